From an optimization exercise on the open Yosys and OpenROAD flow, aimed at small area, a short achievable clock period and few clock cycles per item; shortcuts taken in it are not production practice. RTL that was checked went through simulation tests only; none was proved equivalent to the original. The runs stand in the order in which they began. Some may have run side by side, so a run need not build on the results above it, and the first need not be the original design. Not every run is shown, and edits may drop behaviour that the tests do not exercise. For runs 2 to 6 and 10 to 20, only the layout was checked, not whether the RTL still works.

<file path="flow/run.sh">
#!/bin/bash
# synth_recipe.tcl (not shown) runs the flow's synth.tcl, then flattens the netlist and writes it again
# the make line also repeats each setting of config.mk as NAME=value (left out here)
make -C /OpenROAD-flow-scripts/flow DESIGN_CONFIG=/design/flow/config.mk WORK_HOME=/design/flow/orfs CLKGATE_MAP_FILE= SYNTH_SCRIPT=/design/flow/synth_recipe.tcl finish
</file>
<file path="flow/config.mk">
export PLATFORM = sky130hd
export DESIGN_NAME = sge_fsk_mod
export DESIGN_NICKNAME = sge_fsk_mod
export VERILOG_FILES = /design/flow/design.v
export SDC_FILE = /design/flow/constraint.sdc
export NUM_CORES = 4
export LEC_CHECK = 0
export CAP_MARGIN = 20
export CORE_MARGIN = 2
export CORE_UTILIZATION = 40
export SLEW_MARGIN = 20
</file>
<file path="flow/constraint.sdc">
create_clock -name core_clock -period 8.5 [get_ports {clk}]
set_input_delay 1.7000 -clock core_clock [delete_from_list [all_inputs] [get_ports {clk}]]
set_output_delay 1.7000 -clock core_clock [all_outputs]
set_load 0.01 [all_outputs]
</file>
<file path="flow/design.v">
module sge_fsk_mod (
    input  wire       clk,
    input  wire       rst,
    input  wire       cfg_msb_first,    
    input  wire       cfg_invert_ss,    
    input  wire       in_valid,
    output wire       in_ready,
    input  wire [7:0] in_data,
    input  wire       in_last,
    output wire       out_valid,
    input  wire       out_ready,
    output wire [7:0] out_sample,
    output wire       out_last
);
    localparam [31:0] FTW_MARK  = 32'h06666666;    
    localparam [31:0] FTW_SPACE = 32'h0BBBBBBC;    
    localparam [5:0]  NS_BIT    = 6'd40;           
    localparam [7:0]  SYNC_BYTE = 8'hAB;
    localparam [2:0] S_IDLE    = 3'd0;
    localparam [2:0] S_LEADER  = 3'd1;
    localparam [2:0] S_SYNC0   = 3'd2;
    localparam [2:0] S_SYNC1   = 3'd3;
    localparam [2:0] S_FETCH   = 3'd4;    
    localparam [2:0] S_DATA    = 3'd5;
    localparam [2:0] S_TRAILER = 3'd6;
    function [7:0] sine;
        input [7:0] idx;
        begin
            case (idx)
            8'd0: sine = 8'h00;    
            8'd1: sine = 8'h03;    
            8'd2: sine = 8'h06;    
            8'd3: sine = 8'h09;    
            8'd4: sine = 8'h0C;    
            8'd5: sine = 8'h10;    
            8'd6: sine = 8'h13;    
            8'd7: sine = 8'h16;    
            8'd8: sine = 8'h19;    
            8'd9: sine = 8'h1C;    
            8'd10: sine = 8'h1F;    
            8'd11: sine = 8'h22;    
            8'd12: sine = 8'h25;    
            8'd13: sine = 8'h28;    
            8'd14: sine = 8'h2B;    
            8'd15: sine = 8'h2E;    
            8'd16: sine = 8'h31;    
            8'd17: sine = 8'h33;    
            8'd18: sine = 8'h36;    
            8'd19: sine = 8'h39;    
            8'd20: sine = 8'h3C;    
            8'd21: sine = 8'h3F;    
            8'd22: sine = 8'h41;    
            8'd23: sine = 8'h44;    
            8'd24: sine = 8'h47;    
            8'd25: sine = 8'h49;    
            8'd26: sine = 8'h4C;    
            8'd27: sine = 8'h4E;    
            8'd28: sine = 8'h51;    
            8'd29: sine = 8'h53;    
            8'd30: sine = 8'h55;    
            8'd31: sine = 8'h58;    
            8'd32: sine = 8'h5A;    
            8'd33: sine = 8'h5C;    
            8'd34: sine = 8'h5E;    
            8'd35: sine = 8'h60;    
            8'd36: sine = 8'h62;    
            8'd37: sine = 8'h64;    
            8'd38: sine = 8'h66;    
            8'd39: sine = 8'h68;    
            8'd40: sine = 8'h6A;    
            8'd41: sine = 8'h6B;    
            8'd42: sine = 8'h6D;    
            8'd43: sine = 8'h6F;    
            8'd44: sine = 8'h70;    
            8'd45: sine = 8'h71;    
            8'd46: sine = 8'h73;    
            8'd47: sine = 8'h74;    
            8'd48: sine = 8'h75;    
            8'd49: sine = 8'h76;    
            8'd50: sine = 8'h78;    
            8'd51: sine = 8'h79;    
            8'd52: sine = 8'h7A;    
            8'd53: sine = 8'h7A;    
            8'd54: sine = 8'h7B;    
            8'd55: sine = 8'h7C;    
            8'd56: sine = 8'h7D;    
            8'd57: sine = 8'h7D;    
            8'd58: sine = 8'h7E;    
            8'd59: sine = 8'h7E;    
            8'd60: sine = 8'h7E;    
            8'd61: sine = 8'h7F;    
            8'd62: sine = 8'h7F;    
            8'd63: sine = 8'h7F;    
            8'd64: sine = 8'h7F;    
            8'd65: sine = 8'h7F;    
            8'd66: sine = 8'h7F;    
            8'd67: sine = 8'h7F;    
            8'd68: sine = 8'h7E;    
            8'd69: sine = 8'h7E;    
            8'd70: sine = 8'h7E;    
            8'd71: sine = 8'h7D;    
            8'd72: sine = 8'h7D;    
            8'd73: sine = 8'h7C;    
            8'd74: sine = 8'h7B;    
            8'd75: sine = 8'h7A;    
            8'd76: sine = 8'h7A;    
            8'd77: sine = 8'h79;    
            8'd78: sine = 8'h78;    
            8'd79: sine = 8'h76;    
            8'd80: sine = 8'h75;    
            8'd81: sine = 8'h74;    
            8'd82: sine = 8'h73;    
            8'd83: sine = 8'h71;    
            8'd84: sine = 8'h70;    
            8'd85: sine = 8'h6F;    
            8'd86: sine = 8'h6D;    
            8'd87: sine = 8'h6B;    
            8'd88: sine = 8'h6A;    
            8'd89: sine = 8'h68;    
            8'd90: sine = 8'h66;    
            8'd91: sine = 8'h64;    
            8'd92: sine = 8'h62;    
            8'd93: sine = 8'h60;    
            8'd94: sine = 8'h5E;    
            8'd95: sine = 8'h5C;    
            8'd96: sine = 8'h5A;    
            8'd97: sine = 8'h58;    
            8'd98: sine = 8'h55;    
            8'd99: sine = 8'h53;    
            8'd100: sine = 8'h51;    
            8'd101: sine = 8'h4E;    
            8'd102: sine = 8'h4C;    
            8'd103: sine = 8'h49;    
            8'd104: sine = 8'h47;    
            8'd105: sine = 8'h44;    
            8'd106: sine = 8'h41;    
            8'd107: sine = 8'h3F;    
            8'd108: sine = 8'h3C;    
            8'd109: sine = 8'h39;    
            8'd110: sine = 8'h36;    
            8'd111: sine = 8'h33;    
            8'd112: sine = 8'h31;    
            8'd113: sine = 8'h2E;    
            8'd114: sine = 8'h2B;    
            8'd115: sine = 8'h28;    
            8'd116: sine = 8'h25;    
            8'd117: sine = 8'h22;    
            8'd118: sine = 8'h1F;    
            8'd119: sine = 8'h1C;    
            8'd120: sine = 8'h19;    
            8'd121: sine = 8'h16;    
            8'd122: sine = 8'h13;    
            8'd123: sine = 8'h10;    
            8'd124: sine = 8'h0C;    
            8'd125: sine = 8'h09;    
            8'd126: sine = 8'h06;    
            8'd127: sine = 8'h03;    
            8'd128: sine = 8'h00;    
            8'd129: sine = 8'hFD;    
            8'd130: sine = 8'hFA;    
            8'd131: sine = 8'hF7;    
            8'd132: sine = 8'hF4;    
            8'd133: sine = 8'hF0;    
            8'd134: sine = 8'hED;    
            8'd135: sine = 8'hEA;    
            8'd136: sine = 8'hE7;    
            8'd137: sine = 8'hE4;    
            8'd138: sine = 8'hE1;    
            8'd139: sine = 8'hDE;    
            8'd140: sine = 8'hDB;    
            8'd141: sine = 8'hD8;    
            8'd142: sine = 8'hD5;    
            8'd143: sine = 8'hD2;    
            8'd144: sine = 8'hCF;    
            8'd145: sine = 8'hCD;    
            8'd146: sine = 8'hCA;    
            8'd147: sine = 8'hC7;    
            8'd148: sine = 8'hC4;    
            8'd149: sine = 8'hC1;    
            8'd150: sine = 8'hBF;    
            8'd151: sine = 8'hBC;    
            8'd152: sine = 8'hB9;    
            8'd153: sine = 8'hB7;    
            8'd154: sine = 8'hB4;    
            8'd155: sine = 8'hB2;    
            8'd156: sine = 8'hAF;    
            8'd157: sine = 8'hAD;    
            8'd158: sine = 8'hAB;    
            8'd159: sine = 8'hA8;    
            8'd160: sine = 8'hA6;    
            8'd161: sine = 8'hA4;    
            8'd162: sine = 8'hA2;    
            8'd163: sine = 8'hA0;    
            8'd164: sine = 8'h9E;    
            8'd165: sine = 8'h9C;    
            8'd166: sine = 8'h9A;    
            8'd167: sine = 8'h98;    
            8'd168: sine = 8'h96;    
            8'd169: sine = 8'h95;    
            8'd170: sine = 8'h93;    
            8'd171: sine = 8'h91;    
            8'd172: sine = 8'h90;    
            8'd173: sine = 8'h8F;    
            8'd174: sine = 8'h8D;    
            8'd175: sine = 8'h8C;    
            8'd176: sine = 8'h8B;    
            8'd177: sine = 8'h8A;    
            8'd178: sine = 8'h88;    
            8'd179: sine = 8'h87;    
            8'd180: sine = 8'h86;    
            8'd181: sine = 8'h86;    
            8'd182: sine = 8'h85;    
            8'd183: sine = 8'h84;    
            8'd184: sine = 8'h83;    
            8'd185: sine = 8'h83;    
            8'd186: sine = 8'h82;    
            8'd187: sine = 8'h82;    
            8'd188: sine = 8'h82;    
            8'd189: sine = 8'h81;    
            8'd190: sine = 8'h81;    
            8'd191: sine = 8'h81;    
            8'd192: sine = 8'h81;    
            8'd193: sine = 8'h81;    
            8'd194: sine = 8'h81;    
            8'd195: sine = 8'h81;    
            8'd196: sine = 8'h82;    
            8'd197: sine = 8'h82;    
            8'd198: sine = 8'h82;    
            8'd199: sine = 8'h83;    
            8'd200: sine = 8'h83;    
            8'd201: sine = 8'h84;    
            8'd202: sine = 8'h85;    
            8'd203: sine = 8'h86;    
            8'd204: sine = 8'h86;    
            8'd205: sine = 8'h87;    
            8'd206: sine = 8'h88;    
            8'd207: sine = 8'h8A;    
            8'd208: sine = 8'h8B;    
            8'd209: sine = 8'h8C;    
            8'd210: sine = 8'h8D;    
            8'd211: sine = 8'h8F;    
            8'd212: sine = 8'h90;    
            8'd213: sine = 8'h91;    
            8'd214: sine = 8'h93;    
            8'd215: sine = 8'h95;    
            8'd216: sine = 8'h96;    
            8'd217: sine = 8'h98;    
            8'd218: sine = 8'h9A;    
            8'd219: sine = 8'h9C;    
            8'd220: sine = 8'h9E;    
            8'd221: sine = 8'hA0;    
            8'd222: sine = 8'hA2;    
            8'd223: sine = 8'hA4;    
            8'd224: sine = 8'hA6;    
            8'd225: sine = 8'hA8;    
            8'd226: sine = 8'hAB;    
            8'd227: sine = 8'hAD;    
            8'd228: sine = 8'hAF;    
            8'd229: sine = 8'hB2;    
            8'd230: sine = 8'hB4;    
            8'd231: sine = 8'hB7;    
            8'd232: sine = 8'hB9;    
            8'd233: sine = 8'hBC;    
            8'd234: sine = 8'hBF;    
            8'd235: sine = 8'hC1;    
            8'd236: sine = 8'hC4;    
            8'd237: sine = 8'hC7;    
            8'd238: sine = 8'hCA;    
            8'd239: sine = 8'hCD;    
            8'd240: sine = 8'hCF;    
            8'd241: sine = 8'hD2;    
            8'd242: sine = 8'hD5;    
            8'd243: sine = 8'hD8;    
            8'd244: sine = 8'hDB;    
            8'd245: sine = 8'hDE;    
            8'd246: sine = 8'hE1;    
            8'd247: sine = 8'hE4;    
            8'd248: sine = 8'hE7;    
            8'd249: sine = 8'hEA;    
            8'd250: sine = 8'hED;    
            8'd251: sine = 8'hF0;    
            8'd252: sine = 8'hF4;    
            8'd253: sine = 8'hF7;    
            8'd254: sine = 8'hFA;    
            8'd255: sine = 8'hFD;    
            default: sine = 8'h00;
        endcase
        end
    endfunction
    reg  [2:0]  state;
    reg  [31:0] phase;
    reg  [5:0]  samp;        
    reg  [3:0]  bit_idx;     
    reg  [7:0]  byte_q;      
    reg         last_q;      
    wire in_frame  = (state == S_SYNC0) || (state == S_SYNC1) || (state == S_DATA);
    wire in_tone   = (state == S_LEADER) || (state == S_TRAILER);
    wire frame_msb = (state == S_DATA) ? cfg_msb_first : 1'b1;
    reg cur_bit;
    always @(*) begin
        if (!in_frame)
            cur_bit = 1'b1;                                    
        else if (bit_idx < 4'd4)
            cur_bit = cfg_invert_ss;                           
        else if (bit_idx < 4'd12)
            cur_bit = frame_msb ? byte_q[4'd11 - bit_idx] : byte_q[bit_idx - 4'd4];
        else
            cur_bit = !cfg_invert_ss;                          
    end
    wire [31:0] ftw = cur_bit ? FTW_MARK : FTW_SPACE;
    assign out_valid  = in_frame || in_tone;
    assign out_sample = sine(phase[31:24]);
    assign out_last   = (state == S_TRAILER) && (bit_idx == 4'd1) && (samp == NS_BIT - 6'd1);
    assign in_ready   = (state == S_FETCH);
    wire out_fire = out_valid && out_ready;
    wire bit_end  = (samp == NS_BIT - 6'd1);
    wire frame_end = bit_end && (bit_idx == 4'd15);
    wire tone_end  = bit_end && (bit_idx == 4'd1);    
    always @(posedge clk) begin
        if (rst) begin
            state   <= S_IDLE;
            phase   <= 32'd0;
            samp    <= 6'd0;
            bit_idx <= 4'd0;
            byte_q  <= 8'd0;
            last_q  <= 1'b0;
        end else begin
            case (state)
                S_IDLE: begin
                    if (in_valid) begin
                        state   <= S_LEADER;
                        samp    <= 6'd0;
                        bit_idx <= 4'd0;
                    end
                end
                S_FETCH: begin
                    if (in_valid) begin
                        state   <= S_DATA;
                        byte_q  <= in_data;
                        last_q  <= in_last;
                        samp    <= 6'd0;
                        bit_idx <= 4'd0;
                    end
                end
                default: begin
                    if (out_fire) begin
                        phase <= phase + ftw;
                        if (bit_end) begin
                            samp    <= 6'd0;
                            bit_idx <= bit_idx + 4'd1;
                        end else begin
                            samp <= samp + 6'd1;
                        end
                        case (state)
                            S_LEADER: if (tone_end) begin
                                state   <= S_SYNC0;
                                byte_q  <= SYNC_BYTE;
                                bit_idx <= 4'd0;
                            end
                            S_SYNC0: if (frame_end) begin
                                state   <= S_SYNC1;
                                byte_q  <= SYNC_BYTE;
                                bit_idx <= 4'd0;
                            end
                            S_SYNC1: if (frame_end) state <= S_FETCH;
                            S_DATA: if (frame_end) begin
                                state   <= last_q ? S_TRAILER : S_FETCH;
                                bit_idx <= 4'd0;
                            end
                            S_TRAILER: if (tone_end) state <= S_IDLE;
                            default: ;
                        endcase
                    end
                end
            endcase
        end
    end
endmodule
</file>
==> results of run 1 <==
## cell usage in the layout (no fill, tap or decap), types with 8 or more instances in the layout
cell type        netlist  routed
nand2b_1              12      12
buf_4                  4      18
dfxtp_1               61      61
xnor2_1               20      20
and3_1                10      10
a21oi_1               99      98
nand4_1               11      11
ha_1                  35      35
or3_1                  8       8
a211oi_1              16      16
clkbuf_16              0       9
o21a_1                11      11
o21ai_0               47      47
nor2_1               102     102
o211ai_1              23      23
a311oi_1              14      14
a221oi_1               9       9
inv_1                 25      25
xor2_1                10      10
a21o_1                10      10
a31oi_1               11      11
nor3_1                32      32
clkdlybuf4s50_1        0      24
nand3_1               31      31
nand2_1              108     108
o31ai_1                9       9
## worst max-delay path by stage
stage | start | end | slack, ps | cells past startpoint
after detailed placement | cfg_msb_first | out_sample[0]$_DFF_P_ | 520 | 26
final | cfg_msb_first | out_sample[0]$_DFF_P_ | 780 | 26
after CTS | cfg_msb_first | out_sample[0]$_DFF_P_ | 860 | 26
after global placement | cfg_msb_first | out_sample[1]$_DFF_P_ | 460 | 24
after floorplan | cfg_msb_first | out_sample[2]$_DFF_P_ | 850 | 27
after global routing | cfg_msb_first | out_sample[0]$_DFF_P_ | 270 | 24
## state kept, by name, indices dropped and copies added, names as in the netlist
| name | flops |
|---|---|
| state | 3 |
| byte_q | 8 |
| bit_idx | 4 |
| last_q | 1 |
| out_sample | 8 |
| samp | 6 |
| phase | 31 |
## final cells by class
class                      instances  area, um2
clock buffer                      12        246
clock inverter                     4       95.1
fill                            1633       8690
inverter                          28        110
multi-input combinational        749       4670
sequential                        61       1220
tap                              216        270
timing repair buffer              45        408
## worst max-delay path, cell delays in order
cell and delay [ps]:
clkdlybuf4s50_1 410, or3_1 440, and3_1 220, nor2_1 80, o22ai_1 80, a21oi_1 160
a21oi_1 90, or3b_2 440, nand3_1 110, inv_1 260, ha_1 460, o211ai_1 150
a211oi_1 360, o211ai_1 190, a21oi_1 350, o21bai_1 180, mux2_2 290, o21ai_0 90
buf_4 210, ha_1 480, buf_4 240, nand2_1 90, a31o_1 220, a311oi_2 190
o21ai_1 110, a311o_1 350
## cell families after synthesis
group,Yosys count,share of synthesized area (%)
AND/OR/NAND/NOR,359,27.2
AO/OA/AOI/OAI,317,33.8
buffers and inverters,104,7.53
flip-flops,61,19.2
adder cells (fa/ha/maj),35,6.88
XOR/XNOR,30,4.13
multiplexers,8,1.28
## metrics by stage
step | util, % | instance area [um2] | instances | hold slack, ps | setup WS (ps)
after floorplan | - | 6360 | 914 | 429 | 850
after global placement | 42.4 | 6670 | 1098 | 440 | 456
after detailed placement | 42.4 | 6670 | 1098 | 448 | 522
after CTS | 44.6 | 7010 | 1114 | 454 | 858
after global routing | 44.7 | 7020 | 1115 | 458 | 270
final | 44.7 | 7020 | 1115 | 452 | 777
## routing by layer
metal  track usage (%)  vias to the layer above  share of wire (%)
met5                 0                        -                  0
met4              11.0                        0                3.3
met3              2.83                       60                6.6
met2              37.0                      317                 45
met1              31.6                     3166                 46
li1                  -                     3329                  -
==> impl_metrics.toml, run 1 <==
[worst_setup_path]
ff2ff_path_depth = 26
worst_setup_path_end_kind = "flop"
r2r_end = "out_sample[0]$_DFF_P_"
cp-start-kind = "primary input"
timing.rr.start = "state[2]$_SDFFE_PP0P_"
critPathMaxFanout = 13
cp.arrival_ps = 7960
ff2ff_setup_slack_ps = 1430
cp_data_required_time_ps = 8740
crit_type = "in2reg"

[clocking]
numClockSinks = 61
hold_buffers = 0
clockBufferDepth = 2
cts-root-buf = "clkbuf_16"
post_cts_buffers = 0
cts.repair.resized = 0
clk_latency_ps = 350
cts_max_level = 3
cts_tree = "built"
cts_buffers = 9
clk_pin_slew_ps = 60

[layout]
nets = 944
synthToLayoutAreaGrowth_pct = 10.3
diodes = 0
drive_above_1_share_pct = 7.45

[place]
routabilityCongestion = 0.928
dpl.hpwl_um = 13300
port_buffers = 25

[die]
die_h_um = 130
die_x_um = 130
ios = 26
num_rows = 46
dieArea_um2 = 16900
core_um2 = 15700
start_util_pct = 40.5

[run]
drv_cap = 0

[drt]
routed_via_density = 6.16
drc = 0
ant_nets = 0
finalWirelength_um = 19400
first_pass_iters = 5
wl_per_cell_um = 17.4
drtIter0Drc = 572
vias = 6872

[logic_synthesis]
avgSynthCellArea_um2 = 6.96
synth_cell_types = 90
ys_ff_latch = 61
synth_largest_area_cell = "dfxtp_1"
ys_warn_count = 1
synth_edf_count = 0
synthFlopType = "dfxtp_1"
synthArstFlopShare_pct = 0
synth_common_cells = "nand2_1 (108), nor2_1 (102), a21oi_1 (99)"
synth_cells = 914
yosysMostFrequentCell = "nand2_1"
ys_seq_area_share_pct = 19.2
yosysTopAreaCellShare_pct = 19.2
synth_area_leaders = "dfxtp_1 (19%), a21oi_1 (7.8%), ha_1 (6.9%)"
syn_area_um2 = 6360

[timing]
max_freq_mhz = 129
setup_viol = 0
hold_violations = 0
timing.final.max_slew_violations = 0
slew_headroom_pct = 37.4
min_period_over_period_pct = 90.9
rsz0062_at_grt = "no"
finalSetupTns_ps = 0
fin_crit_ps = 7720
worstMarginPinSlew_ps = 940
finalClockSkew_ps = 8.80

[worst_hold_path]
holdPathStages = 2
whs_endpoint = "byte_q[2]$_SDFFE_PP0P_"
hold_start = "byte_q[2]$_SDFFE_PP0P_"
hp-class = "reg2reg"

[global_routing]
grt.total_usage_pct = 23.4
grt_pass1_vias = 6266
grt_overflow_total = 0
grt_pass1_wl_um = 31800
antenna_found_initial = 0
grt_max_degree = 57

[outcome]
status = "finished clean"
Testbench counts, summed over its fixed seeds: cycles 107,658, samples 107,520.
Power of run 1 is not shown: the default activity estimate is doubtful for this run.
==> run 2: changes to the inputs <==
==> flow/design.v (replaced) <==
module sge_fsk_mod (
    input  wire       clk,
    input  wire       rst,
    input  wire       cfg_msb_first,    
    input  wire       cfg_invert_ss,    
    input  wire       in_valid,
    output wire       in_ready,
    input  wire [7:0] in_data,
    input  wire       in_last,
    output wire       out_valid,
    input  wire       out_ready,
    output wire [7:0] out_sample,
    output wire       out_last
);
    localparam [31:0] FTW_MARK  = 32'h06666666;    
    localparam [31:0] FTW_SPACE = 32'h0BBBBBBC;    
    localparam [7:0]  SYNC_BYTE = 8'hAB;
    localparam [2:0] M_IDLE  = 3'd0;
    localparam [2:0] M_LEAD  = 3'd1;
    localparam [2:0] M_SYNC0 = 3'd2;
    localparam [2:0] M_SYNC1 = 3'd3;
    localparam [2:0] M_DATA  = 3'd4;
    localparam [2:0] M_TRAIL = 3'd5;
    function [6:0] qsin;
        input [6:0] k;
        begin
            case (k)
            7'd0: qsin = 7'd0;
            7'd1: qsin = 7'd3;
            7'd2: qsin = 7'd6;
            7'd3: qsin = 7'd9;
            7'd4: qsin = 7'd12;
            7'd5: qsin = 7'd16;
            7'd6: qsin = 7'd19;
            7'd7: qsin = 7'd22;
            7'd8: qsin = 7'd25;
            7'd9: qsin = 7'd28;
            7'd10: qsin = 7'd31;
            7'd11: qsin = 7'd34;
            7'd12: qsin = 7'd37;
            7'd13: qsin = 7'd40;
            7'd14: qsin = 7'd43;
            7'd15: qsin = 7'd46;
            7'd16: qsin = 7'd49;
            7'd17: qsin = 7'd51;
            7'd18: qsin = 7'd54;
            7'd19: qsin = 7'd57;
            7'd20: qsin = 7'd60;
            7'd21: qsin = 7'd63;
            7'd22: qsin = 7'd65;
            7'd23: qsin = 7'd68;
            7'd24: qsin = 7'd71;
            7'd25: qsin = 7'd73;
            7'd26: qsin = 7'd76;
            7'd27: qsin = 7'd78;
            7'd28: qsin = 7'd81;
            7'd29: qsin = 7'd83;
            7'd30: qsin = 7'd85;
            7'd31: qsin = 7'd88;
            7'd32: qsin = 7'd90;
            7'd33: qsin = 7'd92;
            7'd34: qsin = 7'd94;
            7'd35: qsin = 7'd96;
            7'd36: qsin = 7'd98;
            7'd37: qsin = 7'd100;
            7'd38: qsin = 7'd102;
            7'd39: qsin = 7'd104;
            7'd40: qsin = 7'd106;
            7'd41: qsin = 7'd107;
            7'd42: qsin = 7'd109;
            7'd43: qsin = 7'd111;
            7'd44: qsin = 7'd112;
            7'd45: qsin = 7'd113;
            7'd46: qsin = 7'd115;
            7'd47: qsin = 7'd116;
            7'd48: qsin = 7'd117;
            7'd49: qsin = 7'd118;
            7'd50: qsin = 7'd120;
            7'd51: qsin = 7'd121;
            7'd52: qsin = 7'd122;
            7'd53: qsin = 7'd122;
            7'd54: qsin = 7'd123;
            7'd55: qsin = 7'd124;
            7'd56: qsin = 7'd125;
            7'd57: qsin = 7'd125;
            7'd58: qsin = 7'd126;
            7'd59: qsin = 7'd126;
            7'd60: qsin = 7'd126;
            7'd61: qsin = 7'd127;
            7'd62: qsin = 7'd127;
            7'd63: qsin = 7'd127;
            7'd64: qsin = 7'd127;            default: qsin = 7'd0;
            endcase
        end
    endfunction
    function [7:0] sine;
        input [7:0] i;
        reg [6:0] k;
        reg [6:0] m;
        begin
            k = i[6] ? (7'd0 - i[6:0]) : i[6:0];
            m = qsin(k);
            sine = i[7] ? (8'd0 - {1'b0, m}) : {1'b0, m};
        end
    endfunction
    reg  [2:0]  mode;       
    reg  [3:0]  bidx;       
    reg  [5:0]  samp;       
    reg         tone_q;     
    reg  [31:1] phase;      
    reg         last_q;     
    reg         ir_q;       
    reg         ov_q;
    reg  [7:0]  os_q;
    reg         ol_q;
    assign in_ready   = ir_q;
    assign out_valid  = ov_q;
    assign out_sample = os_q;
    assign out_last   = ol_q;
    wire bit_end   = (samp == 6'd39);
    wire frame_end = bit_end && (bidx == 4'd15);
    wire stall     = (mode == M_DATA) && (bidx == 4'd0) && (samp == 6'd0) && !in_valid;
    wire have      = (mode != M_IDLE) && !stall;
    wire load      = have && (!ov_q || out_ready);
    reg  [2:0] n_mode;
    reg  [3:0] n_bidx;
    always @(*) begin
        n_mode = mode;
        n_bidx = bidx + 4'd1;
        if (frame_end) begin
            case (mode)
                M_LEAD:  n_mode = M_SYNC0;
                M_SYNC0: n_mode = M_SYNC1;
                M_SYNC1: n_mode = M_DATA;
                M_DATA:  n_mode = last_q ? M_TRAIL : M_DATA;
                default: n_mode = in_valid ? M_LEAD : M_IDLE;
            endcase
            if (n_mode == M_LEAD || n_mode == M_TRAIL)
                n_bidx = 4'd14;
        end
    end
    wire       n_tonepart = (n_mode == M_LEAD) || (n_mode == M_TRAIL);
    wire [2:0] d_idx = cfg_msb_first ? {n_bidx[2], ~n_bidx[1:0]} : {~n_bidx[2], n_bidx[1:0]};
    wire [2:0] s_idx = {n_bidx[2], ~n_bidx[1:0]};
    reg n_bit;
    always @(*) begin
        if (n_tonepart)
            n_bit = 1'b1;
        else if (n_bidx < 4'd4)
            n_bit = cfg_invert_ss;
        else if (n_bidx < 4'd12)
            n_bit = (n_mode == M_DATA) ? in_data[d_idx] : SYNC_BYTE[s_idx];
        else
            n_bit = !cfg_invert_ss;
    end
    always @(posedge clk) begin
        if (rst) begin
            mode  <= M_IDLE;
            phase <= 31'd0;
            ir_q  <= 1'b0;
            ov_q  <= 1'b0;
        end else begin
            if (ir_q && in_valid)
                ir_q <= 1'b0;
            if (mode == M_IDLE && in_valid)
                mode <= M_LEAD;
            if (!ov_q || out_ready)
                ov_q <= have;
            if (load) begin
                phase <= phase + (tone_q ? FTW_MARK[31:1] : FTW_SPACE[31:1]);
                if (bit_end)
                    mode <= n_mode;
                if ((mode == M_DATA) && (bidx == 4'd11) && bit_end)
                    ir_q <= 1'b1;
            end
        end
    end
    always @(posedge clk) begin
        if (ir_q && in_valid)
            last_q <= in_last;
        if (mode == M_IDLE) begin
            bidx   <= 4'd14;
            samp   <= 6'd0;
            tone_q <= 1'b1;
        end
        if (load) begin
            os_q <= sine(phase[31:24]);
            ol_q <= (mode == M_TRAIL) && frame_end;
            if (bit_end) begin
                samp   <= 6'd0;
                bidx   <= n_bidx;
                tone_q <= n_bit;
            end else begin
                samp <= samp + 6'd1;
            end
        end
    end
endmodule
==> run 2 against run 1 <==
- still clean on timing, DRC and antenna
- worst setup slack gained 3200 ps
- clock skew fell by 2.8 ps
- sequential share of layout area is 5.4 points higher
- die area decreased by 21%
- core utilization increased by 2.4 points
- area after synthesis is 21% lower
- fmax up 73%
- register-to-register slack improved by 2600 ps
- synthesized cell count is 31% lower
- first-iteration DRC count down 27%
- non-clock buffer count shrank 14
- critical endpoint is now os_q[6]$_DFFE_PP_
- highest routed layer unchanged
==> impl_metrics.toml, run 2 <==
[outcome]
status = "finished clean"

[drt]
ant_nets = 0
finalWirelength_um = 12300
drc = 0
first_pass_iters = 5
wl_per_cell_um = 15.3
vias = 4713
drtIter0Drc = 417
routed_via_density = 5.85

[layout]
most-common-layout-cells = "nor2_1 (63), a21oi_1 (52), nand2_1 (52), dfxtp_1 (41), ha_1 (33)"
nets = 680
final_common_cell = "nor2_1"
fillers = 1211
drive_above_1_share_pct = 8.01
register_area_um2 = 1300
diodes = 0
fin_util_pct = 47.1
design_area_um2 = 5700
top_register = "phase"
multi_input_area_um2 = 3470
largest_register_ffs = 31
synthToLayoutAreaGrowth_pct = 13.8

[timing]
worstMarginPinSlew_ps = 928
slew_headroom_pct = 37.5
finalWorstSetupSlack_ps = 4030
setup_viol = 0
rsz0062_at_grt = "no"
finalClockSkew_ps = 6.04
hold_violations = 0
finalSetupTns_ps = 0
max_freq_mhz = 223
min_period_over_period_pct = 52.6
fin_crit_ps = 4470
timing.final.max_slew_violations = 0

[logic_synthesis]
synthFlopType = "dfxtp_1"
synth_cell_types = 77
synth_edf_count = 16
yosysMostFrequentCell = "nor2_1"
ys_warn_count = 1
synth_common_cells = "nor2_1 (63), a21oi_1 (52), nand2_1 (52)"
synthArstFlopShare_pct = 0
ys_ff_latch = 57
yosysTopAreaCellShare_pct = 16.4
syn_area_um2 = 5010
synth_cells = 627
synth_area_leaders = "dfxtp_1 (16%), edfxtp_1 (9.6%), ha_1 (8.2%)"
avgSynthCellArea_um2 = 7.99
synth_largest_area_cell = "dfxtp_1"
ys_seq_area_share_pct = 26.0

[die]
core_um2 = 12100
start_util_pct = 41.3
ios = 26
die_h_um = 116
num_rows = 40
die_x_um = 116
dieArea_um2 = 13400

[worst_setup_path]
cp_cell_sequence = "inv_1, ha_1, nand2b_1, xor2_1, a21boi_0, o221a_2, o41a_1, inv_1, ha_1, o211ai_1, o41ai_2, xor2_1"
crit_type = "reg2reg"
cp.arrival_ps = 4540
cp_data_required_time_ps = 8570
worst_setup_path_end_kind = "flop"
max_stage_delay_ps = 770
critPathMaxFanout = 15
cpMaxStageDelayCell = "dfxtp_1"
cp-start-kind = "flop"

[clocking]
numClockSinks = 57
cts_tree = "built"
cts_max_level = 3
cts-root-buf = "clkbuf_16"
cts_buffers = 9
clk_latency_ps = 330
clockBufferDepth = 2
clk_pin_slew_ps = 50
hold_buffers = 0
cts.repair.resized = 0
post_cts_buffers = 0

[global_routing]
antenna_found_initial = 0
grt.total_usage_pct = 18.4
grt_max_degree = 47
grt_pass1_vias = 4224
grt_overflow_total = 0
grt_pass1_wl_um = 20200

[worst_hold_path]
hp-class = "reg2reg"

[run]
drv_cap = 0

[place]
port_buffers = 25
routabilityCongestion = 0.896
placed_cell_area_um2 = 5360
place_ws_ps = 3880
dpl.hpwl_um = 8620
-- run 2: changes by cell type after synthesis, moves of 10 or more --
| cell | change |
|---|---|
| nand2_1 | -56 |
| a21oi_1 | -47 |
| nor2_1 | -39 |
| buf_2 | -21 |
| dfxtp_1 | -20 |
| o21ai_0 | -17 |
| edfxtp_1 | +16 |
| nor3_1 | -14 |
| nand3_1 | -11 |
| a311oi_1 | -10 |
| o211ai_1 | -10 |
-- run 2: final cells by class --
| cell class | instances | share of cell area [%] |
|---|---|---|
| clock buffers | 10 | 4.02 |
| clock inverters | 6 | 1.87 |
| inverters | 23 | 1.51 |
| multi-input cells | 510 | 60.9 |
| flip-flops and latches | 57 | 22.8 |
| well taps | 168 | 3.69 |
| repair buffers | 31 | 5.18 |
-- run 2: stage by stage --
| step | cells | hold slack, ps |
|---|---|---|
| 2_1_floorplan | 627 | 436 |
| 6_report | 805 | 455 |
| 3_5_place_dp | 789 | 450 |
| 3_3_place_gp | 789 | 444 |
| 5_1_grt | 805 | 477 |
| 4_1_cts | 805 | 456 |
-- run 2: final timing paths --
kind | slack [ps] | endpoint | cells after the start | start
setup reg to reg | 4030 | os_q[6]$_DFFE_PP_ | 12 | phase[24]$_SDFFE_PP0P_
hold reg to reg | 450 | phase[23]$_SDFFE_PP0P_ | 2 | phase[23]$_SDFFE_PP0P_
hold / removal | 450 | phase[23]$_SDFFE_PP0P_ | 2 | phase[23]$_SDFFE_PP0P_
setup / recovery | 4030 | os_q[6]$_DFFE_PP_ | 12 | phase[24]$_SDFFE_PP0P_
-- run 2: kinds of logic (layout without fill, tap and decap cells) --
family	count (synthesis)	count (layout)	synth area share, %
AND/OR/NAND/NOR	231	231	23.4
AO/OA/AOI/OAI	191	191	26.6
buffers and inverters	60	70	4.77
flip-flops	57	57	26.0
XOR/XNOR	36	36	6.45
adder cells (fa/ha/maj)	33	33	8.25
multiplexers	19	19	4.52
-- run 2: critical path, delay by kind of cell, from the launching register on --
kind | cells | cell delay [ps]
AND/OR/NAND/NOR | 1 | 250
AO/OA/AOI/OAI | 5 | 1380
flip-flops | 1 | 770
XOR/XNOR | 2 | 860
adder cells (fa/ha/maj) | 2 | 570
buffers and inverters | 2 | 380
-- run 2: layer usage --
layer  global-route usage [%]  vias to the layer above  share of wire (%)  routed length, um
li1                         -                     2351                  -                  -
met1                     25.0                     2230                 48               5890
met2                     30.3                      114                 47               5820
met3                     2.20                       18                3.6                438
met4                     6.11                        0                1.4                176
met5                        0                        -                  0                  0
Power of run 2 is not shown: the default activity estimate is doubtful for this run.
==> run 3: changes to the inputs <==
--- a/flow/design.v
+++ b/flow/design.v
@@ -12,8 +12,6 @@
     output wire [7:0] out_sample,
     output wire       out_last
 );
-    localparam [31:0] FTW_MARK  = 32'h06666666;    
-    localparam [31:0] FTW_SPACE = 32'h0BBBBBBC;    
     localparam [7:0]  SYNC_BYTE = 8'hAB;
     localparam [2:0] M_IDLE  = 3'd0;
     localparam [2:0] M_LEAD  = 3'd1;
@@ -21,6 +19,25 @@
     localparam [2:0] M_SYNC1 = 3'd3;
     localparam [2:0] M_DATA  = 3'd4;
     localparam [2:0] M_TRAIL = 3'd5;
+    reg  [2:0]  mode;       
+    reg  [3:0]  bidx;       
+    reg  [5:0]  samp;       
+    reg         tone_q;     
+    reg         nbit_q;     
+    reg         last_q;     
+    reg         ir_q;       
+    reg         ov_q;
+    reg  [7:0]  os_q;
+    reg         ol_q;
+    assign in_ready   = ir_q;
+    assign out_valid  = ov_q;
+    assign out_sample = os_q;
+    assign out_last   = ol_q;
+    wire bit_end   = (samp == 6'd39);
+    wire frame_end = bit_end && (bidx == 4'd15);
+    wire stall     = (mode == M_DATA) && (bidx == 4'd0) && (samp == 6'd0) && !in_valid;
+    wire have      = (mode != M_IDLE) && !stall;
+    wire load      = have && (!ov_q || out_ready);
     function [6:0] qsin;
         input [6:0] k;
         begin
@@ -89,10 +106,74 @@
             7'd61: qsin = 7'd127;
             7'd62: qsin = 7'd127;
             7'd63: qsin = 7'd127;
-            7'd64: qsin = 7'd127;            default: qsin = 7'd0;
+            7'd64: qsin = 7'd127;
+            default: qsin = 7'd0;
             endcase
         end
     endfunction
+    reg  [3:1] ph1;    
+    reg  [7:4] ph4;    
+    reg         c4;
+    reg  [11:8] ph8;    
+    reg         c8;
+    reg  [15:12] ph12;    
+    reg         c12;
+    reg  [19:16] ph16;    
+    reg         c16;
+    reg  [23:20] ph20;    
+    reg         c20;
+    reg  [31:24] ph24;    
+    reg         c24;
+    wire        tone_a6 = ahead6 ? nbit_q : tone_q;
+    wire [3:0] sum1 = {1'b0, ph1} + (tone_a6 ? 4'd3 : 4'd6) + 1'b0;
+    wire        tone_a5 = ahead5 ? nbit_q : tone_q;
+    wire [4:0] sum4 = {1'b0, ph4} + (tone_a5 ? 5'd6 : 5'd11) + c4;
+    wire        tone_a4 = ahead4 ? nbit_q : tone_q;
+    wire [4:0] sum8 = {1'b0, ph8} + (tone_a4 ? 5'd6 : 5'd11) + c8;
+    wire        tone_a3 = ahead3 ? nbit_q : tone_q;
+    wire [4:0] sum12 = {1'b0, ph12} + (tone_a3 ? 5'd6 : 5'd11) + c12;
+    wire        tone_a2 = ahead2 ? nbit_q : tone_q;
+    wire [4:0] sum16 = {1'b0, ph16} + (tone_a2 ? 5'd6 : 5'd11) + c16;
+    wire        tone_a1 = ahead1 ? nbit_q : tone_q;
+    wire [4:0] sum20 = {1'b0, ph20} + (tone_a1 ? 5'd6 : 5'd11) + c20;
+    wire [8:0] sum24 = {1'b0, ph24} + (tone_q ? 9'd6 : 9'd11) + c24;
+    always @(posedge clk) begin
+        if (rst) begin
+            ph1 <= 3'd2;
+            ph4 <= 4'd15;
+            c4 <= 1'b1;
+            ph8 <= 4'd9;
+            c8 <= 1'b0;
+            ph12 <= 4'd3;
+            c12 <= 1'b0;
+            ph16 <= 4'd12;
+            c16 <= 1'b1;
+            ph20 <= 4'd6;
+            c20 <= 1'b0;
+            ph24 <= 8'd0;
+            c24 <= 1'b0;
+        end else if (load) begin
+            ph1 <= sum1[2:0];
+            c4 <= sum1[3];
+            ph4 <= sum4[3:0];
+            c8 <= sum4[4];
+            ph8 <= sum8[3:0];
+            c12 <= sum8[4];
+            ph12 <= sum12[3:0];
+            c16 <= sum12[4];
+            ph16 <= sum16[3:0];
+            c20 <= sum16[4];
+            ph20 <= sum20[3:0];
+            c24 <= sum20[4];
+            ph24 <= sum24[7:0];
+        end
+    end
+    wire ahead1 = (samp >= 6'd39);
+    wire ahead2 = (samp >= 6'd38);
+    wire ahead3 = (samp >= 6'd37);
+    wire ahead4 = (samp >= 6'd36);
+    wire ahead5 = (samp >= 6'd35);
+    wire ahead6 = (samp >= 6'd34);
     function [7:0] sine;
         input [7:0] i;
         reg [6:0] k;
@@ -103,37 +184,18 @@
             sine = i[7] ? (8'd0 - {1'b0, m}) : {1'b0, m};
         end
     endfunction
-    reg  [2:0]  mode;       
-    reg  [3:0]  bidx;       
-    reg  [5:0]  samp;       
-    reg         tone_q;     
-    reg  [31:1] phase;      
-    reg         last_q;     
-    reg         ir_q;       
-    reg         ov_q;
-    reg  [7:0]  os_q;
-    reg         ol_q;
-    assign in_ready   = ir_q;
-    assign out_valid  = ov_q;
-    assign out_sample = os_q;
-    assign out_last   = ol_q;
-    wire bit_end   = (samp == 6'd39);
-    wire frame_end = bit_end && (bidx == 4'd15);
-    wire stall     = (mode == M_DATA) && (bidx == 4'd0) && (samp == 6'd0) && !in_valid;
-    wire have      = (mode != M_IDLE) && !stall;
-    wire load      = have && (!ov_q || out_ready);
     reg  [2:0] n_mode;
     reg  [3:0] n_bidx;
     always @(*) begin
         n_mode = mode;
         n_bidx = bidx + 4'd1;
-        if (frame_end) begin
+        if (bidx == 4'd15) begin
             case (mode)
                 M_LEAD:  n_mode = M_SYNC0;
                 M_SYNC0: n_mode = M_SYNC1;
                 M_SYNC1: n_mode = M_DATA;
                 M_DATA:  n_mode = last_q ? M_TRAIL : M_DATA;
-                default: n_mode = in_valid ? M_LEAD : M_IDLE;
+                default: n_mode = M_LEAD;     
             endcase
             if (n_mode == M_LEAD || n_mode == M_TRAIL)
                 n_bidx = 4'd14;
@@ -155,10 +217,9 @@
     end
     always @(posedge clk) begin
         if (rst) begin
-            mode  <= M_IDLE;
-            phase <= 31'd0;
-            ir_q  <= 1'b0;
-            ov_q  <= 1'b0;
+            mode <= M_IDLE;
+            ir_q <= 1'b0;
+            ov_q <= 1'b0;
         end else begin
             if (ir_q && in_valid)
                 ir_q <= 1'b0;
@@ -167,15 +228,15 @@
             if (!ov_q || out_ready)
                 ov_q <= have;
             if (load) begin
-                phase <= phase + (tone_q ? FTW_MARK[31:1] : FTW_SPACE[31:1]);
-                if (bit_end)
-                    mode <= n_mode;
+                if (frame_end)
+                    mode <= (mode == M_TRAIL) ? (in_valid ? M_LEAD : M_IDLE) : n_mode;
                 if ((mode == M_DATA) && (bidx == 4'd11) && bit_end)
                     ir_q <= 1'b1;
             end
         end
     end
     always @(posedge clk) begin
+        nbit_q <= n_bit;
         if (ir_q && in_valid)
             last_q <= in_last;
         if (mode == M_IDLE) begin
@@ -184,12 +245,12 @@
             tone_q <= 1'b1;
         end
         if (load) begin
-            os_q <= sine(phase[31:24]);
+            os_q <= sine(ph24);
             ol_q <= (mode == M_TRAIL) && frame_end;
             if (bit_end) begin
                 samp   <= 6'd0;
                 bidx   <= n_bidx;
-                tone_q <= n_bit;
+                tone_q <= nbit_q;
             end else begin
                 samp <= samp + 6'd1;
             end
--- a/flow/config.mk
+++ b/flow/config.mk
@@ -5,7 +5,9 @@
 export SDC_FILE = /design/flow/constraint.sdc
 export NUM_CORES = 4
 export LEC_CHECK = 0
+export ABC_AREA = 1
 export CAP_MARGIN = 20
 export CORE_MARGIN = 2
 export CORE_UTILIZATION = 40
+export SETUP_SLACK_MARGIN = 5
 export SLEW_MARGIN = 20
==> run 3 against run 2 <==
- still clean
- clock skew shrank 1.3 ps
- first-iteration DRC count shrank 51%
- register-to-register slack improved by 1400 ps
- fmax increased by 35%
- highest routed layer unchanged
==> impl_metrics.toml, run 3 <==
[worst_setup_path]
cp.arrival_ps = 3400
max_stage_delay_ps = 480
critPathMaxFanout = 43
ff2ff_setup_slack_ps = 5380
cp_data_required_time_ps = 8580
crit_type = "in2reg"
cp-start-kind = "primary input"
cp_cell_sequence = "clkdlybuf4s50_1, nor3_1, nand3_1, nand3_4, buf_12, clkinv_1, buf_8, nand2_1, nor3b_1"
worst_setup_path_end_kind = "flop"
cpMaxStageDelayCell = "clkdlybuf4s50_1"

[layout]
nets = 739
multi_input_area_um2 = 2760
diodes = 0
final_common_cell = "nand2_1"
fillers = 1153
most-common-layout-cells = "nand2_1 (155), inv_1 (90), nand3_1 (71), a21oi_1 (52), o21ai_0 (48)"
register_area_um2 = 1440
synthToLayoutAreaGrowth_pct = 15.1
drive_above_1_share_pct = 6.83

[logic_synthesis]
avgSynthCellArea_um2 = 7.03
synth_cell_types = 45
synth_edf_count = 16
yosysMostFrequentCell = "nand2_1"
synth_largest_area_cell = "dfxtp_1"
synthFlopType = "dfxtp_1"
synth_common_cells = "nand2_1 (155), inv_1 (92), nand3_1 (72)"
synthArstFlopShare_pct = 0
synth_cells = 661
ys_ff_latch = 64
syn_area_um2 = 4650
ys_seq_area_share_pct = 31.0
ys_warn_count = 1
yosysTopAreaCellShare_pct = 20.7
synth_area_leaders = "dfxtp_1 (21%), nand2_1 (13%), edfxtp_1 (10%)"

[clocking]
cts_buffers = 9
clk_latency_ps = 330
cts_tree = "built"
numClockSinks = 64
clockBufferDepth = 2
cts_max_level = 3
clk_pin_slew_ps = 50
cts-root-buf = "clkbuf_16"
hold_buffers = 0

[die]
start_util_pct = 40.9
ios = 26
core_um2 = 11400
die_x_um = 112
num_rows = 39
dieArea_um2 = 12500
die_h_um = 112

[timing]
hold_violations = 0
max_freq_mhz = 301
finalSetupTns_ps = 0
fin_crit_ps = 3320
rsz0062_at_grt = "no"
min_period_over_period_pct = 39.1
timing.final.max_slew_violations = 0
slew_headroom_pct = 59.0
worstMarginPinSlew_ps = 610
finalClockSkew_ps = 4.70
setup_viol = 0

[drt]
drtIter0Drc = 206
first_pass_iters = 5
m1WireLength_um = 4790
met2_length_um = 5310
wl_per_cell_um = 12.8
top_layer = "met4"
routed_via_density = 5.18
drc = 0
vias = 4306
finalWirelength_um = 10600
ant_nets = 0
wl_met3_um = 410

[worst_hold_path]
hp-class = "reg2reg"

[place]
port_buffers = 25
routabilityCongestion = 0.875
dpl.hpwl_um = 7630

[global_routing]
grt_pass1_vias = 4074
antenna_found_initial = 0
grt_pass1_wl_um = 18300
grt_overflow_total = 0
grt.total_usage_pct = 17.3
grt_max_degree = 44

[outcome]
status = "finished clean"

[run]
drv_cap = 0
[run 3: logic make-up (layout without fill, tap and decap cells)]
group | count (synthesis) | after routing | synth area share, %
XOR/XNOR | 16 | 16 | 3.02
AO/OA/AOI/OAI | 129 | 129 | 15.5
AND/OR/NAND/NOR | 296 | 296 | 28.5
flip-flops | 64 | 64 | 31.0
buffers and inverters | 115 | 142 | 9.94
adder cells (fa/ha/maj) | 41 | 41 | 12.0
[run 3: area by class of cell]
type | count | share of cell area (%)
Inverter | 97 | 6.81
Clock buffer | 10 | 4.28
Tap cell | 143 | 3.35
Sequential cell | 64 | 27.0
Clock inverter | 6 | 0.959
Timing Repair Buffer | 29 | 5.94
Multi-Input combinational cell | 482 | 51.7
[run 3: worst paths after layout]
path / startpoint / to / cells past startpoint
min reg2reg: ph1[1]$_SDFFE_PP0P_ / ph1[1]$_SDFFE_PP0P_ / 2
min: ph1[1]$_SDFFE_PP0P_ / ph1[1]$_SDFFE_PP0P_ / 2
max: in_valid / samp[2]$_SDFFCE_PP0P_ / 9
max reg2reg: ph24[24]$_SDFFE_PP0P_ / os_q[6]$_DFFE_PP_ / 20
[run 3: critical path, delay by kind of cell]
family                 cells  cell delay (ps)
buffers and inverters      4              950
AND/OR/NAND/NOR            5              750
[run 3: stage by stage]
step / hold WS, ps / cells / util (%) / setup slack (ps) / area (um2)
2_1_floorplan: 440 / 661 / - / 5580 / 4650
3_3_place_gp: 453 / 814 / 44.0 / 4660 / 5000
3_5_place_dp: 463 / 814 / 44.0 / 4590 / 5000
4_1_cts: 471 / 830 / 46.5 / 5020 / 5290
5_1_grt: 489 / 831 / 47.0 / 5020 / 5350
6_report: 468 / 831 / 47.0 / 5180 / 5350
[run 3: what timing repair did]
| action | CTS | global route |
|---|---|---|
| gates resized for setup | 1 | 12 |
| gates cloned | 0 | 1 |
| setup buffers | 0 | 0 |
| setup endpoints to repair | 7 | 22 |
| endpoints found under the hold margin | 0 | 0 |
[run 3: routing by layer]
layer  global-route usage [%]  vias up
met5                        0        -
met4                     4.53        0
met3                     3.32       14
met2                     30.5       87
met1                     21.7     1978
li1                         -     2227
Power of run 3 is not shown: the default activity estimate is doubtful for this run.
==> run 4: changes to the inputs <==
--- a/flow/config.mk
+++ b/flow/config.mk
@@ -5,7 +5,7 @@
 export SDC_FILE = /design/flow/constraint.sdc
 export NUM_CORES = 4
 export LEC_CHECK = 0
-export ABC_AREA = 1
+export ABC_CLOCK_PERIOD_IN_PS = 3000
 export CAP_MARGIN = 20
 export CORE_MARGIN = 2
 export CORE_UTILIZATION = 40
==> run 4 against run 3 <==
- register-to-register slack got worse by 290 ps
- core utilization increased by 2.0 points
- sequential share of layout area decreased by 3.9 points
- clock skew decreased by 1.1 ps
- die area increased by 13%
- sequential cell count unchanged
- cell count decreased by 0.12%
- clock-buffer cell count unchanged
- via count increased by 6.4%
- wire length increased by 16%
- global-route usage increased by 0.75 points
- critical endpoint is now os_q[6]$_DFFE_PP_
- largest cell class unchanged
==> impl_metrics.toml, run 4 <==
[outcome]
status = "finished clean"

[global_routing]
grt_overflow_total = 0
grt_max_degree = 43
grt_pass1_wl_um = 21000
antenna_found_initial = 0
grt_pass1_vias = 4288
grt.total_usage_pct = 18.1

[worst_setup_path]
crit_type = "reg2reg"
worst_setup_path_end_kind = "flop"
cp.arrival_ps = 3490
critPathMaxFanout = 10
cp-start-kind = "flop"
cp_data_required_time_ps = 8570
ff2ff_path_depth = 16

[logic_synthesis]
synth_area_leaders = "dfxtp_1 (18%), edfxtp_1 (9.1%), ha_1 (8.3%)"
synthFlopType = "dfxtp_1"
synth_cells = 630
synth_edf_count = 16
syn_area_um2 = 5280
ys_seq_area_share_pct = 27.3
yosysMostFrequentCell = "nor2_1"
ys_warn_count = 1
synth_cell_types = 79
synthArstFlopShare_pct = 0
synth_common_cells = "nor2_1 (58), dfxtp_1 (48), nand2_1 (47)"
ys_ff_latch = 64
yosysTopAreaCellShare_pct = 18.2
synth_largest_area_cell = "dfxtp_1"
avgSynthCellArea_um2 = 8.38

[place]
dp_cells = 790
place_ws_ps = 3350
port_buffers = 25
dpl.hpwl_um = 8240
routabilityCongestion = 0.886

[timing]
finalSetupTns_ps = 0
rsz0062_at_grt = "yes"
slew_headroom_pct = 31.4
worstMarginPinSlew_ps = 1020
finalWorstSetupSlack_ps = 5090
max_freq_mhz = 293
timing.final.max_slew_violations = 0
min_period_over_period_pct = 40.2
finalClockSkew_ps = 3.59
setup_viol = 0
hold_violations = 0
fin_crit_ps = 3410

[drt]
drc = 0
ant_nets = 0
first_pass_iters = 5
finalWirelength_um = 12300
vias = 4581
drtIter0Drc = 323
wl_per_cell_um = 14.9
routed_via_density = 5.52

[layout]
fin_cells = 830
final_common_cell = "nor2_1"
nets = 709
most-common-layout-cells = "nor2_1 (58), nand2_1 (46), dfxtp_1 (44), inv_1 (40), a21oi_1 (33)"
drive_above_1_share_pct = 16.9
diodes = 0
synthToLayoutAreaGrowth_pct = 18.8

[clocking]
clk_latency_ps = 330
cts_max_level = 3
clk_pin_slew_ps = 50
numClockSinks = 64
hold_buffers = 0
cts-root-buf = "clkbuf_16"
cts_buffers = 9
clockBufferDepth = 2
cts_tree = "built"

[worst_hold_path]
holdPathStages = 2
hp-class = "reg2reg"

[run]
drv_cap = 0

[die]
num_rows = 41
core_um2 = 12800
start_util_pct = 41.3
die_x_um = 119
ios = 26
die_h_um = 119
dieArea_um2 = 14100
-- run 4: changes by cell type in the layout (fill, tap and decap cells not counted), sizes merged, moves of 23 or more --
cell,previous run,this run
xnor2,3,26
inv,96,43
nor2b,0,24
buf,3,27
nand3,75,16
nand2,166,48
nor3,7,30
-- run 4: stage by stage --
| stage | hold slack, ps | utilization (%) | area [um2] |
|---|---|---|---|
| after CTS | 459 | 47.8 | 6110 |
| after detailed placement | 452 | 43.4 | 5540 |
| final | 460 | 49.1 | 6270 |
| after global placement | 442 | 43.4 | 5540 |
| after floorplan | 435 | - | 5280 |
| after global routing | 481 | 49.1 | 6270 |
-- run 4: final timing paths --
kind,from,to,slack (ps)
min,ph12[15]$_SDFFE_PP0P_,ph12[15]$_SDFFE_PP0P_,460
max reg2reg,ph24[24]$_SDFFE_PP0P_,os_q[6]$_DFFE_PP_,5090
max,ph24[24]$_SDFFE_PP0P_,os_q[6]$_DFFE_PP_,5090
min reg2reg,ph12[15]$_SDFFE_PP0P_,ph12[15]$_SDFFE_PP0P_,460
-- run 4: logic make-up (layout without fill, tap and decap cells) --
kind of cell,count (synthesis),after routing,synth area share [%]
AO/OA/AOI/OAI,165,165,22.9
XOR/XNOR,34,34,6.35
adder cells (fa/ha/maj),42,42,10.8
buffers and inverters,87,115,7.70
flip-flops,64,64,27.3
multiplexers,17,17,3.84
AND/OR/NAND/NOR,221,221,21.1
-- run 4: cell type report --
class	count	area, um2
Inverter	46	185
Clock inverter	6	35.0
Sequential cell	64	1450
Fill cell	1229	6500
Multi-Input combinational cell	479	3610
Clock buffer	10	239
Tap cell	172	215
Timing Repair Buffer	53	532
-- run 4: critical path, cell delays in order, from the launching register on --
cell and delay, ps:
dfxtp_2 340, buf_12 120, clkinvlp_4 120, ha_4 290, nand2_2 90, o21ai_4 120
ha_4 230, mux2i_2 160, o32ai_2 110, a21oi_1 150, o32ai_1 120, o311a_1 410
or2_2 340, ha_1 220, nand3_1 100, o31ai_2 80, xor2_1 150
-- run 4: metal layers --
metal / up-vias / routed length [um] / GRT usage [%]
li1: 2302 / - / -
met1: 2154 / 5850 / 24.9
met2: 105 / 5800 / 28.6
met3: 20 / 509 / 3.74
met4: 0 / 184 / 5.28
met5: - / 0 / 0
-- run 4: repair_timing --
action	4_1_cts	5_1_grt
pin swaps	6	6
cloned	2	0
setup buffers	11	11
setup endpoints to repair	75	52
gates resized for setup	37	14
Power of run 4 is not shown: the default activity estimate is doubtful for this run.
==> run 5: changes to the inputs <==
--- a/flow/design.v
+++ b/flow/design.v
@@ -26,6 +26,7 @@
     reg         nbit_q;     
     reg         last_q;     
     reg         ir_q;       
+    reg         iv_q;       
     reg         ov_q;
     reg  [7:0]  os_q;
     reg         ol_q;
@@ -35,7 +36,7 @@
     assign out_last   = ol_q;
     wire bit_end   = (samp == 6'd39);
     wire frame_end = bit_end && (bidx == 4'd15);
-    wire stall     = (mode == M_DATA) && (bidx == 4'd0) && (samp == 6'd0) && !in_valid;
+    wire stall     = (mode == M_DATA) && (bidx == 4'd0) && (samp == 6'd0) && !iv_q;
     wire have      = (mode != M_IDLE) && !stall;
     wire load      = have && (!ov_q || out_ready);
     function [6:0] qsin;
@@ -124,33 +125,34 @@
     reg         c20;
     reg  [31:24] ph24;    
     reg         c24;
+    wire        tone_a7 = ahead7 ? nbit_q : tone_q;
+    wire [3:0] sum1 = {1'b0, ph1} + (tone_a7 ? 4'd3 : 4'd6) + 1'b0;
     wire        tone_a6 = ahead6 ? nbit_q : tone_q;
-    wire [3:0] sum1 = {1'b0, ph1} + (tone_a6 ? 4'd3 : 4'd6) + 1'b0;
+    wire [4:0] sum4 = {1'b0, ph4} + (tone_a6 ? 5'd6 : 5'd11) + c4;
     wire        tone_a5 = ahead5 ? nbit_q : tone_q;
-    wire [4:0] sum4 = {1'b0, ph4} + (tone_a5 ? 5'd6 : 5'd11) + c4;
+    wire [4:0] sum8 = {1'b0, ph8} + (tone_a5 ? 5'd6 : 5'd11) + c8;
     wire        tone_a4 = ahead4 ? nbit_q : tone_q;
-    wire [4:0] sum8 = {1'b0, ph8} + (tone_a4 ? 5'd6 : 5'd11) + c8;
+    wire [4:0] sum12 = {1'b0, ph12} + (tone_a4 ? 5'd6 : 5'd11) + c12;
     wire        tone_a3 = ahead3 ? nbit_q : tone_q;
-    wire [4:0] sum12 = {1'b0, ph12} + (tone_a3 ? 5'd6 : 5'd11) + c12;
+    wire [4:0] sum16 = {1'b0, ph16} + (tone_a3 ? 5'd6 : 5'd11) + c16;
     wire        tone_a2 = ahead2 ? nbit_q : tone_q;
-    wire [4:0] sum16 = {1'b0, ph16} + (tone_a2 ? 5'd6 : 5'd11) + c16;
+    wire [4:0] sum20 = {1'b0, ph20} + (tone_a2 ? 5'd6 : 5'd11) + c20;
     wire        tone_a1 = ahead1 ? nbit_q : tone_q;
-    wire [4:0] sum20 = {1'b0, ph20} + (tone_a1 ? 5'd6 : 5'd11) + c20;
-    wire [8:0] sum24 = {1'b0, ph24} + (tone_q ? 9'd6 : 9'd11) + c24;
+    wire [8:0] sum24 = {1'b0, ph24} + (tone_a1 ? 9'd6 : 9'd11) + c24;
     always @(posedge clk) begin
         if (rst) begin
-            ph1 <= 3'd2;
-            ph4 <= 4'd15;
-            c4 <= 1'b1;
-            ph8 <= 4'd9;
-            c8 <= 1'b0;
-            ph12 <= 4'd3;
+            ph1 <= 3'd5;
+            ph4 <= 4'd6;
+            c4 <= 1'b0;
+            ph8 <= 4'd15;
+            c8 <= 1'b1;
+            ph12 <= 4'd9;
             c12 <= 1'b0;
-            ph16 <= 4'd12;
-            c16 <= 1'b1;
-            ph20 <= 4'd6;
-            c20 <= 1'b0;
-            ph24 <= 8'd0;
+            ph16 <= 4'd3;
+            c16 <= 1'b0;
+            ph20 <= 4'd12;
+            c20 <= 1'b1;
+            ph24 <= 8'd6;
             c24 <= 1'b0;
         end else if (load) begin
             ph1 <= sum1[2:0];
@@ -174,16 +176,21 @@
     wire ahead4 = (samp >= 6'd36);
     wire ahead5 = (samp >= 6'd35);
     wire ahead6 = (samp >= 6'd34);
-    function [7:0] sine;
-        input [7:0] i;
-        reg [6:0] k;
-        reg [6:0] m;
-        begin
-            k = i[6] ? (7'd0 - i[6:0]) : i[6:0];
-            m = qsin(k);
-            sine = i[7] ? (8'd0 - {1'b0, m}) : {1'b0, m};
-        end
-    endfunction
+    wire ahead7 = (samp >= 6'd33);
+    reg        sg_q;
+    reg  [6:0] k_q;
+    wire [6:0] k_n = ph24[30] ? (7'd0 - ph24[30:24]) : ph24[30:24];
+    wire [6:0] m_q = qsin(k_q);
+    wire [7:0] sine_q = sg_q ? (8'd0 - {1'b0, m_q}) : {1'b0, m_q};
+    always @(posedge clk) begin
+        if (rst) begin
+            sg_q <= 1'b0;
+            k_q  <= 7'd0;
+        end else if (load) begin
+            sg_q <= ph24[31];
+            k_q  <= k_n;
+        end
+    end
     reg  [2:0] n_mode;
     reg  [3:0] n_bidx;
     always @(*) begin
@@ -220,7 +227,9 @@
             mode <= M_IDLE;
             ir_q <= 1'b0;
             ov_q <= 1'b0;
+            iv_q <= 1'b0;
         end else begin
+            iv_q <= in_valid && !ir_q;
             if (ir_q && in_valid)
                 ir_q <= 1'b0;
             if (mode == M_IDLE && in_valid)
@@ -245,7 +254,7 @@
             tone_q <= 1'b1;
         end
         if (load) begin
-            os_q <= sine(ph24);
+            os_q <= sine_q;
             ol_q <= (mode == M_TRAIL) && frame_end;
             if (bit_end) begin
                 samp   <= 6'd0;
--- a/flow/config.mk
+++ b/flow/config.mk
@@ -5,7 +5,7 @@
 export SDC_FILE = /design/flow/constraint.sdc
 export NUM_CORES = 4
 export LEC_CHECK = 0
-export ABC_CLOCK_PERIOD_IN_PS = 3000
+export ABC_AREA = 1
 export CAP_MARGIN = 20
 export CORE_MARGIN = 2
 export CORE_UTILIZATION = 40
==> run 5 against run 4 <==
- design area down 1.2%
- still clean on timing, DRC and antenna
- critical path type is now in2reg
- critical path depth up 3
- fmax up 0.36%
- wire length down 1.4%
- clock skew up 2.8 ps
- critical endpoint is now m_q[2]$_DFF_P_
- worst hold slack better by 14 ps
==> impl_metrics.toml, run 5 <==
[outcome]
status = "finished clean"

[worst_setup_path]
max_stage_delay_ps = 470
cp_top_family = "simple AND/OR/NAND/NOR gates"
crit_type = "in2reg"
cp_data_required_time_ps = 8720
cp_cell_sequence = "clkdlybuf4s50_1, inv_2, nand2_4, nand3_4, nand2_2, nand2_2, nand2_4, inv_2, ha_2, inv_2, nand3_1, nand3_1, nand2_1, inv_2, nand2_1, nand2_1, nand2_1, nand2_1, nand2_1"
critPathMaxFanout = 7
worst_setup_path_end_kind = "flop"
cp.arrival_ps = 3620
cp-start-kind = "primary input"
cp_num_buf_inv = 5
cp_common_cell = "nand2_1"
cpMaxStageDelayCell = "clkdlybuf4s50_1"

[layout]
fillers = 1301
most-common-layout-cells = "nand2_1 (157), inv_1 (90), dfxtp_1 (64), nand3_1 (61), a21oi_1 (55)"
final_common_cell = "nand2_1"
fin_cells = 940
diodes = 0
nets = 822
synthToLayoutAreaGrowth_pct = 17.4
drive_above_1_share_pct = 12.8

[logic_synthesis]
synthArstFlopShare_pct = 0
synth_area_leaders = "dfxtp_1 (24%), nand2_1 (12%), edfxtp_1 (9.1%)"
synth_edf_count = 16
synth_largest_area_cell = "dfxtp_1"
synthFlopType = "dfxtp_1"
ys_warn_count = 1
synth_cell_types = 40
yosysMostFrequentCell = "nand2_1"
synth_common_cells = "nand2_1 (163), inv_1 (97), dfxtp_1 (64), nand3_1 (64), a21oi_1 (57)"
synth_cells = 729
yosysTopAreaCellShare_pct = 24.3
ys_ff_latch = 80
syn_area_um2 = 5280
avgSynthCellArea_um2 = 7.24
ys_seq_area_share_pct = 33.4

[place]
dpl.hpwl_um = 8420
port_buffers = 25
dp_cells = 904
routabilityCongestion = 0.964

[clocking]
clockBufferDepth = 2
cts_buffers = 9
cts_tree = "built"
clk_latency_ps = 330
cts_max_level = 3
clk_pin_slew_ps = 60
cts-root-buf = "clkbuf_16"
numClockSinks = 80

[timing]
timing.final.max_slew_violations = 0
finalClockSkew_ps = 6.37
finalSetupTns_ps = 0
worstMarginPinSlew_ps = 532
min_period_over_period_pct = 40.0
rsz0062_at_grt = "yes"
slew_headroom_pct = 64.5
hold_violations = 0
setup_viol = 0
fin_crit_ps = 3400
max_freq_mhz = 294

[die]
die_h_um = 119
ios = 26
num_rows = 41
dieArea_um2 = 14100
start_util_pct = 41.5
core_um2 = 12700
die_x_um = 119

[global_routing]
grt_pass1_wl_um = 20200
grt_pass1_vias = 4353
grt_max_degree = 50
grt_overflow_total = 0
grt.total_usage_pct = 17.3
antenna_found_initial = 0

[drt]
finalWirelength_um = 12200
vias = 4655
first_pass_iters = 5
ant_nets = 0
drc = 0
wl_per_cell_um = 12.9
routed_via_density = 4.95
drtIter0Drc = 337

[worst_hold_path]
hp-class = "reg2reg"

[run]
drv_cap = 0
[run 5: worst min-delay path, delay by kind of cell, from the launching register on]
kind               cells  cell delay, ps
AOI/OAI and AO/OA      2             120
DFF                    1             320
[run 5: per-stage QoR]
step	utilization, %	setup WS, ps	cell area (um2)	hold WS [ps]
finish	48.7	5100	6190	474
detailed placement	44.1	3580	5610	460
global placement	44.1	3640	5610	451
CTS	47.7	5010	6060	478
floorplan	-	5060	5280	432
global route	48.7	4970	6190	489
[run 5: worst paths after layout]
kind / start / endpoint / slack, ps / cells past startpoint
hold / removal: ph4[5]$_SDFFE_PP1N_ / ph4[5]$_SDFFE_PP1N_ / 470 / 2
setup reg to reg: samp[1]$_SDFFCE_PP0P_ / ph24[30]$_SDFFE_PP0N_ / 5690 / 18
setup / recovery: out_ready / m_q[2]$_DFF_P_ / 5100 / 19
hold reg to reg: ph4[5]$_SDFFE_PP1N_ / ph4[5]$_SDFFE_PP1N_ / 470 / 2
[run 5: timing repair]
action | in CTS | in global routing
pin swaps | 2 | 8
gates cloned | 2 | 0
gates resized for setup | 13 | 25
setup buffers | 10 | 8
hold buffers | 0 | 0
endpoints found under the setup margin | 59 | 9
[run 5: cell families (layout without fill, tap and decap cells)]
logic type               Yosys count  count (layout)  synth area share, %
AO/OA/AOI/OAI                    135             135                 13.9
adder cells (fa/ha/maj)           44              44                 11.3
buffers and inverters            132             169                 10.3
XOR/XNOR                          18              18                 2.99
flip-flops                        80              80                 33.4
AND/OR/NAND/NOR                  320             322                 28.2
[run 5: final cells by class]
| cell class | instances | area (um2) | area share [%] |
|---|---|---|---|
| clock buffer | 14 | 284 | 4.59 |
| clock inverter | 2 | 35.0 | 0.566 |
| tap | 172 | 215 | 3.48 |
| timing repair buffer | 44 | 403 | 6.51 |
| multi-input combinational | 519 | 3070 | 49.5 |
| sequential | 80 | 1760 | 28.5 |
| inverter | 109 | 425 | 6.87 |
[run 5: routing by layer]
metal	GRT usage (%)	vias to the layer above	share of wire, %
met4	5.06	0	1.3
met1	22.9	2100	49
met3	3.02	12	3.9
met5	0	-	0
li1	-	2452	-
met2	29.0	91	46
Power of run 5 is not shown: the default activity estimate is doubtful for this run.
==> run 6: changes to the inputs <==
==> flow/flow/run.sh (new file) <==
#!/bin/bash
# The standard layout (standard.sh), with synthesis leaving full and
# half adders as plain gates for abc instead of mapping them to adder cells.
set -euo pipefail
export ADDER_MAP_FILE=
bash standard.sh finish > flow.log 2>&1
==> flow/standard.sh (new file) <==
#!/bin/bash
# synth_recipe.tcl (not shown) runs the flow's synth.tcl, then flattens the netlist and writes it again
# the make line also repeats each setting of config.mk as NAME=value (left out here)
make -C /OpenROAD-flow-scripts/flow DESIGN_CONFIG=/design/flow/config.mk WORK_HOME=/design/flow/orfs CLKGATE_MAP_FILE= SYNTH_SCRIPT=/design/flow/synth_recipe.tcl "${@:-finish}"
removed: flow/run.sh
==> run 6 against run 5 <==
- still clean
- worst hold slack got worse by 23 ps
- clock skew is 2.7 ps lower
- design area shrank 4.6%
- non-clock buffer count shrank 10
- area after synthesis shrank 3.6%
- highest routed layer unchanged
- die area is 3.4% lower
- cell count grew 5.0%
- wire length decreased by 0.11%
- critical endpoint is now m_q[1]$_DFF_P_
==> impl_metrics.toml, run 6 <==
[outcome]
status = "finished clean"

[logic_synthesis]
synthFlopType = "dfxtp_1"
synth_largest_area_cell = "dfxtp_1"
synthArstFlopShare_pct = 0
yosysTopAreaCellShare_pct = 25.2
ys_ff_latch = 80
yosysMostFrequentCell = "nand2_1"
ys_warn_count = 1
syn_area_um2 = 5090
synth_edf_count = 16
avgSynthCellArea_um2 = 6.49
synth_cells = 784
synth_cell_types = 46
ys_seq_area_share_pct = 34.6
synth_area_leaders = "dfxtp_1 (25%), nand2_1 (18%), edfxtp_1 (9.4%)"
synth_common_cells = "nand2_1 (239), inv_1 (112), nand3_1 (67)"

[timing]
finalSetupTns_ps = 0
timing.final.max_slew_violations = 0
fin_crit_ps = 3370
slew_headroom_pct = 66.3
max_freq_mhz = 296
hold_violations = 0
rsz0062_at_grt = "no"
min_period_over_period_pct = 39.7
setup_viol = 0
worstMarginPinSlew_ps = 506
finalClockSkew_ps = 3.64

[layout]
fin_util_pct = 47.2
drive_above_1_share_pct = 10.1
diodes = 0
fin_cells = 987
register_area_um2 = 1760
most-common-layout-cells = "nand2_1 (237), inv_1 (111), nand3_1 (66), dfxtp_1 (64), nor2_1 (53)"
final_common_cell = "nand2_1"
multi_input_area_um2 = 2800
synthToLayoutAreaGrowth_pct = 16.1
nets = 825
fillers = 1289

[drt]
ant_nets = 0
drc = 0
drtIter0Drc = 335
finalWirelength_um = 12200
first_pass_iters = 7
vias = 4983
routed_via_density = 5.05
wl_per_cell_um = 12.3

[clocking]
clockBufferDepth = 2
hold_buffers = 0
numClockSinks = 80
cts-root-buf = "clkbuf_16"
clk_latency_ps = 350
cts_max_level = 3
cts_tree = "built"
clk_pin_slew_ps = 60
cts_buffers = 9

[worst_hold_path]
holdPathStages = 2
whs_endpoint = "ph16[17]$_SDFFE_PP1N_"
hold_start = "ph16[17]$_SDFFE_PP1N_"
hp-class = "reg2reg"

[global_routing]
grt_max_degree = 34
grt.total_usage_pct = 19.1
grt_pass1_vias = 4597
antenna_found_initial = 0
grt_overflow_total = 0
grt_pass1_wl_um = 20600

[worst_setup_path]
ff2ff_path_depth = 17
worst_setup_path_end_kind = "flop"
critPathLaunch = "out_ready"
cp_data_required_time_ps = 8740
timing.rr.start = "samp[5]$_SDFFCE_PP0P_"
cp.arrival_ps = 3610
cp-start-kind = "primary input"
crit_type = "in2reg"
critPathMaxFanout = 9
r2r_end = "m_q[2]$_DFF_P_"
ff2ff_setup_slack_ps = 5980

[die]
start_util_pct = 40.6
dieArea_um2 = 13600
die_h_um = 117
die_x_um = 117
num_rows = 41
core_um2 = 12500
ios = 26

[place]
port_buffers = 25
dp_cells = 963
routabilityCongestion = 0.837
dpl.hpwl_um = 8410

[run]
drv_cap = 0
[run 6: changes by cell type after synthesis, sizes merged, moves of 5 or more]
cell / before / now
ha: 38 / 0
o21a: 7 / 1
inv: 109 / 119
nor3: 13 / 7
fa: 6 / 0
nor2: 44 / 65
a21oi: 58 / 44
o21ai: 55 / 60
nand4: 9 / 14
nand3: 70 / 75
nand2: 174 / 251
[run 6: layout make-up]
| class | count | area share (%) |
|---|---|---|
| well taps | 172 | 3.64 |
| multi-input cells | 565 | 47.5 |
| clock buffers | 14 | 4.83 |
| clock inverters | 2 | 0.593 |
| flip-flops and latches | 80 | 29.8 |
| repair buffers | 34 | 6.00 |
| inverters | 120 | 7.63 |
[run 6: logic make-up after synthesis]
kind of cell / after synthesis / share of synthesized area, %
simple gates: 422 / 37.4
xor+xnor: 12 / 2.07
flops: 80 / 34.6
buf+inv: 140 / 11.2
mux: 3 / 0.664
compound gates: 127 / 14.0
[run 6: critical path: stages]
cell             delay (ps)
clkdlybuf4s50_1         450
inv_1                    60
nand2_4                  70
nand3_4                 110
buf_4                   200
buf_4                   140
nand2_4                  60
nand3_4                 130
nand2_2                 140
nand3_1                 130
nand2_1                 100
nand2_1                  50
nand2_1                  50
nand3_1                 100
nand2_1                  80
nand2_1                  40
[run 6: worst max path at each step]
stage	end	cells past startpoint	slack, ps
after floorplan	ol_q$_DFFE_PN_	6	5330
after global placement	m_q[2]$_DFF_P_	12	3880
after detailed placement	m_q[2]$_DFF_P_	12	3780
after CTS	m_q[1]$_DFF_P_	16	5000
after global routing	m_q[1]$_DFF_P_	16	4990
final	m_q[1]$_DFF_P_	16	5130
[run 6: through the flow]
stage | hold slack [ps] | setup WS [ps] | area, um2
after floorplan | 428 | 5330 | 5090
after global routing | 493 | 4990 | 5910
final | 451 | 5130 | 5910
after global placement | 450 | 3880 | 5450
after detailed placement | 442 | 3780 | 5450
after CTS | 457 | 5000 | 5890
[run 6: timing repair]
item | CTS | global route
endpoints found under the setup margin | 61 | 7
setup buffers | 5 | 1
cloned | 2 | 0
resized for setup | 14 | 5
pin swaps | 1 | 1
[run 6: per-layer routing]
| layer | GRT usage, % | share of wire, % | up-vias |
|---|---|---|---|
| met4 | 8.47 | 2.0 | 0 |
| met2 | 31.0 | 45 | 119 |
| li1 | - | - | 2580 |
| met3 | 2.73 | 4.3 | 15 |
| met5 | 0 | 0 | - |
| met1 | 25.3 | 49 | 2269 |
Power of run 6 is not shown: the default activity estimate is doubtful for this run.
==> run 7: changes to the inputs <==
--- a/flow/design.v
+++ b/flow/design.v
@@ -125,34 +125,33 @@
     reg         c20;
     reg  [31:24] ph24;    
     reg         c24;
-    wire        tone_a7 = ahead7 ? nbit_q : tone_q;
-    wire [3:0] sum1 = {1'b0, ph1} + (tone_a7 ? 4'd3 : 4'd6) + 1'b0;
     wire        tone_a6 = ahead6 ? nbit_q : tone_q;
-    wire [4:0] sum4 = {1'b0, ph4} + (tone_a6 ? 5'd6 : 5'd11) + c4;
+    wire [3:0] sum1 = {1'b0, ph1} + (tone_a6 ? 4'd3 : 4'd6) + 1'b0;
     wire        tone_a5 = ahead5 ? nbit_q : tone_q;
-    wire [4:0] sum8 = {1'b0, ph8} + (tone_a5 ? 5'd6 : 5'd11) + c8;
+    wire [4:0] sum4 = {1'b0, ph4} + (tone_a5 ? 5'd6 : 5'd11) + c4;
     wire        tone_a4 = ahead4 ? nbit_q : tone_q;
-    wire [4:0] sum12 = {1'b0, ph12} + (tone_a4 ? 5'd6 : 5'd11) + c12;
+    wire [4:0] sum8 = {1'b0, ph8} + (tone_a4 ? 5'd6 : 5'd11) + c8;
     wire        tone_a3 = ahead3 ? nbit_q : tone_q;
-    wire [4:0] sum16 = {1'b0, ph16} + (tone_a3 ? 5'd6 : 5'd11) + c16;
+    wire [4:0] sum12 = {1'b0, ph12} + (tone_a3 ? 5'd6 : 5'd11) + c12;
     wire        tone_a2 = ahead2 ? nbit_q : tone_q;
-    wire [4:0] sum20 = {1'b0, ph20} + (tone_a2 ? 5'd6 : 5'd11) + c20;
+    wire [4:0] sum16 = {1'b0, ph16} + (tone_a2 ? 5'd6 : 5'd11) + c16;
     wire        tone_a1 = ahead1 ? nbit_q : tone_q;
-    wire [8:0] sum24 = {1'b0, ph24} + (tone_a1 ? 9'd6 : 9'd11) + c24;
+    wire [4:0] sum20 = {1'b0, ph20} + (tone_a1 ? 5'd6 : 5'd11) + c20;
+    wire [8:0] sum24 = {1'b0, ph24} + (tone_q ? 9'd6 : 9'd11) + c24;
     always @(posedge clk) begin
         if (rst) begin
-            ph1 <= 3'd5;
-            ph4 <= 4'd6;
-            c4 <= 1'b0;
-            ph8 <= 4'd15;
-            c8 <= 1'b1;
-            ph12 <= 4'd9;
+            ph1 <= 3'd2;
+            ph4 <= 4'd15;
+            c4 <= 1'b1;
+            ph8 <= 4'd9;
+            c8 <= 1'b0;
+            ph12 <= 4'd3;
             c12 <= 1'b0;
-            ph16 <= 4'd3;
-            c16 <= 1'b0;
-            ph20 <= 4'd12;
-            c20 <= 1'b1;
-            ph24 <= 8'd6;
+            ph16 <= 4'd12;
+            c16 <= 1'b1;
+            ph20 <= 4'd6;
+            c20 <= 1'b0;
+            ph24 <= 8'd0;
             c24 <= 1'b0;
         end else if (load) begin
             ph1 <= sum1[2:0];
@@ -176,21 +175,16 @@
     wire ahead4 = (samp >= 6'd36);
     wire ahead5 = (samp >= 6'd35);
     wire ahead6 = (samp >= 6'd34);
-    wire ahead7 = (samp >= 6'd33);
-    reg        sg_q;
-    reg  [6:0] k_q;
-    wire [6:0] k_n = ph24[30] ? (7'd0 - ph24[30:24]) : ph24[30:24];
-    wire [6:0] m_q = qsin(k_q);
-    wire [7:0] sine_q = sg_q ? (8'd0 - {1'b0, m_q}) : {1'b0, m_q};
-    always @(posedge clk) begin
-        if (rst) begin
-            sg_q <= 1'b0;
-            k_q  <= 7'd0;
-        end else if (load) begin
-            sg_q <= ph24[31];
-            k_q  <= k_n;
-        end
-    end
+    function [7:0] sine;
+        input [7:0] i;
+        reg [6:0] k;
+        reg [6:0] m;
+        begin
+            k = i[6] ? (7'd0 - i[6:0]) : i[6:0];
+            m = qsin(k);
+            sine = i[7] ? (8'd0 - {1'b0, m}) : {1'b0, m};
+        end
+    endfunction
     reg  [2:0] n_mode;
     reg  [3:0] n_bidx;
     always @(*) begin
@@ -254,7 +248,7 @@
             tone_q <= 1'b1;
         end
         if (load) begin
-            os_q <= sine_q;
+            os_q <= sine(ph24);
             ol_q <= (mode == M_TRAIL) && frame_end;
             if (bit_end) begin
                 samp   <= 6'd0;
==> flow/flow/run.sh (replaced) <==
#!/bin/bash
# The standard layout (standard.sh), with the port buffers made of
# buf_2 cells instead of the default choice.
set -euo pipefail
export BUFFER_PORTS_ARGS="-buffer_cell sky130_fd_sc_hd__buf_2"
bash standard.sh finish > flow.log 2>&1
==> run 7 against run 6 <==
- fmax up 7.6%
- highest routed layer unchanged
- critical endpoint is now os_q[6]$_DFFE_PP_
- critical path depth up 8
- still clean on timing, DRC and antenna
- cell count down 16%
==> impl_metrics.toml, run 7 <==
[layout]
most-common-layout-cells = "nand2_1 (155), inv_1 (88), nand3_1 (68), a21oi_1 (59), dfxtp_1 (48)"
multi_input_area_um2 = 2750
final_common_cell = "nand2_1"
diodes = 0
nets = 742
synthToLayoutAreaGrowth_pct = 11.3
register_area_um2 = 1460
drive_above_1_share_pct = 11.1
fin_cells = 834
fillers = 1189

[worst_setup_path]
timing.rr.start = "ph24[24]$_SDFFE_PP0P_"
cp_common_cell = "nand2_1"
r2r_end = "os_q[6]$_DFFE_PP_"
max_stage_delay_ps = 440
cpMaxStageDelayCell = "dfxtp_2"
cp-start-kind = "flop"
worst_setup_path_end_kind = "flop"
ff2ff_path_depth = 24
cp.arrival_ps = 3230
cp_data_required_time_ps = 8600
crit_type = "reg2reg"
cp_cell_sequence = "inv_2, ha_1, o21ai_4, inv_1, ha_1, inv_1, nand2_1, nand2_1, nand2_1, nand2_1, nand2_1, nand3_1, nand3_1, nand2_1, inv_1, ha_1, nand2_1, inv_1, nand2_1, nand2_1, nand2_1, nand2_1, nand2_1, inv_1"
critPathMaxFanout = 9
ff2ff_setup_slack_ps = 5360

[clocking]
numClockSinks = 65
clk_latency_ps = 340
cts_tree = "built"
cts-root-buf = "clkbuf_16"
cts_max_level = 3
clockBufferDepth = 2
cts_buffers = 9
clk_pin_slew_ps = 50
hold_buffers = 0

[timing]
max_freq_mhz = 319
min_period_over_period_pct = 36.9
fin_crit_ps = 3140
slew_headroom_pct = 61.7
finalClockSkew_ps = 4.47
finalSetupTns_ps = 0
timing.final.max_slew_violations = 0
hold_violations = 0
worstMarginPinSlew_ps = 573
rsz0062_at_grt = "no"
setup_viol = 0

[worst_hold_path]
whs_endpoint = "ph4[5]$_SDFFE_PP1P_"
hp-class = "reg2reg"
hold_start = "ph4[5]$_SDFFE_PP1P_"
holdPathStages = 2

[place]
dp_cells = 813
routabilityCongestion = 0.868
port_buffers = 25
dpl.hpwl_um = 7480

[logic_synthesis]
synth_edf_count = 16
avgSynthCellArea_um2 = 7.05
synthArstFlopShare_pct = 0
yosysTopAreaCellShare_pct = 21.1
synthFlopType = "dfxtp_1"
syn_area_um2 = 4660
synth_area_leaders = "dfxtp_1 (21%), nand2_1 (12%), edfxtp_1 (10%)"
ys_warn_count = 1
synth_common_cells = "nand2_1 (155), inv_1 (88), nand3_1 (68)"
yosysMostFrequentCell = "nand2_1"
synth_cell_types = 44
ys_ff_latch = 65
synth_largest_area_cell = "dfxtp_1"
ys_seq_area_share_pct = 31.4
synth_cells = 661

[drt]
vias = 4300
ant_nets = 0
wl_per_cell_um = 12.5
finalWirelength_um = 10400
drtIter0Drc = 261
drc = 0
routed_via_density = 5.16
first_pass_iters = 5

[global_routing]
grt_pass1_vias = 4128
grt_max_degree = 45
grt_overflow_total = 0
antenna_found_initial = 0
grt.total_usage_pct = 17.2
grt_pass1_wl_um = 17900

[die]
ios = 26
die_h_um = 112
core_um2 = 11400
dieArea_um2 = 12500
start_util_pct = 41.0
num_rows = 39
die_x_um = 112

[run]
drv_cap = 0

[outcome]
status = "finished clean"
[run 7: area by class of cell]
type / count / share of cell area (%)
inverter: 95 / 6.92
sequential: 65 / 28.2
clock inverter: 6 / 0.507
timing repair buffer: 32 / 3.43
clock buffer: 10 / 4.41
multi-input combinational: 483 / 53.1
tap: 143 / 3.45
[run 7: through the flow]
stage          area, um2  setup slack [ps]  hold WS [ps]  utilization [%]
5_1_grt             5190              5010           489             45.6
2_1_floorplan       4660              5460           440                -
3_3_place_gp        4880              5170           453             43.0
3_5_place_dp        4880              5040           459             43.0
6_report            5190              5360           472             45.6
4_1_cts             5140              5030           471             45.2
[run 7: cell families after synthesis]
logic type / synth area share (%)
xor+xnor: 3.01
mux: 0.242
fa+ha+maj: 12.0
simple gates: 28.4
buf+inv: 9.70
flops: 31.4
compound gates: 15.3
[run 7: critical path, delay by kind of cell, from the launching register on]
family / cells / cell delay, ps
fa+ha+maj: 3 / 860
simple gates: 14 / 920
buf+inv: 6 / 490
compound gates: 1 / 190
flops: 1 / 440
[run 7: repair_timing]
| action | 4_1_cts | 5_1_grt |
|---|---|---|
| setup buffers | 0 | 5 |
| setup endpoints to repair | 0 | 5 |
| hold endpoints to repair | 0 | 0 |
| gates resized for setup | 0 | 2 |
[run 7: worst max-delay path by stage]
| stage | startpoint | to | slack, ps | depth (start not counted) |
|---|---|---|---|---|
| after global placement | out_ready | samp[2]$_SDFFCE_PP0P_ | 5170 | 9 |
| after detailed placement | ph24[24]$_SDFFE_PP0P_ | os_q[6]$_DFFE_PP_ | 5040 | 24 |
| after floorplan | ph24[24]$_SDFFE_PP0P_ | os_q[6]$_DFFE_PP_ | 5460 | 24 |
| after global routing | ph24[24]$_SDFFE_PP0P_ | os_q[6]$_DFFE_PP_ | 5010 | 24 |
| final | ph24[24]$_SDFFE_PP0P_ | os_q[6]$_DFFE_PP_ | 5360 | 24 |
| after CTS | ph24[24]$_SDFFE_PP0P_ | os_q[6]$_DFFE_PP_ | 5030 | 24 |
[run 7: per-layer routing]
layer / track usage, % / wire (um) / part of all wire, %
met5: 0 / 0 / 0
met2: 29.2 / 5040 / 49
met4: 5.68 / 206 / 2.0
met1: 21.0 / 4750 / 46
met3: 4.79 / 381 / 3.7
Testbench counts for the RTL of run 7, summed over its fixed seeds: cycles 107,536, samples 107,520.
Power of run 7 is not shown: the default activity estimate is doubtful for this run.
==> run 8: changes to the inputs <==
==> flow/flow/run.sh (replaced) <==
#!/bin/bash
# The standard layout (standard.sh) with two changes:
# - after the standard synthesis, the combinational logic is mapped again by
#   abc with a stronger area script (flow/reopt.sh); every register keeps its
#   cell, name and connections;
# - the port buffers are buf_2 cells instead of the default choice.
# Synthesis leaves full and half adders as plain gates (no adder cells).
set -euo pipefail
export ADDER_MAP_FILE=
export BUFFER_PORTS_ARGS="-buffer_cell sky130_fd_sc_hd__buf_2"
R=orfs/results/$FLOW_PLATFORM/sge_fsk_mod/base
bash standard.sh synth > synth.log 2>&1
cp $R/1_2_yosys.v std_synth.v
bash flow/reopt.sh std_synth.v $R/1_2_yosys.v reopt $PWD/flow/abc_deep.script > reopt_summary.log 2>&1
rm -f $R/1_synth.odb
bash standard.sh finish > flow.log 2>&1
==> flow/flow/abc_deep.script (new file) <==
strash
&get -n
&deepsyn -T 30
&put
dch -f
map -a
==> flow/flow/cells2v.py (new file) <==
#!/usr/bin/env python3
"""Rewrite a netlist of sky130 cells: every combinational cell becomes an
assign of its liberty function; sequential cells stay as instances.
usage: cells2v.py LIBERTY IN.v OUT.v"""
import re, sys
lib, src_path, dst_path = sys.argv[1:4]
funcs, seq = {}, set()
cur = pin = None
for line in open(lib):
    m = re.match(r'\s*cell\s*\(\s*"?(\w+)"?\s*\)', line)
    if m:
        cur = m.group(1); funcs[cur] = {}; continue
    if cur and re.match(r'\s*(ff|latch|ff_bank|latch_bank)\s*\(', line):
        seq.add(cur)
    m = re.match(r'\s*pin\s*\(\s*"?(\w+)"?\s*\)', line)
    if m:
        pin = m.group(1); continue
    m = re.match(r'\s*function\s*:\s*"(.*)"', line)
    if m and cur:
        funcs[cur][pin] = m.group(1)
src = open(src_path).read()
inst_re = re.compile(r'\n(\s*)(sky130_fd_sc_hd__\w+)\s+(\S+)\s*\((.*?)\);', re.S)
assigns = []
def repl(m):
    cell, conns = m.group(2), m.group(4)
    if cell in seq:
        return m.group(0)
    pins = dict((a, b.strip()) for a, b in re.findall(r'\.(\w+)\(([^()]*)\)', conns))
    for op, f in funcs[cell].items():
        if op not in pins or not pins[op]:
            continue
        e = f.replace('!', '~').replace("'", '')
        e = re.sub(r'\b([A-Z]\w*)\b', lambda mm: '(' + pins[mm.group(1)] + ' )' if mm.group(1) in pins else mm.group(1), e)
        e = re.sub(r'(?<![\w\\$])1(?![\w\]])', "1'b1", e) if e.strip() in ('1',) else e
        if e.strip() == '0': e = "1'b0"
        if e.strip() == '1': e = "1'b1"
        assigns.append(f"  assign {pins[op]} = {e};")
    return ''
res = inst_re.sub(repl, src)
res = res.replace('endmodule', '\n'.join(assigns) + '\nendmodule')
open(dst_path, 'w').write(res)
==> flow/flow/reopt.sh (new file) <==
#!/bin/bash
# usage: reopt.sh IN_NETLIST OUT_NETLIST WORKDIR ABC_SCRIPT
# re-optimises the combinational logic of a synthesized netlist with abc;
# sequential cells and their names are kept
set -euo pipefail
IN=$1; OUT=$2; W=$3; SCR=$4
HERE=$(cd "$(dirname "$0")" && pwd)
LIB=${LIB:-$FLOW_HOME/platforms/sky130hd/lib/sky130_fd_sc_hd__tt_025C_1v80.lib}
mkdir -p $W
python3 $HERE/cells2v.py $LIB $IN $W/comb.v
DU=""
for c in sky130_fd_sc_hd__probe_p_8 sky130_fd_sc_hd__probec_p_8 'sky130_fd_sc_hd__lpflow_*'; do DU="$DU -dont_use $c"; done
cat > $W/reopt.ys <<EOY
read_liberty -lib $LIB
read_verilog $W/comb.v
hierarchy -top sge_fsk_mod
proc; opt_clean
techmap; opt -fast
abc -liberty $LIB $DU -script $SCR
opt_clean -purge
hilomap -singleton -hicell sky130_fd_sc_hd__conb_1 HI -locell sky130_fd_sc_hd__conb_1 LO
splitnets
opt_clean -purge
stat -liberty $LIB
write_verilog -noattr -noexpr -nohex -nodec $OUT
EOY
yosys -s $W/reopt.ys > $W/reopt.log 2>&1
grep "Chip area" $W/reopt.log
==> run 8 against run 7 <==
- still clean on timing, DRC and antenna
- worst setup slack got worse by 130 ps
- design area fell by 16%
- fmax fell by 4.1%
- clock-buffer cell count rose by 3
- non-clock buffer count fell by 1
- first-iteration DRC count fell by 51%
- critical path type is now in2reg
==> impl_metrics.toml, run 8 <==
[outcome]
status = "finished clean"

[timing]
min_period_over_period_pct = 38.5
setup_viol = 0
hold_violations = 0
max_freq_mhz = 306
whs_ps = 452
fin_crit_ps = 3270
finalClockSkew_ps = 10.1
worstMarginPinSlew_ps = 748
timing.final.max_slew_violations = 0
rsz0062_at_grt = "no"
slew_headroom_pct = 49.6
finalSetupTns_ps = 0

[worst_setup_path]
cp-start-kind = "primary input"
cp_top_family = "buffers and inverters"
critPathMaxFanout = 43
cp_data_required_time_ps = 8740
ff2ff_setup_slack_ps = 5270
timing.rr.start = "ph24[25]$_SDFFE_PP0P_"
cp.arrival_ps = 3510
cp_cell_sequence = "buf_2, clkinv_2, a21oi_4, buf_4, clkinv_4, nor2_4, clkinv_2, nor2_4, a211oi_1, a211oi_1"
cp_num_buf_inv = 5
cpMaxStageDelayCell = "buf_4"
ff2ff_path_depth = 17
max_stage_delay_ps = 420
r2r_end = "os_q[6]$_DFFE_PP_"
crit_type = "in2reg"
worst_setup_path_end_kind = "flop"

[drt]
routed_via_density = 5.19
wl_per_cell_um = 11.9
finalWirelength_um = 8440
drtIter0Drc = 127
ant_nets = 0
vias = 3671
first_pass_iters = 5
drc = 0

[global_routing]
grt_overflow_total = 0
grt-busiest-layer = "met2"
grt_pass1_vias = 3283
grt_max_degree = 44
met3_usage_pct = 3.12
use_met1_pct = 24.1
grt_use_met2_pct = 29.3
antenna_found_initial = 0
grt_pass1_wl_um = 14700
grt.total_usage_pct = 17.8

[die]
ios = 26
start_util_pct = 40.9
num_rows = 35
dieArea_um2 = 10200
die_h_um = 101
die_x_um = 101
core_um2 = 9200

[clocking]
cts_tree = "built"
clockBufferDepth = 2
cts_buffers = 9
cts-root-buf = "clkbuf_8"
cts_max_level = 3
clk_latency_ps = 320
numClockSinks = 65
hold_buffers = 0
clk_pin_slew_ps = 70

[place]
placed_cell_area_um2 = 4060
dpl.hpwl_um = 6170
port_buffers = 25
routabilityCongestion = 0.839

[worst_hold_path]
hp-class = "reg2reg"
holdPathStages = 2
whs_endpoint = "ph8[9]$_SDFFE_PP0P_"
hold_start = "ph8[9]$_SDFFE_PP0P_"

[layout]
nets = 606
synthToLayoutAreaGrowth_pct = 16.3
fin_util_pct = 47.5
most-common-layout-cells = "nand2_1 (96), nor2_1 (86), clkinv_1 (72), o21ai_0 (60), a21oi_1 (50)"
diodes = 0
drive_above_1_share_pct = 12.2
design_area_um2 = 4370
final_common_cell = "nand2_1"

[logic_synthesis]
avgSynthCellArea_um2 = 6.85
syn_area_um2 = 3760
ys_warn_count = 1
synth_cells = 549

[run]
drv_cap = 0
-- run 8: cell count changes in the layout (fill, tap and decap cells not counted), sizes merged, moves of 11 or more --
cell,change
ha,-35
nand2,-68
clkinv,+70
o21ai,+11
inv,-93
nand3,-58
nor2,+56
-- run 8: per-stage QoR --
step	std cells	setup slack, ps
final	707	5230
after global routing	707	4980
after CTS	702	5000
after detailed placement	686	4690
after global placement	686	4710
after floorplan	549	5020
-- run 8: worst max path at each step --
stage | endpoint | slack (ps) | cells after the start | start
after global routing | os_q[6]$_DFFE_PP_ | 4980 | 21 | ph24[30]$_SDFFE_PP0P_
after global placement | os_q[6]$_DFFE_PP_ | 4710 | 20 | ph24[24]$_SDFFE_PP0P_
final | mode[0]$_SDFF_PP0_ | 5230 | 10 | out_ready
after floorplan | mode[0]$_SDFF_PP0_ | 5020 | 8 | out_ready
after CTS | os_q[6]$_DFFE_PP_ | 5000 | 21 | ph24[30]$_SDFFE_PP0P_
after detailed placement | os_q[6]$_DFFE_PP_ | 4690 | 20 | ph24[24]$_SDFFE_PP0P_
-- run 8: metal layers --
metal  up-vias  part of all wire (%)
met5         -                     0
met4         0                  0.95
met3         4                   3.1
met2        56                    45
met1      1676                    50
li1       1935                     -
-- run 8: what timing repair did --
item / in CTS / in global routing
setup buffers: 0 / 5
pin swaps: 0 / 3
gates resized for setup: 6 / 17
endpoints found under the setup margin: 4 / 5
-- run 8: worst min-delay path, delay by kind of cell (launching register included) --
family,cells,cell delay (ps)
AO/OA/AOI/OAI,1,50
buffers and inverters,1,50
flip-flops,1,300
-- run 8: area by class of cell --
| type | instances | area [um2] |
|---|---|---|
| sequential | 65 | 1470 |
| inverter | 77 | 303 |
| fill | 932 | 4830 |
| tap | 111 | 139 |
| clock buffer | 13 | 160 |
| clock inverter | 3 | 37.5 |
| multi-input combinational | 407 | 2090 |
| timing repair buffer | 31 | 170 |
Power of run 8 is not shown: the default activity estimate is doubtful for this run.
==> run 9: changes to the inputs <==
==> flow/flow/run.sh (replaced) <==
#!/bin/bash
# The standard layout (standard.sh) with two changes:
# - after the standard synthesis, the combinational logic is mapped again by
#   abc with a stronger area script (flow/reopt.sh); every register keeps its
#   cell, name and connections;
#   before that, the logic into each register is split on the late signals
#   load and out_ready (flow/lmux.py), which then drive a mux at the register;
# - the port buffers are buf_2 cells instead of the default choice.
# Synthesis leaves full and half adders as plain gates (no adder cells).
set -euo pipefail
export ADDER_MAP_FILE=
export BUFFER_PORTS_ARGS="-buffer_cell sky130_fd_sc_hd__buf_2"
R=orfs/results/$FLOW_PLATFORM/sge_fsk_mod/base
bash standard.sh synth > synth.log 2>&1
cp $R/1_2_yosys.v std_synth.v
LATE_PORTS="load out_ready" bash flow/reopt.sh std_synth.v $R/1_2_yosys.v reopt $PWD/flow/abc_deep.script > reopt_summary.log 2>&1
rm -f $R/1_synth.odb
bash standard.sh finish > flow.log 2>&1
==> flow/flow/lmux.py (new file) <==
#!/usr/bin/env python3
"""Shannon-expand the logic that feeds each register about a few late signals:
D = s ? D(s=1) : D(s=0), the choice made by a mux2 cell right at the register,
so a late signal passes through one mux only. A signal is an input port or a
named net (its buffer/alias chain is followed to the net that computes it).
usage: lmux.py IN.v OUT.v SIG [SIG ...]   (IN.v: plain assigns + register cells)"""
import re, sys
src = open(sys.argv[1]).read()
TOK = re.compile(r"\\\S+|[A-Za-z_][A-Za-z0-9_$]*(?:\[\d+\])?|\d+'b[01]")
assign_re = re.compile(r"^\s*assign\s+(\S+)\s*=\s*(.*?);\s*$", re.M)
assigns = {}
for m in assign_re.finditer(src):
    assigns[m.group(1).strip()] = m.group(2)
def ids(e):
    return [t for t in TOK.findall(e) if not t[0].isdigit()]
# aliases: x = ((y)) chains
alias = {}
for l, e in assigns.items():
    if re.fullmatch(r"\s*\(*\s*(\\\S+|[A-Za-z_][A-Za-z0-9_$]*(?:\[\d+\])?)\s*\)*\s*", e):
        alias[l] = ids(e)[0]
def root(s):
    seen = set()
    while s in alias and s not in seen:
        seen.add(s); s = alias[s]
    return s
sigs = [root(s) for s in sys.argv[3:]]
# rewrite every use of an alias of a chosen signal to the signal itself
for l in list(assigns):
    assigns[l] = TOK.sub(lambda mm: (root(mm.group(0)) + ' ') if root(mm.group(0)) in sigs and mm.group(0) not in sigs else mm.group(0), assigns[l])
deps = {l: set(ids(e)) for l, e in assigns.items()}
def has(sig, p, memo):
    if sig in memo: return memo[sig]
    memo[sig] = False
    if sig == p: r = True
    elif sig in sigs: r = False          # stop at the other chosen signals
    elif sig in deps: r = any(has(d, p, memo) for d in deps[sig])
    else: r = False
    memo[sig] = r
    return r
def cone(sig, acc):
    if sig in acc or sig not in deps or sig in sigs: return
    acc.add(sig)
    for d in deps[sig]: cone(d, acc)
newdecl, newassign, newinst = [], [], []
cnt = [0]
def safe(s):
    return re.sub(r'[^A-Za-z0-9_]', '_', s.lstrip('\\'))
def expand(d, plist):
    if not plist: return d
    p = plist[0]
    if not has(d, p, {}):
        return expand(d, plist[1:])
    outs = []
    for val in ('1', '0'):
        cnt[0] += 1
        suf = f"_sx{cnt[0]}"
        c = set(); cone(d, c)
        ren = {s: 'sx_' + safe(s) + suf for s in c}
        for s in c:
            e = TOK.sub(lambda mm: ("1'b" + val) if mm.group(0) == p else
                        (ren[mm.group(0)] + ' ' if mm.group(0) in ren else mm.group(0)), assigns[s])
            newdecl.append(f"  wire {ren[s]};")
            newassign.append(f"  assign {ren[s]} = {e};")
            assigns[ren[s]] = e; deps[ren[s]] = set(ids(e))
        outs.append(ren[d] if d in ren else d)
    a1 = expand(outs[0], plist[1:]); a0 = expand(outs[1], plist[1:])
    cnt[0] += 1
    y = f"sx_mux{cnt[0]}"
    newdecl.append(f"  wire {y};")
    newinst.append(f"  sky130_fd_sc_hd__mux2_1 sx_mux_i{cnt[0]} (.A0({a0} ), .A1({a1} ), .S({p} ), .X({y}));")
    return y
inst_re = re.compile(r"\n(\s*)(sky130_fd_sc_hd__\w+)\s+(\S+)\s*\((.*?)\);", re.S)
def repl(m):
    if 'df' not in m.group(2): return m.group(0)
    dm = re.search(r"\.D\(([^()]*)\)", m.group(4))
    if not dm: return m.group(0)
    d = dm.group(1).strip()
    y = expand(d, sigs)
    return m.group(0) if y == d else m.group(0).replace(dm.group(0), f".D({y})")
out = inst_re.sub(repl, src)
# write the rewritten original assigns back
def fix(m):
    l = m.group(1).strip()
    return f"  assign {m.group(1)} = {assigns[l]};"
out = assign_re.sub(fix, out)
out = out.replace('endmodule', '\n'.join(newdecl + newassign + newinst) + '\nendmodule')
open(sys.argv[2], 'w').write(out)
print(f"lmux: signals {sigs}; {len(newinst)} muxes", file=sys.stderr)
--- a/flow/flow/reopt.sh
+++ b/flow/flow/reopt.sh
@@ -7,7 +7,8 @@
 HERE=$(cd "$(dirname "$0")" && pwd)
 LIB=${LIB:-$FLOW_HOME/platforms/sky130hd/lib/sky130_fd_sc_hd__tt_025C_1v80.lib}
 mkdir -p $W
-python3 $HERE/cells2v.py $LIB $IN $W/comb.v
+python3 $HERE/cells2v.py $LIB $IN $W/comb0.v
+if [ -n "${LATE_PORTS:-}" ]; then python3 $HERE/lmux.py $W/comb0.v $W/comb.v $LATE_PORTS; else cp $W/comb0.v $W/comb.v; fi
 DU=""
 for c in sky130_fd_sc_hd__probe_p_8 sky130_fd_sc_hd__probec_p_8 'sky130_fd_sc_hd__lpflow_*'; do DU="$DU -dont_use $c"; done
 cat > $W/reopt.ys <<EOY
==> run 9 against run 8 <==
- design area rose by 15%
- cell count increased by 16%
- sequential share of layout area shrank 4.4 points
- fmax up 0.73%
- die area is 17% higher
- clock-buffer cell count grew 1
- worst setup slack improved by 24 ps
- non-clock buffer count increased by 3
- core utilization shrank 1.1 points
- via count grew 13%
- global-route usage down 0.098 points
- critical path type is now reg2reg
- largest cell class unchanged
==> impl_metrics.toml, run 9 <==
[worst_setup_path]
cp_num_buf_inv = 2
cp.arrival_ps = 3350
cp-start-kind = "flop"
cp_data_required_time_ps = 8600
cp_cell_sequence = "nor2_4, a21oi_2, or2_2, nand2_4, inv_4, nor2_2, clkinv_1, nand2_1, nand2_1, o21ai_0, o311ai_0, a21oi_1, nor2_1, nor2_1, a21oi_1, o21ai_2, o21ai_1, a21oi_2, xor2_1"
r2r_end = "os_q[6]$_DFFE_PP_"
cpMaxStageDelayCell = "dfxtp_2"
ff2ff_setup_slack_ps = 5250
timing.rr.start = "ph24[25]$_SDFFE_PP0P_"
max_stage_delay_ps = 350
ff2ff_path_depth = 19
critPathMaxFanout = 12
worst_setup_path_end_kind = "flop"
crit_type = "reg2reg"
cp_top_family = "compound AO/OA/AOI/OAI gates"

[logic_synthesis]
syn_area_um2 = 4430
ys_warn_count = 1
synth_cells = 629
avgSynthCellArea_um2 = 7.04

[drt]
wl_per_cell_um = 12.1
ant_nets = 0
first_pass_iters = 4
finalWirelength_um = 9970
routed_via_density = 5.04
drc = 0
vias = 4150
drtIter0Drc = 176

[clocking]
clk_pin_slew_ps = 80
hold_buffers = 0
clk_latency_ps = 360
cts-root-buf = "clkbuf_8"
cts_tree = "built"
cts_max_level = 3
cts_buffers = 9
clockBufferDepth = 2
numClockSinks = 65

[die]
start_util_pct = 40.8
die_x_um = 109
num_rows = 38
dieArea_um2 = 11900
die_h_um = 109
core_um2 = 10800
ios = 26

[timing]
min_period_over_period_pct = 38.2
finalClockSkew_ps = 13.8
slew_headroom_pct = 43.3
timing.final.max_slew_violations = 0
worstMarginPinSlew_ps = 842
rsz0062_at_grt = "no"
hold_violations = 0
fin_crit_ps = 3250
finalSetupTns_ps = 0
max_freq_mhz = 308
whs_ps = 452
setup_viol = 0

[layout]
most-common-layout-cells = "nor2_1 (129), clkinv_1 (100), nand2_1 (74), mux2_1 (53), a21oi_1 (50)"
drive_above_1_share_pct = 11.7
final_common_cell = "nor2_1"
design_area_um2 = 5030
nets = 694
diodes = 0
synthToLayoutAreaGrowth_pct = 13.8

[global_routing]
grt_overflow_total = 0
grt_pass1_wl_um = 16800
grt_max_degree = 55
antenna_found_initial = 0
grt_pass1_vias = 3884
grt.total_usage_pct = 17.7

[run]
drv_cap = 0

[worst_hold_path]
hp-class = "reg2reg"
holdPathStages = 1
hold_start = "ir_q$_SDFF_PP0_"
whs_endpoint = "iv_q$_SDFF_PP0_"

[place]
routabilityCongestion = 0.869
port_buffers = 25
dpl.hpwl_um = 7000
placed_cell_area_um2 = 4770

[outcome]
status = "finished clean"
run 9: layout make-up:
class                           count  area (um2)
Clock inverter                      1        5.00
Sequential cell                    65        1470
Multi-Input combinational cell    462        2630
Timing Repair Buffer               34         193
Clock buffer                       14         153
Tap cell                          140         175
Fill cell                        1107        5810
Inverter                          107         410
run 9: routing by layer:
layer	up-vias	share of wire [%]	track usage (%)
met3	13	2.6	3.35
met5	-	0	0
met4	0	1.6	6.51
met2	45	49	32.4
li1	2183	-	-
met1	1909	47	20.3
run 9: how the worst max path moves through the flow:
stage                          start                end  slack (ps)  cells after the start
2_1_floorplan  ph24[24]$_SDFFE_PP0P_  os_q[6]$_DFFE_PP_        5080                     19
3_3_place_gp   ph24[24]$_SDFFE_PP0P_  os_q[6]$_DFFE_PP_        4580                     19
3_5_place_dp   ph24[24]$_SDFFE_PP0P_  os_q[6]$_DFFE_PP_        4490                     19
4_1_cts        ph24[25]$_SDFFE_PP0P_  os_q[6]$_DFFE_PP_        4990                     19
5_1_grt        ph24[25]$_SDFFE_PP0P_  os_q[6]$_DFFE_PP_        5000                     19
6_report       ph24[25]$_SDFFE_PP0P_  os_q[6]$_DFFE_PP_        5250                     19
run 9: metrics by stage:
step                      util, %  std cells  worst slack (ps)
after floorplan                 -        634              5080
after global placement       44.0        801              4580
after detailed placement     44.0        801              4490
after CTS                    45.8        818              4990
after global routing         46.4        823              5000
final                        46.4        823              5250
run 9: timing repair:
action / CTS / global route
setup endpoints to repair: 9 / 5
endpoints found under the hold margin: 0 / 0
pin swaps: 1 / 1
setup buffers: 2 / 5
gates resized for setup: 8 / 17
Power of run 9 is not shown: the default activity estimate is doubtful for this run.
==> run 10: changes to the inputs <==
--- a/flow/design.v
+++ b/flow/design.v
@@ -112,69 +112,42 @@
             endcase
         end
     endfunction
-    reg  [3:1] ph1;    
-    reg  [7:4] ph4;    
-    reg         c4;
-    reg  [11:8] ph8;    
+    reg  [7:1] ph1;    
+    reg  [15:8] ph8;    
     reg         c8;
-    reg  [15:12] ph12;    
-    reg         c12;
-    reg  [19:16] ph16;    
+    reg  [23:16] ph16;    
     reg         c16;
-    reg  [23:20] ph20;    
-    reg         c20;
     reg  [31:24] ph24;    
     reg         c24;
-    wire        tone_a6 = ahead6 ? nbit_q : tone_q;
-    wire [3:0] sum1 = {1'b0, ph1} + (tone_a6 ? 4'd3 : 4'd6) + 1'b0;
-    wire        tone_a5 = ahead5 ? nbit_q : tone_q;
-    wire [4:0] sum4 = {1'b0, ph4} + (tone_a5 ? 5'd6 : 5'd11) + c4;
-    wire        tone_a4 = ahead4 ? nbit_q : tone_q;
-    wire [4:0] sum8 = {1'b0, ph8} + (tone_a4 ? 5'd6 : 5'd11) + c8;
     wire        tone_a3 = ahead3 ? nbit_q : tone_q;
-    wire [4:0] sum12 = {1'b0, ph12} + (tone_a3 ? 5'd6 : 5'd11) + c12;
+    wire [7:0] sum1 = {1'b0, ph1} + (tone_a3 ? 8'd51 : 8'd94) + 1'b0;
     wire        tone_a2 = ahead2 ? nbit_q : tone_q;
-    wire [4:0] sum16 = {1'b0, ph16} + (tone_a2 ? 5'd6 : 5'd11) + c16;
+    wire [8:0] sum8 = {1'b0, ph8} + (tone_a2 ? 9'd102 : 9'd187) + c8;
     wire        tone_a1 = ahead1 ? nbit_q : tone_q;
-    wire [4:0] sum20 = {1'b0, ph20} + (tone_a1 ? 5'd6 : 5'd11) + c20;
+    wire [8:0] sum16 = {1'b0, ph16} + (tone_a1 ? 9'd102 : 9'd187) + c16;
     wire [8:0] sum24 = {1'b0, ph24} + (tone_q ? 9'd6 : 9'd11) + c24;
     always @(posedge clk) begin
         if (rst) begin
-            ph1 <= 3'd2;
-            ph4 <= 4'd15;
-            c4 <= 1'b1;
-            ph8 <= 4'd9;
-            c8 <= 1'b0;
-            ph12 <= 4'd3;
-            c12 <= 1'b0;
-            ph16 <= 4'd12;
-            c16 <= 1'b1;
-            ph20 <= 4'd6;
-            c20 <= 1'b0;
+            ph1 <= 7'd25;
+            ph8 <= 8'd204;
+            c8 <= 1'b1;
+            ph16 <= 8'd102;
+            c16 <= 1'b0;
             ph24 <= 8'd0;
             c24 <= 1'b0;
         end else if (load) begin
-            ph1 <= sum1[2:0];
-            c4 <= sum1[3];
-            ph4 <= sum4[3:0];
-            c8 <= sum4[4];
-            ph8 <= sum8[3:0];
-            c12 <= sum8[4];
-            ph12 <= sum12[3:0];
-            c16 <= sum12[4];
-            ph16 <= sum16[3:0];
-            c20 <= sum16[4];
-            ph20 <= sum20[3:0];
-            c24 <= sum20[4];
+            ph1 <= sum1[6:0];
+            c8 <= sum1[7];
+            ph8 <= sum8[7:0];
+            c16 <= sum8[8];
+            ph16 <= sum16[7:0];
+            c24 <= sum16[8];
             ph24 <= sum24[7:0];
         end
     end
     wire ahead1 = (samp >= 6'd39);
     wire ahead2 = (samp >= 6'd38);
     wire ahead3 = (samp >= 6'd37);
-    wire ahead4 = (samp >= 6'd36);
-    wire ahead5 = (samp >= 6'd35);
-    wire ahead6 = (samp >= 6'd34);
     function [7:0] sine;
         input [7:0] i;
         reg [6:0] k;
==> flow/flow/run.sh (replaced) <==
#!/bin/bash
# The standard layout (standard.sh) with two changes:
# - after the standard synthesis, the combinational logic is mapped again by
#   abc with a stronger area script (flow/reopt.sh); every register keeps its
#   cell, name and connections;
# - the port buffers are buf_2 cells instead of the default choice.
# Synthesis leaves full and half adders as plain gates (no adder cells).
set -euo pipefail
export ADDER_MAP_FILE=
export BUFFER_PORTS_ARGS="-buffer_cell sky130_fd_sc_hd__buf_2"
R=orfs/results/$FLOW_PLATFORM/sge_fsk_mod/base
bash standard.sh synth > synth.log 2>&1
cp $R/1_2_yosys.v std_synth.v
bash flow/reopt.sh std_synth.v $R/1_2_yosys.v reopt $PWD/flow/abc_deep.script > reopt_summary.log 2>&1
rm -f $R/1_synth.odb
bash standard.sh finish > flow.log 2>&1
--- a/flow/flow/cells2v.py
+++ b/flow/flow/cells2v.py
@@ -2,7 +2,7 @@
 """Rewrite a netlist of sky130 cells: every combinational cell becomes an
 assign of its liberty function; sequential cells stay as instances.
 usage: cells2v.py LIBERTY IN.v OUT.v"""
-import re, sys
+import os, re, sys
 lib, src_path, dst_path = sys.argv[1:4]
 funcs, seq = {}, set()
 cur = pin = None
@@ -23,7 +23,7 @@
 assigns = []
 def repl(m):
     cell, conns = m.group(2), m.group(4)
-    if cell in seq:
+    if cell in seq or (os.environ.get("KEEP_ADDERS") and re.search(r"__(fa|ha)_", cell)):
         return m.group(0)
     pins = dict((a, b.strip()) for a, b in re.findall(r'\.(\w+)\(([^()]*)\)', conns))
     for op, f in funcs[cell].items():
--- a/flow/config.mk
+++ b/flow/config.mk
@@ -9,5 +9,6 @@
 export CAP_MARGIN = 20
 export CORE_MARGIN = 2
 export CORE_UTILIZATION = 40
-export SETUP_SLACK_MARGIN = 5
+export CTS_CLUSTER_SIZE = 40
+export SETUP_SLACK_MARGIN = 1
 export SLEW_MARGIN = 20
removed: flow/flow/lmux.py
==> run 10 against run 9 <==
- highest routed layer unchanged
- global-route usage fell by 0.35 points
- clock-buffer cell count decreased by 4
- cell count is 18% lower
- clock skew shrank 3.4 ps
- die area is 18% lower
- sequential cell count shrank 3
- sequential share of layout area up 5.0 points
- fmax shrank 23%
- critical endpoint is now mode[0]$_SDFF_PP0_
- critical path depth is 9 lower
- design area down 19%
==> impl_metrics.toml, run 10 <==
[outcome]
status = "finished clean"

[drt]
ant_nets = 0
vias = 3564
first_pass_iters = 5
wl_per_cell_um = 11.9
drtIter0Drc = 122
drc = 0
routed_via_density = 5.29
finalWirelength_um = 7990

[logic_synthesis]
synth_cells = 523
avgSynthCellArea_um2 = 6.92
ys_warn_count = 1
syn_area_um2 = 3620

[worst_hold_path]
hold_start = "ph8[9]$_SDFFE_PP0P_"
holdPathStages = 2
hp-class = "reg2reg"

[die]
num_rows = 34
ios = 26
dieArea_um2 = 9830
core_um2 = 8760
die_x_um = 99.1
die_h_um = 99.1
start_util_pct = 41.3

[worst_setup_path]
critPathMaxFanout = 39
cp_cell_sequence = "buf_2, clkinv_1, a21oi_2, buf_4, clkinv_1, nor2_1, clkinv_1, nor2_1, a211oi_1, a211oi_1"
cp_common_cell = "clkinv_1"
cpMaxStageDelayCell = "clkinv_1"
path_depth = 10
cp_top_family = "buffers and inverters"
ff2ff_path_depth = 21
cp_data_required_time_ps = 8760
worst_setup_path_end_kind = "flop"
cp-start-kind = "primary input"
cp_num_buf_inv = 5
critPathLaunch = "out_ready"
timing.rr.start = "samp[3]$_SDFFCE_PP0P_"
cp.arrival_ps = 4460
max_stage_delay_ps = 730
crit_type = "in2reg"

[clocking]
cts.repair.resized = 0
clk_pin_slew_ps = 70
hold_buffers = 0
clk_latency_ps = 340
cts_max_level = 3
cts-root-buf = "clkbuf_8"
cts_buffers = 9
post_cts_buffers = 0
clockBufferDepth = 2
cts_tree = "built"
numClockSinks = 62

[layout]
drive_above_1_share_pct = 8.48
synthToLayoutAreaGrowth_pct = 13.3
final_common_cell = "nand2_1"
diodes = 0
nets = 576
fillers = 894
most-common-layout-cells = "nand2_1 (89), nor2_1 (82), clkinv_1 (76), o21ai_0 (53), a21oi_1 (53)"

[global_routing]
antenna_found_initial = 0
grt.total_usage_pct = 17.4
grt_pass1_wl_um = 14100
grt_max_degree = 40
grt_overflow_total = 0
grt_pass1_vias = 3253

[run]
drv_cap = 0

[timing]
timing.final.max_slew_violations = 0
finalClockSkew_ps = 10.4
finalSetupTns_ps = 0
worstMarginPinSlew_ps = 899
hold_violations = 0
fin_crit_ps = 4200
setup_viol = 0
slew_headroom_pct = 39.4
max_freq_mhz = 238
rsz0062_at_grt = "no"
min_period_over_period_pct = 49.4

[place]
port_buffers = 25
routabilityCongestion = 0.882
dpl.hpwl_um = 5790
==> run 10: routing by layer <==
layer  vias up  global-route usage [%]  share of wire, %
met5         -                       0                 0
met4         0                    4.74              0.73
met3         7                    4.64               4.2
li1       1878                       -                 -
met2        68                    29.3                47
met1      1611                    21.9                48
==> run 10: path summary, 6_finish.rpt <==
check / slack, ps / to
hold reg to reg: 450 / ph8[9]$_SDFFE_PP0P_
setup reg to reg: 4600 / ph16[23]$_SDFFE_PP0P_
setup / recovery: 4300 / mode[0]$_SDFF_PP0_
hold / removal: 450 / ph8[9]$_SDFFE_PP0P_
==> run 10: cell type report <==
cell class	count	area (um2)	share of cell area, %
clock buffers	10	128	3.11
repair buffers	27	140	3.42
multi-input cells	388	1950	47.5
clock inverters	6	76.3	1.86
well taps	108	135	3.29
flip-flops and latches	62	1400	34.2
inverters	73	274	6.68
==> run 10: metrics by stage <==
stage	hold WS (ps)	instances	utilization, %	cell area, um2	setup WS (ps)
CTS	456	674	46.8	4100	4170
finish	452	674	46.8	4100	4300
detailed placement	444	658	44.5	3900	3940
floorplan	430	523	-	3620	2900
global placement	440	658	44.5	3900	4000
global route	479	674	46.8	4100	3860
==> run 10: worst register-to-register path: stages (launching register included) <==
cell	delay [ps]
edfxtp_1	410
nor2_1	300
a21oi_1	140
o21ai_1	560
clkinv_1	340
nor2_1	210
clkinv_1	110
nand2_1	100
nor2_1	60
and3_2	170
a21oi_1	180
a21boi_0	160
nor2_1	120
clkinv_1	90
nand2_1	100
nor2_1	80
nand2_1	60
clkinv_1	80
a21oi_1	160
clkinv_1	110
o211ai_1	160
a21oi_1	80
Power of run 10 is not shown: the default activity estimate is doubtful for this run.
==> run 11: changes to the inputs <==
--- a/flow/config.mk
+++ b/flow/config.mk
@@ -9,6 +9,5 @@
 export CAP_MARGIN = 20
 export CORE_MARGIN = 2
 export CORE_UTILIZATION = 40
-export CTS_CLUSTER_SIZE = 40
-export SETUP_SLACK_MARGIN = 1
+export SETUP_SLACK_MARGIN = 5
 export SLEW_MARGIN = 20
==> run 11 against run 10 <==
- still clean on timing, DRC and antenna
- worst hold slack improved by 6.5 ps
- clock-buffer cell count grew 3
- sequential cell count did not move
- global-route usage grew 0.84 points
- wire length increased by 8.6%
- highest routed layer unchanged
==> impl_metrics.toml, run 11 <==
[die]
die_h_um = 99.1
ios = 26
dieArea_um2 = 9830
num_rows = 34
core_um2 = 8760
start_util_pct = 41.3
die_x_um = 99.1

[outcome]
status = "finished clean"

[layout]
fillers = 862
drive_above_1_share_pct = 19.2
multi_input_area_um2 = 2070
synthToLayoutAreaGrowth_pct = 21.3
diodes = 0
most-common-layout-cells = "nand2_1 (86), nor2_1 (70), clkinv_1 (57), o21ai_0 (50), a21oi_1 (49)"
nets = 593
fin_cells = 691
register_area_um2 = 1410
final_common_cell = "nand2_1"

[global_routing]
grt.total_usage_pct = 18.2
grt_max_degree = 40
antenna_found_initial = 0
grt_overflow_total = 0
grt_pass1_vias = 3311
grt_pass1_wl_um = 14800

[place]
dp_cells = 658
dpl.hpwl_um = 6070
routabilityCongestion = 0.887
port_buffers = 25

[timing]
max_freq_mhz = 303
slew_headroom_pct = 45.5
min_period_over_period_pct = 38.8
hold_violations = 0
setup_viol = 0
fin_crit_ps = 3300
finalClockSkew_ps = 8.09
rsz0062_at_grt = "yes"
timing.final.max_slew_violations = 0
finalSetupTns_ps = 0
worstMarginPinSlew_ps = 809

[clocking]
clk_pin_slew_ps = 70
cts-root-buf = "clkbuf_8"
clockBufferDepth = 2
numClockSinks = 62
cts_buffers = 9
cts_tree = "built"
clk_latency_ps = 330
cts_max_level = 3
hold_buffers = 0

[worst_setup_path]
critPathLaunch = "out_ready"
critPathMaxFanout = 39
r2r_end = "os_q[6]$_DFFE_PP_"
crit_path_end = "ph24[30]$_SDFFE_PP0P_"
ff2ff_path_depth = 25
cp_top_family = "buffers and inverters"
cpMaxStageDelayCell = "nor4_2"
cp_cell_sequence = "buf_2, clkinv_8, a21oi_4, buf_12, inv_8, nor4_2, clkinv_1, nand4_1, nand2_1, nand2_1, clkinv_2, nand2_2, clkinv_2, o21ai_1, nor2_1"
worst_setup_path_end_kind = "flop"
crit_type = "in2reg"
max_stage_delay_ps = 270
timing.rr.start = "ph24[24]$_SDFFE_PP0P_"
cp_num_buf_inv = 7
path_depth = 15
cp_data_required_time_ps = 8720
ff2ff_setup_slack_ps = 5290
cp.arrival_ps = 3520
cp-start-kind = "primary input"

[drt]
ant_nets = 0
routed_via_density = 5.25
wl_per_cell_um = 12.6
drtIter0Drc = 116
finalWirelength_um = 8680
drc = 0
first_pass_iters = 4
vias = 3629

[logic_synthesis]
syn_area_um2 = 3620
avgSynthCellArea_um2 = 6.92
ys_warn_count = 1
synth_cells = 523

[worst_hold_path]
hp-class = "reg2reg"

[run]
drv_cap = 0
## run 11: how the worst min path moves through the flow
stage / from / slack, ps / end / cells after the start
CTS: ph8[9]$_SDFFE_PP0P_ / 460 / ph8[9]$_SDFFE_PP0P_ / 2
floorplan: ph1[7]$_SDFFE_PP0P_ / 430 / ph1[7]$_SDFFE_PP0P_ / 2
detailed placement: ph8[9]$_SDFFE_PP0P_ / 450 / ph8[9]$_SDFFE_PP0P_ / 2
global placement: ph1[7]$_SDFFE_PP0P_ / 440 / ph1[7]$_SDFFE_PP0P_ / 2
global route: ph1[7]$_SDFFE_PP0P_ / 480 / ph1[7]$_SDFFE_PP0P_ / 2
finish: ph8[9]$_SDFFE_PP0P_ / 460 / ph8[9]$_SDFFE_PP0P_ / 2
## run 11: worst reg2reg max path: stages, from the launching register on
cell	delay, ps
dfxtp_4	400
nand2_1	100
xnor2_2	210
clkinv_2	150
nor2_4	160
inv_2	60
nor2_2	150
nor2_2	80
nand2_2	110
inv_2	60
o22ai_1	120
o21ai_1	90
nand3_1	80
nand2_1	60
clkinv_1	50
nand2_1	70
nand2_1	70
nand2_1	70
nand2_1	70
nand2_1	80
a21oi_2	180
nor2_1	70
nor2_2	190
nor2_1	70
nor2_2	140
xor2_1	90
## run 11: per-stage QoR
stage	utilization [%]	setup WS [ps]	hold slack, ps	area, um2
detailed placement	44.9	4470	448	3940
global route	50.1	4930	482	4390
global placement	44.9	4570	441	3940
finish	50.1	5200	459	4390
floorplan	-	4740	430	3660
CTS	47.5	5010	459	4160
## run 11: routing by layer
metal  track usage (%)  up-vias  wire [um]
li1                  -     1914          -
met1              23.8     1615       3990
met2              29.5       80       4120
met3              3.79       20        385
met4              7.06        0        183
met5                 0        -          0
## run 11: what timing repair did
action	in CTS	in global routing
cloned	0	0
pin swaps	0	10
setup buffers	0	17
gates resized for setup	11	38
setup endpoints to repair	12	15
## run 11: layout make-up
class / instances / share of cell area (%)
inverter: 73 / 6.93
clock buffer: 13 / 3.88
clock inverter: 3 / 0.371
timing repair buffer: 44 / 6.39
multi-input combinational: 388 / 47.3
sequential: 62 / 32.1
tap: 108 / 3.08
Power of run 11 is not shown: the default activity estimate is doubtful for this run.
==> run 12: changes to the inputs <==
--- a/flow/design.v
+++ b/flow/design.v
@@ -119,23 +119,25 @@
     reg         c16;
     reg  [31:24] ph24;    
     reg         c24;
+    wire        tone_a4 = ahead4 ? nbit_q : tone_q;
+    wire [7:0] sum1 = {1'b0, ph1} + (tone_a4 ? 8'd51 : 8'd94) + 1'b0;
     wire        tone_a3 = ahead3 ? nbit_q : tone_q;
-    wire [7:0] sum1 = {1'b0, ph1} + (tone_a3 ? 8'd51 : 8'd94) + 1'b0;
+    wire [8:0] sum8 = {1'b0, ph8} + (tone_a3 ? 9'd102 : 9'd187) + c8;
     wire        tone_a2 = ahead2 ? nbit_q : tone_q;
-    wire [8:0] sum8 = {1'b0, ph8} + (tone_a2 ? 9'd102 : 9'd187) + c8;
+    wire [8:0] sum16 = {1'b0, ph16} + (tone_a2 ? 9'd102 : 9'd187) + c16;
     wire        tone_a1 = ahead1 ? nbit_q : tone_q;
-    wire [8:0] sum16 = {1'b0, ph16} + (tone_a1 ? 9'd102 : 9'd187) + c16;
-    wire [8:0] sum24 = {1'b0, ph24} + (tone_q ? 9'd6 : 9'd11) + c24;
-    always @(posedge clk) begin
-        if (rst) begin
-            ph1 <= 7'd25;
-            ph8 <= 8'd204;
-            c8 <= 1'b1;
-            ph16 <= 8'd102;
-            c16 <= 1'b0;
-            ph24 <= 8'd0;
+    wire [8:0] sum24 = {1'b0, ph24} + (tone_a1 ? 9'd6 : 9'd11) + c24;
+    always @(posedge clk) begin
+        if (rst || load) begin
+          if (rst) begin
+            ph1 <= 7'd76;
+            ph8 <= 8'd51;
+            c8 <= 1'b0;
+            ph16 <= 8'd204;
+            c16 <= 1'b1;
+            ph24 <= 8'd6;
             c24 <= 1'b0;
-        end else if (load) begin
+          end else begin
             ph1 <= sum1[6:0];
             c8 <= sum1[7];
             ph8 <= sum8[7:0];
@@ -143,21 +145,24 @@
             ph16 <= sum16[7:0];
             c24 <= sum16[8];
             ph24 <= sum24[7:0];
+          end
         end
     end
     wire ahead1 = (samp >= 6'd39);
     wire ahead2 = (samp >= 6'd38);
     wire ahead3 = (samp >= 6'd37);
-    function [7:0] sine;
-        input [7:0] i;
-        reg [6:0] k;
-        reg [6:0] m;
-        begin
-            k = i[6] ? (7'd0 - i[6:0]) : i[6:0];
-            m = qsin(k);
-            sine = i[7] ? (8'd0 - {1'b0, m}) : {1'b0, m};
-        end
-    endfunction
+    wire ahead4 = (samp >= 6'd36);
+    reg        sg_q;
+    reg  [6:0] k_q;
+    wire [6:0] k_n = ph24[30] ? (7'd0 - ph24[30:24]) : ph24[30:24];
+    wire [6:0] m_q = qsin(k_q);
+    wire [7:0] sine_q = sg_q ? (8'd0 - {1'b0, m_q}) : {1'b0, m_q};
+    always @(posedge clk) begin
+        if (rst || load) begin
+            sg_q <= !rst && ph24[31];
+            k_q  <= rst ? 7'd0 : k_n;
+        end
+    end
     reg  [2:0] n_mode;
     reg  [3:0] n_bidx;
     always @(*) begin
@@ -189,9 +194,14 @@
         else
             n_bit = !cfg_invert_ss;
     end
+    wire start = (mode == M_IDLE) && in_valid;
+    always @(posedge clk) begin
+        if (rst || start || (load && frame_end))
+            mode <= rst ? M_IDLE : start ? M_LEAD :
+                    (mode == M_TRAIL) ? (in_valid ? M_LEAD : M_IDLE) : n_mode;
+    end
     always @(posedge clk) begin
         if (rst) begin
-            mode <= M_IDLE;
             ir_q <= 1'b0;
             ov_q <= 1'b0;
             iv_q <= 1'b0;
@@ -199,37 +209,25 @@
             iv_q <= in_valid && !ir_q;
             if (ir_q && in_valid)
                 ir_q <= 1'b0;
-            if (mode == M_IDLE && in_valid)
-                mode <= M_LEAD;
             if (!ov_q || out_ready)
                 ov_q <= have;
-            if (load) begin
-                if (frame_end)
-                    mode <= (mode == M_TRAIL) ? (in_valid ? M_LEAD : M_IDLE) : n_mode;
-                if ((mode == M_DATA) && (bidx == 4'd11) && bit_end)
-                    ir_q <= 1'b1;
-            end
+            if (load && (mode == M_DATA) && (bidx == 4'd11) && bit_end)
+                ir_q <= 1'b1;
         end
     end
     always @(posedge clk) begin
         nbit_q <= n_bit;
         if (ir_q && in_valid)
             last_q <= in_last;
-        if (mode == M_IDLE) begin
-            bidx   <= 4'd14;
-            samp   <= 6'd0;
-            tone_q <= 1'b1;
-        end
+        if ((mode == M_IDLE) || (load && bit_end)) begin
+            bidx   <= (mode == M_IDLE) ? 4'd14 : n_bidx;
+            tone_q <= (mode == M_IDLE) ? 1'b1 : nbit_q;
+        end
+        if ((mode == M_IDLE) || load)
+            samp <= ((mode == M_IDLE) || bit_end) ? 6'd0 : samp + 6'd1;
         if (load) begin
-            os_q <= sine(ph24);
+            os_q <= sine_q;
             ol_q <= (mode == M_TRAIL) && frame_end;
-            if (bit_end) begin
-                samp   <= 6'd0;
-                bidx   <= n_bidx;
-                tone_q <= nbit_q;
-            end else begin
-                samp <= samp + 6'd1;
-            end
         end
     end
 endmodule
--- a/flow/flow/run.sh
+++ b/flow/flow/run.sh
@@ -11,6 +11,6 @@
 R=orfs/results/$FLOW_PLATFORM/sge_fsk_mod/base
 bash standard.sh synth > synth.log 2>&1
 cp $R/1_2_yosys.v std_synth.v
-bash flow/reopt.sh std_synth.v $R/1_2_yosys.v reopt $PWD/flow/abc_deep.script > reopt_summary.log 2>&1
+cp std_synth.v $R/1_2_yosys.v
 rm -f $R/1_synth.odb
 bash standard.sh finish > flow.log 2>&1
==> flow/flow/abc_deep.script (replaced) <==
strash
&get -n
&deepsyn -T 60
&dch -f
&nf -R 1000
&put
==> run 12 against run 11 <==
- non-clock buffer count decreased by 18
- wire length up 25%
- clock-buffer cell count is 4 lower
- synthesized cell count is 36% higher
- global-route usage decreased by 1.1 points
- worst hold slack better by 58 ps
- register-to-register slack improved by 680 ps
- largest cell class unchanged
- highest routed layer unchanged
==> impl_metrics.toml, run 12 <==
[timing]
finalClockSkew_ps = 6.61
hold_violations = 0
min_period_over_period_pct = 35.0
finalSetupTns_ps = 0
max_freq_mhz = 337
fin_crit_ps = 2970
worstMarginPinSlew_ps = 968
timing.final.max_slew_violations = 0
rsz0062_at_grt = "no"
slew_headroom_pct = 35.3
setup_viol = 0

[clocking]
cts-root-buf = "clkbuf_16"
numClockSinks = 70
cts_max_level = 3
cts_buffers = 9
clk_pin_slew_ps = 60
cts_tree = "built"
hold_buffers = 0
clockBufferDepth = 2
clk_latency_ps = 330
post_cts_buffers = 0
cts.repair.resized = 0

[place]
port_buffers = 25
dpl.hpwl_um = 8080
placed_cell_area_um2 = 5280
dp_cells = 894
routabilityCongestion = 0.917

[worst_setup_path]
ff2ff_path_depth = 6
cp_cell_sequence = "buf_2, inv_1, nand2_2"
max_stage_delay_ps = 720
cp_data_required_time_ps = 8450
cp.arrival_ps = 2920
cpMaxStageDelayCell = "nand2_2"
r2r_end = "ph24[27]$_SDFFCE_PP0P_"
timing.rr.start = "mode[0]$_SDFFCE_PP0P_"
ff2ff_setup_slack_ps = 5970
worst_setup_path_end_kind = "flop"
critPathMaxFanout = 42
cp-start-kind = "primary input"
crit_type = "in2reg"

[die]
start_util_pct = 41.2
dieArea_um2 = 13400
num_rows = 40
ios = 26
die_x_um = 116
die_h_um = 116
core_um2 = 12100

[logic_synthesis]
synthXorXnorAreaFrac_pct = 1.23
yosysTopAreaCellShare_pct = 39.7
synth_adder_area_share_pct = 0
synth-simple-area-share_pct = 37.3
avgSynthCellArea_um2 = 6.99
yosysMostFrequentCell = "nand2_1"
synth_common_cells = "nand2_1 (217), inv_1 (98), nand3_1 (84)"
syn_area_um2 = 4990
synth_largest_area_cell = "edfxtp_1"
ys_seq_area_share_pct = 41.3
synthMuxAreaShare_pct = 0
synth_comb_area_leader = "simple AND/OR/NAND/NOR gates"
synthArstFlopShare_pct = 0
synth_cell_types = 40
ys_ff_latch = 70
synth_cells = 713
synthFlopType = "edfxtp_1"
ys_warn_count = 1
synth_edf_count = 66
synth_compound_area_share_pct = 11.0
synth_area_leaders = "edfxtp_1 (40%), nand2_1 (16%), nand3_1 (8.4%)"

[drt]
first_pass_iters = 4
drtIter0Drc = 300
ant_nets = 0
drc = 0
finalWirelength_um = 10800
routed_via_density = 5.00
vias = 4546
wl_per_cell_um = 11.9

[layout]
most-common-layout-cells = "nand2_1 (216), inv_1 (98), nand3_1 (84), edfxtp_1 (66), nor2_1 (57)"
nets = 752
fin_cells = 910
final_common_cell = "nand2_1"
diodes = 0
fin_util_pct = 46.1
drive_above_1_share_pct = 11.1
synthToLayoutAreaGrowth_pct = 12.0
design_area_um2 = 5590

[worst_hold_path]
hp-class = "reg2reg"
whs_endpoint = "ov_q$_SDFFE_PP0N_"
holdPathStages = 2
hold_start = "ov_q$_SDFFE_PP0N_"

[global_routing]
grt.total_usage_pct = 17.1
grt_pass1_wl_um = 18700
grt_max_degree = 43
grt_overflow_total = 0
grt-busiest-layer = "met2"
met3_usage_pct = 3.29
antenna_found_initial = 0
use_met1_pct = 21.8
grt_pass1_vias = 4228
grt_use_met2_pct = 30.1

[outcome]
status = "finished clean"

[run]
drv_cap = 0
-- run 12: worst max-delay path by stage --
stage | startpoint | end | cells after the start
finish | rst | ph24[27]$_SDFFCE_PP0P_ | 3
global route | rst | ph8[15]$_SDFFCE_PP0P_ | 3
CTS | rst | ph1[3]$_SDFFCE_PP1P_ | 3
detailed placement | rst | ph1[7]$_SDFFCE_PP1P_ | 3
global placement | rst | ph1[6]$_SDFFCE_PP0P_ | 3
floorplan | rst | c16$_SDFFCE_PP1P_ | 4
-- run 12: worst max-delay path: cells and delay by family --
family,cells,cell delay (ps)
buffers and inverters,2,460
and+or+nand+nor,1,720
-- run 12: metrics by stage --
stage / setup WS (ps) / hold slack, ps
after CTS: 5480 / 523
after global placement: 5180 / 504
after detailed placement: 5140 / 511
final: 5530 / 516
after global routing: 5350 / 549
after floorplan: 5340 / 505
-- run 12: metal layers --
layer,part of all wire [%],wire (um),vias up
met2,49,5330,93
met5,0,0,-
met4,0.90,97,0
met3,3.5,375,8
li1,-,-,2395
met1,46,5010,2050
-- run 12: final cells by class --
cell class                 count  area [um2]
clock buffer                   9         225
clock inverter                 7        87.6
fill                        1208        6520
inverter                     105         395
multi-input combinational    525        2470
sequential                    70        2060
tap                          168         210
timing repair buffer          26         133
-- run 12: cells by family after synthesis --
logic type | after synthesis
simple gates | 418
buf+inv | 118
compound gates | 100
flops | 70
xor+xnor | 7
Power of run 12 is not shown: the default activity estimate is doubtful for this run.
==> run 13: changes to the inputs <==
--- a/flow/flow/run.sh
+++ b/flow/flow/run.sh
@@ -11,6 +11,6 @@
 R=orfs/results/$FLOW_PLATFORM/sge_fsk_mod/base
 bash standard.sh synth > synth.log 2>&1
 cp $R/1_2_yosys.v std_synth.v
-cp std_synth.v $R/1_2_yosys.v
+bash flow/reopt.sh std_synth.v $R/1_2_yosys.v reopt $PWD/flow/abc_deep.script > reopt_summary.log 2>&1
 rm -f $R/1_synth.odb
 bash standard.sh finish > flow.log 2>&1
==> run 13 against run 12 <==
- clock skew rose by 4.4 ps
- register-to-register slack worse by 880 ps
- first-iteration DRC count decreased by 58%
- synthesized cell count shrank 41%
- sequential share of layout area increased by 6.0 points
- wire length fell by 24%
- core utilization grew 1.1 points
- sequential cell count unchanged
- critical path depth is 12 higher
==> impl_metrics.toml, run 13 <==
[outcome]
status = "finished clean"

[worst_setup_path]
cpMaxStageDelayCell = "edfxtp_1"
worst_setup_path_end_kind = "flop"
cp.arrival_ps = 3500
cp-start-kind = "flop"
crit_type = "reg2reg"
cp_cell_sequence = "or2_4, o21ai_4, nor2_1, mux2i_4, maj3_2, o21ai_4, o21ai_2, maj3_1, and2_0, a21oi_2, nor2b_4, o21ai_0, a21boi_0, a21oi_1, o21ai_0"
timing.rr.start = "samp[3]$_SDFFCE_PP0P_"
ff2ff_path_depth = 15
max_stage_delay_ps = 380
cp_data_required_time_ps = 8590
r2r_end = "ph16[23]$_SDFFCE_PP1P_"
ff2ff_setup_slack_ps = 5090
critPathMaxFanout = 7

[layout]
register_area_um2 = 2060
nets = 486
multi_input_area_um2 = 2130
synthToLayoutAreaGrowth_pct = 16.5
design_area_um2 = 4810
fillers = 984
drive_above_1_share_pct = 16.4
most-common-layout-cells = "edfxtp_1 (66), nor2_1 (50), a21oi_1 (42), nand2_1 (35), o21ai_0 (29)"
diodes = 0
final_common_cell = "edfxtp_1"

[drt]
drtIter0Drc = 126
finalWirelength_um = 8180
vias = 3251
ant_nets = 0
first_pass_iters = 4
drc = 0
routed_via_density = 5.31
wl_per_cell_um = 13.4

[worst_hold_path]
whs_endpoint = "iv_q$_SDFF_PP0_"
holdPathStages = 1
hold_start = "ir_q$_SDFFE_PP0P_"
hp-class = "reg2reg"

[logic_synthesis]
syn_area_um2 = 4130
avgSynthCellArea_um2 = 9.83
ys_warn_count = 1
synth_cells = 420

[timing]
timing.final.max_slew_violations = 0
setup_viol = 0
finalSetupTns_ps = 0
slew_headroom_pct = 33.7
rsz0062_at_grt = "yes"
fin_crit_ps = 3410
hold_violations = 0
max_freq_mhz = 293
min_period_over_period_pct = 40.1
finalClockSkew_ps = 11.0
worstMarginPinSlew_ps = 994

[global_routing]
grt.total_usage_pct = 14.9
grt_pass1_vias = 3018
grt_pass1_wl_um = 13600
grt_overflow_total = 0
antenna_found_initial = 0
grt_max_degree = 49

[clocking]
clockBufferDepth = 2
cts_buffers = 9
cts_max_level = 3
clk_latency_ps = 340
numClockSinks = 70
clk_pin_slew_ps = 80
cts-root-buf = "clkbuf_8"
hold_buffers = 0
cts_tree = "built"

[place]
placed_cell_area_um2 = 4480
routabilityCongestion = 0.863
dpl.hpwl_um = 5340
port_buffers = 25

[die]
die_x_um = 106
die_h_um = 106
num_rows = 37
core_um2 = 10200
start_util_pct = 40.5
dieArea_um2 = 11200
ios = 26

[run]
drv_cap = 0
## run 13: metal layers
| layer | share of wire [%] | track usage [%] |
|---|---|---|
| met3 | 3.4 | 3.71 |
| met4 | 1.2 | 4.04 |
| met2 | 48 | 24.8 |
| met1 | 48 | 19.4 |
| met5 | 0 | 0 |
## run 13: timing repair
action,CTS,global route
pin swaps,0,5
gates resized for setup,2,16
setup buffers,3,11
setup endpoints to repair,5,14
## run 13: per-stage QoR
stage	setup WS (ps)	util (%)	cells	hold WS, ps
3_3_place_gp	4840	44.0	582	470
6_report	5090	47.2	612	473
5_1_grt	4890	47.2	612	512
2_1_floorplan	5030	-	420	486
3_5_place_dp	4770	44.0	582	473
4_1_cts	4920	45.9	601	478
## run 13: worst max-delay path: cells and delay by family (launching register included)
kind                     cells  cell delay [ps]
AO/OA/AOI/OAI                8             1030
adder cells (fa/ha/maj)      2              740
flip-flops                   1              380
multiplexers                 1              230
AND/OR/NAND/NOR              4              770
## run 13: how the worst max path moves through the flow
| stage | from | cells after the start | to |
|---|---|---|---|
| after floorplan | samp[3]$_SDFFCE_PP0P_ | 15 | ph16[23]$_SDFFCE_PP1P_ |
| after global placement | out_ready | 4 | ph1[6]$_SDFFCE_PP0P_ |
| after detailed placement | samp[3]$_SDFFCE_PP0P_ | 15 | ph16[23]$_SDFFCE_PP1P_ |
| after CTS | samp[4]$_SDFFCE_PP0P_ | 15 | ph16[23]$_SDFFCE_PP1P_ |
| after global routing | k_q[0]$_SDFFCE_PP0P_ | 12 | os_q[6]$_DFFE_PP_ |
| final | samp[3]$_SDFFCE_PP0P_ | 15 | ph16[23]$_SDFFCE_PP1P_ |
## run 13: cell type report
cell class,count,share of cell area (%)
tap,136,3.54
clock inverter,4,0.468
clock buffer,12,3.02
multi-input combinational,338,44.2
timing repair buffer,40,4.94
sequential,70,42.9
inverter,12,0.937
Power of run 13 is not shown: the default activity estimate is doubtful for this run.
==> run 14: changes to the inputs <==
--- a/flow/flow/run.sh
+++ b/flow/flow/run.sh
@@ -13,4 +13,4 @@
 cp $R/1_2_yosys.v std_synth.v
 bash flow/reopt.sh std_synth.v $R/1_2_yosys.v reopt $PWD/flow/abc_deep.script > reopt_summary.log 2>&1
 rm -f $R/1_synth.odb
-bash standard.sh finish > flow.log 2>&1
+bash standard.sh SETUP_SLACK_MARGIN=6 finish > flow.log 2>&1
==> run 14 against run 13 <==
- global-route usage increased by 2.1 points
- first-iteration DRC count grew 19%
- non-clock buffer count rose by 61
==> impl_metrics.toml, run 14 <==
[outcome]
status = "finished clean"

[global_routing]
grt_pass1_wl_um = 15400
antenna_found_initial = 0
met3_usage_pct = 3.77
grt_max_degree = 50
grt-busiest-layer = "met2"
grt_overflow_total = 0
grt_use_met2_pct = 28.6
grt_pass1_vias = 3311
grt.total_usage_pct = 17.0
use_met1_pct = 21.7

[timing]
min_period_over_period_pct = 39.1
worstMarginPinSlew_ps = 676
finalSetupTns_ps = 0
timing.final.max_slew_violations = 0
finalClockSkew_ps = 8.66
hold_violations = 0
setup_viol = 0
rsz0062_at_grt = "yes"
finalWorstSetupSlack_ps = 5170
slew_headroom_pct = 54.6
max_freq_mhz = 301
fin_crit_ps = 3330

[die]
dieArea_um2 = 11200
num_rows = 37
core_um2 = 10200
die_h_um = 106
ios = 26
die_x_um = 106
start_util_pct = 40.5

[worst_setup_path]
critPathMaxFanout = 5
cp-start-kind = "flop"
cp_cell_sequence = "or2_4, o21ai_4, buf_6, nor2_4, mux2i_4, maj3_2, o21ai_2, o21ai_2, maj3_2, and2_4, a21oi_4, nor2b_4, o21ai_1, a21boi_2, a21oi_1, o21ai_1"
timing.rr.start = "samp[4]$_SDFFCE_PP0P_"
cp.arrival_ps = 3420
max_stage_delay_ps = 390
worst_setup_path_end_kind = "flop"
cp_data_required_time_ps = 8600
ff2ff_setup_slack_ps = 5170
r2r_end = "ph16[23]$_SDFFCE_PP1P_"
cpMaxStageDelayCell = "edfxtp_1"
crit_type = "reg2reg"
ff2ff_path_depth = 16

[layout]
diodes = 0
fin_cells = 674
fillers = 883
nets = 548
fin_util_pct = 55.5
drive_above_1_share_pct = 35.1
multi_input_area_um2 = 2380
register_area_um2 = 2060
synthToLayoutAreaGrowth_pct = 36.9
final_common_cell = "edfxtp_1"
most-common-layout-cells = "edfxtp_1 (66), buf_4 (63), nor2_1 (45), a21oi_1 (37), nand2_1 (31)"

[clocking]
numClockSinks = 70
clk_latency_ps = 350
hold_buffers = 0
cts-root-buf = "clkbuf_8"
clk_pin_slew_ps = 80
cts_buffers = 9
clockBufferDepth = 2
cts_tree = "built"
cts_max_level = 3

[logic_synthesis]
avgSynthCellArea_um2 = 9.83
ys_warn_count = 1
syn_area_um2 = 4130
synth_cells = 420

[worst_hold_path]
hp-class = "reg2reg"
hold_start = "ir_q$_SDFFE_PP0P_"
holdPathStages = 2
whs_endpoint = "iv_q$_SDFF_PP0_"

[place]
port_buffers = 25
routabilityCongestion = 0.846
dpl.hpwl_um = 5450
dp_cells = 583
place_ws_ps = 4910

[drt]
ant_nets = 0
drc = 0
drtIter0Drc = 150
wl_per_cell_um = 14.3
vias = 3601
finalWirelength_um = 9620
routed_via_density = 5.34
first_pass_iters = 6

[run]
drv_cap = 0
==> run 14: routing by layer <==
layer  share of wire [%]  up-vias  routed length [um]
met4                 2.0        0                 189
met2                  49       98                4750
met1                  44     1694                4250
met5                   0        -                   0
li1                    -     1793                   -
met3                 4.6       16                 439
==> run 14: cell type report <==
cell class                 instances  area share [%]
sequential                        70            36.5
tap                              136            3.01
inverter                          12           0.819
clock buffer                      10            2.43
multi-input combinational        339            42.1
clock inverter                     6            1.51
timing repair buffer             101            13.7
==> run 14: worst max-delay path by stage <==
stage                                from                     end  slack (ps)  cells past startpoint
finish              samp[4]$_SDFFCE_PP0P_  ph16[23]$_SDFFCE_PP1P_        5170                     16
global placement    samp[3]$_SDFFCE_PP0P_  ph16[23]$_SDFFCE_PP1P_        5020                     15
global route        samp[4]$_SDFFCE_PP0P_  ph16[23]$_SDFFCE_PP1P_        5030                     16
CTS                 samp[3]$_SDFFCE_PP0P_       c16$_SDFFCE_PP1P_        5250                     13
detailed placement  samp[3]$_SDFFCE_PP0P_  ph16[23]$_SDFFCE_PP1P_        4910                     15
floorplan           samp[3]$_SDFFCE_PP0P_       c16$_SDFFCE_PP1P_        5150                     13
==> run 14: through the flow <==
| stage | cell area (um2) | hold slack, ps |
|---|---|---|
| 2_1_floorplan | 4290 | 486 |
| 3_3_place_gp | 4600 | 462 |
| 3_5_place_dp | 4600 | 470 |
| 4_1_cts | 5400 | 534 |
| 5_1_grt | 5650 | 548 |
| 6_report | 5650 | 536 |
==> run 14: worst max-delay path, delay by kind of cell (launching register included) <==
| kind | cells | cell delay, ps |
|---|---|---|
| compound gates | 8 | 1020 |
| simple gates | 4 | 690 |
| fa+ha+maj | 2 | 650 |
| flops | 1 | 390 |
| mux | 1 | 190 |
| buf+inv | 1 | 130 |
==> run 14: what timing repair did <==
action / 4_1_cts / 5_1_grt
setup buffers: 57 / 17
pin swaps: 27 / 20
endpoints found under the setup margin: 87 / 90
cloned: 1 / 0
resized for setup: 40 / 35
Power of run 14 is not shown: the default activity estimate is doubtful for this run.
==> run 15: changes to the inputs <==
==> flow/design.v: back to that of run 10 <==
==> flow/flow/abc_deep.script (replaced) <==
strash
&get -n
&deepsyn -T 30
&put
dch -f
map -a
==> run 15 against run 14 <==
- fmax is 6.2% higher
- cell count is 22% higher
- critical endpoint is now os_q[2]$_DFFE_PP_
- die area is 12% lower
- sequential share of layout area is 15 points lower
==> impl_metrics.toml, run 15 <==
[worst_setup_path]
crit_type = "reg2reg"
cp-start-kind = "flop"
critPathLaunch = "ph24[25]$_SDFFE_PP0P_"
max_stage_delay_ps = 370
worst_setup_path_end_kind = "flop"
timing.rr.start = "ph24[25]$_SDFFE_PP0P_"
cp_data_required_time_ps = 8600
cp_common_cell = "buf_4"
cpMaxStageDelayCell = "dfxtp_4"
cp_cell_sequence = "buf_4, xnor2_4, inv_4, nor2_4, inv_4, nor2_4, inv_4, nand3_1, clkinv_2, nand2_1, nand3_1, nand3_2, nand2_2, inv_4, nand2_4, nand2_2, nand2_2, buf_4, buf_4, buf_4, buf_4, buf_4, buf_4, xor2_1"
cp.arrival_ps = 3230
critPathMaxFanout = 6
ff2ff_path_depth = 24

[clocking]
cts-root-buf = "clkbuf_8"
cts_buffers = 9
clk_pin_slew_ps = 70
cts_tree = "built"
hold_buffers = 0
clk_latency_ps = 360
clockBufferDepth = 2
numClockSinks = 62
cts_max_level = 3

[place]
dpl.hpwl_um = 6310
port_buffers = 25
routabilityCongestion = 0.958

[worst_hold_path]
hp-class = "reg2reg"
hold_start = "ph8[9]$_SDFFE_PP0P_"
holdPathStages = 2

[die]
dieArea_um2 = 9830
core_um2 = 8760
die_h_um = 99.1
die_x_um = 99.1
start_util_pct = 41.3
ios = 26
num_rows = 34

[layout]
synthToLayoutAreaGrowth_pct = 80.1
diodes = 0
drive_above_1_share_pct = 52.5
nets = 726
fin_util_pct = 74.4
most-common-layout-cells = "buf_4 (93), nand2_1 (60), buf_6 (57), nor2_1 (39), dfxtp_1 (38)"
final_common_cell = "buf_4"

[drt]
drc = 0
finalWirelength_um = 14300
wl_per_cell_um = 17.3
vias = 4610
ant_nets = 0
routed_via_density = 5.59
drtIter0Drc = 252
first_pass_iters = 5

[run]
drv_cap = 0

[timing]
slew_headroom_pct = 62.6
rsz0062_at_grt = "yes"
timing.final.max_slew_violations = 0
finalSetupTns_ps = 0
worstMarginPinSlew_ps = 560
finalClockSkew_ps = 12.1
min_period_over_period_pct = 36.8
fin_crit_ps = 3130
max_freq_mhz = 319
hold_violations = 0
setup_viol = 0

[global_routing]
antenna_found_initial = 0
grt_overflow_total = 0
grt_pass1_vias = 4184
grt_max_degree = 22
grt.total_usage_pct = 24.4
grt_pass1_wl_um = 19400

[logic_synthesis]
ys_warn_count = 1
avgSynthCellArea_um2 = 6.92
syn_area_um2 = 3620
synth_cells = 523

[outcome]
status = "finished clean"
[run 15: final timing paths]
kind                          to  slack [ps]
max            os_q[2]$_DFFE_PP_        5370
min          ph8[9]$_SDFFE_PP0P_         470
max reg2reg    os_q[2]$_DFFE_PP_        5370
min reg2reg  ph8[9]$_SDFFE_PP0P_         470
[run 15: critical path, delay by kind of cell (launching register included)]
kind	cells	cell delay, ps
XOR/XNOR	2	320
buffers and inverters	12	1290
flip-flops	1	370
AND/OR/NAND/NOR	10	890
[run 15: metal layers]
metal	part of all wire, %	wire length, um	global-route usage (%)
met1	40	5710	30.6
met2	50	7150	41.7
met3	6.0	856	4.64
met4	4.0	577	9.06
met5	0	0	0
[run 15: area by class of cell]
cell class	count	area, um2
Clock inverter	3	17.5
Fill cell	546	2240
Timing Repair Buffer	176	1560
Multi-Input combinational cell	388	2790
Inverter	73	402
Sequential cell	62	1420
Timing Repair inverter	1	16.3
Clock buffer	13	170
Tap cell	108	135
[run 15: what timing repair did]
action | 4_1_cts | 5_1_grt
cloned | 3 | 0
setup buffers | 103 | 45
resized for setup | 168 | 162
pin swaps | 53 | 75
setup endpoints to repair | 74 | 84
[run 15: stage by stage]
step | instance area [um2] | setup WS, ps | instances | hold WS [ps]
2_1_floorplan | 3740 | 4750 | 523 | 430
4_1_cts | 5620 | 5560 | 779 | 454
3_3_place_gp | 4010 | 4590 | 657 | 442
6_report | 6520 | 5370 | 824 | 474
5_1_grt | 6520 | 5220 | 824 | 510
3_5_place_dp | 4010 | 4520 | 657 | 445
Power of run 15 is not shown: the default activity estimate is doubtful for this run.
==> run 16: changes to the inputs <==
--- a/flow/flow/run.sh
+++ b/flow/flow/run.sh
@@ -13,4 +13,4 @@
 cp $R/1_2_yosys.v std_synth.v
 bash flow/reopt.sh std_synth.v $R/1_2_yosys.v reopt $PWD/flow/abc_deep.script > reopt_summary.log 2>&1
 rm -f $R/1_synth.odb
-bash standard.sh SETUP_SLACK_MARGIN=6 finish > flow.log 2>&1
+bash standard.sh SETUP_SLACK_MARGIN=5.6 finish > flow.log 2>&1
==> run 16 against run 15 <==
- worst hold slack got worse by 12 ps
- die area did not move
- sequential cell count did not move
- first-iteration DRC count fell by 15%
- area after synthesis did not move
- sequential share of layout area rose by 3.9 points
- clock skew fell by 1.0 ps
- clock-buffer cell count fell by 1
- wire length fell by 20%
- fmax rose by 0.62%
- critical path type unchanged
- largest cell class unchanged
==> impl_metrics.toml, run 16 <==
[outcome]
status = "finished clean"

[global_routing]
grt.total_usage_pct = 21.5
grt_pass1_wl_um = 17100
grt_pass1_vias = 3851
grt_overflow_total = 0
grt_max_degree = 22
antenna_found_initial = 0

[run]
drv_cap = 0

[worst_setup_path]
cp_data_required_time_ps = 8610
r2r_end = "os_q[5]$_DFFE_PP_"
ff2ff_setup_slack_ps = 5390
cp-start-kind = "flop"
crit_type = "reg2reg"
timing.rr.start = "ph24[30]$_SDFFE_PP0P_"
ff2ff_path_depth = 21
critPathMaxFanout = 4
worst_setup_path_end_kind = "flop"
cp.arrival_ps = 3220

[layout]
fillers = 744
synthToLayoutAreaGrowth_pct = 52.1
most-common-layout-cells = "buf_4 (69), nand2_1 (62), nor2_1 (54), a21oi_1 (44)"
diodes = 0
drive_above_1_share_pct = 41.2
final_common_cell = "buf_4"
fin_util_pct = 62.8
nets = 665

[drt]
finalWirelength_um = 11400
first_pass_iters = 4
top_layer = "met4"
routed_via_density = 5.38
drc = 0
wl_met3_um = 461
ant_nets = 0
drtIter0Drc = 214
wl_per_cell_um = 15.0
met2_length_um = 5860
vias = 4107
m1WireLength_um = 4790

[logic_synthesis]
syn_area_um2 = 3620
avgSynthCellArea_um2 = 6.92
synth_cells = 523
ys_warn_count = 1

[die]
die_h_um = 99.1
core_um2 = 8760
start_util_pct = 41.3
dieArea_um2 = 9830
die_x_um = 99.1
num_rows = 34
ios = 26

[clocking]
cts_buffers = 9
clockBufferDepth = 2
clk_latency_ps = 350
numClockSinks = 62
cts_max_level = 3
cts_tree = "built"
clk_pin_slew_ps = 70
cts-root-buf = "clkbuf_8"

[timing]
max_freq_mhz = 321
min_period_over_period_pct = 36.6
setup_viol = 0
slew_headroom_pct = 56.7
worstMarginPinSlew_ps = 649
finalSetupTns_ps = 0
fin_crit_ps = 3110
hold_violations = 0
timing.final.max_slew_violations = 0
finalClockSkew_ps = 11.1
rsz0062_at_grt = "yes"

[place]
dpl.hpwl_um = 5860
port_buffers = 25
routabilityCongestion = 0.871

[worst_hold_path]
hp-class = "reg2reg"
holdPathStages = 2
whs_endpoint = "ph8[9]$_SDFFE_PP0P_"
hold_start = "ph8[9]$_SDFFE_PP0P_"
-- run 16: how the worst max path moves through the flow --
stage	start	endpoint	slack, ps	cells after the start
floorplan	out_ready	ph24[31]$_SDFFE_PP0P_	4750	13
global placement	out_ready	mode[0]$_SDFF_PP0_	4150	9
detailed placement	out_ready	ph24[30]$_SDFFE_PP0P_	4040	14
CTS	ph24[30]$_SDFFE_PP0P_	os_q[6]$_DFFE_PP_	5560	25
global route	ph24[30]$_SDFFE_PP0P_	os_q[5]$_DFFE_PP_	5150	23
finish	ph24[30]$_SDFFE_PP0P_	os_q[5]$_DFFE_PP_	5390	21
-- run 16: critical path: stages, from the launching register on --
cell      delay [ps]
dfxtp_4          410
nand2_4           60
xnor2_2          170
clkinv_2         150
nor2_4           170
buf_4            160
nor2_1            60
inv_2            100
nor2_1            70
nor2_2           150
o221ai_2         120
a21oi_2          260
nand2_2          100
nand2_2          100
nand2_2           50
nand2_2           90
a21oi_2           70
nor2_1           120
nor2_1            80
buf_4            140
buf_6            100
xor2_1           130
-- run 16: cell type report --
class / count / area [um2] / share of cell area (%)
well taps: 108 / 135 / 2.45
clock inverters: 4 / 22.5 / 0.409
inverters: 73 / 355 / 6.45
flip-flops and latches: 62 / 1420 / 25.7
repair inverters: 1 / 8.76 / 0.159
clock buffers: 12 / 145 / 2.64
repair buffers: 113 / 876 / 15.9
multi-input cells: 390 / 2550 / 46.2
-- run 16: repair_timing --
action,4_1_cts,5_1_grt
endpoints found under the setup margin,56,32
gates cloned,3,0
hold buffers,0,0
setup buffers,47,41
resized for setup,96,113
pin swaps,25,53
-- run 16: metal layers --
metal | vias up | GRT usage (%)
li1 | 2049 | -
met1 | 1928 | 26.4
met2 | 102 | 36.3
met3 | 28 | 4.22
met4 | 0 | 10.1
met5 | - | 0
-- run 16: through the flow --
stage | hold WS [ps] | cells | worst slack (ps) | cell area [um2]
4_1_cts | 466 | 722 | 5560 | 4800
3_5_place_dp | 453 | 656 | 4040 | 3940
3_3_place_gp | 443 | 656 | 4150 | 3940
6_report | 462 | 763 | 5390 | 5510
5_1_grt | 493 | 763 | 5150 | 5510
2_1_floorplan | 430 | 523 | 4750 | 3680
Power of run 16 is not shown: the default activity estimate is doubtful for this run.
==> run 17: changes to the inputs <==
--- a/flow/flow/run.sh
+++ b/flow/flow/run.sh
@@ -13,4 +13,4 @@
 cp $R/1_2_yosys.v std_synth.v
 bash flow/reopt.sh std_synth.v $R/1_2_yosys.v reopt $PWD/flow/abc_deep.script > reopt_summary.log 2>&1
 rm -f $R/1_synth.odb
-bash standard.sh SETUP_SLACK_MARGIN=5.6 finish > flow.log 2>&1
+bash standard.sh SETUP_SLACK_MARGIN=5.3 finish > flow.log 2>&1
==> run 17 against run 16 <==
- still clean
- design area decreased by 15%
- global-route usage fell by 3.1 points
- wire length fell by 20%
- first-iteration DRC count is 21% lower
- register-to-register slack improved by 20 ps
- die area stayed put
- worst setup slack better by 18 ps
- sequential cell count unchanged
- clock skew rose by 4.9 ps
- critical path type unchanged
- largest cell class unchanged
==> impl_metrics.toml, run 17 <==
[outcome]
status = "finished clean"

[worst_setup_path]
timing.rr.start = "ph24[24]$_SDFFE_PP0P_"
r2r_end = "os_q[6]$_DFFE_PP_"
worst_setup_path_end_kind = "flop"
cp_num_buf_inv = 5
cp.arrival_ps = 3190
critPathMaxFanout = 7
cp_common_cell = "nand2_1"
cp_data_required_time_ps = 8590
path_depth = 25
ff2ff_setup_slack_ps = 5410
cpMaxStageDelayCell = "dfxtp_4"
max_stage_delay_ps = 390
cp_top_family = "simple AND/OR/NAND/NOR gates"
crit_type = "reg2reg"
cp-start-kind = "flop"
ff2ff_path_depth = 25

[timing]
fin_crit_ps = 3090
min_period_over_period_pct = 36.4
max_freq_mhz = 323
worstMarginPinSlew_ps = 689
timing.final.max_slew_violations = 0
slew_headroom_pct = 53.8
rsz0062_at_grt = "yes"
finalWorstSetupSlack_ps = 5410
finalClockSkew_ps = 16.0
hold_violations = 0
setup_viol = 0
finalSetupTns_ps = 0

[clocking]
cts-root-buf = "clkbuf_8"
clockBufferDepth = 2
cts_max_level = 3
clk_pin_slew_ps = 80
clk_latency_ps = 340
cts_buffers = 9
hold_buffers = 0
numClockSinks = 62
cts_tree = "built"

[drt]
vias = 3755
finalWirelength_um = 9150
first_pass_iters = 4
ant_nets = 0
drtIter0Drc = 169
wl_per_cell_um = 13.0
drc = 0
routed_via_density = 5.34

[place]
dpl.hpwl_um = 5820
place_ws_ps = 4510
routabilityCongestion = 0.852
port_buffers = 25

[global_routing]
grt_pass1_vias = 3297
grt_max_degree = 31
antenna_found_initial = 0
grt.total_usage_pct = 18.4
grt_overflow_total = 0
grt_pass1_wl_um = 14800

[die]
start_util_pct = 41.3
num_rows = 34
ios = 26
dieArea_um2 = 9830
die_h_um = 99.1
core_um2 = 8760
die_x_um = 99.1

[layout]
diodes = 0
drive_above_1_share_pct = 23.9
nets = 605
synthToLayoutAreaGrowth_pct = 29.1
most-common-layout-cells = "nand2_1 (83), nor2_1 (65), clkinv_1 (57), o21ai_0 (48), a21oi_1 (47)"
final_common_cell = "nand2_1"
fillers = 836

[logic_synthesis]
synth_cells = 523
avgSynthCellArea_um2 = 6.92
ys_warn_count = 1
syn_area_um2 = 3620

[worst_hold_path]
hp-class = "reg2reg"
hold_start = "ph1[7]$_SDFFE_PP0P_"
whs_endpoint = "ph1[7]$_SDFFE_PP0P_"
holdPathStages = 2

[run]
drv_cap = 0
## run 17: area by class of cell
type / count / area, um2 / area share, %
flip-flops and latches: 62 / 1420 / 30.3
clock buffers: 13 / 159 / 3.40
multi-input cells: 388 / 2170 / 46.4
clock inverters: 3 / 42.5 / 0.911
well taps: 108 / 135 / 2.89
inverters: 73 / 312 / 6.67
repair buffers: 56 / 440 / 9.43
## run 17: worst max path at each step
stage                            end  slack [ps]                  start
3_5_place_dp   ph24[31]$_SDFFE_PP0P_        4510              out_ready
4_1_cts            os_q[6]$_DFFE_PP_        5230  ph24[24]$_SDFFE_PP0P_
2_1_floorplan  ph24[31]$_SDFFE_PP0P_        4750              out_ready
3_3_place_gp   ph24[31]$_SDFFE_PP0P_        4580              out_ready
6_report           os_q[6]$_DFFE_PP_        5410  ph24[24]$_SDFFE_PP0P_
5_1_grt            os_q[6]$_DFFE_PP_        5090  ph24[24]$_SDFFE_PP0P_
## run 17: what timing repair did
action,4_1_cts,5_1_grt
gates resized for setup,22,57
setup endpoints to repair,19,19
gates cloned,2,1
setup buffers,3,23
pin swaps,3,13
## run 17: through the flow
| stage | cells | utilization (%) | instance area [um2] | hold slack, ps |
|---|---|---|---|---|
| finish | 703 | 53.3 | 4670 | 456 |
| global route | 703 | 53.3 | 4670 | 487 |
| CTS | 679 | 49.2 | 4310 | 459 |
| detailed placement | 658 | 45.0 | 3950 | 447 |
| global placement | 658 | 45.0 | 3950 | 440 |
| floorplan | 523 | - | 3670 | 430 |
## run 17: per-layer routing
layer  global-route usage (%)  wire [um]
met4                     5.69        158
met1                     23.5       4120
met5                        0          0
met3                     4.22        320
met2                     31.1       4560
## run 17: worst min-delay path, cell delays in order (launching register included)
cell      delay (ps)
dfxtp_1          310
clkinv_1          50
a21oi_1           50
Power of run 17 is not shown: the default activity estimate is doubtful for this run.
==> run 18: changes to the inputs <==
--- a/flow/flow/run.sh
+++ b/flow/flow/run.sh
@@ -13,4 +13,4 @@
 cp $R/1_2_yosys.v std_synth.v
 bash flow/reopt.sh std_synth.v $R/1_2_yosys.v reopt $PWD/flow/abc_deep.script > reopt_summary.log 2>&1
 rm -f $R/1_synth.odb
-bash standard.sh SETUP_SLACK_MARGIN=5.3 finish > flow.log 2>&1
+bash standard.sh finish > flow.log 2>&1
==> flow/flow/abc_deep.script (replaced) <==
strash
&get -n
&deepsyn -T 60
&dch -f
&nf -R 1000
&put
==> run 18 against run 17 <==
- fmax fell by 7.5%
- clock skew fell by 8.6 ps
- worst hold slack improved by 7.8 ps
- cell count fell by 14%
- non-clock buffer count fell by 15
- first-iteration DRC count fell by 20%
- critical path type is now in2reg
- sequential cell count did not move
- global-route usage fell by 0.93 points
==> impl_metrics.toml, run 18 <==
[layout]
drive_above_1_share_pct = 19.1
synthToLayoutAreaGrowth_pct = 23.0
nets = 508
final_common_cell = "nor2_1"
most-common-layout-cells = "nor2_1 (62), a21oi_1 (44), nand2_1 (43), o21ai_0 (43), dfxtp_1 (42)"
diodes = 0
fin_cells = 606

[worst_hold_path]
holdPathStages = 1
hp-class = "reg2reg"
whs_endpoint = "iv_q$_SDFF_PP0_"
hold_start = "ir_q$_SDFF_PP0_"

[place]
dp_cells = 574
routabilityCongestion = 0.857
dpl.hpwl_um = 5360
place_ws_ps = 4510
port_buffers = 25

[logic_synthesis]
synth_cells = 440
syn_area_um2 = 3560
ys_warn_count = 1
avgSynthCellArea_um2 = 8.08

[clocking]
clk_latency_ps = 330
clk_pin_slew_ps = 70
clockBufferDepth = 2
cts_max_level = 3
cts_tree = "built"
numClockSinks = 62
cts_buffers = 9
cts-root-buf = "clkbuf_8"

[timing]
max_freq_mhz = 299
timing.final.max_slew_violations = 0
fin_crit_ps = 3340
min_period_over_period_pct = 39.3
finalSetupTns_ps = 0
finalWorstSetupSlack_ps = 5160
hold_violations = 0
finalClockSkew_ps = 7.37
whs_ps = 464
worstMarginPinSlew_ps = 593
slew_headroom_pct = 59.4
setup_viol = 0
rsz0062_at_grt = "no"

[drt]
vias = 3356
drc = 0
first_pass_iters = 4
drtIter0Drc = 136
finalWirelength_um = 8450
routed_via_density = 5.54
ant_nets = 0
wl_per_cell_um = 13.9

[worst_setup_path]
cpMaxStageDelayCell = "a311oi_2"
timing.rr.start = "ph24[24]$_SDFFE_PP0P_"
cp.arrival_ps = 3530
cp_cell_sequence = "buf_2, nand2b_1, nand2b_4, clkinv_8, nand2_2, nor3_1, a311oi_2, a21oi_1, nor2b_1, and2_4, and3_1, nor3_1"
critPathMaxFanout = 29
worst_setup_path_end_kind = "flop"
cp_common_cell = "nor3_1"
crit_type = "in2reg"
ff2ff_path_depth = 14
cp-start-kind = "primary input"
r2r_end = "os_q[6]$_DFFE_PP_"
max_stage_delay_ps = 290
ff2ff_setup_slack_ps = 5200
cp_data_required_time_ps = 8690

[die]
num_rows = 34
die_x_um = 98.3
dieArea_um2 = 9660
ios = 26
start_util_pct = 41.0
die_h_um = 98.3
core_um2 = 8680

[global_routing]
antenna_found_initial = 0
grt.total_usage_pct = 17.5
grt_pass1_vias = 3043
grt_max_degree = 30
grt_pass1_wl_um = 13900
grt_overflow_total = 0

[run]
drv_cap = 0

[outcome]
status = "finished clean"
## run 18: per-stage QoR
stage	util, %	cell area [um2]
after CTS	48.1	4180
after global routing	50.4	4380
after floorplan	-	3590
final	50.4	4380
after global placement	44.4	3860
after detailed placement	44.4	3860
## run 18: critical path: cells and delay by family
kind                   cells  cell delay [ps]
AND/OR/NAND/NOR            8             1170
AO/OA/AOI/OAI              2              420
buffers and inverters      2              230
## run 18: layout make-up
type	instances	area, um2
well taps	108	135
clock inverters	4	45.0
fillers	877	4300
flip-flops and latches	62	1410
clock buffers	12	155
multi-input cells	370	2330
repair buffers	41	249
inverters	9	46.3
## run 18: what timing repair did
| item | 4_1_cts | 5_1_grt |
|---|---|---|
| hold buffers | 0 | 0 |
| pin swaps | 1 | 7 |
| endpoints found under the setup margin | 9 | 11 |
| endpoints found under the hold margin | 0 | 0 |
| resized for setup | 13 | 36 |
| setup buffers | 6 | 9 |
| cloned | 1 | 0 |
## run 18: how the worst max path moves through the flow
| stage | startpoint | endpoint | slack, ps | cells after the start |
|---|---|---|---|---|
| floorplan | out_ready | ph24[31]$_SDFFE_PP0P_ | 4980 | 11 |
| global placement | out_ready | ph24[31]$_SDFFE_PP0P_ | 4570 | 12 |
| detailed placement | out_ready | ph24[31]$_SDFFE_PP0P_ | 4510 | 12 |
| CTS | samp[1]$_SDFFCE_PP0P_ | ph16[23]$_SDFFE_PP0P_ | 4940 | 15 |
| global route | ph24[30]$_SDFFE_PP0P_ | os_q[5]$_DFFE_PP_ | 4950 | 14 |
| finish | out_ready | ph24[31]$_SDFFE_PP0P_ | 5160 | 12 |
## run 18: metal layers
| layer | vias to the layer above | part of all wire, % | GRT usage [%] |
|---|---|---|---|
| li1 | 1718 | - | - |
| met1 | 1547 | 47 | 23.1 |
| met2 | 82 | 47 | 28.9 |
| met3 | 9 | 4.0 | 3.58 |
| met4 | 0 | 1.1 | 5.37 |
| met5 | - | 0 | 0 |
Power of run 18 is not shown: the default activity estimate is doubtful for this run.
==> run 19: changes to the inputs <==
--- a/flow/config.mk
+++ b/flow/config.mk
@@ -9,5 +9,7 @@
 export CAP_MARGIN = 20
 export CORE_MARGIN = 2
 export CORE_UTILIZATION = 40
+export CTS_CLUSTER_DIAMETER = 200
+export CTS_CLUSTER_SIZE = 60
 export SETUP_SLACK_MARGIN = 5
 export SLEW_MARGIN = 20
==> run 19 against run 18 <==
- sequential cell count unchanged
- die area unchanged
- first-iteration DRC count stayed put
- clock-buffer cell count unchanged
- global-route usage is the same
- area after synthesis did not move
- register-to-register slack hardly changed
- synthesized cell count unchanged
- wire length unchanged
- cell count is the same
- clock skew did not move
- largest cell class unchanged
==> impl_metrics.toml, run 19 <==
[outcome]
status = "finished clean"

[worst_setup_path]
cp_cell_sequence = "buf_2, nand2b_1, nand2b_4, clkinv_8, nand2_2, nor3_1, a311oi_2, a21oi_1, nor2b_1, and2_4, and3_1, nor3_1"
critPathMaxFanout = 29
cp_top_family = "simple AND/OR/NAND/NOR gates"
cp.arrival_ps = 3530
cp_common_cell = "nor3_1"
cpMaxStageDelayCell = "a311oi_2"
crit_type = "in2reg"
worst_setup_path_end_kind = "flop"
cp_data_required_time_ps = 8690
cp-start-kind = "primary input"
cp_num_buf_inv = 2
max_stage_delay_ps = 290

[timing]
worstMarginPinSlew_ps = 593
setup_viol = 0
fin_crit_ps = 3340
rsz0062_at_grt = "no"
hold_violations = 0
finalClockSkew_ps = 7.37
finalSetupTns_ps = 0
whs_ps = 464
min_period_over_period_pct = 39.3
slew_headroom_pct = 59.4
finalWorstSetupSlack_ps = 5160
timing.final.max_slew_violations = 0
max_freq_mhz = 299

[clocking]
clk_pin_slew_ps = 70
cts_buffers = 9
clk_latency_ps = 330
cts_tree = "built"
cts_max_level = 3
cts-root-buf = "clkbuf_8"
numClockSinks = 62
clockBufferDepth = 2

[die]
die_h_um = 98.3
start_util_pct = 41.0
dieArea_um2 = 9660
core_um2 = 8680
ios = 26
die_x_um = 98.3
num_rows = 34

[drt]
finalWirelength_um = 8450
drc = 0
vias = 3356
first_pass_iters = 4
ant_nets = 0
wl_per_cell_um = 13.9
routed_via_density = 5.54
drtIter0Drc = 136

[layout]
synthToLayoutAreaGrowth_pct = 23.0
most-common-layout-cells = "nor2_1 (62), a21oi_1 (44), nand2_1 (43), o21ai_0 (43), dfxtp_1 (42)"
nets = 508
diodes = 0
fin_cells = 606
final_common_cell = "nor2_1"
drive_above_1_share_pct = 19.1

[global_routing]
grt_pass1_vias = 3043
grt_overflow_total = 0
grt_pass1_wl_um = 13900
antenna_found_initial = 0
grt_max_degree = 30
grt.total_usage_pct = 17.5

[place]
routabilityCongestion = 0.857
dp_cells = 574
place_ws_ps = 4510
dpl.hpwl_um = 5360
port_buffers = 25

[logic_synthesis]
synth_cells = 440
ys_warn_count = 1
avgSynthCellArea_um2 = 8.08
syn_area_um2 = 3560

[run]
drv_cap = 0

[worst_hold_path]
hp-class = "reg2reg"
[run 19: worst paths after layout]
kind | from | endpoint | slack [ps] | cells after the start
max | out_ready | ph24[31]$_SDFFE_PP0P_ | 5160 | 12
max reg2reg | ph24[24]$_SDFFE_PP0P_ | os_q[6]$_DFFE_PP_ | 5200 | 14
min | ir_q$_SDFF_PP0_ | iv_q$_SDFF_PP0_ | 460 | 1
min reg2reg | ir_q$_SDFF_PP0_ | iv_q$_SDFF_PP0_ | 460 | 1
[run 19: timing repair]
item | 4_1_cts | 5_1_grt
hold buffers | 0 | 0
cloned | 1 | 0
setup buffers | 6 | 9
resized for setup | 13 | 36
endpoints found under the setup margin | 9 | 11
pin swaps | 1 | 7
[run 19: per-stage QoR]
stage / cell area, um2 / util [%]
final: 4380 / 50.4
after global routing: 4380 / 50.4
after CTS: 4180 / 48.1
after detailed placement: 3860 / 44.4
after global placement: 3860 / 44.4
after floorplan: 3590 / -
[run 19: worst register-to-register path, cell delays in order (launching register included)]
cell and delay, ps:
dfxtp_4 380, or4_1 540, or3_1 350, nand2_2 130
xor2_4 210, o21ai_0 130, a21oi_1 130, nor2_1 80
o21ai_1 190, a21o_1 170, nand2_1 80, a21oi_2 190
o2111ai_2 120, and2_1 180, xor2_1 150
[run 19: cell type report]
type | count | area (um2)
inverter | 9 | 46.3
tap | 108 | 135
multi-input combinational | 370 | 2330
clock inverter | 4 | 45.0
clock buffer | 12 | 155
fill | 877 | 4300
sequential | 62 | 1410
timing repair buffer | 41 | 249
[run 19: routing by layer]
metal,GRT usage (%),wire length [um],up-vias
li1,-,-,1718
met1,23.1,4010,1547
met2,28.9,4010,82
met3,3.58,334,9
met4,5.37,93,0
met5,0,0,-
Power of run 19 is not shown: the default activity estimate is doubtful for this run.
==> run 20: changes to the inputs <==
==> flow/flow/abc_deep.script (replaced) <==
strash
&get -n
&deepsyn -T 60
&dch -f
&nf -R 100
&put
--- a/flow/config.mk
+++ b/flow/config.mk
@@ -9,7 +9,5 @@
 export CAP_MARGIN = 20
 export CORE_MARGIN = 2
 export CORE_UTILIZATION = 40
-export CTS_CLUSTER_DIAMETER = 200
-export CTS_CLUSTER_SIZE = 60
 export SETUP_SLACK_MARGIN = 5
 export SLEW_MARGIN = 20
==> run 20 against run 19 <==
- critical path depth is the same
- largest cell class unchanged
- design area is the same
- worst setup slack is the same
- synthesized cell count is the same
- clock-buffer cell count is the same
- still clean
- highest routed layer unchanged
- via count is the same
- fmax is the same
- sequential share of layout area is the same
==> impl_metrics.toml, run 20 <==
[logic_synthesis]
synth_cells = 440
syn_area_um2 = 3560
ys_warn_count = 1
avgSynthCellArea_um2 = 8.08

[timing]
setup_viol = 0
max_freq_mhz = 299
rsz0062_at_grt = "no"
slew_headroom_pct = 59.4
finalSetupTns_ps = 0
hold_violations = 0
worstMarginPinSlew_ps = 593
timing.final.max_slew_violations = 0
finalClockSkew_ps = 7.37
min_period_over_period_pct = 39.3
fin_crit_ps = 3340

[clocking]
clk_latency_ps = 330
cts_tree = "built"
clk_pin_slew_ps = 70
cts_max_level = 3
cts_buffers = 9
cts-root-buf = "clkbuf_8"
numClockSinks = 62
clockBufferDepth = 2

[drt]
routed_via_density = 5.54
drtIter0Drc = 136
drc = 0
ant_nets = 0
finalWirelength_um = 8450
first_pass_iters = 4
vias = 3356
wl_per_cell_um = 13.9

[layout]
fillers = 877
diodes = 0
register_area_um2 = 1410
most-common-layout-cells = "nor2_1 (62), a21oi_1 (44), nand2_1 (43), o21ai_0 (43), dfxtp_1 (42)"
multi_input_area_um2 = 2330
synthToLayoutAreaGrowth_pct = 23.0
final_common_cell = "nor2_1"
nets = 508
design_area_um2 = 4380
drive_above_1_share_pct = 19.1

[worst_setup_path]
cp-start-kind = "primary input"
cpMaxStageDelayCell = "a311oi_2"
worst_setup_path_end_kind = "flop"
r2r_end = "os_q[6]$_DFFE_PP_"
cp_data_required_time_ps = 8690
cp_top_family = "simple AND/OR/NAND/NOR gates"
timing.rr.start = "ph24[24]$_SDFFE_PP0P_"
ff2ff_setup_slack_ps = 5200
max_stage_delay_ps = 290
cp_num_buf_inv = 2
crit_type = "in2reg"
cp_cell_sequence = "buf_2, nand2b_1, nand2b_4, clkinv_8, nand2_2, nor3_1, a311oi_2, a21oi_1, nor2b_1, and2_4, and3_1, nor3_1"
critPathMaxFanout = 29
cp_common_cell = "nor3_1"
cp.arrival_ps = 3530
ff2ff_path_depth = 14

[worst_hold_path]
whs_endpoint = "iv_q$_SDFF_PP0_"
hold_start = "ir_q$_SDFF_PP0_"
hp-class = "reg2reg"
holdPathStages = 1

[global_routing]
grt_max_degree = 30
grt_pass1_vias = 3043
antenna_found_initial = 0
grt_overflow_total = 0
grt_pass1_wl_um = 13900
grt.total_usage_pct = 17.5

[die]
dieArea_um2 = 9660
core_um2 = 8680
die_h_um = 98.3
ios = 26
num_rows = 34
die_x_um = 98.3
start_util_pct = 41.0

[place]
port_buffers = 25
placed_cell_area_um2 = 3860
routabilityCongestion = 0.857
dpl.hpwl_um = 5360

[outcome]
status = "finished clean"

[run]
drv_cap = 0
run 20: worst max path at each step:
| stage | start | to | slack (ps) | depth (start not counted) |
|---|---|---|---|---|
| after floorplan | out_ready | ph24[31]$_SDFFE_PP0P_ | 4980 | 11 |
| after global placement | out_ready | ph24[31]$_SDFFE_PP0P_ | 4570 | 12 |
| after detailed placement | out_ready | ph24[31]$_SDFFE_PP0P_ | 4510 | 12 |
| after CTS | samp[1]$_SDFFCE_PP0P_ | ph16[23]$_SDFFE_PP0P_ | 4940 | 15 |
| after global routing | ph24[30]$_SDFFE_PP0P_ | os_q[5]$_DFFE_PP_ | 4950 | 14 |
| final | out_ready | ph24[31]$_SDFFE_PP0P_ | 5160 | 12 |
run 20: cell type report:
| cell class | count | share of cell area (%) |
|---|---|---|
| Inverter | 9 | 1.06 |
| Tap cell | 108 | 3.09 |
| Clock buffer | 12 | 3.55 |
| Timing Repair Buffer | 41 | 5.69 |
| Multi-Input combinational cell | 370 | 53.3 |
| Clock inverter | 4 | 1.03 |
| Sequential cell | 62 | 32.3 |
run 20: per-stage QoR:
stage / hold WS [ps] / util (%) / cells / setup slack, ps
floorplan: 434 / - / 440 / 4980
global placement: 444 / 44.4 / 574 / 4570
detailed placement: 445 / 44.4 / 574 / 4510
CTS: 458 / 48.1 / 597 / 4940
global route: 503 / 50.4 / 606 / 4950
finish: 464 / 50.4 / 606 / 5160
run 20: routing by layer:
metal / share of wire [%] / wire length, um / global-route usage [%]
met3: 4.0 / 334 / 3.58
met4: 1.1 / 93 / 5.37
met1: 47 / 4010 / 23.1
met5: 0 / 0 / 0
met2: 47 / 4010 / 28.9
run 20: worst register-to-register path, cell delays in order, from the launching register on:
cell       delay, ps
dfxtp_4          380
or4_1            540
or3_1            350
nand2_2          130
xor2_4           210
o21ai_0          130
a21oi_1          130
nor2_1            80
o21ai_1          190
a21o_1           170
nand2_1           80
a21oi_2          190
o2111ai_2        120
and2_1           180
xor2_1           150
run 20: timing repair:
item	in CTS	in global routing
setup buffers	6	9
hold endpoints to repair	0	0
gates cloned	1	0
pin swaps	1	7
gates resized for setup	13	36
hold buffers	0	0
setup endpoints to repair	9	11
Power of run 20 is not shown: the default activity estimate is doubtful for this run.
==> run 21: changes to the inputs <==
==> flow/design.v: back to that of run 7 <==
==> flow/flow/abc_deep.script (replaced) <==
strash
&get -n
&deepsyn -T 60
&dch -f
&nf -R 1000
&put
==> run 21 against run 20 <==
- die area increased by 3.7%
- area after synthesis increased by 3.8%
- first-iteration DRC count increased by 130%
- synthesized cell count decreased by 0.91%
- register-to-register slack improved by 20 ps
- still clean on timing, DRC and antenna
==> impl_metrics.toml, run 21 <==
[worst_setup_path]
cp-start-kind = "flop"
worst_setup_path_end_kind = "flop"
crit_type = "reg2reg"
ff2ff_path_depth = 16
cp_data_required_time_ps = 8580
critPathMaxFanout = 11
cp.arrival_ps = 3350

[drt]
drc = 0
drtIter0Drc = 317
first_pass_iters = 4
wl_met3_um = 328
finalWirelength_um = 7930
top_layer = "met4"
wl_per_cell_um = 13.3
m1WireLength_um = 3950
routed_via_density = 5.57
met2_length_um = 3560
vias = 3310
ant_nets = 0

[timing]
hold_violations = 0
max_freq_mhz = 305
finalClockSkew_ps = 9.39
worstMarginPinSlew_ps = 876
min_period_over_period_pct = 38.6
fin_crit_ps = 3280
rsz0062_at_grt = "yes"
slew_headroom_pct = 39.9
finalSetupTns_ps = 0
setup_viol = 0
timing.final.max_slew_violations = 0

[layout]
register_area_um2 = 1460
drive_above_1_share_pct = 13.0
design_area_um2 = 4340
diodes = 0
nets = 493
multi_input_area_um2 = 2310
most-common-layout-cells = "a21oi_1 (56), nor2_1 (54), dfxtp_1 (47), o21ai_0 (36), nand2_1 (28)"
fillers = 874
final_common_cell = "a21oi_1"
synthToLayoutAreaGrowth_pct = 17.6

[place]
dpl.hpwl_um = 5350
routabilityCongestion = 0.943
placed_cell_area_um2 = 3960
port_buffers = 25

[clocking]
cts_max_level = 3
clk_latency_ps = 330
cts_buffers = 9
cts-root-buf = "clkbuf_8"
cts_tree = "built"
numClockSinks = 65
clk_pin_slew_ps = 70
clockBufferDepth = 2

[global_routing]
grt_overflow_total = 0
grt_max_degree = 44
antenna_found_initial = 0
grt.total_usage_pct = 16.8
grt_pass1_vias = 3005
grt_pass1_wl_um = 13900

[die]
dieArea_um2 = 10000
core_um2 = 9110
start_util_pct = 40.5
die_h_um = 100
ios = 26
die_x_um = 100
num_rows = 35

[logic_synthesis]
synth_cells = 436
ys_warn_count = 1
avgSynthCellArea_um2 = 8.47
syn_area_um2 = 3690

[run]
drv_cap = 0

[outcome]
status = "finished clean"

[worst_hold_path]
holdPathStages = 2
hp-class = "reg2reg"
-- run 21: layout make-up --
class | instances | share of cell area (%)
Clock buffer | 10 | 2.94
Clock inverter | 6 | 1.90
Inverter | 11 | 1.07
Multi-Input combinational cell | 360 | 53.3
Sequential cell | 65 | 33.7
Tap cell | 111 | 3.20
Timing Repair Buffer | 31 | 3.92
-- run 21: worst max-delay path: stages, from the launching register on --
cell	delay [ps]
dfxtp_2	360
or2_4	310
o21ai_2	290
xor2_4	290
a22oi_1	170
nor2_2	210
nor2_1	60
o21ai_0	180
a31oi_1	140
nand2_1	140
a21bo_1	150
nand2_1	50
nand2_1	100
a21bo_1	140
nand2_1	70
o21a_1	210
xor2_1	140
-- run 21: final timing paths --
path | startpoint | end | slack (ps)
worst max register to register | ph24[24]$_SDFFE_PP0P_ | os_q[6]$_DFFE_PP_ | 5220
worst max-delay path | ph24[24]$_SDFFE_PP0P_ | os_q[6]$_DFFE_PP_ | 5220
worst min-delay path | ph4[5]$_SDFFE_PP1P_ | ph4[5]$_SDFFE_PP1P_ | 460
worst min register to register | ph4[5]$_SDFFE_PP1P_ | ph4[5]$_SDFFE_PP1P_ | 460
-- run 21: repair_timing --
item,in CTS,in global routing
pin swaps,1,2
endpoints found under the setup margin,8,7
resized for setup,12,13
setup buffers,1,5
hold buffers,0,0
-- run 21: per-stage QoR --
stage / std cells / hold slack [ps] / util (%) / setup WS (ps)
5_1_grt: 594 / 486 / 47.7 / 4890
6_report: 594 / 462 / 47.7 / 5220
3_3_place_gp: 572 / 444 / 43.5 / 4610
4_1_cts: 589 / 463 / 46.6 / 5040
3_5_place_dp: 572 / 455 / 43.5 / 4500
2_1_floorplan: 436 / 437 / - / 5120
-- run 21: metal layers --
| metal | vias up | track usage (%) |
|---|---|---|
| met2 | 83 | 27.0 |
| li1 | 1685 | - |
| met5 | - | 0 |
| met4 | 0 | 5.37 |
| met3 | 9 | 2.58 |
| met1 | 1533 | 23.4 |
Testbench counts for the RTL of run 21, summed over its fixed seeds: cycles 107,536, samples 107,520.
Power of run 21 is not shown: the default activity estimate is doubtful for this run.
==> run 22: changes to the inputs <==
--- a/flow/config.mk
+++ b/flow/config.mk
@@ -8,6 +8,6 @@
 export ABC_AREA = 1
 export CAP_MARGIN = 20
 export CORE_MARGIN = 2
-export CORE_UTILIZATION = 40
+export CORE_UTILIZATION = 60
 export SETUP_SLACK_MARGIN = 5
 export SLEW_MARGIN = 20
==> run 22 against run 21 <==
- still clean
- sequential cell count did not move
- wire length rose by 1.2%
- first-iteration DRC count fell by 38%
- global-route usage rose by 7.2 points
- worst hold slack got worse by 1.4 ps
- area after synthesis did not move
- synthesized cell count did not move
- cell count fell by 5.9%
- highest routed layer unchanged
==> impl_metrics.toml, run 22 <==
[outcome]
status = "finished clean"

[layout]
fin_util_pct = 71.8
nets = 494
most-common-layout-cells = "nor2_1 (55), a21oi_1 (55), dfxtp_1 (48), o21ai_0 (37), nand2_1 (28)"
synthToLayoutAreaGrowth_pct = 15.1
fin_cells = 559
diodes = 0
drive_above_1_share_pct = 12.8

[place]
dpl.hpwl_um = 5460
routabilityCongestion = 0.924
dp_cells = 537
port_buffers = 25

[die]
die_h_um = 82.4
ios = 26
core_um2 = 5920
start_util_pct = 62.4
dieArea_um2 = 6800
die_x_um = 82.4
num_rows = 28

[timing]
finalClockSkew_ps = 8.56
worstMarginPinSlew_ps = 970
slew_headroom_pct = 34.8
timing.final.max_slew_violations = 0
rsz0062_at_grt = "yes"
whs_ps = 460
fin_crit_ps = 3370
finalSetupTns_ps = 0
hold_violations = 0
setup_viol = 0
max_freq_mhz = 297
min_period_over_period_pct = 39.6

[worst_setup_path]
cp-start-kind = "flop"
cp.arrival_ps = 3440
cpMaxStageDelayCell = "dfxtp_1"
path_depth = 16
critPathLaunch = "ph24[24]$_SDFFE_PP0P_"
critPathMaxFanout = 9
cp_top_family = "compound AO/OA/AOI/OAI gates"
crit_type = "reg2reg"
ff2ff_path_depth = 16
worst_setup_path_end_kind = "flop"
cp_common_cell = "nand2_1"
cp_cell_sequence = "or2_4, o21ai_2, xor2_2, a22oi_1, nor2_1, nor2_1, o21ai_0, a31oi_1, nand2_1, a21bo_1, nand2_1, nand2_1, a21bo_1, nand2_1, o21a_1, xor2_1"
cp_data_required_time_ps = 8570
r2r_end = "os_q[6]$_DFFE_PP_"
max_stage_delay_ps = 380
cp_num_buf_inv = 0
timing.rr.start = "ph24[24]$_SDFFE_PP0P_"
ff2ff_setup_slack_ps = 5130
crit_path_end = "os_q[6]$_DFFE_PP_"

[clocking]
clockBufferDepth = 2
cts_tree = "built"
numClockSinks = 65
clk_pin_slew_ps = 70
cts_max_level = 3
clk_latency_ps = 340
cts_buffers = 9
cts-root-buf = "clkbuf_8"

[drt]
routed_via_density = 6.07
wl_per_cell_um = 14.4
vias = 3395
drtIter0Drc = 198
first_pass_iters = 5
finalWirelength_um = 8020
ant_nets = 0
drc = 0

[logic_synthesis]
avgSynthCellArea_um2 = 8.47
syn_area_um2 = 3690
ys_warn_count = 1
synth_cells = 436

[worst_hold_path]
holdPathStages = 2
hp-class = "reg2reg"
hold_start = "ph20[21]$_SDFFE_PP1P_"

[global_routing]
grt.total_usage_pct = 24.1
grt_pass1_wl_um = 12700
grt_max_degree = 44
grt_overflow_total = 0
grt_pass1_vias = 2964
antenna_found_initial = 0

[run]
drv_cap = 0
==> run 22: routing by layer <==
| metal | vias to the layer above | GRT usage (%) | share of wire, % |
|---|---|---|---|
| met5 | - | 0 | 0 |
| met4 | 0 | 7.67 | 1.3 |
| met3 | 16 | 5.11 | 5.0 |
| met2 | 111 | 41.5 | 48 |
| met1 | 1577 | 29.9 | 46 |
| li1 | 1691 | - | - |
==> run 22: how the worst min path moves through the flow <==
stage                            end  slack (ps)
5_1_grt        ph20[21]$_SDFFE_PP1P_         480
4_1_cts        ph20[21]$_SDFFE_PP1P_         460
3_3_place_gp     ph4[5]$_SDFFE_PP1P_         440
2_1_floorplan  ph20[21]$_SDFFE_PP1P_         440
3_5_place_dp   ph20[21]$_SDFFE_PP1P_         450
6_report       ph20[21]$_SDFFE_PP1P_         460
==> run 22: layout make-up <==
class | instances | area (um2)
Sequential cell | 65 | 1460
Multi-Input combinational cell | 360 | 2290
Inverter | 11 | 46.3
Timing Repair Buffer | 32 | 178
Clock inverter | 4 | 28.8
Fill cell | 485 | 1670
Clock buffer | 12 | 145
Tap cell | 75 | 93.8
==> run 22: what timing repair did <==
item                                   CTS  global route
hold buffers                             0             0
pin swaps                                0             2
setup endpoints to repair                7             8
gates resized for setup                  7            14
endpoints found under the hold margin    0             0
setup buffers                            0             6
==> run 22: worst register-to-register path, cell delays in order (launching register included) <==
cell	delay [ps]
dfxtp_1	380
or2_4	330
o21ai_2	220
xor2_2	320
a22oi_1	160
nor2_1	280
nor2_1	60
o21ai_0	200
a31oi_1	140
nand2_1	140
a21bo_1	140
nand2_1	50
nand2_1	100
a21bo_1	150
nand2_1	70
o21a_1	220
xor2_1	140
==> run 22: metrics by stage <==
stage / setup WS [ps] / cell area [um2]
3_3_place_gp: 4620 / 3920
3_5_place_dp: 4510 / 3920
5_1_grt: 4900 / 4250
2_1_floorplan: 5120 / 3700
6_report: 5130 / 4250
4_1_cts: 4950 / 4130
Power of run 22 is not shown: the default activity estimate is doubtful for this run.
==> run 23: changes to the inputs <==
--- a/flow/config.mk
+++ b/flow/config.mk
@@ -8,6 +8,6 @@
 export ABC_AREA = 1
 export CAP_MARGIN = 20
 export CORE_MARGIN = 2
-export CORE_UTILIZATION = 60
+export CORE_UTILIZATION = 75
 export SETUP_SLACK_MARGIN = 5
 export SLEW_MARGIN = 20
==> run 23 against run 22 <==
- critical path depth stayed put
- die area is 19% lower
- worst setup slack worse by 1.2 ps
- wire length is 30% higher
- core utilization is 19 points higher
- via count is 12% higher
- sequential cell count stayed put
==> impl_metrics.toml, run 23 <==
[global_routing]
grt_overflow_total = 0
grt.total_usage_pct = 36.8
grt_pass1_vias = 3462
antenna_found_initial = 0
grt_pass1_wl_um = 15500
grt_max_degree = 44

[layout]
nets = 492
final_common_cell = "a21oi_1"
fin_cells = 549
most-common-layout-cells = "a21oi_1 (56), nor2_1 (54), dfxtp_1 (46), o21ai_0 (34), nand2_1 (28)"
diodes = 0
drive_above_1_share_pct = 13.5
fin_util_pct = 91.2
synthToLayoutAreaGrowth_pct = 16.6

[worst_hold_path]
hp-class = "reg2reg"

[worst_setup_path]
cp_common_cell = "nand2_1"
cp-start-kind = "flop"
cp_data_required_time_ps = 8580
worst_setup_path_end_kind = "flop"
cpMaxStageDelayCell = "dfxtp_1"
critPathMaxFanout = 9
crit_type = "reg2reg"
cp.arrival_ps = 3450
cp_cell_sequence = "or2_4, nand2_2, xnor2_4, nor2_1, a22o_1, o21ai_1, o221ai_1, a31oi_1, nand2_1, a21bo_1, nand2_1, nand2_1, a21bo_1, nand2_1, o21a_1, xor2_1"
max_stage_delay_ps = 420

[clocking]
cts-root-buf = "clkbuf_8"
numClockSinks = 65
cts_buffers = 9
cts_max_level = 3
cts_tree = "built"
clk_pin_slew_ps = 70
hold_buffers = 0
clockBufferDepth = 2
clk_latency_ps = 350

[drt]
ant_nets = 0
finalWirelength_um = 10400
wl_per_cell_um = 18.9
routed_via_density = 6.91
drtIter0Drc = 469
first_pass_iters = 5
vias = 3796
drc = 0

[place]
dpl.hpwl_um = 5900
port_buffers = 25
place_ws_ps = 4580
dp_cells = 528
routabilityCongestion = 0.990

[die]
die_h_um = 74.2
dieArea_um2 = 5500
num_rows = 25
core_um2 = 4720
die_x_um = 74.2
ios = 26
start_util_pct = 78.2

[timing]
rsz0062_at_grt = "no"
hold_violations = 0
max_freq_mhz = 297
finalSetupTns_ps = 0
fin_crit_ps = 3370
finalClockSkew_ps = 13.6
timing.final.max_slew_violations = 0
setup_viol = 0
worstMarginPinSlew_ps = 996
slew_headroom_pct = 32.9
min_period_over_period_pct = 39.6
finalWorstSetupSlack_ps = 5130

[logic_synthesis]
syn_area_um2 = 3690
synth_cells = 436
avgSynthCellArea_um2 = 8.47
ys_warn_count = 1

[run]
drv_cap = 0

[outcome]
status = "finished clean"
==> run 23: path summary, 6_finish.rpt <==
kind                         start                 to  slack (ps)  cells after the start
max          ph24[25]$_SDFFE_PP0P_  os_q[6]$_DFFE_PP_        5130                     16
min                ir_q$_SDFF_PP0_    iv_q$_SDFF_PP0_         460                      1
max reg2reg  ph24[25]$_SDFFE_PP0P_  os_q[6]$_DFFE_PP_        5130                     16
min reg2reg        ir_q$_SDFF_PP0_    iv_q$_SDFF_PP0_         460                      1
==> run 23: routing by layer <==
metal	GRT usage [%]	vias to the layer above	routed length, um
met5	0	-	0
met2	63.2	290	5050
li1	-	1683	-
met3	8.94	76	926
met1	42.2	1747	3910
met4	20.0	0	525
==> run 23: area by class of cell <==
type / count / area (um2)
Multi-Input combinational cell: 360 / 2340
Inverter: 11 / 46.3
Sequential cell: 65 / 1470
Clock inverter: 5 / 55.1
Fill cell: 195 / 417
Tap cell: 67 / 83.8
Clock buffer: 11 / 141
Timing Repair Buffer: 30 / 175
==> run 23: worst max-delay path, delay by kind of cell, from the launching register on <==
family,cells,cell delay (ps)
flip-flops,1,420
AO/OA/AOI/OAI,7,1390
XOR/XNOR,2,400
AND/OR/NAND/NOR,7,900
==> run 23: what timing repair did <==
item	in CTS	in global routing
pin swaps	2	3
gates cloned	0	0
endpoints found under the setup margin	7	7
resized for setup	13	20
hold endpoints to repair	0	0
setup buffers	3	2
==> run 23: through the flow <==
step,area [um2],hold slack [ps]
after global placement,3910,441
after detailed placement,3910,450
final,4310,459
after global routing,4310,478
after floorplan,3700,437
after CTS,4200,460
Power of run 23 is not shown: the default activity estimate is doubtful for this run.

==> port drivers added, routing unchanged <==
The flow's constraints put no driver on any port. The routed layouts listed below were extracted and timed again, unchanged, in two steps. Step 1 (the two cells are an assumption about what drives the block):
set clk [get_ports {clk}]
set_driving_cell -lib_cell sky130_fd_sc_hd__clkbuf_16 $clk
set_driving_cell -lib_cell sky130_fd_sc_hd__buf_2 [delete_from_list [all_inputs] $clk]
Step 2 also shifts input and output timing later by t, the mid clock arrival at the registers, as if the neighbouring blocks saw the same clock. Three values: ideal, step 1, step 2; two values: the first two.
run	shift t [ns]	slack for setup (ns)	hold slack, ns	worst setup path at the end	worst register clock-pin slew, ns
run 1	0.385	0.777 / 0.784 / 0.400	0.452 / 0.452 / 0.452	input to register	0.06 / 0.06
run 2	0.360	4.026 / 4.026 / 3.846	0.455 / 0.455 / 0.455	input to register	0.05 / 0.05
run 3	0.364	5.176 / 5.190 / 4.826	0.468 / 0.468 / 0.468	input to register	0.05 / 0.05
run 4	0.367	5.086 / 5.086 / 4.772	0.460 / 0.460 / 0.460	input to register	0.06 / 0.06
run 5	0.370	5.099 / 5.117 / 4.747	0.474 / 0.474 / 0.474	input to register	0.06 / 0.06
run 6	0.385	5.127 / 5.143 / 4.758	0.451 / 0.451 / 0.451	input to register	0.06 / 0.06
run 7	0.368	5.364 / 5.364 / 5.134	0.472 / 0.472 / 0.472	input to register	0.05 / 0.05
run 8	0.353	5.230 / 5.237 / 4.884	0.452 / 0.452 / 0.452	input to register	0.07 / 0.07
run 9	0.381	5.254 / 5.254 / 4.960	0.452 / 0.452 / 0.452	input to register	0.08 / 0.08
run 10	0.369	4.301 / 4.309 / 3.940	0.452 / 0.452 / 0.452	input to register	0.07 / 0.07
run 11	0.357	5.202 / 5.208 / 4.851	0.459 / 0.459 / 0.459	input to register	0.07 / 0.07
run 12	0.365	5.529 / 5.549 / 5.183	0.516 / 0.516 / 0.516	input to register	0.06 / 0.06
run 13	0.370	5.090 / 5.090 / 4.848	0.473 / 0.473 / 0.473	input to register	0.08 / 0.08
run 14	0.374	5.175 / 5.175 / 5.175	0.536 / 0.536 / 0.536	register to register	0.08 / 0.08
run 15	0.381	5.368 / 5.368 / 5.153	0.474 / 0.474 / 0.474	input to register	0.08 / 0.08
run 16	0.377	5.388 / 5.388 / 5.119	0.462 / 0.462 / 0.462	input to register	0.07 / 0.07
run 17	0.367	5.406 / 5.406 / 5.108	0.456 / 0.456 / 0.456	input to register	0.08 / 0.08
run 18	0.358	5.156 / 5.167 / 4.809	0.464 / 0.464 / 0.464	input to register	0.07 / 0.07
run 19	0.358	5.156 / 5.167 / 4.809	0.464 / 0.464 / 0.464	input to register	0.07 / 0.07
run 20	0.358	5.156 / 5.167 / 4.809	0.464 / 0.464 / 0.464	input to register	0.07 / 0.07
run 21	0.360	5.222 / 5.222 / 5.039	0.462 / 0.462 / 0.462	input to register	0.08 / 0.08
run 22	0.359	5.135 / 5.135 / 5.081	0.460 / 0.460 / 0.460	input to register	0.08 / 0.08
run 23	0.376	5.134 / 5.134 / 4.864	0.459 / 0.459 / 0.459	input to register	0.08 / 0.08
After both steps setup and hold are still met in every run listed. The setup slack of run 1, which loses most, moves by +0.007 ns with the drivers and by -0.377 ns with both steps.
